This is an optimization exercise on Yosys and OpenROAD, whose aim is small area and few clock cycles, not a production implementation. RTL that was checked went through simulation tests only; none was proved equivalent to the original. The runs stand in the order in which they began. Some may have run side by side, so a run need not build on the results above it, and the first need not be the original design. Some runs may be left out. An edit can pass the tests and still lose a function that they never use. Only the layout flow was run in run 1; the RTL was not checked for function there. The flow treats the clock pin as an ideal source, which a real chip does not have.

==> flow/design.v <==
module opc2ser #(
    parameter RXBUF_SIZE = 128
) (
    input  wire        clk,
    input  wire        rst,
    input  wire [1:0]  cfg_protocol,
    input  wire [7:0]  cfg_channel,
    input  wire [15:0] cfg_hs_timeout_ms,
    input  wire        dg_valid,
    output wire        dg_ready,
    input  wire [7:0]  dg_data,
    input  wire        dg_last,
    input  wire        dg_keep,
    output wire        tx_valid,
    input  wire        tx_ready,
    output reg  [7:0]  tx_data,
    output wire        tx_last,
    input  wire        srx_valid,
    input  wire [7:0]  srx_data,
    input  wire        tick_ms,
    output wire [1:0]  hs_state,
    output wire [2:0]  hs_cause,
    output wire        session_abort,
    output wire        busy,
    output wire [3:0]  err_code,
    output wire        warn3,
    output reg         evt_accept,
    output reg         evt_drop,
    output reg         evt_warn,
    output reg         evt_sent
);
    localparam LW = $clog2(RXBUF_SIZE + 1);    
    localparam IW = $clog2(RXBUF_SIZE);        
    localparam P_ADA  = 2'd0;
    localparam P_AWA  = 2'd1;
    localparam P_TPM2 = 2'd2;
    localparam HS_AWAITING = 2'd0;
    localparam HS_READY    = 2'd1;
    localparam HS_FAILED   = 2'd2;
    localparam C_NONE      = 3'd0;
    localparam C_MISMATCH  = 3'd1;
    localparam C_SHORT     = 3'd2;
    localparam C_TIMED_OUT = 3'd3;
    localparam C_CFG_INV   = 3'd4;
    localparam L_IDLE   = 3'd0;
    localparam L_RECV   = 3'd1;
    localparam L_DECODE = 3'd2;
    localparam L_ENCODE = 3'd3;
    localparam L_SEND   = 3'd4;
    localparam E_OK        = 4'd0;
    localparam E_TOO_SHORT = 4'd1;
    localparam E_CHANNEL   = 4'd2;
    localparam E_COMMAND   = 4'd3;
    localparam E_TOO_LARGE = 4'd4;
    localparam E_TRUNC     = 4'd5;
    reg [1:0]  cfg_proto_r;
    reg [7:0]  cfg_chan_r;
    reg [15:0] cfg_tmo_r;
    always @(posedge clk) begin
        if (rst) begin
            cfg_proto_r <= cfg_protocol;
            cfg_chan_r  <= cfg_channel;
            cfg_tmo_r   <= cfg_hs_timeout_ms;
        end
    end
    reg [1:0]  hs;
    reg [2:0]  hs_cause_r;
    reg [2:0]  hs_cnt;
    reg [15:0] hs_timer;
    reg [7:0]  hs_buf [0:3];
    wire [2:0]  hs_cnt_n   = srx_valid ? hs_cnt + 3'd1 : hs_cnt;
    wire        hs_done    = srx_valid && (hs_cnt_n == 3'd4);
    wire        hs_magic   = hs_buf[0] == 8'h41 && hs_buf[1] == 8'h64 &&
                             hs_buf[2] == 8'h61 && srx_data == 8'h0A;
    wire [16:0] hs_timer_n = {1'b0, hs_timer} + 17'd1;
    wire        hs_expire  = tick_ms && !hs_done && (hs_timer_n >= {1'b0, cfg_tmo_r});
    always @(posedge clk) begin
        if (rst) begin
            hs_cnt   <= 3'd0;
            hs_timer <= 16'd0;
            case (cfg_protocol)
                P_ADA:   begin hs <= HS_AWAITING; hs_cause_r <= C_NONE;    end
                P_AWA:   begin hs <= HS_READY;    hs_cause_r <= C_NONE;    end
                P_TPM2:  begin hs <= HS_READY;    hs_cause_r <= C_NONE;    end
                default: begin hs <= HS_FAILED;   hs_cause_r <= C_CFG_INV; end
            endcase
        end else if (hs == HS_AWAITING) begin
            if (srx_valid) begin
                hs_buf[hs_cnt[1:0]] <= srx_data;
                hs_cnt              <= hs_cnt_n;
            end
            if (tick_ms && !hs_done)
                hs_timer <= hs_timer_n[15:0];
            if (hs_done) begin
                if (hs_magic) begin
                    hs <= HS_READY;
                end else begin
                    hs         <= HS_FAILED;
                    hs_cause_r <= C_MISMATCH;
                end
            end else if (hs_expire) begin
                hs         <= HS_FAILED;
                hs_cause_r <= (hs_cnt_n == 3'd0) ? C_TIMED_OUT : C_SHORT;
            end
        end
    end
    assign hs_state      = hs;
    assign hs_cause      = hs_cause_r;
    assign session_abort = (hs == HS_FAILED);
    reg [2:0]    loop;
    reg [7:0]    rxbuf [0:RXBUF_SIZE-1];
    reg [LW-1:0] rx_len;
    reg [15:0]   f_len;
    reg [15:0]   ada_cnt;
    reg [7:0]    ada_ck;
    reg [7:0]    fl1, fl2;
    reg [16:0]   out_len;
    reg [16:0]   tx_ptr;
    reg [3:0]    err_r;
    reg          warn_r;
    wire         rx_beat = dg_valid && dg_ready;
    wire         tx_beat = tx_valid && tx_ready;
    assign dg_ready = (hs == HS_READY) && (loop == L_IDLE || loop == L_RECV);
    assign tx_valid = (loop == L_SEND);
    assign busy     = (loop != L_IDLE);
    assign err_code = err_r;
    assign warn3    = warn_r;
    wire [LW-1:0] wr_idx = (loop == L_IDLE) ? {LW{1'b0}} : rx_len;
    wire [7:0]  h_chan = rxbuf[0];
    wire [7:0]  h_cmd  = rxbuf[1];
    wire [15:0] h_len  = {rxbuf[2], rxbuf[3]};
    wire [16:0] h_need = {1'b0, h_len} + 17'd4;
    reg [3:0] verdict;
    always @(*) begin
        if (rx_len < 4)
            verdict = E_TOO_SHORT;
        else if (h_chan != 8'd0 && h_chan != cfg_chan_r)
            verdict = E_CHANNEL;
        else if (h_cmd != 8'd0)
            verdict = E_COMMAND;
        else if (h_need > RXBUF_SIZE)
            verdict = E_TOO_LARGE;
        else if (h_need > {{(17-LW){1'b0}}, rx_len})
            verdict = E_TRUNC;
        else
            verdict = E_OK;
    end
    wire [15:0] led_cnt_m1 = (f_len / 16'd3) - 16'd1;
    wire [16:0] pay_start = (cfg_proto_r == P_TPM2) ? 17'd4 : 17'd6;
    wire [16:0] pay_end   = pay_start + {1'b0, f_len};
    wire [16:0] rd_idx    = tx_ptr - pay_start + 17'd4;
    wire [7:0]  pay_byte  = rxbuf[rd_idx[IW-1:0]];
    wire        in_pay    = (tx_ptr >= pay_start) && (tx_ptr < pay_end);
    always @(*) begin
        if (cfg_proto_r == P_TPM2) begin
            if (tx_ptr == 17'd0)      tx_data = 8'hC9;
            else if (tx_ptr == 17'd1) tx_data = 8'hDA;
            else if (tx_ptr == 17'd2) tx_data = f_len[15:8];
            else if (tx_ptr == 17'd3) tx_data = f_len[7:0];
            else if (in_pay)          tx_data = pay_byte;
            else                      tx_data = 8'h36;
        end else begin
            if (tx_ptr == 17'd0)      tx_data = 8'h41;
            else if (tx_ptr == 17'd1) tx_data = (cfg_proto_r == P_AWA) ? 8'h77 : 8'h64;
            else if (tx_ptr == 17'd2) tx_data = 8'h61;
            else if (tx_ptr == 17'd3) tx_data = ada_cnt[15:8];
            else if (tx_ptr == 17'd4) tx_data = ada_cnt[7:0];
            else if (tx_ptr == 17'd5) tx_data = ada_ck;
            else if (in_pay)          tx_data = pay_byte;
            else if (tx_ptr == pay_end) tx_data = fl1;
            else                      tx_data = fl2;
        end
    end
    assign tx_last = (tx_ptr + 17'd1 == out_len);
    wire [8:0] fl1_sum = {1'b0, fl1} + {1'b0, pay_byte};
    wire [8:0] fl1_red = (fl1_sum >= 9'd255) ? fl1_sum - 9'd255 : fl1_sum;
    wire [7:0] fl1_n   = fl1_red[7:0];
    wire [8:0] fl2_sum = {1'b0, fl2} + {1'b0, fl1_n};
    wire [8:0] fl2_red = (fl2_sum >= 9'd255) ? fl2_sum - 9'd255 : fl2_sum;
    wire [7:0] fl2_n   = fl2_red[7:0];
    always @(posedge clk) begin
        if (rx_beat && dg_keep && wr_idx < RXBUF_SIZE)
            rxbuf[wr_idx[IW-1:0]] <= dg_data;
    end
    always @(posedge clk) begin
        if (rst) begin
            loop       <= L_IDLE;
            rx_len     <= {LW{1'b0}};
            f_len      <= 16'd0;
            ada_cnt    <= 16'd0;
            ada_ck     <= 8'd0;
            fl1        <= 8'd0;
            fl2        <= 8'd0;
            out_len    <= 17'd0;
            tx_ptr     <= 17'd0;
            err_r      <= E_OK;
            warn_r     <= 1'b0;
            evt_accept <= 1'b0;
            evt_drop   <= 1'b0;
            evt_warn   <= 1'b0;
            evt_sent   <= 1'b0;
        end else begin
            evt_accept <= 1'b0;
            evt_drop   <= 1'b0;
            evt_warn   <= 1'b0;
            evt_sent   <= 1'b0;
            case (loop)
                L_IDLE, L_RECV: begin
                    if (rx_beat) begin
                        if (dg_keep && wr_idx < RXBUF_SIZE)
                            rx_len <= wr_idx + 1'b1;
                        else
                            rx_len <= wr_idx;
                        loop <= dg_last ? L_DECODE : L_RECV;
                    end
                end
                L_DECODE: begin
                    if (verdict == E_OK || verdict == E_TOO_LARGE || verdict == E_TRUNC)
                        f_len <= h_len;
                    err_r <= verdict;
                    if (verdict == E_OK) begin
                        warn_r     <= (h_len % 16'd3) != 16'd0;
                        evt_accept <= 1'b1;
                        evt_warn   <= (h_len % 16'd3) != 16'd0;
                        loop       <= L_ENCODE;
                    end else begin
                        evt_drop <= 1'b1;
                        loop     <= L_IDLE;
                    end
                end
                L_ENCODE: begin
                    ada_cnt <= led_cnt_m1;
                    ada_ck  <= led_cnt_m1[15:8] ^ led_cnt_m1[7:0] ^ 8'h55;
                    fl1     <= 8'd0;
                    fl2     <= 8'd0;
                    case (cfg_proto_r)
                        P_ADA:   out_len <= 17'd6 + {1'b0, f_len};
                        P_AWA:   out_len <= 17'd8 + {1'b0, f_len};
                        default: out_len <= 17'd5 + {1'b0, f_len};
                    endcase
                    tx_ptr <= 17'd0;
                    loop   <= L_SEND;
                end
                L_SEND: begin
                    if (tx_beat) begin
                        if (in_pay) begin
                            fl1 <= fl1_n;
                            fl2 <= fl2_n;
                        end
                        tx_ptr <= tx_ptr + 17'd1;
                        if (tx_last) begin
                            evt_sent <= 1'b1;
                            loop     <= L_IDLE;
                        end
                    end
                end
                default: loop <= L_IDLE;
            endcase
        end
    end
endmodule
==> flow/run.sh <==
#!/bin/bash
# synth_recipe.tcl (not shown) runs the flow's synth.tcl, then flattens the netlist and writes it again
# the make line also repeats each setting of config.mk as NAME=value (left out here)
make -C /OpenROAD-flow-scripts/flow DESIGN_CONFIG=/design/flow/config.mk WORK_HOME=/design/flow/orfs CLKGATE_MAP_FILE= SYNTH_SCRIPT=/design/flow/synth_recipe.tcl finish
==> flow/config.mk <==
export PLATFORM = sky130hd
export DESIGN_NAME = opc2ser
export DESIGN_NICKNAME = opc2ser
export VERILOG_FILES = /design/flow/design.v
export SDC_FILE = /design/flow/constraint.sdc
export NUM_CORES = 4
export LEC_CHECK = 0
export CAP_MARGIN = 20
export CORE_MARGIN = 2
export CORE_UTILIZATION = 40
export PLACE_DENSITY = 0.6
export SLEW_MARGIN = 20
==> flow/constraint.sdc <==
create_clock -name core_clock -period 12.0 [get_ports {clk}]
set_input_delay 2.4000 -clock core_clock [delete_from_list [all_inputs] [get_ports {clk}]]
set_output_delay 2.4000 -clock core_clock [all_outputs]
set_load 0.01 [all_outputs]
==> run notes, run 1 <==
Total Routed Length=roughly 140000 microns; clock root buffer=clkbuf_16; Routed WL per cell=approximately 25 microns; RSZ-0062 raised after global routing=false; Initial Util=0.4034; synthesized area=around 55000 sq um; total grt overflow=0; cell family with most CP delay=adder cells; kind of critical path=flop to flop; slowest stage cell, crit path=fa_4; Die ar.=roughly 140000 sq um; Worst Path Arrival=between 10000 and 15000 ps; count of cell types in the netlist=slightly above 100; commonest non-fill, non-tap cells in the layout=1079 x edfxtp_1, 365 x nor2_1, 335 x mux4_2; status=no timing/DRC/antenna violations; Worst Tran Pin Value=between 1000 and 1500 ps; initial DRC count=3105; GPL Wtd Cong=just over 0.9; Worst-Skew Late Latency=approximately 770 ps; Via Count=31837; area grow syn2layout=13.21%; Critical Path Start Type=flop; Tightest Hold Check Type=flop to flop; Avg Vias per Cell=between 5 and 6; grt met3 use=0.03820; I/O pins=77; fillers=about 12000; relative max-transition margin=0.2723; global-route wire length before repair=a little over 200000 microns; grt met2 use=0.3060; Tcrit/Tclk final=0.8838; Port-buffer cells=75; CTS Hold Bufs=0; clk sinks=about 1200; cells after synthesis=approximately 3600; die height=approximately 370 microns; antenna-violating nets left=0; Setup Skew=44.20 ps; f_max=roughly 94 MHz; vias in the first global route=between 30000 and 40000; CTS max path bufs=3; Max Cap Viol=0; post_cts resized=0; minimum clock period=10610 ps; number of setup buffers added after CTS=0; number of synthesized flops with an enable pin=around 1100; hold-critical path depth=2; register area share after synthesis=0.6390; final slew viol count=0; Top FF cell, synth=edfxtp_1; crit-path max FO=29; Synthesis Warnings=1; largest net degree at the start of global routing=between 100 and 150; TritonCTS clock tree=built; clock slew at reported path FFs=60 ps; Worst Path Required=12610 ps; Fin Setup TNS=0 ps; number of detailed-route iterations in the first pass=9; Core ar.=135600 sq um; final hold violation count=0; cell row count=approximately 140; met1 Track Usage GR=0.2778; final setup vio count=0; GR peak layer=met2; share of cells above drive strength 1=0.1695; Crit. path cell count=37; antenna violations before repair=0; die span in x=~370 microns; synthesis-stage register bit count=about 1200; hpwl dp=a little under 90000 microns; number of remaining DRC errors=0; worst hold margin=roughly 450 ps; Mean Syn Cell Area=about 15 sq um; ys async rst share=0; CTS Buf Count=between 100 and 150; CP bufs+invs=5; R2R cell count=37; Crit. End Element=flop; Post-Syn Nets=between 3000 and 4000; commonest non-fill, non-tap cell in the layout=edfxtp_1; final-stage net count=around 3800; Total GRT Usage=0.1952; H-tree depth=4; slowest stage delay, CP=~1200 ps
## area by class of cell
cell class	instances	area, sq um	area share
flip-flops and latches	1207	34970	0.5645
multi-input cells	2083	18750	0.3027
clock buffers	171	3541	0.05716
well taps	1781	2228	0.03597
repair buffers	132	1275	0.02058
clock inverters	72	835.8	0.01349
inverters	93	349.1	0.005635
diodes	1	2.502	0.00004040
## sequential cells by signal, indices dropped and copies added (netlist names), 16 cells and up
signal	flops
out_len	17
rxbuf	1024
hs_timer	16
hs_buf	24
tx_ptr	17
ada_cnt	16
f_len	16
cfg_tmo_r	16
## cell usage after synthesis (8+ instances only)
| cell type | count | area share |
|---|---|---|
| edfxtp_1 | 1079 | 0.59 |
| nor2_1 | 367 | 0.025 |
| mux4_2 | 335 | 0.14 |
| nand2_1 | 189 | 0.013 |
| clkbuf_1 | 142 | 0.0097 |
| dfxtp_1 | 128 | 0.047 |
| a21oi_1 | 123 | 0.011 |
| ha_1 | 104 | 0.024 |
| xnor2_1 | 104 | 0.017 |
| o21ai_0 | 96 | 0.0088 |
| inv_1 | 87 | 0.0060 |
| xor2_1 | 71 | 0.011 |
| nor3_1 | 60 | 0.0055 |
| nand3_1 | 57 | 0.0052 |
| buf_1 | 39 | 0.0027 |
| and3_1 | 35 | 0.0040 |
| a211oi_1 | 34 | 0.0047 |
| mux2i_1 | 34 | 0.0062 |
| a22oi_1 | 33 | 0.0045 |
| nand4_1 | 31 | 0.0035 |
| nor2b_1 | 27 | 0.0031 |
| nor4_1 | 26 | 0.0030 |
| o21a_1 | 23 | 0.0032 |
| a31oi_1 | 21 | 0.0024 |
| nand2b_1 | 19 | 0.0022 |
| and2_1 | 18 | 0.0021 |
| or3_1 | 18 | 0.0021 |
| o211ai_1 | 15 | 0.0021 |
| a21o_1 | 14 | 0.0019 |
| o22ai_1 | 13 | 0.0015 |
| o221ai_1 | 12 | 0.0019 |
| a22o_1 | 11 | 0.0018 |
| o31ai_1 | 11 | 0.0015 |
| a311oi_1 | 9 | 0.0014 |
| nor3b_1 | 9 | 0.0012 |
| or2_2 | 9 | 0.0010 |
| nand3b_1 | 8 | 0.0011 |
## layer usage
layer	wire length, microns	vias up
met3	9074	209
met2	64660	1068
met5	0	-
met4	3097	0
li1	-	14233
met1	60210	16327
## stage by stage
step                      cells  instance area, sq um  utilization  worst slack [ps]
after floorplan            3574                 54730            -             40.90
after global placement     5294                 57490       0.4239              1614
after detailed placement   5294                 57500       0.4239              1364
after CTS                  5537                 61880       0.4562              1337
after global routing       5539                 61950       0.4567             513.1
final                      5540                 61950       0.4567              1394
## tightest hold or removal path, delay by kind of cell (launching register included)
kind,cells,cell delay (ps)
AOI/OAI and AO/OA,1,50
DFF,1,310
and+or+nand+nor,1,50
## cell families (layout without fill, tap and decap cells)
family | after synthesis | count (layout) | share of synthesized area
muxes | 376 | 376 | 0.1455
other | 1 | 2 | 0.00006853
DFF | 1207 | 1207 | 0.6390
xor gates and xnor gates | 176 | 176 | 0.02842
buffers and inverters | 284 | 468 | 0.01998
AOI/OAI and AO/OA | 507 | 507 | 0.06263
adders and majority gates | 108 | 108 | 0.02506
and+or+nand+nor | 915 | 915 | 0.07932
## worst paths after layout
kind                                     start        end  slack, ps
worst max-delay path            cfg_proto_r[1]     fl2[5]       1390
worst min-delay path                 ada_ck[6]  ada_ck[6]        450
worst max register to register  cfg_proto_r[1]     fl2[5]       1390
worst min register to register       ada_ck[6]  ada_ck[6]        450
Power of run 1 is not shown: the default activity estimate is doubtful for this run.
==> run 2: changes to the inputs <==
==> flow/design.v (replaced) <==
module opc2ser #(
    parameter RXBUF_SIZE = 128
) (
    input  wire        clk,
    input  wire        rst,
    input  wire [1:0]  cfg_protocol,
    input  wire [7:0]  cfg_channel,
    input  wire [15:0] cfg_hs_timeout_ms,
    input  wire        dg_valid,
    output wire        dg_ready,
    input  wire [7:0]  dg_data,
    input  wire        dg_last,
    input  wire        dg_keep,
    output wire        tx_valid,
    input  wire        tx_ready,
    output reg  [7:0]  tx_data,
    output wire        tx_last,
    input  wire        srx_valid,
    input  wire [7:0]  srx_data,
    input  wire        tick_ms,
    output wire [1:0]  hs_state,
    output wire [2:0]  hs_cause,
    output wire        session_abort,
    output wire        busy,
    output wire [3:0]  err_code,
    output wire        warn3,
    output reg         evt_accept,
    output reg         evt_drop,
    output wire        evt_warn,
    output reg         evt_sent
);
    localparam PMAX = RXBUF_SIZE - 4;           
    localparam P_ADA  = 2'd0;
    localparam P_AWA  = 2'd1;
    localparam P_TPM2 = 2'd2;
    localparam HS_AWAITING = 2'd0;
    localparam HS_READY    = 2'd1;
    localparam HS_FAILED   = 2'd2;
    reg [1:0] cfg_proto_r;
    reg [7:0] cfg_chan_r;
    always @(posedge clk) begin
        if (rst) begin
            cfg_proto_r <= cfg_protocol;
            cfg_chan_r  <= cfg_channel;
        end
    end
    reg [1:0]  hs;
    reg [2:0]  hs_cause_r;
    reg [1:0]  hs_cnt;
    reg        hs_bad;
    reg [15:0] acc;                    
    reg [7:0] hs_exp;
    always @(*) begin
        case (hs_cnt)
            2'd0: hs_exp = 8'h41;
            2'd1: hs_exp = 8'h64;
            2'd2: hs_exp = 8'h61;
            default: hs_exp = 8'h0A;
        endcase
    end
    wire hs_wait  = (hs == HS_AWAITING);
    wire hs_bad_n = hs_bad | (srx_data != hs_exp);
    wire hs_done  = srx_valid && (hs_cnt == 2'd3);
    wire hs_tick  = hs_wait && tick_ms && !hs_done;
    always @(posedge clk) begin
        if (rst) begin
            hs_cnt <= 2'd0;
            hs_bad <= 1'b0;
            case (cfg_protocol)
                P_ADA:   begin hs <= HS_AWAITING; hs_cause_r <= 3'd0; end
                P_AWA:   begin hs <= HS_READY;    hs_cause_r <= 3'd0; end
                P_TPM2:  begin hs <= HS_READY;    hs_cause_r <= 3'd0; end
                default: begin hs <= HS_FAILED;   hs_cause_r <= 3'd4; end
            endcase
        end else if (hs_wait) begin
            if (srx_valid) begin
                hs_cnt <= hs_cnt + 2'd1;
                hs_bad <= hs_bad_n;
            end
            if (hs_done) begin
                if (hs_bad_n) begin
                    hs         <= HS_FAILED;
                    hs_cause_r <= 3'd1;
                end else begin
                    hs <= HS_READY;
                end
            end else if (tick_ms && acc <= 16'd1) begin
                hs         <= HS_FAILED;
                hs_cause_r <= (hs_cnt == 2'd0 && !srx_valid) ? 3'd3 : 3'd2;
            end
        end
    end
    assign hs_state      = hs;
    assign hs_cause      = hs_cause_r;
    assign session_abort = (hs == HS_FAILED);
    reg          recv, send;           
    reg  [2:0]   ph;                   
    reg          chan_bad, cmd_bad, hi_nz, big;
    reg  [6:0]   len7;                 
    reg  [6:0]   need;                 
    reg  [6:0]   cm1;                  
    reg  [1:0]   m3;                   
    reg  [8*PMAX-1:0] ring;            
    reg          tt;                   
    reg  [2:0]   err_r;
    reg          warn_r;
    assign dg_ready = (hs == HS_READY) && !send;
    assign busy     = recv | send;
    assign err_code = {1'b0, err_r};
    wire rx_beat = dg_valid && dg_ready;
    wire kb      = rx_beat && dg_keep;
    wire in_hdr  = !ph[2];
    wire pay_in  = kb && !in_hdr && (need != 7'd0);
    wire hdr_full = !in_hdr || (ph == 3'd3 && kb);
    wire big_e    = in_hdr ? (hi_nz || dg_data > PMAX) : big;
    wire trunc_e  = in_hdr ? (dg_data != 8'd0)
                           : (need != 7'd0) && !(need == 7'd1 && kb);
    reg  [2:0] verdict;
    always @(*) begin
        if (!hdr_full)      verdict = 3'd1;
        else if (chan_bad)  verdict = 3'd2;
        else if (cmd_bad)   verdict = 3'd3;
        else if (big_e)     verdict = 3'd4;
        else if (trunc_e)   verdict = 3'd5;
        else                verdict = 3'd0;
    end
    wire accept = rx_beat && dg_last && (verdict == 3'd0);
    wire tpm      = (cfg_proto_r == P_TPM2);
    wire ada      = (cfg_proto_r == P_ADA);
    wire hdr_last = tpm ? (ph == 3'd3) : (ph == 3'd5);
    wire in_pay   = (ph == 3'd6);
    wire in_trl   = (ph == 3'd7);
    assign tx_valid = send;
    wire tx_beat  = send && tx_ready;
    wire fin      = (ada && ((in_pay && need == 7'd1) || (hdr_last && need == 7'd0))) ||
                    (in_trl && (tpm || tt));
    assign tx_last = fin;
    wire [6:0] u;
    wire [7:0] ub;                     
    assign ub[0] = 1'b0;
    genvar gi;
    generate
        for (gi = 0; gi < 7; gi = gi + 1) begin : g_u
            wire cb = (gi >= 2 && gi <= 6);    
            assign u[gi]    = cb ^ len7[gi] ^ ub[gi];
            assign ub[gi+1] = (!cb & (len7[gi] | ub[gi])) | (len7[gi] & ub[gi]);
        end
    endgenerate
    wire [1:0] ent  = u[3:2];
    wire [2:0] tsel = u[6:4];
    wire [1:0] al   = u[1:0];
    reg  [7:0] tap;
    always @(*) begin
        case (tsel)
            3'd0: tap = ring[8*123 +: 8];
            3'd1: tap = ring[8*107 +: 8];
            3'd2: tap = ring[8*91 +: 8];
            3'd3: tap = ring[8*75 +: 8];
            3'd4: tap = ring[8*59 +: 8];
            3'd5: tap = ring[8*43 +: 8];
            3'd6: tap = ring[8*27 +: 8];
            default: tap = ring[8*11 +: 8];
        endcase
    end
    wire       cz    = cm1[6];         
    wire [7:0] c_hi  = {8{cz}};
    wire [7:0] c_lo  = {cz, cm1};
    wire [7:0] fl1 = acc[7:0];
    wire [7:0] fl2 = acc[15:8];
    always @(*) begin
        if (tpm) begin
            case (ph)
                3'd0: tx_data = 8'hC9;
                3'd1: tx_data = 8'hDA;
                3'd2: tx_data = 8'h00;
                3'd3: tx_data = {1'b0, len7};
                3'd6: tx_data = tap;
                default: tx_data = 8'h36;
            endcase
        end else begin
            case (ph)
                3'd0: tx_data = 8'h41;
                3'd1: tx_data = ada ? 8'h64 : 8'h77;
                3'd2: tx_data = 8'h61;
                3'd3: tx_data = c_hi;
                3'd4: tx_data = c_lo;
                3'd5: tx_data = c_hi ^ c_lo ^ 8'h55;
                3'd6: tx_data = tap;
                default: tx_data = tt ? fl2 : fl1;
            endcase
        end
    end
    wire [8:0] fl1_sum = {1'b0, fl1} + {1'b0, tap};
    wire [8:0] fl1_red = (fl1_sum >= 9'd255) ? fl1_sum - 9'd255 : fl1_sum;
    wire [7:0] fl1_n   = fl1_red[7:0];
    wire [8:0] fl2_sum = {1'b0, fl2} + {1'b0, fl1_n};
    wire [8:0] fl2_red = (fl2_sum >= 9'd255) ? fl2_sum - 9'd255 : fl2_sum;
    wire [7:0] fl2_n   = fl2_red[7:0];
    wire pay_out = tx_beat && in_pay;
    wire align   = tx_beat && (ph < {1'b0, al});
    wire ring_sh = pay_in || align || pay_out;
    wire [8*PMAX-1:0] ring_n = {ring[8*PMAX-9:8*12],
                                (ent == 2'd3) ? dg_data : ring[8*11 +: 8],
                                ring[8*8 +: 24],
                                (ent == 2'd2) ? dg_data : ring[8*7 +: 8],
                                ring[8*4 +: 24],
                                (ent == 2'd1) ? dg_data : ring[8*3 +: 8],
                                ring[8*0 +: 24],
                                dg_data};
    always @(posedge clk) begin
        if (ring_sh)
            ring <= ring_n;
    end
    always @(posedge clk) begin
        if (rst)
            acc <= cfg_hs_timeout_ms;
        else if (hs_tick)
            acc <= acc - 16'd1;
        else if (accept)
            acc <= 16'd0;
        else if (pay_out)
            acc <= {fl2_n, fl1_n};
    end
    wire lw = (m3 != 2'd0);
    assign evt_warn = evt_accept && lw;
    assign warn3    = evt_accept ? lw : warn_r;
    always @(posedge clk) begin
        if (rst) begin
            recv       <= 1'b0;
            send       <= 1'b0;
            ph         <= 3'd0;
            err_r      <= 3'd0;
            warn_r     <= 1'b0;
            evt_accept <= 1'b0;
            evt_drop   <= 1'b0;
            evt_sent   <= 1'b0;
        end else begin
            warn_r     <= warn3;
            evt_accept <= 1'b0;
            evt_drop   <= 1'b0;
            evt_sent   <= 1'b0;
            if (kb && in_hdr) begin
                ph <= ph + 3'd1;
                case (ph[1:0])
                    2'd0: chan_bad <= (dg_data != 8'd0) && (dg_data != cfg_chan_r);
                    2'd1: cmd_bad  <= (dg_data != 8'd0);
                    2'd2: hi_nz    <= (dg_data != 8'd0);
                    default: begin
                        big  <= big_e;
                        len7 <= dg_data[6:0];
                        need <= dg_data[6:0];
                        cm1  <= 7'h7F;
                        m3   <= 2'd0;
                    end
                endcase
            end
            if (pay_in) begin
                need <= need - 7'd1;
                if (m3 == 2'd2) begin
                    m3  <= 2'd0;
                    cm1 <= cm1 + 7'd1;
                end else begin
                    m3  <= m3 + 2'd1;
                end
            end
            if (rx_beat) begin
                recv <= 1'b1;
                if (dg_last) begin
                    recv  <= 1'b0;
                    ph    <= 3'd0;
                    err_r <= verdict;
                    if (verdict == 3'd0) begin
                        evt_accept <= 1'b1;
                        send       <= 1'b1;
                        need       <= in_hdr ? 7'd0 : len7;
                        tt         <= 1'b0;
                    end else begin
                        evt_drop <= 1'b1;
                    end
                end
            end
            if (tx_beat) begin
                if (fin) begin
                    send     <= 1'b0;
                    evt_sent <= 1'b1;
                    ph       <= 3'd0;
                end else if (in_pay) begin
                    if (need == 7'd1)
                        ph <= 3'd7;
                end else if (in_trl) begin
                    tt <= 1'b1;
                end else if (hdr_last) begin
                    ph <= (need != 7'd0) ? 3'd6 : 3'd7;
                end else begin
                    ph <= ph + 3'd1;
                end
                if (in_pay)
                    need <= need - 7'd1;
            end
        end
    end
endmodule
==> run 2 against run 1 <==
  * Area after synthesis shrank 33%
  * Routed wire length down 55%
  * Worst hold slack lost 44 ps
  * Non-clock buffer count shrank 46
  * Final cell count fell by 42%
  * First-iteration DRC count is 50% lower
  * Via count down 49%
==> run notes, run 2 <==
status=no timing/DRC/antenna violations; Worst Path Required=12400 ps (-210 ps); Area contributors post-synth=edfxtp_1 86%, ha_1 1.5%, mux2_2 1.0%; GPL Wtd Cong=0.8542 (-6.5%); Post-Syn Nets=1907 (-49%); hold-critical path depth=0 (-2); grt met3 use=0.02495 (-0.01325); antenna violations before repair=1 (+1); ys async rst share=0 (unchanged); post_cts resized=0 (unchanged); n_diodes=0 (-1); I/O pins=77 (unchanged); Post-synth top cells=1051 x edfxtp_1, 90 x nor2_1, 76 x a21oi_1, 57 x nand2_1, 45 x ha_1; Port-buffer cells=75 (unchanged); largest net degree at the start of global routing=213 (+53%); kind of critical path=flop to flop; DP Area=38970 sq um (-32%); total grt overflow=0 (unchanged); Max Cap Viol=0 (unchanged); slowest stage cell, crit path=ha_1; CTS Buf Count=103 (-23%); global-route wire length before repair=92560 microns (-55%); clk sinks=1066 (-12%); Routed WL per cell=18.98 microns (-23%); Total Routed Length=61440 microns (-55%); final-stage net count=2064 (-46%); relative max-transition margin=0.2940 (+0.02167); die span in x=307 microns (-18%); worst hold margin=405.8 ps (-44.49 ps); TritonCTS clock tree=built; clock slew at reported path FFs=60 ps (about the same); Critical Path Start Type=flop; final slew viol count=0 (unchanged); Setup Skew=31.09 ps (-13.11 ps); Top FF cell, synth=edfxtp_1; Tcrit/Tclk final=0.6839 (-0.1999); grt met2 use=0.1876 (-0.1184); GR peak layer=met1; clock root buffer=clkbuf_16; synthesized area=36720 sq um (-33%); RSZ-0062 raised after global routing=false; minimum clock period=8207 ps (-2399 ps); most frequent cell after synthesis=edfxtp_1; area grow syn2layout=14.96%; Crit. End Element=flop; f_max=121.8 MHz (+29%); Worst Tran Pin Value=1059 ps (-32.50 ps); cells after synthesis=1810 (-49%); R2R cell count=30 (-19%); Final Cell Area=42220 sq um (-32%); H-tree depth=3 (-1); Die ar.=94250 sq um (-33%); met1 Track Usage GR=0.1895 (-0.08830); vias in the first global route=15632 (-50%); antenna-violating nets left=0 (unchanged); number of setup buffers added after CTS=0 (unchanged); slowest stage delay, CP=980 ps (-170 ps); synthesis-stage register bit count=1066 (-12%); Worst-Skew Late Latency=670 ps (-100 ps); Tightest Hold Check Type=flop to flop; Avg Vias per Cell=5.012 (-13%); register area share after synthesis=0.8676 (+0.2286); final setup vio count=0 (unchanged); post-synth top area share=0.8594 (+0.2673); count of cell types in the netlist=80 (-21%); cell row count=111 (-18%); Total GRT Usage=0.1280 (-0.06715); commonest non-fill, non-tap cells in the layout=1051 x edfxtp_1, 104 x clkbuf_16, 90 x nor2_1; number of remaining DRC errors=0 (unchanged); most used cell, CP=ha_1; share of cells above drive strength 1=0.1053 (-0.06419); Worst Path Arrival=8610 ps (-2600 ps); number of synthesized flops with an enable pin=1051 (-2.6%); Synthesis Warnings=1 (unchanged); CTS max path bufs=3 (unchanged); hpwl dp=36400 microns (-59%); largest area contributor in the netlist=edfxtp_1; Via Count=16224 (-49%); Initial Util=0.4019 (-0.001563); die height=307 microns (-18%); fillers=7590 (-36%); max reg flops=992 (-3.1%); commonest non-fill, non-tap cell in the layout=edfxtp_1; Mean Syn Cell Area=20.29 sq um (+33%); number of detailed-route iterations in the first pass=5 (-4); final hold violation count=0 (unchanged); Core ar.=91390 sq um (-33%); CTS Hold Bufs=0 (unchanged); initial DRC count=1551 (-50%); crit-path max FO=28 (-3.4%)
-- run 2: changes by cell type after synthesis, sizes merged, moves of 34 or more --
cell    previous run  this run
buf               49         7
o21ai            103        47
a21oi            124        77
xnor2            104        28
nor2             369        92
nand2            189        58
ha               104        45
dfxtp            128        15
inv               88        38
mux4             335         2
clkbuf           142        27
nor3              63        29
xor2              71        20
-- run 2: final cells by class --
| class | instances | area [sq um] | area share |
|---|---|---|---|
| repair buffers | 86 | 902.1 | 0.02137 |
| clock buffers | 127 | 2689 | 0.06369 |
| multi-input cells | 672 | 4614 | 0.1093 |
| flip-flops and latches | 1066 | 31860 | 0.7546 |
| inverters | 38 | 142.6 | 0.003378 |
| clock inverters | 62 | 526.8 | 0.01248 |
| well taps | 1186 | 1484 | 0.03515 |
-- run 2: logic make-up (layout without fill, tap and decap cells) --
| logic type | after synthesis | in the layout | synth area share |
|---|---|---|---|
| xor+xnor | 48 | 48 | 0.01186 |
| compound gates | 237 | 237 | 0.04211 |
| mux | 48 | 48 | 0.01492 |
| fa+ha+maj | 47 | 47 | 0.01642 |
| buf+inv | 72 | 313 | 0.007734 |
| simple gates | 291 | 291 | 0.03928 |
| flops | 1066 | 1066 | 0.8676 |
| other cells | 1 | 1 | 0.0001021 |
-- run 2: per-stage QoR --
| step | worst slack (ps) | setup TNS [ps] | cells | utilization |
|---|---|---|---|---|
| global placement | 4117 | 0 | 3047 | 0.4265 |
| CTS | 3804 | 0 | 3236 | 0.4617 |
| detailed placement | 3840 | 0 | 3047 | 0.4265 |
| global route | 3271 | 0 | 3237 | 0.4620 |
| floorplan | -6911 | -6855520 | 1810 | - |
| finish | 3793 | 0 | 3237 | 0.4620 |
-- run 2: critical path, delay by kind of cell, from the launching register on --
kind / cells / cell delay (ps)
DFF: 1 / 410
xor gates and xnor gates: 2 / 510
and+or+nand+nor: 6 / 1150
AOI/OAI and AO/OA: 9 / 2580
adders and majority gates: 9 / 3040
buffers and inverters: 4 / 280
-- run 2: worst paths after layout --
path | start | to | slack [ps]
max | len7[0] | acc[14] | 3790
min reg2reg | ring[159] | ring[167] | 410
max reg2reg | len7[0] | acc[14] | 3790
min | ring[159] | ring[167] | 410
-- run 2: layer usage --
layer / routed length, microns / share of wire
met5: 0 / 0
met4: 1948 / 0.032
met3: 2998 / 0.049
met2: 26870 / 0.44
met1: 29620 / 0.48
Testbench counts for the RTL of run 2, summed over its fixed seeds: cycles 102,288.
Power of run 2 is not shown: the default activity estimate is doubtful for this run.
==> run 3: changes to the inputs <==
--- a/flow/config.mk
+++ b/flow/config.mk
@@ -7,6 +7,7 @@
 export LEC_CHECK = 0
 export CAP_MARGIN = 20
 export CORE_MARGIN = 2
-export CORE_UTILIZATION = 40
-export PLACE_DENSITY = 0.6
+export CORE_UTILIZATION = 55
+export CTS_BUF_LIST = sky130_fd_sc_hd__clkbuf_4
+export PLACE_DENSITY = 0.7
 export SLEW_MARGIN = 20
==> run 3 against run 2 <==
  * Cell area fell by 0.65%
  * Fmax rose by 0.11%
  * Via count rose by 6.9%
  * Die area fell by 27%
  * Worst hold slack got worse by 40 ps
  * Critical path depth did not move
  * Sequential cell count did not move
  * Critical endpoint unchanged
  * First-iteration DRC count rose by 3.9%
  * Clock skew rose by 49 ps
  * Non-clock buffer count rose by 1
  * Core utilization rose by 17 points
  * Still clean on timing, DRC and antenna
  * Clock-buffer cell count rose by 257
==> run notes, run 3 <==
initial DRC count=1611 (+3.9%); clk sinks=1066 (unchanged); post-synth top area share=0.8594 (unchanged); final setup vio count=0 (unchanged); vias in the first global route=17199 (+10%); Post-synth top cells=1051 x edfxtp_1, 90 x nor2_1, 76 x a21oi_1, 57 x nand2_1, 45 x ha_1; status=no timing/DRC/antenna violations; count of cell types in the netlist=80 (unchanged); Die ar.=68850 sq um (-27%); worst hold margin=366.0 ps (-39.81 ps); crit-path max FO=28 (unchanged); total grt overflow=0 (unchanged); Total GRT Usage=0.1783 (+0.05031); clock slew at reported path FFs=70 ps (about the same); post-synthesis xor/xnor area fraction=0.01186 (unchanged); largest net degree at the start of global routing=222 (+4.2%); Simple-Gate Fraction of Synth Area=0.03928 (unchanged); Worst-Skew Late Latency=1080 ps (+410 ps); Top FF cell, synth=edfxtp_1; Mean Syn Cell Area=20.29 sq um (unchanged); CTS Hold Bufs=0 (unchanged); final-stage net count=2237 (+8.4%); Avg Vias per Cell=5.437 (+8.5%); Core ar.=65980 sq um (-28%); complex-gate fraction of the synthesized area=0.04211 (unchanged); synthesis-stage register bit count=1066 (unchanged); share of cells above drive strength 1=0.2053 (+0.1000); slowest stage cell, crit path=ha_1; largest area contributor in the netlist=edfxtp_1; RSZ-0062 raised after global routing=false; H-tree depth=5 (+2); GPL Wtd Cong=0.8799 (+3.0%); register area share after synthesis=0.8676 (unchanged); fillers=4465 (-41%); relative max-transition margin=0.2918 (-0.002226); number of remaining DRC errors=0 (unchanged); Worst Path Arrival=8950 ps (+340 ps); post_cts resized=0 (unchanged); most used cell, CP=ha_1; commonest non-fill, non-tap cell in the layout=edfxtp_1; hpwl dp=35730 microns (-1.8%); DP Area=38560 sq um (-1.0%); cells after synthesis=1810 (unchanged); area grow syn2layout=14.21%; slowest stage delay, CP=960 ps (-20 ps); commonest non-fill, non-tap cells in the layout=1051 x edfxtp_1, 384 x clkbuf_4, 90 x nor2_1; max reg flops=992 (unchanged); Initial Util=0.5566 (+0.1547); ys async rst share=0 (unchanged); Critical Path Start Type=flop; Tcrit/Tclk final=0.6832 (-0.0007575); Setup Skew=80.16 ps (+49.07 ps); die span in x=262.4 microns (-15%); most frequent cell after synthesis=edfxtp_1; fraction of the mapped netlist area in adder cells=0.01642 (unchanged); Port-buffer cells=75 (unchanged); Total Routed Length=61770 microns (+0.55%); minimum clock period=8198 ps (-9.090 ps); CTS max path bufs=4 (+1); antenna-violating nets left=0 (unchanged); CTS Buf Count=275 (+170%); Final Cell Area=41940 sq um (-0.65%); global-route wire length before repair=93210 microns (+0.71%); die height=262.4 microns (-15%); Routed WL per cell=19.37 microns (+2.1%); post-synthesis mux area share=0.01492 (unchanged); number of detailed-route iterations in the first pass=8 (+3); TritonCTS clock tree=built; kind of critical path=flop to flop; final hold violation count=0 (unchanged); main combinational cell family by area after synthesis=compound AO/OA/AOI/OAI gates; Synthesis Warnings=1 (unchanged); clock root buffer=clkbuf_4; Post-Syn Nets=1907 (unchanged); Tightest Hold Check Type=flop to flop; Worst Tran Pin Value=1062 ps (+3.339 ps); antenna violations before repair=4 (+3); Max Cap Viol=0 (unchanged); number of setup buffers added after CTS=0 (unchanged); Crit. End Element=flop; f_max=122.0 MHz (+0.11%); Worst Path Required=12750 ps (+350 ps); number of synthesized flops with an enable pin=1051 (unchanged); final slew viol count=0 (unchanged); cell row count=94 (-15%); I/O pins=77 (unchanged); Via Count=17338 (+6.9%); Area contributors post-synth=edfxtp_1 86%, ha_1 1.5%, mux2_2 1.0%; synthesized area=36720 sq um (unchanged)
run 3: cell counts after synthesis:
No cell type changed its count.
run 3: final timing paths:
path                            startpoint         to  slack [ps]  cells after the start
worst max-delay path               len7[1]    acc[14]        3800                     30
worst min-delay path             ring[102]  ring[110]         370                      0
worst max register to register     len7[1]    acc[14]        3800                     30
worst min register to register   ring[102]  ring[110]         370                      0
run 3: worst max-delay path: cells and delay by family (launching register included):
kind | cells | cell delay (ps)
xor+xnor | 2 | 510
compound gates | 10 | 2410
fa+ha+maj | 9 | 2990
flops | 1 | 430
buf+inv | 4 | 240
simple gates | 5 | 1300
run 3: metrics by stage:
step | instances | TNS (ps) | setup WS [ps] | utilization
floorplan | 1810 | -6855520 | -6911 | -
global placement | 2726 | 0 | 4344 | 0.5845
detailed placement | 2726 | 0 | 3968 | 0.5845
CTS | 3181 | 0 | 3912 | 0.6348
global route | 3187 | 0 | 3286 | 0.6356
finish | 3189 | 0 | 3802 | 0.6357
run 3: cell type report:
type | count | area [sq um] | share of cell area
Multi-Input combinational cell | 672 | 4614 | 0.1100
Clock buffer | 384 | 2883 | 0.06873
Inverter | 38 | 142.6 | 0.003401
Timing Repair Buffer | 87 | 904.6 | 0.02157
Clock inverter | 71 | 439.2 | 0.01047
Antenna cell | 7 | 17.52 | 0.0004176
Tap cell | 864 | 1081 | 0.02577
Sequential cell | 1066 | 31860 | 0.7596
run 3: cells by family (layout without fill, tap and decap cells):
family | after synthesis | count (layout)
muxes | 48 | 48
xor gates and xnor gates | 48 | 48
AOI/OAI and AO/OA | 237 | 237
DFF | 1066 | 1066
adders and majority gates | 47 | 47
buffers and inverters | 72 | 580
other | 1 | 8
and+or+nand+nor | 291 | 291
run 3: routing by layer:
metal / part of all wire / GRT usage / vias to the layer above
met5: 0 / 0 / -
met4: 0.030 / 0.08869 / 0
met3: 0.063 / 0.04516 / 150
met2: 0.44 / 0.2549 / 623
met1: 0.46 / 0.2585 / 8588
li1: - / - / 7977
Power of run 3 is not shown: the default activity estimate is doubtful for this run.
==> run 4: changes to the inputs <==
--- a/flow/design.v
+++ b/flow/design.v
@@ -95,11 +95,9 @@
     assign session_abort = (hs == HS_FAILED);
     reg          recv, send;           
     reg  [2:0]   ph;                   
-    reg          chan_bad, cmd_bad, hi_nz, big;
+    reg          chan_bad, cmd_bad, big;
     reg  [6:0]   len7;                 
     reg  [6:0]   need;                 
-    reg  [6:0]   cm1;                  
-    reg  [1:0]   m3;                   
     reg  [8*PMAX-1:0] ring;            
     reg          tt;                   
     reg  [2:0]   err_r;
@@ -112,7 +110,7 @@
     wire in_hdr  = !ph[2];
     wire pay_in  = kb && !in_hdr && (need != 7'd0);
     wire hdr_full = !in_hdr || (ph == 3'd3 && kb);
-    wire big_e    = in_hdr ? (hi_nz || dg_data > PMAX) : big;
+    wire big_e    = big || (in_hdr && dg_data > PMAX);
     wire trunc_e  = in_hdr ? (dg_data != 8'd0)
                            : (need != 7'd0) && !(need == 7'd1 && kb);
     reg  [2:0] verdict;
@@ -162,9 +160,28 @@
             default: tap = ring[8*11 +: 8];
         endcase
     end
-    wire       cz    = cm1[6];         
+    wire [15:0] dr;                    
+    wire [6:0]  lq;
+    assign dr[15:14] = 2'd0;
+    generate
+        for (gi = 6; gi >= 0; gi = gi - 1) begin : g_div3
+            wire [2:0] t = {dr[2*gi+3 -: 2], len7[gi]};
+            assign lq[gi] = (t >= 3'd3);
+            assign dr[2*gi+1 -: 2] = lq[gi] ? t[1:0] - 2'd3 : t[1:0];
+        end
+    endgenerate
+    wire [6:0] qb;                     
+    wire [6:0] qm1;
+    assign qb[0] = 1'b1;
+    generate
+        for (gi = 0; gi < 6; gi = gi + 1) begin : g_qm1
+            assign qm1[gi]  = lq[gi] ^ qb[gi];
+            assign qb[gi+1] = qb[gi] & !lq[gi];
+        end
+    endgenerate
+    wire       cz    = qb[6];          
     wire [7:0] c_hi  = {8{cz}};
-    wire [7:0] c_lo  = {cz, cm1};
+    wire [7:0] c_lo  = {cz, cz, qm1[5:0]};
     wire [7:0] fl1 = acc[7:0];
     wire [7:0] fl2 = acc[15:8];
     always @(*) begin
@@ -190,12 +207,24 @@
             endcase
         end
     end
-    wire [8:0] fl1_sum = {1'b0, fl1} + {1'b0, tap};
-    wire [8:0] fl1_red = (fl1_sum >= 9'd255) ? fl1_sum - 9'd255 : fl1_sum;
-    wire [7:0] fl1_n   = fl1_red[7:0];
-    wire [8:0] fl2_sum = {1'b0, fl2} + {1'b0, fl1_n};
-    wire [8:0] fl2_red = (fl2_sum >= 9'd255) ? fl2_sum - 9'd255 : fl2_sum;
-    wire [7:0] fl2_n   = fl2_red[7:0];
+    wire [8:0] c1, c2, i1, i2;
+    wire [7:0] s1, s2, fl1_n, fl2_n;
+    assign c1[0] = 1'b0;
+    assign c2[0] = 1'b0;
+    generate
+        for (gi = 0; gi < 8; gi = gi + 1) begin : g_fl
+            assign s1[gi]    = fl1[gi] ^ tap[gi] ^ c1[gi];
+            assign c1[gi+1]  = (fl1[gi] & tap[gi]) | (c1[gi] & (fl1[gi] ^ tap[gi]));
+            assign fl1_n[gi] = s1[gi] ^ i1[gi];
+            assign i1[gi+1]  = s1[gi] & i1[gi];
+            assign s2[gi]    = fl2[gi] ^ fl1_n[gi] ^ c2[gi];
+            assign c2[gi+1]  = (fl2[gi] & fl1_n[gi]) | (c2[gi] & (fl2[gi] ^ fl1_n[gi]));
+            assign fl2_n[gi] = s2[gi] ^ i2[gi];
+            assign i2[gi+1]  = s2[gi] & i2[gi];
+        end
+    endgenerate
+    assign i1[0] = c1[8] | (&s1);
+    assign i2[0] = c2[8] | (&s2);
     wire pay_out = tx_beat && in_pay;
     wire align   = tx_beat && (ph < {1'b0, al});
     wire ring_sh = pay_in || align || pay_out;
@@ -221,7 +250,7 @@
         else if (pay_out)
             acc <= {fl2_n, fl1_n};
     end
-    wire lw = (m3 != 2'd0);
+    wire lw = (dr[1:0] != 2'd0);
     assign evt_warn = evt_accept && lw;
     assign warn3    = evt_accept ? lw : warn_r;
     always @(posedge clk) begin
@@ -244,25 +273,16 @@
                 case (ph[1:0])
                     2'd0: chan_bad <= (dg_data != 8'd0) && (dg_data != cfg_chan_r);
                     2'd1: cmd_bad  <= (dg_data != 8'd0);
-                    2'd2: hi_nz    <= (dg_data != 8'd0);
+                    2'd2: big      <= (dg_data != 8'd0);
                     default: begin
                         big  <= big_e;
                         len7 <= dg_data[6:0];
                         need <= dg_data[6:0];
-                        cm1  <= 7'h7F;
-                        m3   <= 2'd0;
                     end
                 endcase
             end
-            if (pay_in) begin
+            if (pay_in)
                 need <= need - 7'd1;
-                if (m3 == 2'd2) begin
-                    m3  <= 2'd0;
-                    cm1 <= cm1 + 7'd1;
-                end else begin
-                    m3  <= m3 + 2'd1;
-                end
-            end
             if (rx_beat) begin
                 recv <= 1'b1;
                 if (dg_last) begin
--- a/flow/config.mk
+++ b/flow/config.mk
@@ -8,6 +8,7 @@
 export CAP_MARGIN = 20
 export CORE_MARGIN = 2
 export CORE_UTILIZATION = 55
-export CTS_BUF_LIST = sky130_fd_sc_hd__clkbuf_4
+export CTS_CLUSTER_DIAMETER = 55
+export CTS_CLUSTER_SIZE = 36
 export PLACE_DENSITY = 0.7
 export SLEW_MARGIN = 20
==> run 4 against run 3 <==
  * Area after synthesis decreased by 1.4%
  * Critical endpoint unchanged
  * Worst hold slack improved by 18 ps
  * Critical path type unchanged
  * Critical path depth increased by 16
  * Sequential share of layout area increased by 1.8 points
  * Global-route usage decreased by 1.3 points
  * Clock skew decreased by 5.9 ps
  * Synthesized cell count decreased by 4.9%
==> run notes, run 4 <==
RSZ-0062 raised after global routing=false; Routed WL per cell=20.49 microns (+5.8%); TritonCTS clock tree=built; Core ar.=65510 sq um (-0.71%); hold-critical path depth=0 (unchanged); kind of critical path=flop to flop; cells after synthesis=1722 (-4.9%); Worst-Skew Late Latency=650 ps (-430 ps); CTS max path bufs=3 (-1); routed wl met2=24540 microns (-10%); Fin Setup TNS=0 ps (unchanged); Via Count=15093 (-13%); number of remaining DRC errors=0 (unchanged); max reg flops=992 (unchanged); antenna-violating nets left=0 (unchanged); Worst Tran Pin Value=1138 ps (+75.24 ps); Avg Vias per Cell=5.476 (+0.73%); die height=260.5 microns (-0.72%); multi-input combinational cell area=4350 sq um (-5.7%); largest net degree at the start of global routing=221 (-0.45%); Setup Skew=74.25 ps (-5.911 ps); clock root buffer=clkbuf_16; non-filler cells, final=2756 (-14%); utilization after layout=0.6194 (-0.01631); Worst Path Arrival=11280 ps (+2330 ps); ys async rst share=0 (unchanged); die span in x=260.5 microns (-0.72%); Mean Syn Cell Area=21.02 sq um (+3.6%); most frequent cell after synthesis=edfxtp_1; commonest non-fill, non-tap cell in the layout=edfxtp_1; r2r setup slk=1030 ps (-2770 ps); commonest non-fill, non-tap cells in the layout=1041 x edfxtp_1, 74 x clkdlybuf4s50_1, 71 x clkbuf_16; most used cell, CP=ha_1; Total Routed Length=56480 microns (-8.6%); antenna violations before repair=6 (+2); n_diodes=0 (-7); Tcrit/Tclk final=0.9141 (+0.2309); Worst Path Required=12310 ps (-440 ps); Post-Syn Nets=1835 (-3.8%); area grow syn2layout=12.11%; cell row count=94 (unchanged); Top FF cell, synth=edfxtp_1; fillers=4359 (-2.4%); number of setup buffers added after CTS=0 (unchanged); final-stage net count=1953 (-13%); GPL Wtd Cong=0.8693 (-1.2%); Cells after DPL=2634 (-3.4%); Initial Util=0.5525 (-0.004120); status=no timing/DRC/antenna violations; FF+latch area=31560 sq um (-0.94%); Critical Path Start Type=flop; final slew viol count=0 (unchanged); Synthesis Warnings=1 (unchanged); hpwl dp=33620 microns (-5.9%); global-route wire length before repair=83750 microns (-10%); CP endpoint=acc[14]; number of synthesized flops with an enable pin=1041 (-0.95%); Total GRT Usage=0.1656 (-0.01271); clock slew at reported path FFs=100 ps (+30 ps); total grt overflow=0 (unchanged); Crit. End Element=flop; largest area contributor in the netlist=edfxtp_1; Top Metal Used=met5; crit path launch=len7[1]; Post-Route M1 WL=26990 microns (-5.8%); share of cells above drive strength 1=0.09989 (-0.1055); Post-synth top cells=1041 x edfxtp_1, 66 x a21oi_1, 63 x nand2_1, 58 x nor2_1, 49 x ha_1; vias in the first global route=14549 (-15%); relative max-transition margin=0.2416 (-0.05016); Tightest Hold Check Type=flop to flop; count of cell types in the netlist=74 (-7.5%); slowest stage delay, CP=530 ps (-430 ps); post_cts resized=0 (unchanged); Area contributors post-synth=edfxtp_1 86%, ha_1 1.7%, mux2_2 1.0%; synthesis-stage register bit count=1056 (-0.94%); f_max=91.17 MHz (-25%); final setup vio count=0 (unchanged); R2R cell count=46 (+53%); slowest stage cell, crit path=edfxtp_1; worst flop-to-flop path endpoint=acc[14]; H-tree depth=3 (-2); Die ar.=67870 sq um (-1.4%); register area share after synthesis=0.8720 (+0.004450); I/O pins=77 (unchanged); CTS Buf Count=67 (-76%); clk sinks=1056 (-0.94%); Max Cap Viol=0 (unchanged); r2r startpoint=len7[1]; Port-buffer cells=75 (unchanged); initial DRC count=1537 (-4.6%); post-synth top area share=0.8637 (+0.004330); synthesized area=36190 sq um (-1.4%); CTS Hold Bufs=0 (unchanged); met3 routed wirelength=3063 microns (-22%); minimum clock period=10970 ps (+2771 ps); crit-path max FO=16 (-43%); final hold violation count=0 (unchanged); number of detailed-route iterations in the first pass=5 (-3)
-- run 4: cell types whose count changed after synthesis, sizes merged, moves of 6 or more --
| cell | before | now |
|---|---|---|
| nand3 | 26 | 15 |
| nor2 | 92 | 58 |
| a21oi | 77 | 68 |
| and2 | 15 | 9 |
| edfxtp | 1051 | 1041 |
| fa | 2 | 14 |
| xnor2 | 28 | 17 |
| o21ai | 47 | 37 |
| nor3 | 29 | 21 |
| inv | 38 | 45 |
| and3 | 14 | 7 |
| a22oi | 10 | 16 |
| o22ai | 9 | 1 |
-- run 4: metal layers --
metal / up-vias / GRT usage
met4: 2 / 0.06175
met1: 7623 / 0.2556
met2: 374 / 0.2388
met3: 113 / 0.03069
met5: - / 0
li1: 6981 / -
-- run 4: stage by stage --
step                      instance area [sq um]  hold slack (ps)  setup WS (ps)
final                                     40580            383.6           1031
after global routing                      40580            389.7          412.7
after CTS                                 40540            384.9           1048
after detailed placement                  38040            404.5           1077
after global placement                    38040            400.1           1303
after floorplan                           36220            400.3          -5794
-- run 4: cell families (layout without fill, tap and decap cells) --
| logic type | Yosys count | after routing | share of synthesized area |
|---|---|---|---|
| flops | 1056 | 1056 | 0.8720 |
| simple gates | 239 | 239 | 0.03257 |
| compound gates | 193 | 193 | 0.03509 |
| buf+inv | 83 | 253 | 0.008850 |
| fa+ha+maj | 63 | 63 | 0.02468 |
| mux | 54 | 54 | 0.01850 |
| xor+xnor | 33 | 33 | 0.008193 |
| other cells | 1 | 1 | 0.0001036 |
-- run 4: worst max-delay path, delay by kind of cell, from the launching register on --
| family | cells | cell delay [ps] |
|---|---|---|
| AOI/OAI and AO/OA | 6 | 910 |
| DFF | 1 | 530 |
| buffers and inverters | 4 | 420 |
| muxes | 2 | 420 |
| xor gates and xnor gates | 1 | 440 |
| adders and majority gates | 29 | 7540 |
| and+or+nand+nor | 4 | 370 |
-- run 4: worst min path at each step --
stage / startpoint / end / slack [ps]
2_1_floorplan: ring[96] / ring[104] / 400
3_3_place_gp: ring[290] / ring[298] / 400
3_5_place_dp: ring[115] / ring[123] / 400
4_1_cts: ring[618] / ring[626] / 380
5_1_grt: ring[618] / ring[626] / 390
6_report: ring[618] / ring[626] / 380
-- run 4: final cells by class --
class,count,share of cell area
flip-flops and latches,1056,0.7779
multi-input cells,583,0.1072
clock buffers,71,0.04379
well taps,864,0.02664
repair buffers,87,0.02242
clock inverters,50,0.01792
inverters,45,0.004163
Testbench counts for the RTL of run 4, summed over its fixed seeds: cycles 102,288.
Power of run 4 is not shown: the default activity estimate is doubtful for this run.
==> run 5: changes to the inputs <==
--- a/flow/config.mk
+++ b/flow/config.mk
@@ -8,7 +8,7 @@
 export CAP_MARGIN = 20
 export CORE_MARGIN = 2
 export CORE_UTILIZATION = 55
-export CTS_CLUSTER_DIAMETER = 55
-export CTS_CLUSTER_SIZE = 36
+export CTS_CLUSTER_DIAMETER = 80
+export CTS_CLUSTER_SIZE = 30
 export PLACE_DENSITY = 0.7
 export SLEW_MARGIN = 20
==> run 5 against run 4 <==
  * Via count is 1.4% lower
  * Core utilization down 1.7 points
  * Clock-buffer cell count is 23 lower
  * Still clean on timing, DRC and antenna
  * Area after synthesis unchanged
  * Synthesized cell count is the same
  * First-iteration DRC count shrank 3.8%
  * Routed wire length shrank 2.3%
==> run notes, run 5 <==
status=no timing/DRC/antenna violations; Post-synth top cells=1041 x edfxtp_1, 66 x a21oi_1, 63 x nand2_1, 58 x nor2_1, 49 x ha_1; number of remaining DRC errors=0 (unchanged); number of detailed-route iterations in the first pass=5 (unchanged); post_cts resized=0 (unchanged); final-stage net count=1931 (-1.1%); Die ar.=67870 sq um (unchanged); Port-buffer cells=75 (unchanged); Total GRT Usage=0.1603 (-0.005274); max reg flops=992 (unchanged); die span in x=260.5 microns (unchanged); Core ar.=65510 sq um (unchanged); number of synthesized flops with an enable pin=1041 (unchanged); register area share after synthesis=0.8720 (unchanged); antenna violations before repair=5 (-1); Via Count=14880 (-1.4%); r2r setup slk=1050 ps (+20 ps); Setup WS post-layout=1049 ps (+18.35 ps); most frequent cell after synthesis=edfxtp_1; kind of critical path=flop to flop; largest net degree at the start of global routing=221 (unchanged); Worst Path Required=12330 ps (+20 ps); CTS Hold Bufs=0 (unchanged); utilization after layout=0.6025 (-0.01688); slowest stage delay, CP=530 ps (about the same); global-route wire length before repair=81650 microns (-2.5%); Routed WL per cell=20.47 microns (about the same); GPL Wtd Cong=0.8693 (unchanged); Mean Syn Cell Area=21.02 sq um (unchanged); TritonCTS clock tree=built; hpwl dp=33620 microns (unchanged); clock root buffer=clkbuf_16; Avg Vias per Cell=5.519 (+0.78%); synthesis-stage register bit count=1056 (unchanged); Max Cap Viol=0 (unchanged); ys async rst share=0 (unchanged); total grt overflow=0 (unchanged); final setup vio count=0 (unchanged); vias in the first global route=14120 (-2.9%); most used cell, CP=ha_1; dpl ws=1077 ps (unchanged); final hold violation count=0 (unchanged); I/O pins=77 (unchanged); area grow syn2layout=9.054%; f_max=91.32 MHz (+0.17%); n_diodes=0 (unchanged); number of setup buffers added after CTS=0 (unchanged); Worst Tran Pin Value=1130 ps (-7.617 ps); worst flop-to-flop path endpoint=acc[15]; Area contributors post-synth=edfxtp_1 86%, ha_1 1.7%, mux2_2 1.0%; Worst Path Arrival=11280 ps (about the same); r2r startpoint=len7[1]; Top FF cell, synth=edfxtp_1; Crit. End Element=flop; Total Routed Length=55200 microns (-2.3%); R2R cell count=47 (+2.2%); die height=260.5 microns (unchanged); Tcrit/Tclk final=0.9125 (-0.001529); Setup Skew=20.51 ps (-53.74 ps); cell row count=94 (unchanged); minimum clock period=10950 ps (-18.35 ps); largest area contributor in the netlist=edfxtp_1; post-synth top area share=0.8637 (unchanged); final slew viol count=0 (unchanged); CTS max path bufs=3 (unchanged); relative max-transition margin=0.2467 (+0.005078); count of cell types in the netlist=74 (unchanged); synthesized area=36190 sq um (unchanged); hold-critical path depth=0 (unchanged); fillers=4458 (+2.3%); clk sinks=1056 (unchanged); H-tree depth=2 (-1); Initial Util=0.5525 (unchanged); clock slew at reported path FFs=100 ps (about the same); commonest non-fill, non-tap cell in the layout=edfxtp_1; worst min-delay path startpoint=ring[631]; initial DRC count=1478 (-3.8%); RSZ-0062 raised after global routing=false; Critical Path Start Type=flop; Worst-Skew Late Latency=610 ps (-40 ps); slowest stage cell, crit path=edfxtp_1; Tightest Hold Check Type=flop to flop; Post-Syn Nets=1835 (unchanged); Hold EP=ring[639]; share of cells above drive strength 1=0.07151 (-0.02839); cells after synthesis=1722 (unchanged); Synthesis Warnings=1 (unchanged); CTS Buf Count=45 (-33%); commonest non-fill, non-tap cells in the layout=1041 x edfxtp_1, 74 x clkdlybuf4s50_1, 66 x a21oi_1; crit-path max FO=16 (unchanged); antenna-violating nets left=0 (unchanged)
-- run 5: cell counts after synthesis --
No cell type changed its count.
-- run 5: stage by stage --
stage | cells | setup TNS, ps | hold WS (ps) | cell area (sq um)
floorplan | 1722 | -5747630 | 400.3 | 36220
global placement | 2634 | 0 | 400.1 | 38040
detailed placement | 2634 | 0 | 404.5 | 38040
CTS | 2695 | 0 | 410.7 | 39440
global route | 2696 | 0 | 428.0 | 39470
finish | 2696 | 0 | 413.2 | 39470
-- run 5: worst max path at each step --
stage,endpoint,from,slack (ps)
global route,acc[14],len7[1],460
CTS,acc[14],len7[1],1090
global placement,acc[15],len7[1],1300
finish,acc[15],len7[1],1050
detailed placement,acc[14],len7[1],1080
floorplan,ring[0],tx_ready,-5790
-- run 5: kinds of logic (layout without fill, tap and decap cells) --
kind of cell             after synthesis  count (layout)  synth area share
multiplexers                          54              54           0.01850
buffers and inverters                 83             193          0.008850
AND/OR/NAND/NOR                      239             239           0.03257
AO/OA/AOI/OAI                        193             193           0.03509
XOR/XNOR                              33              33          0.008193
adder cells (fa/ha/maj)               63              63           0.02468
flip-flops                          1056            1056            0.8720
other                                  1               1         0.0001036
-- run 5: area by class of cell --
cell class                      instances  area (sq um)  share of cell area
Multi-Input combinational cell        583          4350              0.1102
Clock buffer                           48          1159             0.02935
Sequential cell                      1056         31560              0.7997
Clock inverter                         13         239.0            0.006055
Inverter                               45         168.9            0.004280
Timing Repair Buffer                   87         909.6             0.02305
Tap cell                              864          1081             0.02739
-- run 5: critical path, delay by kind of cell, from the launching register on --
kind / cells / cell delay (ps)
xor gates and xnor gates: 2 / 500
buffers and inverters: 4 / 420
DFF: 1 / 530
muxes: 2 / 420
and+or+nand+nor: 4 / 370
AOI/OAI and AO/OA: 6 / 910
adders and majority gates: 29 / 7490
-- run 5: routing by layer --
metal | routed length [microns] | share of wire | global-route usage
met1 | 26880 | 0.49 | 0.2534
met2 | 24060 | 0.44 | 0.2338
met3 | 2747 | 0.050 | 0.02622
met4 | 1501 | 0.027 | 0.04635
met5 | 7 | 0.00013 | 0
Power of run 5 is not shown: the default activity estimate is doubtful for this run.
==> run 6: changes to the inputs <==
==> flow/flow/run.sh (new file) <==
#!/bin/bash
# The standard layout (standard.sh) with two changes made through ORFS's own
# variables: ports are buffered with buf_1 instead of the buffer buffer_ports
# picks by default, and clock tree synthesis uses larger sink clusters and
# inserts no dummy loads. Each tool's output is kept in orfs/logs/; the make
# output of each run goes to a log file here.
set -euo pipefail
export BUFFER_PORTS_ARGS="-buffer_cell sky130_fd_sc_hd__buf_1"
export CTS_ARGS="-sink_clustering_enable -repair_clock_nets -sink_clustering_size 30 -sink_clustering_max_diameter 80 -dont_use_dummy_load"
bash standard.sh synth > make_synth.log 2>&1
bash standard.sh finish > make_finish.log 2>&1
==> flow/standard.sh (new file) <==
#!/bin/bash
# synth_recipe.tcl (not shown) runs the flow's synth.tcl, then flattens the netlist and writes it again
# the make line also repeats each setting of config.mk as NAME=value (left out here)
make -C /OpenROAD-flow-scripts/flow DESIGN_CONFIG=/design/flow/config.mk WORK_HOME=/design/flow/orfs CLKGATE_MAP_FILE= SYNTH_SCRIPT=/design/flow/synth_recipe.tcl "${@:-finish}"
--- a/flow/config.mk
+++ b/flow/config.mk
@@ -8,7 +8,5 @@
 export CAP_MARGIN = 20
 export CORE_MARGIN = 2
 export CORE_UTILIZATION = 55
-export CTS_CLUSTER_DIAMETER = 80
-export CTS_CLUSTER_SIZE = 30
 export PLACE_DENSITY = 0.7
 export SLEW_MARGIN = 20
removed: flow/run.sh
==> run 6 against run 5 <==
  * Area after synthesis is the same
  * Via count is 0.26% higher
  * Sequential cell count unchanged
  * Final cell count shrank 0.48%
  * Critical path type unchanged
  * Clock skew rose by 47 ps
  * Critical endpoint is now acc[14]
  * Clock-buffer cell count down 4
  * Register-to-register slack worse by 210 ps
  * Critical path depth is 1 lower
  * Non-clock buffer count increased by 4
==> run notes, run 6 <==
antenna-violating nets left=0 (unchanged); largest net degree at the start of global routing=220 (-0.45%); Top FF cell, synth=edfxtp_1; area grow syn2layout=6.976%; final setup vio count=0 (unchanged); r2r setup slk=840 ps (-210 ps); number of synthesized flops with an enable pin=1041 (unchanged); minimum clock period=11160 ps (+210.0 ps); commonest non-fill, non-tap cells in the layout=1041 x edfxtp_1, 74 x buf_1, 66 x a21oi_1; largest area contributor in the netlist=edfxtp_1; die height=260.5 microns (unchanged); synthesized area=36190 sq um (unchanged); share of cells above drive strength 1=0.06542 (-0.006086); global-route wire length before repair=82410 microns (+0.93%); Setup Skew=67.38 ps (+46.87 ps); slowest stage delay, CP=680 ps (+150 ps); ys async rst share=0 (unchanged); commonest non-fill, non-tap cell in the layout=edfxtp_1; I/O pins=77 (unchanged); clk sinks=1056 (unchanged); Post-synth top cells=1041 x edfxtp_1, 66 x a21oi_1, 63 x nand2_1, 58 x nor2_1, 49 x ha_1; Via Count=14919 (+0.26%); clock slew at reported path FFs=100 ps (about the same); crit path launch=len7[1]; cell row count=94 (unchanged); n_diodes=0 (unchanged); final-stage net count=1934 (+0.16%); max reg flops=992 (unchanged); number of setup buffers added after CTS=0 (unchanged); non-filler cells, final=2683 (-0.48%); worst hold margin=361.1 ps (-52.15 ps); kind of critical path=flop to flop; CTS Buf Count=44 (-2.2%); Routed WL per cell=20.27 microns (-1.0%); post_cts resized=0 (unchanged); Avg Vias per Cell=5.561 (+0.75%); number of detailed-route iterations in the first pass=5 (unchanged); Worst Path Required=12300 ps (-30 ps); Cells after DPL=2638 (+0.15%); final slew viol count=0 (unchanged); register area share after synthesis=0.8720 (unchanged); Fin Setup TNS=0 ps (unchanged); crit-path max FO=27 (+11); Worst Path Arrival=11460 ps (+180 ps); initial DRC count=1432 (-3.1%); f_max=89.60 MHz (-1.9%); Worst Tran Pin Value=994.0 ps (-136.0 ps); status=no timing/DRC/antenna violations; vias in the first global route=14149 (+0.21%); clock root buffer=clkbuf_16; Die ar.=67870 sq um (unchanged); Max Cap Viol=0 (unchanged); final hold violation count=0 (unchanged); Port-buffer cells=75 (unchanged); R2R cell count=46 (-2.1%); RSZ-0062 raised after global routing=false; TritonCTS clock tree=built; cells after synthesis=1722 (unchanged); CTS Hold Bufs=0 (unchanged); relative max-transition margin=0.3373 (+0.09064); Post-Syn Nets=1835 (unchanged); Worst-Skew Late Latency=600 ps (about the same); number of remaining DRC errors=0 (unchanged); total grt overflow=0 (unchanged); r2r startpoint=len7[1]; Core ar.=65510 sq um (unchanged); CTS max path bufs=3 (unchanged); Tightest Hold Check Type=flop to flop; post-synth top area share=0.8637 (unchanged); Total GRT Usage=0.1604 (about the same); H-tree depth=2 (unchanged); die span in x=260.5 microns (unchanged); Area contributors post-synth=edfxtp_1 86%, ha_1 1.7%, mux2_2 1.0%; fillers=4593 (+3.0%); Synthesis Warnings=1 (unchanged); synthesis-stage register bit count=1056 (unchanged); worst flop-to-flop path endpoint=acc[14]; CP endpoint=acc[14]; count of cell types in the netlist=74 (unchanged); most used cell, CP=ha_1; hpwl dp=33810 microns (+0.55%); GPL Wtd Cong=0.8744 (+0.59%); most frequent cell after synthesis=edfxtp_1; Crit. End Element=flop; Critical Path Start Type=flop; slowest stage cell, crit path=xor2_4; antenna violations before repair=7 (+2); Initial Util=0.5525 (unchanged); Tcrit/Tclk final=0.9300 (+0.01750); Mean Syn Cell Area=21.02 sq um (unchanged); Total Routed Length=54380 microns (-1.5%)
## run 6: cell counts after synthesis
Identical to the previous run, type by type.
## run 6: cell families (layout without fill, tap and decap cells)
kind of cell,count (synthesis),after routing,synth area share
multiplexers,54,54,0.01850
buffers and inverters,83,180,0.008850
other,1,1,0.0001036
flip-flops,1056,1056,0.8720
adder cells (fa/ha/maj),63,63,0.02468
AO/OA/AOI/OAI,193,193,0.03509
AND/OR/NAND/NOR,239,239,0.03257
XOR/XNOR,33,33,0.008193
## run 6: cell type report
cell class	count	area, sq um	area share
inverter	45	168.9	0.004363
sequential	1056	31560	0.8152
timing repair buffer	91	455.4	0.01176
multi-input combinational	583	4350	0.1124
clock buffer	44	1101	0.02844
tap	864	1081	0.02792
## run 6: layer usage
metal	GRT usage	up-vias	share of wire
li1	-	6865	-
met1	0.2596	7663	0.49
met2	0.2284	318	0.44
met3	0.02195	73	0.043
met4	0.05079	0	0.028
met5	0	-	0
## run 6: how the worst min path moves through the flow
stage	start	endpoint	slack [ps]	depth (start not counted)
after global routing	ring[36]	ring[44]	330	0
after global placement	ring[32]	ring[40]	400	0
final	ring[36]	ring[44]	360	0
after CTS	ring[36]	ring[44]	360	0
after detailed placement	ring[125]	ring[133]	400	0
after floorplan	ring[96]	ring[104]	400	0
## run 6: worst max-delay path: cells and delay by family, from the launching register on
family | cells | cell delay (ps)
adder cells (fa/ha/maj) | 29 | 7580
buffers and inverters | 4 | 420
XOR/XNOR | 1 | 680
AND/OR/NAND/NOR | 4 | 360
AO/OA/AOI/OAI | 6 | 920
flip-flops | 1 | 510
multiplexers | 2 | 430
## run 6: through the flow
step                  util  worst slack [ps]  area, sq um
CTS                 0.5905             913.1        38680
finish              0.5910             839.5        38720
global route        0.5910             162.1        38720
floorplan                -             -5794        36220
detailed placement  0.5737             871.7        37580
global placement    0.5737              1090        37580
Power of run 6 is not shown: the default activity estimate is doubtful for this run.
==> run 7: changes to the inputs <==
==> flow/flow/run.sh (replaced) <==
#!/bin/bash
# The standard layout (standard.sh) with these changes, all made through
# ORFS's own variables:
#  - synthesis maps logic with an area-oriented ABC script (flow/abc_map.script
#    in place of ORFS's abc_speed.script); the Yosys steps, and so the
#    registers, are those of the standard synthesis;
#  - ports are buffered with buf_1;
#  - clock tree synthesis uses larger sink clusters and no dummy loads.
# make's output goes to make_synth.log and make_finish.log here; each tool's
# own log is in orfs/logs/.
set -euo pipefail
here=$(pwd)
rm -rf "$here/scripts_area"
cp -r "$FLOW_HOME/scripts" "$here/scripts_area"
cp "$here/flow/abc_map.script" "$here/scripts_area/abc_speed.script"
sed "s#CLKGATE_MAP_FILE= #CLKGATE_MAP_FILE= SCRIPTS_DIR=$here/scripts_area #" standard.sh > synth_area.sh
export BUFFER_PORTS_ARGS="-buffer_cell sky130_fd_sc_hd__buf_1"
export CTS_ARGS="-sink_clustering_enable -repair_clock_nets -sink_clustering_size 30 -sink_clustering_max_diameter 80 -dont_use_dummy_load"
bash synth_area.sh synth > make_synth.log 2>&1
bash standard.sh finish > make_finish.log 2>&1
==> flow/flow/abc_map.script (new file) <==
&get -n
&st
&dch
&nf -R 1000
&put
==> run 7 against run 6 <==
  * Clock-buffer cell count did not move
  * Core utilization rose by 0.44 points
  * Sequential cell count is the same
  * Cell area shrank 1.2%
  * Fmax shrank 2.5%
  * Area after synthesis decreased by 1.7%
  * Die area is 1.7% lower
  * Still clean
==> run notes, run 7 <==
Total Routed Length=57800 microns (+6.3%); Crit. End Element=flop; Setup Skew=74.30 ps (+6.924 ps); hold-critical path depth=0 (unchanged); number of synthesized flops with an enable pin=1041 (unchanged); clock slew at reported path FFs=110 ps (about the same); r2r startpoint=len7[1]; die height=258.3 microns (-0.85%); Avg Vias per Cell=5.612 (+0.93%); Core ar.=64230 sq um (-2.0%); clk sinks=1056 (unchanged); Area contributors post-synth=edfxtp_1 88%, ha_1 1.7%, nor2_1 0.96%; Routed WL per cell=21.83 microns (+7.7%); global-route wire length before repair=84380 microns (+2.4%); cell row count=93 (-1.1%); GPL Wtd Cong=0.9362 (+7.1%); Worst Path Arrival=11780 ps (+320 ps); most frequent cell after synthesis=edfxtp_1; Post-Syn Nets=1772 (-3.4%); I/O pins=77 (unchanged); worst flop-to-flop path endpoint=acc[15]; count of cell types in the netlist=52 (-30%); ys async rst share=0 (unchanged); clock root buffer=clkbuf_16; final setup vio count=0 (unchanged); commonest non-fill, non-tap cells in the layout=1041 x edfxtp_1, 90 x nor2_1, 74 x buf_1; Via Count=14861 (-0.39%); f_max=87.37 MHz (-2.5%); initial DRC count=1582 (+10%); Worst Path Required=12340 ps (+40 ps); Worst Tran Pin Value=1147 ps (+152.8 ps); crit-path max FO=16 (-41%); synthesized area=35570 sq um (-1.7%); slowest stage delay, CP=460 ps (-220 ps); worst min-delay path startpoint=ring[482]; Post-synth top cells=1041 x edfxtp_1, 91 x nor2_1, 62 x nand2_1, 49 x ha_1, 48 x o21ai_0; Total GRT Usage=0.1698 (+0.009421); Die ar.=66720 sq um (-1.7%); Final Cell Area=38240 sq um (-1.2%); RSZ-0062 raised after global routing=false; Mean Syn Cell Area=21.44 sq um (+2.0%); vias in the first global route=13685 (-3.3%); CTS Hold Bufs=0 (unchanged); number of detailed-route iterations in the first pass=7 (+2); n_diodes=0 (unchanged); Tcrit/Tclk final=0.9538 (+0.02380); H-tree depth=2 (unchanged); area grow syn2layout=7.521%; most used cell, CP=ha_1; final-stage net count=1908 (-1.3%); share of cells above drive strength 1=0.03514 (-0.03028); R2R cell count=47 (+2.2%); CTS max path bufs=3 (unchanged); Critical Path Start Type=flop; Top FF cell, synth=edfxtp_1; TritonCTS clock tree=built; commonest non-fill, non-tap cell in the layout=edfxtp_1; register area share after synthesis=0.8874 (+0.01534); die span in x=258.3 microns (-0.85%); post-synth top area share=0.8789 (+0.01519); synthesis-stage register bit count=1056 (unchanged); fillers=4515 (-1.7%); status=no timing/DRC/antenna violations; final slew viol count=0 (unchanged); Initial Util=0.5537 (+0.001259); FF+latch area=31560 sq um (unchanged); multi-input combinational cell area=3860 sq um (-11%); slowest stage cell, crit path=edfxtp_1; kind of critical path=flop to flop; Hold EP=ring[490]; max reg flops=992 (unchanged); Synthesis Warnings=1 (unchanged); final hold violation count=0 (unchanged); CTS Buf Count=44 (unchanged); total grt overflow=0 (unchanged); largest area contributor in the netlist=edfxtp_1; hpwl dp=36230 microns (+7.2%); Tightest Hold Check Type=flop to flop; relative max-transition margin=0.2355 (-0.1018); utilization after layout=0.5954 (+0.004364); number of remaining DRC errors=0 (unchanged); Worst-Skew Late Latency=610 ps (about the same); Max Cap Viol=0 (unchanged); cells after synthesis=1659 (-3.7%); DP Area=37080 sq um (-1.3%); r2r setup slk=550 ps (-290 ps); antenna violations before repair=3 (-4); largest net degree at the start of global routing=226 (+2.7%); Port-buffer cells=75 (unchanged); antenna-violating nets left=0 (unchanged); Fin Setup TNS=0 ps (unchanged); minimum clock period=11450 ps (+285.6 ps)
## run 7: cell count changes after synthesis, sizes merged, moves of 11 or more
| cell | before | now |
|---|---|---|
| a21oi | 68 | 45 |
| a22oi | 16 | 2 |
| a31oi | 12 | 25 |
| clkbuf | 31 | 0 |
| clkinv | 0 | 42 |
| inv | 45 | 0 |
| mux2i | 14 | 3 |
| nor2 | 58 | 91 |
| o21ai | 37 | 48 |
## run 7: area by class of cell
cell class                 instances  area share
timing repair buffer              91     0.01289
sequential                      1056      0.8253
multi-input combinational        560      0.1009
clock buffer                      44     0.02879
tap                              855     0.02797
inverter                          42    0.004122
## run 7: how the worst max path moves through the flow
| stage | startpoint | to | depth (start not counted) |
|---|---|---|---|
| 4_1_cts | len7[1] | acc[15] | 47 |
| 6_report | len7[1] | acc[15] | 47 |
| 5_1_grt | len7[1] | acc[15] | 47 |
| 3_3_place_gp | len7[0] | acc[15] | 47 |
| 2_1_floorplan | tx_ready | ring[0] | 4 |
| 3_5_place_dp | len7[1] | acc[15] | 47 |
## run 7: cells by family after synthesis
kind of cell / synth area share
compound gates: 0.03711
simple gates: 0.03075
mux: 0.008760
xor+xnor: 0.006156
other cells: 0.0001054
buf+inv: 0.004644
fa+ha+maj: 0.02512
flops: 0.8874
## run 7: per-layer routing
layer / wire, microns / global-route usage
met1: 28380 / 0.2743
met2: 25030 / 0.2435
met3: 3135 / 0.03013
met4: 1245 / 0.04255
met5: 0 / 0
## run 7: through the flow
stage	hold WS (ps)	instances	setup slack, ps
global route	358.7	2648	75.07
global placement	400.4	2602	932.0
detailed placement	404.5	2602	576.8
finish	365.9	2648	553.8
floorplan	400.3	1659	1549
CTS	366.7	2646	530.5
## run 7: what timing repair did
action                     CTS  global route
hold endpoints to repair     0             0
setup buffers                0             0
setup endpoints to repair    0             2
gates resized for setup      0             1
## run 7: worst max-delay path: cells and delay by family, from the launching register on
family / cells / cell delay (ps)
AO/OA/AOI/OAI: 5 / 980
XOR/XNOR: 2 / 500
AND/OR/NAND/NOR: 7 / 1360
buffers and inverters: 4 / 320
adder cells (fa/ha/maj): 29 / 7520
flip-flops: 1 / 460
Power of run 7 is not shown: the default activity estimate is doubtful for this run.
==> run 8: changes to the inputs <==
--- a/flow/design.v
+++ b/flow/design.v
@@ -213,8 +213,8 @@
     assign c2[0] = 1'b0;
     generate
         for (gi = 0; gi < 8; gi = gi + 1) begin : g_fl
-            assign s1[gi]    = fl1[gi] ^ tap[gi] ^ c1[gi];
-            assign c1[gi+1]  = (fl1[gi] & tap[gi]) | (c1[gi] & (fl1[gi] ^ tap[gi]));
+            assign s1[gi]    = fl1[gi] ^ dg_data[gi] ^ c1[gi];
+            assign c1[gi+1]  = (fl1[gi] & dg_data[gi]) | (c1[gi] & (fl1[gi] ^ dg_data[gi]));
             assign fl1_n[gi] = s1[gi] ^ i1[gi];
             assign i1[gi+1]  = s1[gi] & i1[gi];
             assign s2[gi]    = fl2[gi] ^ fl1_n[gi] ^ c2[gi];
@@ -245,9 +245,9 @@
             acc <= cfg_hs_timeout_ms;
         else if (hs_tick)
             acc <= acc - 16'd1;
-        else if (accept)
+        else if (kb && ph == 3'd3)
             acc <= 16'd0;
-        else if (pay_out)
+        else if (pay_in)
             acc <= {fl2_n, fl1_n};
     end
     wire lw = (dr[1:0] != 2'd0);
==> run 8 against run 7 <==
  * Still clean on timing, DRC and antenna
  * Sequential cell count stayed put
  * Critical path depth down 11
  * Global-route usage shrank 0.75 points
==> run notes, run 8 <==
status=no timing/DRC/antenna violations; clock root buffer=clkbuf_16; GPL Wtd Cong=0.8350 (-11%); Worst Path Arrival=10560 ps (-1220 ps); antenna violations before repair=2 (-1); Avg Vias per Cell=5.530 (-1.5%); Critical Path Start Type=input pin; Top FF cell, synth=edfxtp_1; f_max=97.36 MHz (+11%); post_cts resized=0 (unchanged); kind of critical path=input pin to flop; Port-buffer cells=75 (unchanged); Total GRT Usage=0.1623 (-0.007546); R2R cell count=35 (-26%); max reg flops=992 (unchanged); slowest stage cell, crit path=fa_1; post-synthesis mux area share=0.005837 (-0.002922); synthesis-stage register bit count=1056 (unchanged); synthesized area=35580 sq um (about the same); final setup vio count=0 (unchanged); Worst-Skew Late Latency=620 ps (about the same); count of cell types in the netlist=54 (+3.8%); Worst Path Required=12280 ps (-60 ps); RSZ-0062 raised after global routing=false; number of synthesized flops with an enable pin=1041 (unchanged); Hold EP=ring[421]; total grt overflow=0 (unchanged); CTS max path bufs=3 (unchanged); clk sinks=1056 (unchanged); number of detailed-route iterations in the first pass=7 (unchanged); crit-path max FO=9 (-7); Die ar.=66740 sq um (about the same); routed wl met2=25130 microns (+0.40%); Tcrit/Tclk final=0.8559 (-0.09793); global-route wire length before repair=82650 microns (-2.1%); Initial Util=0.5540 (about the same); post-synth top area share=0.8785 (about the same); final hold violation count=0 (unchanged); commonest non-fill, non-tap cell in the layout=edfxtp_1; number of setup buffers added after CTS=0 (unchanged); ys async rst share=0 (unchanged); minimum clock period=10270 ps (-1175 ps); Simple-Gate Fraction of Synth Area=0.03309 (+0.002343); Area contributors post-synth=edfxtp_1 88%, ha_1 1.7%, nor2_1 0.92%; Mean Syn Cell Area=21.20 sq um (-1.1%); CTS Hold Bufs=0 (unchanged); Core ar.=64230 sq um (unchanged); r2r setup slk=3590 ps (+3040 ps); share of cells above drive strength 1=0.03585 (+0.0007155); hpwl dp=32000 microns (-12%); I/O pins=77 (unchanged); clock slew at reported path FFs=90 ps (-20 ps); most used cell, CP=fa_1; TritonCTS clock tree=built; Routed WL per cell=20.70 microns (-5.1%); final slew viol count=0 (unchanged); met3 routed wirelength=2363 microns (-25%); Fin Setup TNS=0 ps (unchanged); Worst Tran Pin Value=1039 ps (-107.5 ps); register area share after synthesis=0.8870 (about the same); vias in the first global route=14127 (+3.2%); Post-synth top cells=1041 x edfxtp_1, 87 x nor2_1, 86 x nand2_1, 62 x o21ai_0, 48 x ha_1; r2r startpoint=acc[0]; complex-gate fraction of the synthesized area=0.03541 (-0.001704); die span in x=258.4 microns (about the same); die height=258.4 microns (about the same); Max Cap Viol=0 (unchanged); cell row count=93 (unchanged); final-stage net count=1927 (+1.0%); slowest stage delay, CP=450 ps (about the same); Crit. End Element=flop; number of remaining DRC errors=0 (unchanged); largest area contributor in the netlist=edfxtp_1; Post-Syn Nets=1790 (+1.0%); largest net degree at the start of global routing=196 (-13%); CTS Buf Count=46 (+4.5%); most frequent cell after synthesis=edfxtp_1; Post-Route M1 WL=26300 microns (-7.4%); post-synthesis xor/xnor area fraction=0.008861 (+0.002705); antenna-violating nets left=0 (unchanged); commonest non-fill, non-tap cells in the layout=1041 x edfxtp_1, 87 x nor2_1, 85 x nand2_1; Total Routed Length=55240 microns (-4.4%); worst flop-to-flop path endpoint=acc[15]; fraction of the mapped netlist area in adder cells=0.02476 (-0.0003622); Tightest Hold Check Type=flop to flop; hold-critical path depth=0 (unchanged); Synthesis Warnings=1 (unchanged); Setup Skew=94.18 ps (+19.88 ps); initial DRC count=1603 (+1.3%); H-tree depth=2 (unchanged); worst min-delay path startpoint=ring[413]; relative max-transition margin=0.3072 (+0.07165); n_diodes=0 (unchanged); Via Count=14755 (-0.71%); Top Metal Used=met4; cells after synthesis=1678 (+1.1%); area grow syn2layout=7.550% (about the same); main combinational cell family by area after synthesis=compound AO/OA/AOI/OAI gates
-- run 8: final cells by class --
cell class                      count  area, sq um
Timing Repair Buffer               90        445.4
Tap cell                          855         1070
Multi-Input combinational cell    576         3872
Clock buffer                       46         1151
Inverter                           45        168.9
Fill cell                        4536        25960
Sequential cell                  1056        31560
-- run 8: routing by layer --
metal | GRT usage | vias to the layer above
met1 | 0.2491 | 7531
li1 | - | 6813
met3 | 0.02318 | 76
met4 | 0.05010 | 0
met5 | 0 | -
met2 | 0.2460 | 335
-- run 8: how the worst max path moves through the flow --
stage / startpoint / end / slack (ps) / cells after the start
floorplan: dg_valid / ring[0] / 1440 / 3
detailed placement: dg_data[0] / acc[15] / 1150 / 36
CTS: dg_data[0] / acc[15] / 1760 / 36
global route: dg_data[0] / acc[15] / 1250 / 36
finish: dg_data[0] / acc[15] / 1730 / 36
global placement: dg_data[0] / acc[15] / 1320 / 36
-- run 8: worst max-delay path: cells and delay by family --
family | cells | cell delay [ps]
and+or+nand+nor | 2 | 210
buffers and inverters | 4 | 630
xor gates and xnor gates | 1 | 140
AOI/OAI and AO/OA | 5 | 630
adders and majority gates | 24 | 6520
-- run 8: metrics by stage --
step	hold slack, ps	utilization	setup slack (ps)	cells	instance area, sq um
global placement	400.8	0.5779	1316	2622	37120
global route	344.8	0.5958	1247	2668	38270
floorplan	400.3	-	1435	1678	35590
detailed placement	404.5	0.5779	1146	2622	37120
finish	338.9	0.5958	1729	2668	38270
CTS	331.5	0.5958	1756	2668	38270
-- run 8: cells by family after synthesis --
logic type / Yosys count
AO/OA/AOI/OAI: 195
XOR/XNOR: 36
adder cells (fa/ha/maj): 62
buffers and inverters: 46
flip-flops: 1056
multiplexers: 19
other: 1
AND/OR/NAND/NOR: 263
Testbench counts for the RTL of run 8, summed over its fixed seeds: cycles 102,288.
Power of run 8 is not shown: the default activity estimate is doubtful for this run.
==> run 9: changes to the inputs <==
--- a/flow/design.v
+++ b/flow/design.v
@@ -30,6 +30,7 @@
     output reg         evt_sent
 );
     localparam PMAX = RXBUF_SIZE - 4;           
+    localparam NR   = 16;                       
     localparam P_ADA  = 2'd0;
     localparam P_AWA  = 2'd1;
     localparam P_TPM2 = 2'd2;
@@ -99,6 +100,13 @@
     reg  [6:0]   len7;                 
     reg  [6:0]   need;                 
     reg  [8*PMAX-1:0] ring;            
+    reg  [63:0]  stg;                  
+    reg  [2:0]   rc;                   
+    reg  [2:0]   phi0;                 
+    reg  [6:0]   wcnt;                 
+    reg  [6:0]   rcnt;                 
+    reg  [7:0]   outb;                 
+    reg          outv;
     reg          tt;                   
     reg  [2:0]   err_r;
     reg          warn_r;
@@ -128,38 +136,55 @@
     wire hdr_last = tpm ? (ph == 3'd3) : (ph == 3'd5);
     wire in_pay   = (ph == 3'd6);
     wire in_trl   = (ph == 3'd7);
-    assign tx_valid = send;
-    wire tx_beat  = send && tx_ready;
-    wire fin      = (ada && ((in_pay && need == 7'd1) || (hdr_last && need == 7'd0))) ||
+    wire len_nz   = (len7 != 7'd0);
+    wire rd_last  = (rcnt == len7);    
+    assign tx_valid = send && (outv || !in_pay);
+    wire tx_beat  = tx_valid && tx_ready;
+    wire fin      = (ada && ((in_pay && rd_last) || (hdr_last && !len_nz))) ||
                     (in_trl && (tpm || tt));
     assign tx_last = fin;
-    wire [6:0] u;
-    wire [7:0] ub;                     
-    assign ub[0] = 1'b0;
+    wire [2:0] arr   = len7[2:0] - need[2:0];      
+    wire       stg_v = (arr != wcnt[2:0]);          
+    reg  [7:0] stg_o;
+    always @(*) begin
+        case (wcnt[2:0])
+            3'd0: stg_o = stg[8*0 +: 8];
+            3'd1: stg_o = stg[8*1 +: 8];
+            3'd2: stg_o = stg[8*2 +: 8];
+            3'd3: stg_o = stg[8*3 +: 8];
+            3'd4: stg_o = stg[8*4 +: 8];
+            3'd5: stg_o = stg[8*5 +: 8];
+            3'd6: stg_o = stg[8*6 +: 8];
+            default: stg_o = stg[8*7 +: 8];
+        endcase
+    end
+    wire [2:0] wph = phi0 + wcnt[2:0];
+    wire       wr  = (rc == wph) && (stg_v || pay_in);
+    wire [7:0] din = stg_v ? stg_o : dg_data;
+    wire [8*PMAX-1:0] ring_n;
+    wire [8*NR-1:0]   port;
     genvar gi;
     generate
-        for (gi = 0; gi < 7; gi = gi + 1) begin : g_u
-            wire cb = (gi >= 2 && gi <= 6);    
-            assign u[gi]    = cb ^ len7[gi] ^ ub[gi];
-            assign ub[gi+1] = (!cb & (len7[gi] | ub[gi])) | (len7[gi] & ub[gi]);
+        for (gi = 0; gi < NR; gi = gi + 1) begin : g_ring
+            localparam B = 64 * gi;                       
+            localparam L = (gi == NR - 1) ? 4 : 8;        
+            wire ws = wr && (wcnt[6:3] == gi);
+            assign ring_n[B +: 8*L] = {ring[B +: 8*(L-1)],
+                                       ws ? din : ring[B + 8*(L-1) +: 8]};
+            assign port[8*gi +: 8] = ring[B +: 8];
         end
     endgenerate
-    wire [1:0] ent  = u[3:2];
-    wire [2:0] tsel = u[6:4];
-    wire [1:0] al   = u[1:0];
-    reg  [7:0] tap;
-    always @(*) begin
-        case (tsel)
-            3'd0: tap = ring[8*123 +: 8];
-            3'd1: tap = ring[8*107 +: 8];
-            3'd2: tap = ring[8*91 +: 8];
-            3'd3: tap = ring[8*75 +: 8];
-            3'd4: tap = ring[8*59 +: 8];
-            3'd5: tap = ring[8*43 +: 8];
-            3'd6: tap = ring[8*27 +: 8];
-            default: tap = ring[8*11 +: 8];
-        endcase
+    always @(posedge clk) begin
+        ring <= ring_n;
     end
+    always @(posedge clk) begin
+        if (pay_in)
+            stg[8*arr +: 8] <= dg_data;
+    end
+    wire [2:0] rph   = phi0 + 3'd1 + rcnt[2:0];
+    wire       take  = tx_beat && in_pay;
+    wire       fetch = send && (wcnt != rcnt) && (rc == rph) && (!outv || take);
+    wire [2:0] phi0_n = rc + dg_data[2:0] + (tpm ? 3'd3 : 3'd5);
     wire [15:0] dr;                    
     wire [6:0]  lq;
     assign dr[15:14] = 2'd0;
@@ -191,7 +216,7 @@
                 3'd1: tx_data = 8'hDA;
                 3'd2: tx_data = 8'h00;
                 3'd3: tx_data = {1'b0, len7};
-                3'd6: tx_data = tap;
+                3'd6: tx_data = outb;
                 default: tx_data = 8'h36;
             endcase
         end else begin
@@ -202,7 +227,7 @@
                 3'd3: tx_data = c_hi;
                 3'd4: tx_data = c_lo;
                 3'd5: tx_data = c_hi ^ c_lo ^ 8'h55;
-                3'd6: tx_data = tap;
+                3'd6: tx_data = outb;
                 default: tx_data = tt ? fl2 : fl1;
             endcase
         end
@@ -225,21 +250,6 @@
     endgenerate
     assign i1[0] = c1[8] | (&s1);
     assign i2[0] = c2[8] | (&s2);
-    wire pay_out = tx_beat && in_pay;
-    wire align   = tx_beat && (ph < {1'b0, al});
-    wire ring_sh = pay_in || align || pay_out;
-    wire [8*PMAX-1:0] ring_n = {ring[8*PMAX-9:8*12],
-                                (ent == 2'd3) ? dg_data : ring[8*11 +: 8],
-                                ring[8*8 +: 24],
-                                (ent == 2'd2) ? dg_data : ring[8*7 +: 8],
-                                ring[8*4 +: 24],
-                                (ent == 2'd1) ? dg_data : ring[8*3 +: 8],
-                                ring[8*0 +: 24],
-                                dg_data};
-    always @(posedge clk) begin
-        if (ring_sh)
-            ring <= ring_n;
-    end
     always @(posedge clk) begin
         if (rst)
             acc <= cfg_hs_timeout_ms;
@@ -263,11 +273,16 @@
             evt_accept <= 1'b0;
             evt_drop   <= 1'b0;
             evt_sent   <= 1'b0;
+            rc         <= 3'd0;
+            outv       <= 1'b0;
         end else begin
+            rc         <= rc + 3'd1;
             warn_r     <= warn3;
             evt_accept <= 1'b0;
             evt_drop   <= 1'b0;
             evt_sent   <= 1'b0;
+            if (wr)
+                wcnt <= wcnt + 7'd1;
             if (kb && in_hdr) begin
                 ph <= ph + 3'd1;
                 case (ph[1:0])
@@ -278,6 +293,9 @@
                         big  <= big_e;
                         len7 <= dg_data[6:0];
                         need <= dg_data[6:0];
+                        phi0 <= phi0_n;
+                        wcnt <= 7'd0;
+                        rcnt <= 7'd0;
                     end
                 endcase
             end
@@ -292,30 +310,34 @@
                     if (verdict == 3'd0) begin
                         evt_accept <= 1'b1;
                         send       <= 1'b1;
-                        need       <= in_hdr ? 7'd0 : len7;
                         tt         <= 1'b0;
                     end else begin
                         evt_drop <= 1'b1;
                     end
                 end
             end
+            if (fetch) begin
+                outb <= port[8*rcnt[6:3] +: 8];
+                rcnt <= rcnt + 7'd1;
+                outv <= 1'b1;
+            end else if (take) begin
+                outv <= 1'b0;
+            end
             if (tx_beat) begin
                 if (fin) begin
                     send     <= 1'b0;
                     evt_sent <= 1'b1;
                     ph       <= 3'd0;
                 end else if (in_pay) begin
-                    if (need == 7'd1)
+                    if (rd_last)
                         ph <= 3'd7;
                 end else if (in_trl) begin
                     tt <= 1'b1;
                 end else if (hdr_last) begin
-                    ph <= (need != 7'd0) ? 3'd6 : 3'd7;
+                    ph <= len_nz ? 3'd6 : 3'd7;
                 end else begin
                     ph <= ph + 3'd1;
                 end
-                if (in_pay)
-                    need <= need - 7'd1;
             end
         end
     end
==> run 9 against run 8 <==
  * Highest routed layer unchanged
  * Die area fell by 10%
  * Critical path depth grew 1
  * Largest cell class unchanged
  * Still clean
  * Fmax about the same
  * Critical path type unchanged
  * Core utilization increased by 0.69 points
  * Clock-buffer cell count increased by 2
  * Non-clock buffer count rose by 23
  * Synthesized cell count is 38% higher
  * Routed wire length grew 15%
==> run notes, run 9 <==
status=no timing/DRC/antenna violations; Top FF cell, synth=dfxtp_1; slowest stage cell, crit path=fa_1; largest net degree at the start of global routing=65 (-67%); hpwl dp=41730 microns (+30%); CTS Hold Bufs=0 (unchanged); final setup vio count=0 (unchanged); clock slew at reported path FFs=100 ps (about the same); post_cts resized=0 (unchanged); Synthesis Warnings=1 (unchanged); clk sinks=1149 (+8.8%); antenna-violating nets left=0 (unchanged); Routed WL per cell=19.60 microns (-5.3%); global-route wire length before repair=99420 microns (+20%); R2R cell count=36 (+2.9%); Fin Setup TNS=0 ps (unchanged); number of detailed-route iterations in the first pass=5 (-2); Critical Path Start Type=input pin; Post-synth top cells=1011 x dfxtp_1, 232 x nor2_1, 172 x a21oi_1, 138 x edfxtp_1, 138 x nand2_1; area grow syn2layout=8.675%; Area contributors post-synth=dfxtp_1 63%, edfxtp_1 13%, nor2_1 2.7%; Worst Tran Pin Value=1091 ps (+51.96 ps); die span in x=244.7 microns (-5.3%); r2r setup slk=3430 ps (-160 ps); Max Cap Viol=0 (unchanged); relative max-transition margin=0.2710 (-0.03613); Crit. End Element=flop; Worst Path Arrival=10550 ps (about the same); most used cell, CP=fa_1; count of cell types in the netlist=55 (+1.9%); I/O pins=77 (unchanged); Mean Syn Cell Area=13.74 sq um (-35%); final slew viol count=0 (unchanged); vias in the first global route=17278 (+22%); f_max=97.28 MHz (about the same); Total Routed Length=63620 microns (+15%); Core ar.=57480 sq um (-11%); FF+latch area=24380 sq um (-23%); r2r startpoint=acc[0]; initial DRC count=1091 (-32%); Setup Skew=75.75 ps (-18.44 ps); number of remaining DRC errors=0 (unchanged); CP endpoint=acc[15]; cells after synthesis=2320 (+38%); synthesis-stage register bit count=1149 (+8.8%); multi-input combinational cell area=7259 sq um (+87%); commonest non-fill, non-tap cell in the layout=dfxtp_1; synthesized area=31870 sq um (-10%); ys async rst share=0 (unchanged); Port-buffer cells=75 (unchanged); Die ar.=59900 sq um (-10%); H-tree depth=2 (unchanged); cell row count=88 (-5.4%); Worst-Skew Late Latency=630 ps (about the same); post-synth top area share=0.6350 (-0.2436); utilization after layout=0.6027 (+0.006905); Post-Syn Nets=2449 (+37%); RSZ-0062 raised after global routing=false; worst flop-to-flop path endpoint=acc[15]; Tightest Hold Check Type=flop to flop; fillers=4515 (-0.46%); register area share after synthesis=0.7650 (-0.1220); final-stage net count=2611 (+35%); number of synthesized flops with an enable pin=138 (-87%); CTS max path bufs=3 (unchanged); GPL Wtd Cong=0.9484 (+14%); n_diodes=0 (unchanged); Total GRT Usage=0.2141 (+0.05185); Worst Path Required=12270 ps (about the same); total grt overflow=0 (unchanged); Tcrit/Tclk final=0.8566 (about the same); share of cells above drive strength 1=0.05121 (+0.01536); slowest stage delay, CP=460 ps (about the same); die height=244.7 microns (-5.3%); crit-path max FO=7 (-2); minimum clock period=10280 ps (+8.520 ps); clock root buffer=clkbuf_16; Avg Vias per Cell=5.286 (-4.4%); commonest non-fill, non-tap cells in the layout=1011 x dfxtp_1, 231 x nor2_1, 170 x a21oi_1; largest area contributor in the netlist=dfxtp_1; max reg flops=992 (unchanged); antenna violations before repair=0 (-2); final hold violation count=0 (unchanged); TritonCTS clock tree=built; crit path launch=dg_data[1]; CTS Buf Count=48 (+4.3%); Via Count=17154 (+16%); number of setup buffers added after CTS=0 (unchanged); most frequent cell after synthesis=dfxtp_1; Initial Util=0.5546 (+0.0006177); kind of critical path=input pin to flop
run 9: layout make-up:
| class | instances | area share |
|---|---|---|
| Clock buffer | 48 | 0.03468 |
| Inverter | 71 | 0.007694 |
| Multi-Input combinational cell | 1099 | 0.2096 |
| Sequential cell | 1149 | 0.7039 |
| Tap cell | 765 | 0.02763 |
| Timing Repair Buffer | 113 | 0.01651 |
run 9: how the worst min path moves through the flow:
stage | from | end | slack (ps) | cells after the start
6_report | ring[233] | ring[241] | 280 | 0
2_1_floorplan | ring[92] | ring[100] | 310 | 0
3_3_place_gp | ring[373] | ring[381] | 310 | 0
3_5_place_dp | ring[307] | ring[315] | 310 | 0
4_1_cts | ring[233] | ring[241] | 280 | 0
5_1_grt | ring[745] | ring[753] | 280 | 0
run 9: through the flow:
stage | worst slack, ps | instance area [sq um] | std cells | hold slack, ps
floorplan | 1937 | 31870 | 2320 | 309.6
global placement | 1220 | 33410 | 3196 | 309.5
detailed placement | 1194 | 33420 | 3196 | 312.1
CTS | 1739 | 34620 | 3244 | 282.8
global route | 1260 | 34640 | 3245 | 277.7
finish | 1720 | 34640 | 3245 | 283.9
run 9: layer usage:
| layer | track usage | wire [microns] |
|---|---|---|
| met1 | 0.2976 | 29400 |
| met2 | 0.3497 | 29550 |
| met3 | 0.03072 | 2800 |
| met4 | 0.06618 | 1867 |
| met5 | 0 | 0 |
run 9: logic make-up (layout without fill, tap and decap cells):
group,count (synthesis),count (layout),share of synthesized area
other,1,1,0.0001176
DFF,1149,1149,0.7650
adders and majority gates,79,79,0.03525
muxes,42,42,0.02579
and+or+nand+nor,494,494,0.06701
xor gates and xnor gates,66,66,0.01814
buffers and inverters,72,232,0.008597
AOI/OAI and AO/OA,417,417,0.08012
run 9: worst max-delay path: cells and delay by family:
kind                     cells  cell delay [ps]
adder cells (fa/ha/maj)     23             6360
AO/OA/AOI/OAI                5              670
XOR/XNOR                     1              140
buffers and inverters        5              550
AND/OR/NAND/NOR              3              410
Testbench counts for the RTL of run 9, summed over its fixed seeds: cycles 102,288.
Power of run 9 is not shown: the default activity estimate is doubtful for this run.
==> run 10: changes to the inputs <==
--- a/flow/design.v
+++ b/flow/design.v
@@ -100,7 +100,8 @@
     reg  [6:0]   len7;                 
     reg  [6:0]   need;                 
     reg  [8*PMAX-1:0] ring;            
-    reg  [63:0]  stg;                  
+    reg  [55:0]  dl;                   
+    reg  [6:0]   dv;                   
     reg  [2:0]   rc;                   
     reg  [2:0]   phi0;                 
     reg  [6:0]   wcnt;                 
@@ -143,19 +144,29 @@
     wire fin      = (ada && ((in_pay && rd_last) || (hdr_last && !len_nz))) ||
                     (in_trl && (tpm || tt));
     assign tx_last = fin;
-    wire [2:0] arr   = len7[2:0] - need[2:0];      
-    wire       stg_v = (arr != wcnt[2:0]);          
+    reg  [2:0] old;
+    always @(*) begin
+        casez (dv)
+            7'b1??????: old = 3'd6;
+            7'b01?????: old = 3'd5;
+            7'b001????: old = 3'd4;
+            7'b0001???: old = 3'd3;
+            7'b00001??: old = 3'd2;
+            7'b000001?: old = 3'd1;
+            default:    old = 3'd0;
+        endcase
+    end
+    wire       stg_v = (dv != 7'd0);
     reg  [7:0] stg_o;
     always @(*) begin
-        case (wcnt[2:0])
-            3'd0: stg_o = stg[8*0 +: 8];
-            3'd1: stg_o = stg[8*1 +: 8];
-            3'd2: stg_o = stg[8*2 +: 8];
-            3'd3: stg_o = stg[8*3 +: 8];
-            3'd4: stg_o = stg[8*4 +: 8];
-            3'd5: stg_o = stg[8*5 +: 8];
-            3'd6: stg_o = stg[8*6 +: 8];
-            default: stg_o = stg[8*7 +: 8];
+        case (old)
+            3'd0: stg_o = dl[8*0 +: 8];
+            3'd1: stg_o = dl[8*1 +: 8];
+            3'd2: stg_o = dl[8*2 +: 8];
+            3'd3: stg_o = dl[8*3 +: 8];
+            3'd4: stg_o = dl[8*4 +: 8];
+            3'd5: stg_o = dl[8*5 +: 8];
+            default: stg_o = dl[8*6 +: 8];
         endcase
     end
     wire [2:0] wph = phi0 + wcnt[2:0];
@@ -177,9 +188,14 @@
     always @(posedge clk) begin
         ring <= ring_n;
     end
+    wire [6:0] dv_k = ~({7{wr && stg_v}} & (7'd1 << old));
+    wire       hdr3 = kb && (ph == 3'd3);
     always @(posedge clk) begin
-        if (pay_in)
-            stg[8*arr +: 8] <= dg_data;
+        dl <= {dl[47:0], dg_data};
+        if (hdr3)
+            dv <= 7'd0;
+        else
+            dv <= {dv[5:0] & dv_k[5:0], pay_in && !(wr && !stg_v)};
     end
     wire [2:0] rph   = phi0 + 3'd1 + rcnt[2:0];
     wire       take  = tx_beat && in_pay;
==> run 10 against run 9 <==
  * Routed wire length decreased by 11%
  * Global-route usage decreased by 1.5 points
  * Clock-buffer cell count decreased by 2
  * Synthesized cell count decreased by 6.9%
  * Sequential share of layout area increased by 2.2 points
  * Non-clock buffer count decreased by 21
  * Register-to-register slack improved by 180 ps
  * Worst hold slack improved by 1.5 ps
  * Area after synthesis decreased by 5.2%
  * Die area decreased by 5.1%
  * Largest cell class unchanged
  * Setup slack improved by 130 ps
==> run notes, run 10 <==
Post-Syn Nets=2278 (-7.0%); Worst-Skew Late Latency=620 ps (about the same); antenna-violating nets left=0 (unchanged); largest area contributor in the netlist=dfxtp_1; number of remaining DRC errors=0 (unchanged); Initial Util=0.5595 (+0.004919); non-filler cells, final=2995 (-7.7%); Setup Skew=63.74 ps (-12.00 ps); Worst Tran Pin Value=1084 ps (-7.364 ps); DP Area=31530 sq um (-5.7%); slowest stage delay, CP=460 ps (about the same); Area contributors post-synth=dfxtp_1 71%, edfxtp_1 7.4%, o21ai_0 2.8%; synthesis-stage register bit count=1148 (-0.087%); fillers=4166 (-7.7%); crit path launch=dg_data[0]; count of cell types in the netlist=55 (unchanged); total grt overflow=0 (unchanged); Post-synth top cells=1074 x dfxtp_1, 195 x nand2_1, 168 x o21ai_0, 118 x nor2_1, 87 x a21oi_1; Via Count=15466 (-9.8%); global-route wire length before repair=87760 microns (-12%); largest net degree at the start of global routing=64 (-1.5%); clk sinks=1148 (-0.087%); share of cells above drive strength 1=0.04395 (-0.007258); most used cell, CP=fa_1; RSZ-0062 raised after global routing=false; synthesized area=30230 sq um (-5.2%); Die ar.=56850 sq um (-5.1%); relative max-transition margin=0.2770 (+0.005997); number of setup buffers added after CTS=0 (unchanged); max reg flops=992 (unchanged); post_cts resized=0 (unchanged); status=no timing/DRC/antenna violations; number of detailed-route iterations in the first pass=6 (+1); f_max=98.51 MHz (+1.3%); register area share after synthesis=0.7848 (+0.01982); CTS Hold Bufs=0 (unchanged); Worst Path Arrival=10450 ps (-100 ps); Total Routed Length=56350 microns (-11%); final-stage net count=2417 (-7.4%); Core ar.=54030 sq um (-6.0%); CTS max path bufs=3 (unchanged); r2r setup slk=3610 ps (+180 ps); Setup WS post-layout=1849 ps (+128.4 ps); commonest non-fill, non-tap cells in the layout=1074 x dfxtp_1, 195 x nand2_1, 160 x o21ai_0; commonest non-fill, non-tap cell in the layout=dfxtp_1; clock slew at reported path FFs=100 ps (about the same); hold-critical path depth=0 (unchanged); kind of critical path=input pin to flop; most frequent cell after synthesis=dfxtp_1; final hold violation count=0 (unchanged); Tcrit/Tclk final=0.8459 (-0.01070); I/O pins=77 (unchanged); Fin Setup TNS=0 ps (unchanged); TritonCTS clock tree=built; minimum clock period=10150 ps (-128.4 ps); crit-path max FO=8 (+1); Crit. End Element=flop; ys async rst share=0 (unchanged); CP endpoint=acc[15]; area grow syn2layout=8.138%; Port-buffer cells=75 (unchanged); number of synthesized flops with an enable pin=74 (-46%); Final Cell Area=32690 sq um (-5.6%); slowest stage cell, crit path=fa_1; final setup vio count=0 (unchanged); H-tree depth=2 (unchanged); post-synth top area share=0.7113 (+0.07631); Avg Vias per Cell=5.164 (-2.3%); Worst Path Required=12300 ps (+30 ps); cells after synthesis=2161 (-6.9%); hpwl dp=36120 microns (-13%); antenna violations before repair=1 (+1); die span in x=238.4 microns (-2.6%); worst flop-to-flop path endpoint=acc[15]; final slew viol count=0 (unchanged); die height=238.4 microns (-2.6%); r2r startpoint=acc[0]; GPL Wtd Cong=0.8780 (-7.4%); R2R cell count=35 (-2.8%); Tightest Hold Check Type=flop to flop; Mean Syn Cell Area=13.99 sq um (+1.8%); vias in the first global route=15603 (-9.7%); Synthesis Warnings=1 (unchanged); Critical Path Start Type=input pin; Total GRT Usage=0.1995 (-0.01460); cell row count=85 (-3.4%); Cells after DPL=2948 (-7.8%); Routed WL per cell=18.82 microns (-4.0%); clock root buffer=clkbuf_16; dpl ws=1287 ps (+92.50 ps); initial DRC count=1100 (+0.82%); Top FF cell, synth=dfxtp_1; Max Cap Viol=0 (unchanged); CTS Buf Count=46 (-4.2%)
## run 10: logic make-up (layout without fill, tap and decap cells)
logic type | count (synthesis) | count (layout) | synth area share
flip-flops | 1148 | 1148 | 0.7848
AND/OR/NAND/NOR | 436 | 436 | 0.06317
AO/OA/AOI/OAI | 341 | 341 | 0.06548
adder cells (fa/ha/maj) | 67 | 67 | 0.03196
XOR/XNOR | 67 | 67 | 0.01941
buffers and inverters | 57 | 194 | 0.007202
multiplexers | 44 | 44 | 0.02786
other | 1 | 2 | 0.0001241
## run 10: how the worst min path moves through the flow
stage	slack, ps	endpoint	start
finish	290	ring[807]	ring[799]
global route	280	ring[807]	ring[799]
CTS	280	ring[807]	ring[799]
detailed placement	310	ring[666]	ring[658]
global placement	310	ring[114]	ring[106]
floorplan	310	ring[100]	ring[92]
## run 10: cell type report
type,instances,area (sq um),share of cell area
multi-input combinational,956,6320,0.1933
tap,696,870.8,0.02664
clock buffer,46,1151,0.03522
antenna,1,2.502,0.00007656
timing repair buffer,92,410.4,0.01256
inverter,56,210.2,0.006431
sequential,1148,23720,0.7257
## run 10: critical path, delay by kind of cell
kind            cells  cell delay [ps]
simple gates        2              210
buf+inv             4              540
xor+xnor            1              140
compound gates      5              620
fa+ha+maj          24             6540
## run 10: through the flow
| step | hold WS (ps) | utilization |
|---|---|---|
| floorplan | 309.6 | - |
| global placement | 310.4 | 0.5833 |
| detailed placement | 312.1 | 0.5835 |
| CTS | 279.3 | 0.6048 |
| global route | 283.1 | 0.6050 |
| finish | 285.4 | 0.6050 |
## run 10: per-layer routing
| layer | GRT usage | vias to the layer above | wire, microns |
|---|---|---|---|
| met3 | 0.02360 | 79 | 2180 |
| met5 | 0 | - | 0 |
| met2 | 0.3197 | 295 | 25680 |
| met1 | 0.2873 | 7517 | 27120 |
| li1 | - | 7575 | - |
| met4 | 0.05928 | 0 | 1375 |
Testbench counts for the RTL of run 10, summed over its fixed seeds: cycles 102,288.
Power of run 10 is not shown: the default activity estimate is doubtful for this run.
==> run 11: changes to the inputs <==
--- a/flow/design.v
+++ b/flow/design.v
@@ -105,7 +105,6 @@
     reg  [2:0]   rc;                   
     reg  [2:0]   phi0;                 
     reg  [6:0]   wcnt;                 
-    reg  [6:0]   rcnt;                 
     reg  [7:0]   outb;                 
     reg          outv;
     reg          tt;                   
@@ -138,6 +137,7 @@
     wire in_pay   = (ph == 3'd6);
     wire in_trl   = (ph == 3'd7);
     wire len_nz   = (len7 != 7'd0);
+    wire [6:0] rcnt = need;
     wire rd_last  = (rcnt == len7);    
     assign tx_valid = send && (outv || !in_pay);
     wire tx_beat  = tx_valid && tx_ready;
@@ -311,7 +311,6 @@
                         need <= dg_data[6:0];
                         phi0 <= phi0_n;
                         wcnt <= 7'd0;
-                        rcnt <= 7'd0;
                     end
                 endcase
             end
@@ -334,7 +333,7 @@
             end
             if (fetch) begin
                 outb <= port[8*rcnt[6:3] +: 8];
-                rcnt <= rcnt + 7'd1;
+                need <= need + 7'd1;
                 outv <= 1'b1;
             end else if (take) begin
                 outv <= 1'b0;
==> run 11 against run 10 <==
  * Still clean on timing, DRC and antenna
  * Setup slack worse by 20 ps
  * First-iteration DRC count down 2.7%
  * Sequential share of layout area fell by 0.15 points
  * Routed wire length decreased by 0.74%
  * Non-clock buffer count grew 6
  * Final cell count fell by 0.20%
  * Worst hold slack gained 6.7 ps
  * Register-to-register slack lost 180 ps
  * Clock skew up 7.3 ps
  * Cell area decreased by 0.68%
  * Area after synthesis is 0.83% lower
  * Critical path type unchanged
  * Largest cell class unchanged
  * Highest routed layer unchanged
==> run notes, run 11 <==
CTS max path bufs=3 (unchanged); slowest stage cell, crit path=fa_1; area grow syn2layout=8.302%; crit path launch=dg_data[0]; Total GRT Usage=0.1998 (+0.0002739); clk sinks=1141 (-0.61%); final hold violation count=0 (unchanged); total grt overflow=0 (unchanged); Tightest Hold Check Type=flop to flop; Area contributors post-synth=dfxtp_1 72%, edfxtp_1 6.7%, o21ai_0 2.6%; clock slew at reported path FFs=100 ps (about the same); initial DRC count=1070 (-2.7%); most used cell, CP=fa_1; Fin Setup TNS=0 ps (unchanged); f_max=98.32 MHz (-0.19%); Worst Path Required=12290 ps (about the same); number of synthesized flops with an enable pin=67 (-9.5%); status=no timing/DRC/antenna violations; TritonCTS clock tree=built; Post-Syn Nets=2266 (-0.53%); hold-critical path depth=0 (unchanged); vias in the first global route=15533 (-0.45%); R2R cell count=36 (+2.9%); Routed WL per cell=18.71 microns (-0.54%); antenna violations before repair=0 (-1); Worst Tran Pin Value=1016 ps (-67.90 ps); hpwl dp=35650 microns (-1.3%); CTS Hold Bufs=0 (unchanged); Die ar.=56380 sq um (-0.82%); Worst Path Arrival=10470 ps (+20 ps); share of cells above drive strength 1=0.04623 (+0.002276); post-synth top area share=0.7173 (+0.005967); Critical Path Start Type=input pin; ys async rst share=0 (unchanged); RSZ-0062 raised after global routing=false; die span in x=237.5 microns (-0.41%); Setup Skew=71.09 ps (+7.347 ps); commonest non-fill, non-tap cells in the layout=1074 x dfxtp_1, 167 x nand2_1, 148 x nor2_1; Total Routed Length=55930 microns (-0.74%); Post-synth top cells=1074 x dfxtp_1, 167 x nand2_1, 153 x o21ai_0, 148 x nor2_1, 94 x a21oi_1; count of cell types in the netlist=59 (+7.3%); largest area contributor in the netlist=dfxtp_1; Top FF cell, synth=dfxtp_1; most frequent cell after synthesis=dfxtp_1; cells after synthesis=2150 (-0.51%); max reg flops=992 (unchanged); n_diodes=0 (-1); clock root buffer=clkbuf_16; fillers=4190 (+0.58%); worst min-delay path startpoint=ring[557]; antenna-violating nets left=0 (unchanged); cell row count=85 (unchanged); relative max-transition margin=0.3209 (+0.04390); final slew viol count=0 (unchanged); die height=237.5 microns (-0.41%); number of detailed-route iterations in the first pass=5 (-1); commonest non-fill, non-tap cell in the layout=dfxtp_1; largest net degree at the start of global routing=65 (+1.6%); global-route wire length before repair=87050 microns (-0.81%); synthesis-stage register bit count=1141 (-0.61%); r2r startpoint=acc[0]; final-stage net count=2411 (-0.25%); H-tree depth=2 (unchanged); Avg Vias per Cell=5.129 (-0.67%); minimum clock period=10170 ps (+19.70 ps); kind of critical path=input pin to flop; CTS Buf Count=46 (unchanged); number of setup buffers added after CTS=0 (unchanged); GPL Wtd Cong=0.8898 (+1.3%); Port-buffer cells=75 (unchanged); Crit. End Element=flop; Synthesis Warnings=1 (unchanged); Mean Syn Cell Area=13.94 sq um (-0.32%); Worst-Skew Late Latency=620 ps (about the same); I/O pins=77 (unchanged); Initial Util=0.5570 (-0.002462); final setup vio count=0 (unchanged); register area share after synthesis=0.7844 (about the same); number of remaining DRC errors=0 (unchanged); synthesized area=29980 sq um (-0.83%); slowest stage delay, CP=450 ps (about the same); Max Cap Viol=0 (unchanged); crit-path max FO=8 (unchanged); Tcrit/Tclk final=0.8476 (+0.001642); Core ar.=53810 sq um (-0.39%); post_cts resized=0 (unchanged); Via Count=15332 (-0.87%)
[run 11: changes by cell type in the layout (fill, tap and decap cells not counted), moves of 7 or more]
| cell | delta |
|---|---|
| a21oi_1 | +7 |
| o32ai_1 | +7 |
| o21ai_0 | -15 |
| nand2_1 | -28 |
| xor2_1 | -14 |
| xnor2_1 | +11 |
| edfxtp_1 | -7 |
| nor2_1 | +30 |
[run 11: through the flow]
stage	hold WS (ps)	setup slack [ps]	util	cell area, sq um	instances
floorplan	309.6	2180	-	29980	2150
global placement	309.7	1563	0.5818	31310	2943
detailed placement	312.1	1318	0.5819	31310	2943
CTS	294.0	1930	0.6033	32460	2989
global route	290.7	1478	0.6033	32460	2989
finish	292.2	1829	0.6033	32460	2989
[run 11: final cells by class]
type                            instances  area (sq um)  share of cell area
Inverter                               56         210.2            0.006475
Multi-Input combinational cell        952          6265              0.1930
Timing Repair Buffer                   98         455.4             0.01403
Clock buffer                           46          1151             0.03546
Tap cell                              696         870.8             0.02682
Sequential cell                      1141         23510              0.7242
[run 11: path summary, 6_finish.rpt]
kind | to | slack, ps
max | acc[15] | 1830
min | ring[565] | 290
max reg2reg | acc[15] | 3430
min reg2reg | ring[565] | 290
[run 11: logic make-up after synthesis]
family,Yosys count,synth area share
other,1,0.0001251
XOR/XNOR,64,0.01870
multiplexers,41,0.02709
AO/OA/AOI/OAI,333,0.06491
buffers and inverters,57,0.007263
AND/OR/NAND/NOR,447,0.06574
flip-flops,1141,0.7844
adder cells (fa/ha/maj),66,0.03181
[run 11: routing by layer]
metal / track usage / share of wire / routed length, microns / vias to the layer above
met5: 0 / 0 / 0 / -
met4: 0.05432 / 0.025 / 1381 / 0
met3: 0.03403 / 0.049 / 2717 / 91
met2: 0.3194 / 0.45 / 25020 / 349
met1: 0.2838 / 0.48 / 26820 / 7338
li1: - / - / - / 7554
[run 11: critical path: cells and delay by family]
family	cells	cell delay (ps)
buffers and inverters	5	460
AOI/OAI and AO/OA	5	520
and+or+nand+nor	3	330
adders and majority gates	24	6570
xor gates and xnor gates	1	160
Testbench counts for the RTL of run 11, summed over its fixed seeds: cycles 102,288.
Power of run 11 is not shown: the default activity estimate is doubtful for this run.
==> run 12: changes to the inputs <==
--- a/flow/flow/run.sh
+++ b/flow/flow/run.sh
@@ -15,6 +15,6 @@
 cp "$here/flow/abc_map.script" "$here/scripts_area/abc_speed.script"
 sed "s#CLKGATE_MAP_FILE= #CLKGATE_MAP_FILE= SCRIPTS_DIR=$here/scripts_area #" standard.sh > synth_area.sh
 export BUFFER_PORTS_ARGS="-buffer_cell sky130_fd_sc_hd__buf_1"
-export CTS_ARGS="-sink_clustering_enable -repair_clock_nets -sink_clustering_size 30 -sink_clustering_max_diameter 80 -dont_use_dummy_load"
+export CTS_ARGS="-sink_clustering_enable -repair_clock_nets -sink_clustering_size 36 -sink_clustering_max_diameter 80 -dont_use_dummy_load"
 bash synth_area.sh synth > make_synth.log 2>&1
 bash standard.sh finish > make_finish.log 2>&1
--- a/flow/config.mk
+++ b/flow/config.mk
@@ -5,8 +5,8 @@
 export SDC_FILE = /design/flow/constraint.sdc
 export NUM_CORES = 4
 export LEC_CHECK = 0
-export CAP_MARGIN = 20
+export CAP_MARGIN = 5
 export CORE_MARGIN = 2
 export CORE_UTILIZATION = 55
 export PLACE_DENSITY = 0.7
-export SLEW_MARGIN = 20
+export SLEW_MARGIN = 5
==> run 12 against run 11 <==
  * Setup slack gained 31 ps
  * Final cell count is 0.13% lower
  * Global-route usage shrank 0.091 points
  * Critical path depth did not move
  * Cell area fell by 0.39%
  * Fmax up 0.31%
  * Die area unchanged
  * Sequential share of layout area rose by 0.29 points
  * Sequential cell count unchanged
  * Routed wire length decreased by 0.17%
  * Worst hold slack worse by 47 ps
==> run notes, run 12 <==
status=no timing/DRC/antenna violations; r2r startpoint=acc[0]; max reg flops=992 (unchanged); R2R cell count=36 (unchanged); worst flop-to-flop path endpoint=acc[15]; f_max=98.62 MHz (+0.31%); final slew viol count=0 (unchanged); cell family with most CP delay=adder cells; share of cells above drive strength 1=0.04371 (-0.002521); most used cell, CP=fa_1; register area share after synthesis=0.7844 (unchanged); ys async rst share=0 (unchanged); commonest non-fill, non-tap cells in the layout=1074 x dfxtp_1, 167 x nand2_1, 148 x nor2_1; final-stage net count=2406 (-0.21%); RSZ-0062 raised after global routing=false; CTS Hold Bufs=0 (unchanged); utilization after layout=0.6009 (-0.002371); Via Count=15326 (-0.039%); clock slew at reported path FFs=120 ps (+20 ps); TritonCTS clock tree=built; number of detailed-route iterations in the first pass=5 (unchanged); largest area contributor in the netlist=dfxtp_1; Worst-Skew Late Latency=610 ps (about the same); GPL Wtd Cong=0.8898 (unchanged); Core ar.=53810 sq um (unchanged); post-synth top area share=0.7173 (unchanged); minimum clock period=10140 ps (-31.02 ps); Tightest Hold Check Type=flop to flop; CTS max path bufs=3 (unchanged); CP bufs+invs=5 (unchanged); final hold violation count=0 (unchanged); largest net degree at the start of global routing=65 (unchanged); Worst Tran Pin Value=1298 ps (+281.7 ps); Tcrit/Tclk final=0.8450 (-0.002585); H-tree depth=2 (unchanged); crit-path max FO=8 (unchanged); cell row count=85 (unchanged); r2r setup slk=3490 ps (+60 ps); die span in x=237.5 microns (unchanged); cells after synthesis=2150 (unchanged); Crit. path cell count=38 (unchanged); Avg Vias per Cell=5.134 (about the same); Worst Path Required=12280 ps (about the same); Crit. End Element=flop; Synthesis Warnings=1 (unchanged); Critical Path Start Type=input pin; die height=237.5 microns (unchanged); Mean Syn Cell Area=13.94 sq um (unchanged); Die ar.=56380 sq um (unchanged); area grow syn2layout=7.876%; relative max-transition margin=0.1282 (-0.1927); Fin Setup TNS=0 ps (unchanged); number of synthesized flops with an enable pin=67 (unchanged); most frequent cell after synthesis=dfxtp_1; Cells after DPL=2943 (unchanged); total grt overflow=0 (unchanged); slowest stage cell, crit path=fa_1; antenna-violating nets left=0 (unchanged); number of remaining DRC errors=0 (unchanged); kind of critical path=input pin to flop; Post-synth top cells=1074 x dfxtp_1, 167 x nand2_1, 153 x o21ai_0, 148 x nor2_1, 94 x a21oi_1; vias in the first global route=15518 (-0.097%); hpwl dp=35760 microns (+0.31%); post_cts resized=0 (unchanged); dpl ws=1326 ps (+7.160 ps); CTS Buf Count=41 (-11%); I/O pins=77 (unchanged); fillers=4208 (+0.43%); Post-Syn Nets=2266 (unchanged); synthesized area=29980 sq um (unchanged); initial DRC count=1161 (+8.5%); Worst Path Arrival=10420 ps (-50 ps); Port-buffer cells=75 (unchanged); synthesis-stage register bit count=1141 (unchanged); Max Cap Viol=0 (unchanged); antenna violations before repair=0 (unchanged); Routed WL per cell=18.71 microns (about the same); Area contributors post-synth=dfxtp_1 72%, edfxtp_1 6.7%, o21ai_0 2.6%; Initial Util=0.5570 (unchanged); Setup WS post-layout=1860 ps (+31.02 ps); crit path launch=dg_data[0]; count of cell types in the netlist=59 (unchanged); non-filler cells, final=2985 (-0.13%); clock root buffer=clkbuf_16; Top FF cell, synth=dfxtp_1; slowest stage delay, CP=450 ps (about the same); Total GRT Usage=0.1989 (-0.0009112); CP endpoint=acc[15]; final setup vio count=0 (unchanged); Total Routed Length=55840 microns (-0.17%); clk sinks=1141 (unchanged); Setup Skew=81.18 ps (+10.09 ps); commonest non-fill, non-tap cell in the layout=dfxtp_1; number of setup buffers added after CTS=0 (unchanged); global-route wire length before repair=86710 microns (-0.40%)
run 12: cell count changes in the layout (fill, tap and decap cells not counted):
cell | previous run | this run
clkbuf_16 | 46 | 41
diode_2 | 0 | 1
nor3_1 | 24 | 25
nor3_2 | 2 | 1
run 12: worst min-delay path by stage:
stage          slack, ps      start        end  cells after the start
2_1_floorplan        310   ring[92]  ring[100]                      0
6_report             250  ring[343]  ring[351]                      0
5_1_grt              240  ring[343]  ring[351]                      0
3_5_place_dp         310  ring[659]  ring[667]                      0
3_3_place_gp         310  ring[820]  ring[828]                      0
4_1_cts              240  ring[495]  ring[503]                      0
run 12: logic make-up after synthesis:
logic type,count (synthesis),synth area share
muxes,41,0.02709
DFF,1141,0.7844
xor gates and xnor gates,64,0.01870
other,1,0.0001251
buffers and inverters,57,0.007263
AOI/OAI and AO/OA,333,0.06491
adders and majority gates,66,0.03181
and+or+nand+nor,447,0.06574
run 12: metal layers:
| layer | GRT usage | routed length (microns) |
|---|---|---|
| met5 | 0 | 0 |
| met2 | 0.3180 | 25040 |
| met1 | 0.2848 | 27180 |
| met3 | 0.02683 | 2278 |
| met4 | 0.05984 | 1342 |
run 12: metrics by stage:
step	hold slack, ps	area [sq um]
floorplan	309.6	29980
global placement	309.7	31310
detailed placement	312.1	31310
CTS	242.2	32330
global route	235.9	32330
finish	245.1	32340
run 12: area by class of cell:
| type | instances | area [sq um] | area share |
|---|---|---|---|
| flip-flops and latches | 1141 | 23510 | 0.7271 |
| repair buffers | 98 | 455.4 | 0.01408 |
| well taps | 696 | 870.8 | 0.02693 |
| diodes | 1 | 2.502 | 0.00007738 |
| clock buffers | 41 | 1026 | 0.03173 |
| inverters | 56 | 210.2 | 0.006500 |
| multi-input cells | 952 | 6260 | 0.1936 |
Power of run 12 is not shown: the default activity estimate is doubtful for this run.
==> run 13: changes to the inputs <==
--- a/flow/flow/run.sh
+++ b/flow/flow/run.sh
@@ -15,6 +15,6 @@
 cp "$here/flow/abc_map.script" "$here/scripts_area/abc_speed.script"
 sed "s#CLKGATE_MAP_FILE= #CLKGATE_MAP_FILE= SCRIPTS_DIR=$here/scripts_area #" standard.sh > synth_area.sh
 export BUFFER_PORTS_ARGS="-buffer_cell sky130_fd_sc_hd__buf_1"
-export CTS_ARGS="-sink_clustering_enable -repair_clock_nets -sink_clustering_size 36 -sink_clustering_max_diameter 80 -dont_use_dummy_load"
+export CTS_ARGS="-sink_clustering_enable -repair_clock_nets -sink_clustering_size 30 -sink_clustering_max_diameter 80 -dont_use_dummy_load"
 bash synth_area.sh synth > make_synth.log 2>&1
 bash standard.sh finish > make_finish.log 2>&1
--- a/flow/config.mk
+++ b/flow/config.mk
@@ -7,6 +7,6 @@
 export LEC_CHECK = 0
 export CAP_MARGIN = 5
 export CORE_MARGIN = 2
-export CORE_UTILIZATION = 55
-export PLACE_DENSITY = 0.7
+export CORE_UTILIZATION = 62
+export PLACE_DENSITY = 0.78
 export SLEW_MARGIN = 5
==> run 13 against run 12 <==
  * Critical path type unchanged
  * Final cell count decreased by 2.5%
  * Via count increased by 2.2%
  * Synthesized cell count unchanged
  * Clock-buffer cell count increased by 7
  * Global-route usage increased by 2.8 points
  * First-iteration DRC count increased by 13%
  * Register-to-register slack about the same
  * Die area decreased by 11%
  * Largest cell class unchanged
  * Non-clock buffer count decreased by 2
==> run notes, run 13 <==
Core ar.=47750 sq um (-11%); f_max=99.23 MHz (+0.62%); post-synthesis mux area share=0.02709 (unchanged); Tightest Hold Check Type=flop to flop; relative max-transition margin=0.08023 (-0.04797); complex-gate fraction of the synthesized area=0.06491 (unchanged); number of detailed-route iterations in the first pass=7 (+2); hpwl dp=35770 microns (about the same); largest area contributor in the netlist=dfxtp_1; CTS Hold Bufs=0 (unchanged); post_cts resized=0 (unchanged); Post-Syn Nets=2266 (unchanged); Worst Tran Pin Value=1369 ps (+71.40 ps); Simple-Gate Fraction of Synth Area=0.06574 (unchanged); largest net degree at the start of global routing=53 (-18%); CTS Buf Count=48 (+17%); Total GRT Usage=0.2268 (+0.02798); Synthesis Warnings=1 (unchanged); ys async rst share=0 (unchanged); register area share after synthesis=0.7844 (unchanged); Worst Path Required=12260 ps (-20 ps); Worst Path Arrival=10330 ps (-90 ps); clk sinks=1141 (unchanged); main combinational cell family by area after synthesis=simple AND/OR/NAND/NOR gates; Total Routed Length=55990 microns (+0.26%); Fin Setup TNS=0 ps (unchanged); clock root buffer=clkbuf_16; post-synth top area share=0.7173 (unchanged); commonest non-fill, non-tap cells in the layout=1074 x dfxtp_1, 167 x nand2_1, 148 x nor2_1; number of remaining DRC errors=0 (unchanged); kind of critical path=input pin to flop; number of synthesized flops with an enable pin=67 (unchanged); Area contributors post-synth=dfxtp_1 72%, edfxtp_1 6.7%, o21ai_0 2.6%; Max Cap Viol=0 (unchanged); fillers=3195 (-24%); Via Count=15667 (+2.2%); global-route wire length before repair=87600 microns (+1.0%); GPL Wtd Cong=0.8644 (-2.9%); slowest stage cell, crit path=fa_1; commonest non-fill, non-tap cell in the layout=dfxtp_1; Setup Skew=80.05 ps (-1.136 ps); vias in the first global route=15900 (+2.5%); die height=223.9 microns (-5.7%); cell row count=80 (-5.9%); Routed WL per cell=19.24 microns (+2.8%); final setup vio count=0 (unchanged); area grow syn2layout=8.098%; Crit. End Element=flop; Worst-Skew Late Latency=640 ps (+30 ps); number of setup buffers added after CTS=0 (unchanged); slowest stage delay, CP=460 ps (about the same); Critical Path Start Type=input pin; most frequent cell after synthesis=dfxtp_1; clock slew at reported path FFs=100 ps (-20 ps); Die ar.=50120 sq um (-11%); share of cells above drive strength 1=0.04623 (+0.002521); total grt overflow=0 (unchanged); initial DRC count=1316 (+13%); fraction of the mapped netlist area in adder cells=0.03181 (unchanged); Tcrit/Tclk final=0.8398 (-0.005227); Avg Vias per Cell=5.384 (+4.9%); Initial Util=0.6278 (+0.07080); H-tree depth=2 (unchanged); post-synthesis xor/xnor area fraction=0.01870 (unchanged); count of cell types in the netlist=59 (unchanged); Port-buffer cells=75 (unchanged); Top FF cell, synth=dfxtp_1; die span in x=223.9 microns (-5.7%); synthesized area=29980 sq um (unchanged); cells after synthesis=2150 (unchanged); max reg flops=992 (unchanged); status=no timing/DRC/antenna violations; synthesis-stage register bit count=1141 (unchanged); RSZ-0062 raised after global routing=false; antenna-violating nets left=0 (unchanged); final-stage net count=2411 (+0.21%); minimum clock period=10080 ps (-62.73 ps); Post-synth top cells=1074 x dfxtp_1, 167 x nand2_1, 153 x o21ai_0, 148 x nor2_1, 94 x a21oi_1; Mean Syn Cell Area=13.94 sq um (unchanged); CTS max path bufs=3 (unchanged); most used cell, CP=fa_1; crit-path max FO=8 (unchanged); I/O pins=77 (unchanged); TritonCTS clock tree=built; final hold violation count=0 (unchanged); antenna violations before repair=0 (unchanged); final slew viol count=0 (unchanged)
## run 13: cell counts after synthesis
Identical to the previous run, type by type.
## run 13: layout make-up
type / count / area, sq um / area share
well taps: 615 / 769.5 / 0.02375
clock buffers: 48 / 1201 / 0.03707
multi-input cells: 952 / 6265 / 0.1933
diodes: 2 / 5.005 / 0.0001545
repair buffers: 96 / 440.4 / 0.01359
flip-flops and latches: 1141 / 23510 / 0.7256
inverters: 56 / 210.2 / 0.006487
## run 13: worst paths after layout
| path | endpoint | cells after the start | from | slack, ps |
|---|---|---|---|---|
| max | acc[15] | 38 | dg_data[0] | 1920 |
| min | ring[740] | 0 | ring[732] | 270 |
| max reg2reg | acc[15] | 36 | acc[0] | 3500 |
| min reg2reg | ring[740] | 0 | ring[732] | 270 |
## run 13: worst max-delay path: cells and delay by family
kind                       cells  cell delay [ps]
and+or+nand+nor                3              320
xor gates and xnor gates       1              140
AOI/OAI and AO/OA              5              510
buffers and inverters          5              460
adders and majority gates     24             6500
## run 13: kinds of logic after synthesis
kind of cell | Yosys count
buffers and inverters | 57
muxes | 41
other | 1
adders and majority gates | 66
AOI/OAI and AO/OA | 333
and+or+nand+nor | 447
xor gates and xnor gates | 64
DFF | 1141
## run 13: routing by layer
layer	GRT usage	part of all wire	vias up	routed length [microns]
met3	0.04420	0.057	114	3211
met4	0.08473	0.034	0	1922
met5	0	0	-	0
met1	0.3143	0.45	7566	25430
met2	0.3580	0.45	418	25420
li1	-	-	7569	-
## run 13: per-stage QoR
stage            util  setup WS (ps)  instance area [sq um]  instances  hold WS (ps)
2_1_floorplan       -           2180                  29980       2150         309.6
3_3_place_gp   0.6533           1596                  31190       2860         309.9
3_5_place_dp   0.6533           1391                  31190       2860         312.1
4_1_cts        0.6785           1969                  32390       2908         276.0
5_1_grt        0.6786           1392                  32400       2908         275.2
6_report       0.6787           1923                  32400       2910         271.1
Power of run 13 is not shown: the default activity estimate is doubtful for this run.
==> run 14: changes to the inputs <==
--- a/flow/config.mk
+++ b/flow/config.mk
@@ -7,6 +7,6 @@
 export LEC_CHECK = 0
 export CAP_MARGIN = 5
 export CORE_MARGIN = 2
-export CORE_UTILIZATION = 62
-export PLACE_DENSITY = 0.78
+export CORE_UTILIZATION = 55
+export PLACE_DENSITY = 0.7
 export SLEW_MARGIN = 5
==> run 14 against run 13 <==
  * Worst hold slack improved by 4.7 ps
  * Routed wire length fell by 0.47%
  * Area after synthesis did not move
  * Still clean
  * Register-to-register slack barely moved
  * Critical endpoint unchanged
  * First-iteration DRC count fell by 24%
  * Synthesized cell count did not move
  * Clock-buffer cell count fell by 2
  * Sequential share of layout area fell by 0.13 points
==> run notes, run 14 <==
global-route wire length before repair=86730 microns (-0.99%); largest area contributor in the netlist=dfxtp_1; cell family with most CP delay=adder cells; commonest non-fill, non-tap cell in the layout=dfxtp_1; cell row count=85 (+6.3%); synthesis-stage register bit count=1141 (unchanged); number of remaining DRC errors=0 (unchanged); most frequent cell after synthesis=dfxtp_1; clk sinks=1141 (unchanged); TritonCTS clock tree=built; Fin Setup TNS=0 ps (unchanged); hold-critical path depth=0 (unchanged); CTS Hold Bufs=0 (unchanged); crit-path max FO=8 (unchanged); met1 Track Usage GR=0.2830 (-0.03133); Avg Vias per Cell=5.161 (-4.1%); count of cell types in the netlist=59 (unchanged); final hold violation count=0 (unchanged); Area contributors post-synth=dfxtp_1 72%, edfxtp_1 6.7%, o21ai_0 2.6%; final setup vio count=0 (unchanged); initial DRC count=1000 (-24%); CP bufs+invs=5 (unchanged); Port-buffer cells=75 (unchanged); worst hold margin=275.9 ps (+4.729 ps); GPL Wtd Cong=0.8898 (+2.9%); clock slew at reported path FFs=100 ps (about the same); Setup Skew=75.17 ps (-4.875 ps); total grt overflow=0 (unchanged); Initial Util=0.5570 (-0.07080); post-synth top area share=0.7173 (unchanged); Worst Path Arrival=10440 ps (+110 ps); Die ar.=56380 sq um (+12%); clock root buffer=clkbuf_16; Post-Syn Nets=2266 (unchanged); grt met3 use=0.03136 (-0.01285); Total Routed Length=55730 microns (-0.47%); kind of critical path=input pin to flop; Total GRT Usage=0.1989 (-0.02796); slowest stage delay, CP=450 ps (about the same); r2r setup slk=3490 ps (about the same); Tcrit/Tclk final=0.8448 (+0.005001); synthesized area=29980 sq um (unchanged); Crit. path cell count=38 (unchanged); Post-synth top cells=1074 x dfxtp_1, 167 x nand2_1, 153 x o21ai_0, 148 x nor2_1, 94 x a21oi_1; antenna violations before repair=0 (unchanged); slowest stage cell, crit path=fa_1; grt met2 use=0.3157 (-0.04231); post_cts resized=0 (unchanged); Top FF cell, synth=dfxtp_1; Worst-Skew Late Latency=620 ps (-20 ps); area grow syn2layout=8.285%; number of setup buffers added after CTS=0 (unchanged); Mean Syn Cell Area=13.94 sq um (unchanged); share of cells above drive strength 1=0.04579 (-0.0004361); non-filler cells, final=2989 (+2.7%); final slew viol count=0 (unchanged); CTS max path bufs=3 (unchanged); ys async rst share=0 (unchanged); R2R cell count=36 (unchanged); die height=237.5 microns (+6.1%); Synthesis Warnings=1 (unchanged); Via Count=15426 (-1.5%); hpwl dp=35760 microns (about the same); n_diodes=0 (-2); Routed WL per cell=18.64 microns (-3.1%); Hold EP=ring[351]; antenna-violating nets left=0 (unchanged); r2r startpoint=acc[0]; I/O pins=77 (unchanged); Worst Tran Pin Value=1309 ps (-60.17 ps); max reg flops=992 (unchanged); number of synthesized flops with an enable pin=67 (unchanged); Cells after DPL=2943 (+2.9%); H-tree depth=2 (unchanged); final-stage net count=2411 (unchanged); number of detailed-route iterations in the first pass=5 (-2); die span in x=237.5 microns (+6.1%); largest net degree at the start of global routing=65 (+23%); relative max-transition margin=0.1207 (+0.04042); minimum clock period=10140 ps (+60.01 ps); status=no timing/DRC/antenna violations; worst flop-to-flop path endpoint=acc[15]; f_max=98.65 MHz (-0.59%); Tightest Hold Check Type=flop to flop; most used cell, CP=fa_1; Critical Path Start Type=input pin; Max Cap Viol=0 (unchanged); commonest non-fill, non-tap cells in the layout=1074 x dfxtp_1, 167 x nand2_1, 148 x nor2_1; GR peak layer=met2; fillers=4191 (+31%); cells after synthesis=2150 (unchanged); worst min-delay path startpoint=ring[343]; Core ar.=53810 sq um (+13%); register area share after synthesis=0.7844 (unchanged); Worst Path Required=12300 ps (+40 ps); CTS Buf Count=46 (-4.2%); vias in the first global route=15546 (-2.2%); RSZ-0062 raised after global routing=false; Crit. End Element=flop
==> run 14: layer usage <==
metal  up-vias  wire length, microns
met4         0                  1561
met2       349                 24960
li1       7556                     -
met1      7419                 26600
met5         -                     0
met3       102                  2605
==> run 14: layout make-up <==
class | count | area [sq um] | area share
well taps | 696 | 870.8 | 0.02683
multi-input cells | 952 | 6260 | 0.1928
inverters | 56 | 210.2 | 0.006476
repair buffers | 98 | 455.4 | 0.01403
clock buffers | 46 | 1151 | 0.03546
flip-flops and latches | 1141 | 23510 | 0.7244
==> run 14: how the worst max path moves through the flow <==
stage | start | end | slack [ps]
floorplan | dg_data[0] | acc[15] | 2180
global placement | dg_data[0] | acc[15] | 1560
detailed placement | dg_data[0] | acc[15] | 1330
CTS | dg_data[0] | acc[15] | 1940
global route | dg_data[0] | acc[15] | 1490
finish | dg_data[0] | acc[15] | 1860
==> run 14: cells by family after synthesis <==
group | count (synthesis) | share of synthesized area
AOI/OAI and AO/OA | 333 | 0.06491
xor gates and xnor gates | 64 | 0.01870
adders and majority gates | 66 | 0.03181
buffers and inverters | 57 | 0.007263
DFF | 1141 | 0.7844
muxes | 41 | 0.02709
other | 1 | 0.0001251
and+or+nand+nor | 447 | 0.06574
==> run 14: per-stage QoR <==
| step | utilization | instance area [sq um] | setup slack (ps) |
|---|---|---|---|
| after floorplan | - | 29980 | 2180 |
| after global placement | 0.5818 | 31310 | 1563 |
| after detailed placement | 0.5818 | 31310 | 1326 |
| after CTS | 0.6032 | 32460 | 1938 |
| after global routing | 0.6032 | 32460 | 1489 |
| final | 0.6032 | 32460 | 1863 |
==> run 14: worst reg2reg max path: cells and delay by family, from the launching register on <==
family | cells | cell delay, ps
simple gates | 3 | 330
xor+xnor | 1 | 160
fa+ha+maj | 24 | 6590
compound gates | 5 | 520
flops | 1 | 450
buf+inv | 3 | 200
Power of run 14 is not shown: the default activity estimate is doubtful for this run.
==> run 15: changes to the inputs <==
--- a/flow/flow/run.sh
+++ b/flow/flow/run.sh
@@ -15,6 +15,6 @@
 cp "$here/flow/abc_map.script" "$here/scripts_area/abc_speed.script"
 sed "s#CLKGATE_MAP_FILE= #CLKGATE_MAP_FILE= SCRIPTS_DIR=$here/scripts_area #" standard.sh > synth_area.sh
 export BUFFER_PORTS_ARGS="-buffer_cell sky130_fd_sc_hd__buf_1"
-export CTS_ARGS="-sink_clustering_enable -repair_clock_nets -sink_clustering_size 30 -sink_clustering_max_diameter 80 -dont_use_dummy_load"
+export CTS_ARGS="-sink_clustering_enable -repair_clock_nets -sink_clustering_size 36 -sink_clustering_max_diameter 80 -dont_use_dummy_load"
 bash synth_area.sh synth > make_synth.log 2>&1
 bash standard.sh finish > make_finish.log 2>&1
--- a/flow/config.mk
+++ b/flow/config.mk
@@ -5,8 +5,8 @@
 export SDC_FILE = /design/flow/constraint.sdc
 export NUM_CORES = 4
 export LEC_CHECK = 0
-export CAP_MARGIN = 5
+export CAP_MARGIN = 20
 export CORE_MARGIN = 2
 export CORE_UTILIZATION = 55
 export PLACE_DENSITY = 0.7
-export SLEW_MARGIN = 5
+export SLEW_MARGIN = 20
==> run 15 against run 14 <==
  * Worst hold slack lost 6.6 ps
  * Die area stayed put
  * Sequential share of layout area is 0.27 points higher
  * Global-route usage decreased by 0.058 points
  * Clock skew is 11 ps higher
  * Critical endpoint unchanged
  * Critical path type unchanged
  * Fmax is 0.60% lower
  * Final cell count decreased by 0.17%
  * Via count is 0.66% lower
==> run notes, run 15 <==
cells after synthesis=2150 (unchanged); max reg flops=992 (unchanged); area grow syn2layout=7.885%; CP endpoint=acc[15]; register area share after synthesis=0.7844 (unchanged); largest area contributor in the netlist=dfxtp_1; Initial Util=0.5570 (unchanged); Avg Vias per Cell=5.135 (-0.49%); clock root buffer=clkbuf_16; cell row count=85 (unchanged); Core ar.=53810 sq um (unchanged); RSZ-0062 raised after global routing=false; CTS Hold Bufs=0 (unchanged); Fin Setup TNS=0 ps (unchanged); TritonCTS clock tree=built; die span in x=237.5 microns (unchanged); count of cell types in the netlist=59 (unchanged); CTS max path bufs=3 (unchanged); R2R cell count=36 (unchanged); status=no timing/DRC/antenna violations; Area contributors post-synth=dfxtp_1 72%, edfxtp_1 6.7%, o21ai_0 2.6%; Worst Path Arrival=10480 ps (+40 ps); Mean Syn Cell Area=13.94 sq um (unchanged); Crit. End Element=flop; clk sinks=1141 (unchanged); Cells after DPL=2943 (unchanged); Worst Tran Pin Value=1068 ps (-240.8 ps); global-route wire length before repair=86600 microns (-0.15%); vias in the first global route=15535 (-0.071%); Tightest Hold Check Type=flop to flop; Via Count=15324 (-0.66%); antenna-violating nets left=0 (unchanged); synthesized area=29980 sq um (unchanged); final hold violation count=0 (unchanged); Worst Path Required=12280 ps (-20 ps); Total Routed Length=55480 microns (-0.44%); final setup vio count=0 (unchanged); Port-buffer cells=75 (unchanged); H-tree depth=2 (unchanged); non-filler cells, final=2984 (-0.17%); kind of critical path=input pin to flop; Critical Path Start Type=input pin; clock slew at reported path FFs=120 ps (+20 ps); post-synth top area share=0.7173 (unchanged); total grt overflow=0 (unchanged); Max Cap Viol=0 (unchanged); Top FF cell, synth=dfxtp_1; I/O pins=77 (unchanged); number of setup buffers added after CTS=0 (unchanged); crit-path max FO=8 (unchanged); n_diodes=0 (unchanged); crit path launch=dg_data[0]; slowest stage cell, crit path=fa_1; Post-Syn Nets=2266 (unchanged); commonest non-fill, non-tap cell in the layout=dfxtp_1; share of cells above drive strength 1=0.04414 (-0.001648); f_max=98.06 MHz (-0.60%); synthesis-stage register bit count=1141 (unchanged); r2r setup slk=3420 ps (-70 ps); CTS Buf Count=41 (-11%); antenna violations before repair=0 (unchanged); Total GRT Usage=0.1983 (-0.0005789); r2r startpoint=acc[0]; Routed WL per cell=18.59 microns (-0.27%); utilization after layout=0.6010 (-0.002232); Post-synth top cells=1074 x dfxtp_1, 167 x nand2_1, 153 x o21ai_0, 148 x nor2_1, 94 x a21oi_1; minimum clock period=10200 ps (+60.70 ps); worst flop-to-flop path endpoint=acc[15]; Die ar.=56380 sq um (unchanged); Tcrit/Tclk final=0.8498 (+0.005058); commonest non-fill, non-tap cells in the layout=1074 x dfxtp_1, 167 x nand2_1, 148 x nor2_1; number of synthesized flops with an enable pin=67 (unchanged); final slew viol count=0 (unchanged); die height=237.5 microns (unchanged); post_cts resized=0 (unchanged); Synthesis Warnings=1 (unchanged); GPL Wtd Cong=0.8898 (unchanged); largest net degree at the start of global routing=65 (unchanged); DP Area=31310 sq um (about the same); Worst-Skew Late Latency=620 ps (about the same); number of remaining DRC errors=0 (unchanged); most used cell, CP=fa_1; final-stage net count=2406 (-0.21%); Setup Skew=85.84 ps (+10.66 ps); relative max-transition margin=0.2860 (+0.1654); most frequent cell after synthesis=dfxtp_1; initial DRC count=1175 (+18%); number of detailed-route iterations in the first pass=6 (+1); ys async rst share=0 (unchanged); hpwl dp=35650 microns (-0.31%); slowest stage delay, CP=450 ps (about the same); Final Cell Area=32340 sq um (-0.37%)
==> run 15: worst min path at each step <==
stage / from / end / slack (ps) / cells after the start
finish: ring[327] / ring[335] / 270 / 0
CTS: ring[327] / ring[335] / 270 / 0
floorplan: ring[92] / ring[100] / 310 / 0
global placement: ring[820] / ring[828] / 310 / 0
detailed placement: ring[169] / ring[177] / 310 / 0
global route: ring[327] / ring[335] / 260 / 0
==> run 15: logic make-up (layout without fill, tap and decap cells) <==
| group | Yosys count | in the layout | share of synthesized area |
|---|---|---|---|
| DFF | 1141 | 1141 | 0.7844 |
| and+or+nand+nor | 447 | 447 | 0.06574 |
| AOI/OAI and AO/OA | 333 | 333 | 0.06491 |
| adders and majority gates | 66 | 66 | 0.03181 |
| xor gates and xnor gates | 64 | 64 | 0.01870 |
| buffers and inverters | 57 | 195 | 0.007263 |
| muxes | 41 | 41 | 0.02709 |
| other | 1 | 1 | 0.0001251 |
==> run 15: area by class of cell <==
cell class | instances | area, sq um
tap | 696 | 870.8
sequential | 1141 | 23510
multi-input combinational | 952 | 6265
fill | 4211 | 21470
clock buffer | 41 | 1026
timing repair buffer | 98 | 455.4
inverter | 56 | 210.2
==> run 15: through the flow <==
stage | setup slack (ps) | hold WS (ps)
floorplan | 2180 | 309.6
global placement | 1563 | 309.7
detailed placement | 1318 | 312.1
CTS | 1901 | 265.3
global route | 1438 | 263.0
finish | 1802 | 269.3
==> run 15: layer usage <==
layer / vias to the layer above / GRT usage / routed length [microns]
li1: 7538 / - / -
met1: 7384 / 0.2814 / 26520
met2: 332 / 0.3219 / 25250
met3: 70 / 0.02741 / 2484
met4: 0 / 0.05470 / 1226
met5: - / 0 / 0
==> run 15: critical path: cells and delay by family <==
kind | cells | cell delay [ps]
xor gates and xnor gates | 1 | 160
and+or+nand+nor | 3 | 330
AOI/OAI and AO/OA | 5 | 530
buffers and inverters | 5 | 470
adders and majority gates | 24 | 6580
Power of run 15 is not shown: the default activity estimate is doubtful for this run.
==> run 16: changes to the inputs <==
--- a/flow/design.v
+++ b/flow/design.v
@@ -138,7 +138,9 @@
     wire in_trl   = (ph == 3'd7);
     wire len_nz   = (len7 != 7'd0);
     wire [6:0] rcnt = need;
-    wire rd_last  = (rcnt == len7);    
+    wire stg_v;
+    wire wr_all   = (wcnt == rcnt);    
+    wire rd_last  = wr_all && !stg_v;  
     assign tx_valid = send && (outv || !in_pay);
     wire tx_beat  = tx_valid && tx_ready;
     wire fin      = (ada && ((in_pay && rd_last) || (hdr_last && !len_nz))) ||
@@ -156,7 +158,7 @@
             default:    old = 3'd0;
         endcase
     end
-    wire       stg_v = (dv != 7'd0);
+    assign     stg_v = (dv != 7'd0);
     reg  [7:0] stg_o;
     always @(*) begin
         case (old)
@@ -199,7 +201,7 @@
     end
     wire [2:0] rph   = phi0 + 3'd1 + rcnt[2:0];
     wire       take  = tx_beat && in_pay;
-    wire       fetch = send && (wcnt != rcnt) && (rc == rph) && (!outv || take);
+    wire       fetch = send && !wr_all && (rc == rph) && (!outv || take);
     wire [2:0] phi0_n = rc + dg_data[2:0] + (tpm ? 3'd3 : 3'd5);
     wire [15:0] dr;                    
     wire [6:0]  lq;
==> flow/flow/abc_map.script (replaced) <==
&get -n
&st
&syn2
&dch
&nf -R 1000
&put
==> run 16 against run 15 <==
  * Still clean on timing, DRC and antenna
  * Via count is 0.68% higher
  * Clock skew is 38 ps higher
  * Non-clock buffer count is 3 higher
  * Fmax is 2.1% lower
  * Critical path depth is 2 lower
  * Clock-buffer cell count is 1 higher
  * Critical path type unchanged
  * Largest cell class unchanged
==> run notes, run 16 <==
synthesized area=29890 sq um (-0.29%); kind of critical path=input pin to flop; number of remaining DRC errors=0 (unchanged); Port-buffer cells=75 (unchanged); register area share after synthesis=0.7867 (+0.002298); vias in the first global route=15285 (-1.6%); I/O pins=77 (unchanged); Cells after DPL=2930 (-0.44%); Area contributors post-synth=dfxtp_1 72%, edfxtp_1 6.7%, mux4_2 2.4%; global-route wire length before repair=87870 microns (+1.5%); fillers=4140 (-1.7%); n_diodes=0 (unchanged); r2r setup slk=3230 ps (-190 ps); Worst Tran Pin Value=1034 ps (-34.45 ps); slowest stage delay, CP=490 ps (+40 ps); antenna violations before repair=1 (+1); GPL Wtd Cong=0.9038 (+1.6%); Die ar.=56220 sq um (-0.29%); worst flop-to-flop path endpoint=acc[14]; number of detailed-route iterations in the first pass=5 (-1); Worst Path Required=12300 ps (+20 ps); Crit. End Element=flop; initial DRC count=1026 (-13%); Mean Syn Cell Area=14.01 sq um (+0.46%); Total Routed Length=56540 microns (+1.9%); Hold EP=ring[245]; hold-critical path depth=0 (unchanged); TritonCTS clock tree=built; post-synth top area share=0.7194 (+0.002102); largest area contributor in the netlist=dfxtp_1; final-stage net count=2395 (-0.46%); hpwl dp=37010 microns (+3.8%); ys async rst share=0 (unchanged); H-tree depth=2 (unchanged); Initial Util=0.5554 (-0.001628); Fin Setup TNS=0 ps (unchanged); Setup WS post-layout=1582 ps (-219.7 ps); synthesis-stage register bit count=1141 (unchanged); Via Count=15428 (+0.68%); number of setup buffers added after CTS=0 (unchanged); r2r startpoint=acc[0]; final hold violation count=0 (unchanged); post_cts resized=0 (unchanged); Avg Vias per Cell=5.191 (+1.1%); count of cell types in the netlist=54 (-8.5%); CTS Buf Count=42 (+2.4%); cells after synthesis=2134 (-0.74%); Core ar.=53810 sq um (unchanged); antenna-violating nets left=0 (unchanged); relative max-transition margin=0.3071 (+0.02107); Setup Skew=123.3 ps (+37.50 ps); die height=237.1 microns (-0.14%); final slew viol count=0 (unchanged); Worst Path Arrival=10710 ps (+230 ps); R2R cell count=34 (-5.6%); status=no timing/DRC/antenna violations; area grow syn2layout=8.088%; commonest non-fill, non-tap cells in the layout=1074 x dfxtp_1, 150 x nand2_1, 143 x nor2_1; CTS Hold Bufs=0 (unchanged); Routed WL per cell=19.02 microns (+2.3%); crit-path max FO=9 (+1); cell row count=85 (unchanged); slowest stage cell, crit path=or4b_1; most frequent cell after synthesis=dfxtp_1; Tcrit/Tclk final=0.8681 (+0.01831); max reg flops=992 (unchanged); die span in x=237.1 microns (-0.14%); Tightest Hold Check Type=flop to flop; Post-synth top cells=1074 x dfxtp_1, 150 x nand2_1, 143 x nor2_1, 141 x a21oi_1, 110 x o21ai_0; Total GRT Usage=0.2022 (+0.003855); f_max=95.99 MHz (-2.1%); Top FF cell, synth=dfxtp_1; minimum clock period=10420 ps (+219.7 ps); clock root buffer=clkbuf_16; non-filler cells, final=2972 (-0.40%); clk sinks=1141 (unchanged); Critical Path Start Type=input pin; final setup vio count=0 (unchanged); CTS max path bufs=3 (unchanged); Max Cap Viol=0 (unchanged); most used cell, CP=fa_1; Post-Syn Nets=2251 (-0.66%); Worst-Skew Late Latency=630 ps (about the same); total grt overflow=0 (unchanged); clock slew at reported path FFs=120 ps (about the same); commonest non-fill, non-tap cell in the layout=dfxtp_1; RSZ-0062 raised after global routing=false; worst min-delay path startpoint=ring[237]; largest net degree at the start of global routing=38 (-42%); dpl ws=1091 ps (-227.0 ps); share of cells above drive strength 1=0.04613 (+0.001990); Synthesis Warnings=1 (unchanged); number of synthesized flops with an enable pin=67 (unchanged)
-- run 16: changes by cell type in the layout (fill, tap and decap cells not counted), sizes merged, moves of 10 or more --
| cell | previous run | this run |
|---|---|---|
| a222oi | 15 | 0 |
| xnor2 | 47 | 31 |
| o21ai | 153 | 110 |
| a21oi | 94 | 141 |
| a221oi | 2 | 16 |
| nand2 | 167 | 150 |
| o22ai | 2 | 12 |
-- run 16: cells by family after synthesis --
| kind of cell | synth area share |
|---|---|
| compound gates | 0.07008 |
| xor+xnor | 0.01553 |
| fa+ha+maj | 0.03232 |
| buf+inv | 0.006531 |
| flops | 0.7867 |
| mux | 0.02554 |
| other cells | 0.0001255 |
| simple gates | 0.06321 |
-- run 16: final cells by class --
type	count	area [sq um]	area share
Tap cell	696	870.8	0.02696
Sequential cell	1141	23510	0.7278
Clock buffer	42	1051	0.03253
Multi-Input combinational cell	942	6206	0.1921
Timing Repair Buffer	101	478.0	0.01479
Inverter	50	187.7	0.005809
-- run 16: worst max-delay path: cells and delay by family --
kind | cells | cell delay [ps]
adder cells (fa/ha/maj) | 24 | 6590
AO/OA/AOI/OAI | 5 | 670
buffers and inverters | 5 | 450
AND/OR/NAND/NOR | 2 | 610
-- run 16: per-stage QoR --
| stage | instance area (sq um) | hold slack [ps] | utilization |
|---|---|---|---|
| 3_3_place_gp | 31240 | 310.2 | 0.5806 |
| 3_5_place_dp | 31260 | 312.1 | 0.5808 |
| 6_report | 32310 | 282.6 | 0.6003 |
| 4_1_cts | 32310 | 278.7 | 0.6003 |
| 5_1_grt | 32310 | 281.7 | 0.6003 |
| 2_1_floorplan | 29890 | 309.6 | - |
-- run 16: worst max-delay path by stage --
stage / from / end / cells after the start
after floorplan: dg_data[0] / acc[14] / 34
after global placement: dg_data[0] / acc[14] / 36
after detailed placement: dg_data[0] / acc[14] / 36
after global routing: dg_data[0] / acc[14] / 36
after CTS: dg_data[0] / acc[14] / 36
final: dg_data[0] / acc[14] / 36
-- run 16: metal layers --
| layer | track usage | wire [microns] | vias up |
|---|---|---|---|
| met4 | 0.06270 | 1506 | 0 |
| met2 | 0.3286 | 25710 | 344 |
| li1 | - | - | 7529 |
| met1 | 0.2864 | 27110 | 7467 |
| met3 | 0.02390 | 2211 | 88 |
| met5 | 0 | 0 | - |
Testbench counts for the RTL of run 16, summed over its fixed seeds: cycles 102,288.
Power of run 16 is not shown: the default activity estimate is doubtful for this run.
==> run 17: changes to the inputs <==
--- a/flow/config.mk
+++ b/flow/config.mk
@@ -8,5 +8,7 @@
 export CAP_MARGIN = 20
 export CORE_MARGIN = 2
 export CORE_UTILIZATION = 55
+export GPL_ROUTABILITY_DRIVEN = 0
+export GPL_TIMING_DRIVEN = 0
 export PLACE_DENSITY = 0.7
 export SLEW_MARGIN = 20
==> run 17 against run 16 <==
  * Final cell count decreased by 0.40%
  * Clock skew decreased by 53 ps
  * Area after synthesis unchanged
  * Die area unchanged
==> run notes, run 17 <==
final setup vio count=0 (unchanged); Area contributors post-synth=dfxtp_1 72%, edfxtp_1 6.7%, mux4_2 2.4%; hpwl dp=35860 microns (-3.1%); Post-Syn Nets=2251 (unchanged); commonest non-fill, non-tap cells in the layout=1074 x dfxtp_1, 150 x nand2_1, 137 x nor2_1; slowest stage cell, crit path=buf_1; Worst Tran Pin Value=963.1 ps (-70.59 ps); post-synth top area share=0.7194 (unchanged); CTS Buf Count=39 (-7.1%); Worst Path Arrival=11310 ps (+600 ps); Worst Path Required=12350 ps (+50 ps); die height=237.1 microns (unchanged); largest net degree at the start of global routing=37 (-2.6%); synthesis-stage register bit count=1141 (unchanged); H-tree depth=2 (unchanged); slowest stage delay, CP=580 ps (+90 ps); register area share after synthesis=0.7867 (unchanged); status=no timing/DRC/antenna violations; largest area contributor in the netlist=dfxtp_1; Cells after DPL=2921 (-0.31%); Die ar.=56220 sq um (unchanged); area grow syn2layout=8.351%; kind of critical path=input pin to flop; Core ar.=53810 sq um (unchanged); Fin Setup TNS=0 ps (unchanged); clock slew at reported path FFs=120 ps (about the same); Top FF cell, synth=dfxtp_1; Tcrit/Tclk final=0.9134 (+0.04524); Initial Util=0.5554 (unchanged); final slew viol count=0 (unchanged); antenna-violating nets left=0 (unchanged); Worst-Skew Late Latency=610 ps (-20 ps); Avg Vias per Cell=5.214 (+0.44%); most frequent cell after synthesis=dfxtp_1; Max Cap Viol=0 (unchanged); global-route wire length before repair=84060 microns (-4.3%); Crit. End Element=flop; clk sinks=1141 (unchanged); cell family with most CP delay=adder cells; Mean Syn Cell Area=14.01 sq um (unchanged); clock root buffer=clkbuf_16; number of remaining DRC errors=0 (unchanged); share of cells above drive strength 1=0.04726 (+0.001128); Tightest Hold Check Type=flop to flop; CTS max path bufs=3 (unchanged); Post-synth top cells=1074 x dfxtp_1, 150 x nand2_1, 143 x nor2_1, 141 x a21oi_1, 110 x o21ai_0; most used cell, CP=fa_1; cells after synthesis=2134 (unchanged); number of synthesized flops with an enable pin=67 (unchanged); non-filler cells, final=2960 (-0.40%); initial DRC count=1167 (+14%); antenna violations before repair=0 (-1); Port-buffer cells=75 (unchanged); TritonCTS clock tree=built; ys async rst share=0 (unchanged); synthesized area=29890 sq um (unchanged); commonest non-fill, non-tap cell in the layout=dfxtp_1; vias in the first global route=15191 (-0.61%); number of setup buffers added after CTS=0 (unchanged); Critical Path Start Type=input pin; I/O pins=77 (unchanged); max reg flops=992 (unchanged); die span in x=237.1 microns (unchanged); CP bufs+invs=4 (-1); final-stage net count=2383 (-0.50%); count of cell types in the netlist=54 (unchanged); minimum clock period=10960 ps (+542.9 ps); RSZ-0062 raised after global routing=false; Via Count=15434 (+0.039%); relative max-transition margin=0.3579 (+0.05081); Setup Skew=70.19 ps (-53.15 ps); Synthesis Warnings=1 (unchanged); Routed WL per cell=18.07 microns (-5.0%); CTS Hold Bufs=0 (unchanged); crit-path max FO=8 (-1); fillers=4140 (unchanged); total grt overflow=0 (unchanged); final hold violation count=0 (unchanged); Total Routed Length=53480 microns (-5.4%); number of detailed-route iterations in the first pass=5 (unchanged); f_max=91.24 MHz (-5.0%); n_diodes=0 (unchanged); cell row count=85 (unchanged); post_cts resized=0 (unchanged); Total GRT Usage=0.1919 (-0.01029)
-- run 17: routing by layer --
layer  GRT usage  share of wire
met1      0.2710           0.47
met2      0.3078           0.45
met3     0.02891          0.048
met4     0.05965          0.025
met5           0              0
-- run 17: layout make-up --
type	instances	area, sq um	area share
Buffer	1	7.507	0.0002318
Clock buffer	39	975.9	0.03014
Inverter	50	187.7	0.005795
Multi-Input combinational cell	942	6279	0.1939
Sequential cell	1141	23510	0.7260
Tap cell	696	870.8	0.02689
Timing Repair Buffer	91	551.8	0.01704
-- run 17: cells by family (layout without fill, tap and decap cells) --
| logic type | count (synthesis) | count (layout) | share of synthesized area |
|---|---|---|---|
| flops | 1141 | 1141 | 0.7867 |
| simple gates | 428 | 428 | 0.06321 |
| compound gates | 357 | 357 | 0.07008 |
| fa+ha+maj | 67 | 67 | 0.03232 |
| xor+xnor | 53 | 53 | 0.01553 |
| buf+inv | 51 | 181 | 0.006531 |
| mux | 36 | 36 | 0.02554 |
| other cells | 1 | 1 | 0.0001255 |
-- run 17: worst register-to-register path: cells and delay by family (launching register included) --
| kind | cells | cell delay (ps) |
|---|---|---|
| AO/OA/AOI/OAI | 4 | 600 |
| XOR/XNOR | 1 | 130 |
| adder cells (fa/ha/maj) | 23 | 6470 |
| buffers and inverters | 3 | 380 |
| flip-flops | 1 | 390 |
| AND/OR/NAND/NOR | 2 | 590 |
-- run 17: worst paths after layout --
path | slack, ps | end | start | cells past startpoint
max | 1040 | acc[15] | dg_data[1] | 34
min | 280 | ring[471] | ring[463] | 0
min reg2reg | 280 | ring[471] | ring[463] | 0
max reg2reg | 3210 | acc[15] | acc[1] | 33
-- run 17: per-stage QoR --
step | worst slack, ps | area (sq um) | hold WS (ps) | util
3_3_place_gp | 728.4 | 31040 | 309.6 | 0.5768
4_1_cts | 1125 | 32380 | 268.6 | 0.6018
6_report | 1040 | 32380 | 278.4 | 0.6018
5_1_grt | 591.7 | 32380 | 275.7 | 0.6018
2_1_floorplan | 1894 | 29890 | 309.6 | -
3_5_place_dp | 556.8 | 31410 | 312.1 | 0.5837
Power of run 17 is not shown: the default activity estimate is doubtful for this run.
==> run 18: changes to the inputs <==
--- a/flow/config.mk
+++ b/flow/config.mk
@@ -8,7 +8,5 @@
 export CAP_MARGIN = 20
 export CORE_MARGIN = 2
 export CORE_UTILIZATION = 55
-export GPL_ROUTABILITY_DRIVEN = 0
-export GPL_TIMING_DRIVEN = 0
-export PLACE_DENSITY = 0.7
+export PLACE_DENSITY = 0.85
 export SLEW_MARGIN = 20
==> run 18 against run 17 <==
  * Critical endpoint is now acc[14]
  * Worst hold slack worse by 3.6 ps
  * Highest routed layer unchanged
  * Synthesized cell count stayed put
  * Global-route usage is 2.2 points higher
  * Cell area is 0.34% lower
  * Final cell count is 0.27% higher
  * Still clean on timing, DRC and antenna
  * Non-clock buffer count is 5 higher
==> run notes, run 18 <==
commonest non-fill, non-tap cell in the layout=dfxtp_1; RSZ-0062 raised after global routing=false; synthesized area=29890 sq um (unchanged); Worst Path Arrival=10970 ps (-340 ps); cell row count=85 (unchanged); status=no timing/DRC/antenna violations; Core ar.=53810 sq um (unchanged); register area share after synthesis=0.7867 (unchanged); non-filler cells, final=2968 (+0.27%); commonest non-fill, non-tap cells in the layout=1074 x dfxtp_1, 150 x nand2_1, 141 x a21oi_1; utilization after layout=0.5997 (-0.002069); most frequent cell after synthesis=dfxtp_1; largest area contributor in the netlist=dfxtp_1; Area contributors post-synth=dfxtp_1 72%, edfxtp_1 6.7%, mux4_2 2.4%; post-synthesis mux area share=0.02554 (unchanged); Max Cap Viol=0 (unchanged); CP bufs+invs=4 (unchanged); Port-buffer cells=75 (unchanged); post_cts resized=0 (unchanged); number of setup buffers added after CTS=0 (unchanged); cells after synthesis=2134 (unchanged); Avg Vias per Cell=5.268 (+1.0%); post-synthesis xor/xnor area fraction=0.01553 (unchanged); count of cell types in the netlist=54 (unchanged); slowest stage cell, crit path=or4b_1; Total Routed Length=59460 microns (+11%); largest net degree at the start of global routing=52 (+41%); synthesis-stage register bit count=1141 (unchanged); complex-gate fraction of the synthesized area=0.07008 (unchanged); hpwl dp=38840 microns (+8.3%); clock root buffer=clkbuf_16; Tcrit/Tclk final=0.8876 (-0.02573); Cells after DPL=2926 (+0.17%); clk sinks=1141 (unchanged); Tightest Hold Check Type=flop to flop; number of synthesized flops with an enable pin=67 (unchanged); CTS Buf Count=42 (+7.7%); relative max-transition margin=0.3023 (-0.05561); final hold violation count=0 (unchanged); fraction of the mapped netlist area in adder cells=0.03232 (unchanged); Top FF cell, synth=dfxtp_1; slowest stage delay, CP=500 ps (-80 ps); CTS Hold Bufs=0 (unchanged); Setup Skew=99.65 ps (+29.47 ps); Initial Util=0.5554 (unchanged); post-synth top area share=0.7194 (unchanged); final-stage net count=2391 (+0.34%); Total GRT Usage=0.2137 (+0.02179); Worst Tran Pin Value=1045 ps (+82.29 ps); Worst Path Required=12320 ps (-30 ps); CTS max path bufs=3 (unchanged); clock slew at reported path FFs=120 ps (about the same); die height=237.1 microns (unchanged); final slew viol count=0 (unchanged); antenna-violating nets left=0 (unchanged); Post-Syn Nets=2251 (unchanged); Routed WL per cell=20.03 microns (+11%); Die ar.=56220 sq um (unchanged); cell family with most CP delay=adder cells; share of cells above drive strength 1=0.04533 (-0.001927); total grt overflow=0 (unchanged); number of remaining DRC errors=0 (unchanged); initial DRC count=1162 (-0.43%); max reg flops=992 (unchanged); Simple-Gate Fraction of Synth Area=0.06321 (unchanged); H-tree depth=2 (unchanged); Mean Syn Cell Area=14.01 sq um (unchanged); Synthesis Warnings=1 (unchanged); ys async rst share=0 (unchanged); final setup vio count=0 (unchanged); n_diodes=0 (unchanged); GPL Wtd Cong=between 0.8 and 0.9; Crit. End Element=flop; I/O pins=77 (unchanged); die span in x=237.1 microns (unchanged); f_max=93.88 MHz (+2.9%); Worst-Skew Late Latency=630 ps (+20 ps); area grow syn2layout=7.979%; antenna violations before repair=0 (unchanged); Critical Path Start Type=input pin; vias in the first global route=16114 (+6.1%); global-route wire length before repair=92610 microns (+10%); main combinational cell family by area after synthesis=compound AO/OA/AOI/OAI gates; Fin Setup TNS=0 ps (unchanged); TritonCTS clock tree=built; Post-synth top cells=1074 x dfxtp_1, 150 x nand2_1, 143 x nor2_1, 141 x a21oi_1, 110 x o21ai_0; kind of critical path=input pin to flop; crit-path max FO=9 (+1); most used cell, CP=fa_1; number of detailed-route iterations in the first pass=5 (unchanged); minimum clock period=10650 ps (-308.7 ps); Via Count=15636 (+1.3%)
==> run 18: cell types whose count changed in the layout (fill, tap and decap cells not counted), sizes merged <==
cell and change:
buf +4, clkbuf +4
==> run 18: per-layer routing <==
| metal | share of wire | up-vias | wire length (microns) | global-route usage |
|---|---|---|---|---|
| met5 | 0 | - | 0 | 0 |
| met4 | 0.027 | 0 | 1597 | 0.06175 |
| met3 | 0.044 | 90 | 2633 | 0.02856 |
| met2 | 0.48 | 378 | 28500 | 0.3628 |
| met1 | 0.45 | 7673 | 26740 | 0.2887 |
| li1 | - | 7495 | - | - |
==> run 18: path summary, 6_finish.rpt <==
check / start / end / slack, ps / depth (start not counted)
worst max-delay path: dg_data[0] / acc[14] / 1350 / 35
worst min-delay path: ring[854] / ring[862] / 270 / 0
worst max register to register: acc[0] / acc[14] / 3150 / 34
worst min register to register: ring[854] / ring[862] / 270 / 0
==> run 18: per-stage QoR <==
stage / setup slack, ps / cell area [sq um] / hold slack (ps)
final: 1348 / 32270 / 274.8
after global routing: 796.6 / 32270 / 267.5
after CTS: 1487 / 32270 / 277.8
after detailed placement: 934.5 / 31220 / 312.1
after global placement: 996.3 / 31220 / 309.7
after floorplan: 1894 / 29890 / 309.6
==> run 18: cell families (layout without fill, tap and decap cells) <==
logic type | count (synthesis) | in the layout
AO/OA/AOI/OAI | 357 | 357
XOR/XNOR | 53 | 53
adder cells (fa/ha/maj) | 67 | 67
buffers and inverters | 51 | 189
flip-flops | 1141 | 1141
multiplexers | 36 | 36
other | 1 | 1
AND/OR/NAND/NOR | 428 | 428
==> run 18: area by class of cell <==
class | count | area (sq um)
multi-input combinational | 942 | 6203
inverter | 50 | 187.7
clock buffer | 42 | 1051
fill | 3944 | 21540
sequential | 1141 | 23510
timing repair buffer | 97 | 447.9
tap | 696 | 870.8
Power of run 18 is not shown: the default activity estimate is doubtful for this run.
==> run 19: changes to the inputs <==
--- a/flow/design.v
+++ b/flow/design.v
@@ -252,31 +252,31 @@
     end
     wire [8:0] c1, c2, i1, i2;
     wire [7:0] s1, s2, fl1_n, fl2_n;
+    wire [7:0] b1 = dg_data | {8{hs_wait}};
+    wire [7:0] b2 = fl1_n | {8{hs_wait}};
     assign c1[0] = 1'b0;
-    assign c2[0] = 1'b0;
+    assign c2[0] = hs_wait & c1[8];
     generate
         for (gi = 0; gi < 8; gi = gi + 1) begin : g_fl
-            assign s1[gi]    = fl1[gi] ^ dg_data[gi] ^ c1[gi];
-            assign c1[gi+1]  = (fl1[gi] & dg_data[gi]) | (c1[gi] & (fl1[gi] ^ dg_data[gi]));
+            assign s1[gi]    = fl1[gi] ^ b1[gi] ^ c1[gi];
+            assign c1[gi+1]  = (fl1[gi] & b1[gi]) | (c1[gi] & (fl1[gi] ^ b1[gi]));
             assign fl1_n[gi] = s1[gi] ^ i1[gi];
             assign i1[gi+1]  = s1[gi] & i1[gi];
-            assign s2[gi]    = fl2[gi] ^ fl1_n[gi] ^ c2[gi];
-            assign c2[gi+1]  = (fl2[gi] & fl1_n[gi]) | (c2[gi] & (fl2[gi] ^ fl1_n[gi]));
+            assign s2[gi]    = fl2[gi] ^ b2[gi] ^ c2[gi];
+            assign c2[gi+1]  = (fl2[gi] & b2[gi]) | (c2[gi] & (fl2[gi] ^ b2[gi]));
             assign fl2_n[gi] = s2[gi] ^ i2[gi];
             assign i2[gi+1]  = s2[gi] & i2[gi];
         end
     endgenerate
-    assign i1[0] = c1[8] | (&s1);
-    assign i2[0] = c2[8] | (&s2);
+    assign i1[0] = !hs_wait & (c1[8] | (&s1));
+    assign i2[0] = !hs_wait & (c2[8] | (&s2));
     always @(posedge clk) begin
         if (rst)
             acc <= cfg_hs_timeout_ms;
-        else if (hs_tick)
-            acc <= acc - 16'd1;
+        else if (hs_tick || pay_in)
+            acc <= {fl2_n, fl1_n};
         else if (kb && ph == 3'd3)
             acc <= 16'd0;
-        else if (pay_in)
-            acc <= {fl2_n, fl1_n};
     end
     wire lw = (dr[1:0] != 2'd0);
     assign evt_warn = evt_accept && lw;
--- a/flow/config.mk
+++ b/flow/config.mk
@@ -8,5 +8,5 @@
 export CAP_MARGIN = 20
 export CORE_MARGIN = 2
 export CORE_UTILIZATION = 55
-export PLACE_DENSITY = 0.85
+export PLACE_DENSITY = 0.7
 export SLEW_MARGIN = 20
==> run 19 against run 18 <==
  * Core utilization decreased by 0.082 points
  * Fmax decreased by 0.45%
  * Non-clock buffer count increased by 6
  * Synthesized cell count decreased by 1.8%
  * Critical path type unchanged
  * Highest routed layer unchanged
==> run notes, run 19 <==
status=no timing/DRC/antenna violations; total grt overflow=0 (unchanged); largest net degree at the start of global routing=66 (+27%); CP endpoint=acc[15]; TritonCTS clock tree=built; Worst Tran Pin Value=979.0 ps (-66.46 ps); Max Cap Viol=0 (unchanged); Synthesis Warnings=1 (unchanged); Via Count=15051 (-3.7%); hpwl dp=36290 microns (-6.6%); antenna violations before repair=1 (+1); kind of critical path=input pin to flop; GPL Wtd Cong=0.9124 (+2.0%); final-stage net count=2355 (-1.5%); Post-Syn Nets=2210 (-1.8%); register area share after synthesis=0.7938 (+0.007145); Initial Util=0.5537 (-0.001716); Fin Setup TNS=0 ps (unchanged); CTS max path bufs=3 (unchanged); r2r setup slk=2860 ps (-290 ps); share of cells above drive strength 1=0.04734 (+0.002008); slowest stage delay, CP=480 ps (-20 ps); number of synthesized flops with an enable pin=67 (unchanged); Top FF cell, synth=dfxtp_1; cells after synthesis=2096 (-1.8%); Worst-Skew Late Latency=610 ps (-20 ps); utilization after layout=0.5989 (-0.0008200); number of remaining DRC errors=0 (unchanged); crit-path max FO=8 (-1); I/O pins=77 (unchanged); R2R cell count=40 (+18%); number of setup buffers added after CTS=0 (unchanged); Total GRT Usage=0.1981 (-0.01554); Die ar.=55730 sq um (-0.88%); commonest non-fill, non-tap cell in the layout=dfxtp_1; CP bufs+invs=7 (+3); FF+latch area=23510 sq um (unchanged); most frequent cell after synthesis=dfxtp_1; Critical Path Start Type=input pin; die span in x=236.1 microns (-0.44%); area grow syn2layout=8.165%; synthesized area=29620 sq um (-0.90%); largest area contributor in the netlist=dfxtp_1; Crit. End Element=flop; global-route wire length before repair=85270 microns (-7.9%); Worst Path Required=12370 ps (+50 ps); post-synth top area share=0.7259 (+0.006533); number of detailed-route iterations in the first pass=5 (unchanged); synthesis-stage register bit count=1141 (unchanged); slowest stage cell, crit path=fa_1; clock root buffer=clkbuf_16; Core ar.=53500 sq um (-0.59%); die height=236.1 microns (-0.44%); Routed WL per cell=18.81 microns (-6.1%); Tightest Hold Check Type=flop to flop; RSZ-0062 raised after global routing=false; Port-buffer cells=75 (unchanged); minimum clock period=10700 ps (+48.10 ps); Worst Path Arrival=11070 ps (+100 ps); clock slew at reported path FFs=120 ps (about the same); antenna-violating nets left=0 (unchanged); CTS Buf Count=41 (-2.4%); Post-synth top cells=1074 x dfxtp_1, 165 x nand2_1, 138 x nor2_1, 125 x a21oi_1, 120 x o21ai_0; dpl ws=809.0 ps (-125.5 ps); max reg flops=992 (unchanged); Setup Skew=80.69 ps (-18.96 ps); fillers=4161 (+5.5%); final setup vio count=0 (unchanged); Area contributors post-synth=dfxtp_1 73%, edfxtp_1 6.8%, mux4_2 2.4%; count of cell types in the netlist=54 (unchanged); cell row count=85 (unchanged); worst flop-to-flop path endpoint=acc[15]; Total Routed Length=55240 microns (-7.1%); final hold violation count=0 (unchanged); relative max-transition margin=0.3470 (+0.04469); f_max=93.46 MHz (-0.45%); final slew viol count=0 (unchanged); Avg Vias per Cell=5.126 (-2.7%); CTS Hold Bufs=0 (unchanged); initial DRC count=1097 (-5.6%); Mean Syn Cell Area=14.13 sq um (+0.90%); post_cts resized=0 (unchanged); cell family with most CP delay=adder cells; H-tree depth=2 (unchanged); most used cell, CP=fa_1; vias in the first global route=15030 (-6.7%); r2r startpoint=hs[1]; ys async rst share=0 (unchanged); clk sinks=1141 (unchanged); multi-input combinational cell area=5961 sq um (-3.9%); Tcrit/Tclk final=0.8916 (+0.004008); commonest non-fill, non-tap cells in the layout=1074 x dfxtp_1, 165 x nand2_1, 138 x nor2_1; Setup WS post-layout=1300 ps (-48.10 ps); crit path launch=dg_data[0]; Crit. path cell count=43 (+23%)
==> run 19: worst min-delay path by stage <==
| stage | from | to | slack, ps | cells past startpoint |
|---|---|---|---|---|
| floorplan | ring[92] | ring[100] | 310 | 0 |
| global placement | ring[497] | ring[505] | 310 | 0 |
| detailed placement | ring[139] | ring[147] | 310 | 0 |
| CTS | ring[884] | ring[892] | 310 | 0 |
| global route | ring[103] | ring[111] | 320 | 0 |
| finish | ring[87] | ring[95] | 300 | 0 |
==> run 19: cell families (layout without fill, tap and decap cells) <==
family | Yosys count | after routing | synth area share
other | 1 | 2 | 0.0001266
buffers and inverters | 47 | 190 | 0.006083
AO/OA/AOI/OAI | 335 | 335 | 0.06598
multiplexers | 36 | 36 | 0.02581
XOR/XNOR | 44 | 44 | 0.01301
adder cells (fa/ha/maj) | 64 | 64 | 0.03160
flip-flops | 1141 | 1141 | 0.7938
AND/OR/NAND/NOR | 428 | 428 | 0.06357
==> run 19: area by class of cell <==
| class | instances | share of cell area |
|---|---|---|
| well taps | 696 | 0.02718 |
| inverters | 46 | 0.005389 |
| multi-input cells | 908 | 0.1861 |
| flip-flops and latches | 1141 | 0.7339 |
| diodes | 1 | 0.00007811 |
| repair buffers | 103 | 0.01539 |
| clock buffers | 41 | 0.03202 |
==> run 19: routing by layer <==
metal	share of wire	wire [microns]	vias to the layer above	track usage
met2	0.45	24840	379	0.3101
met3	0.058	3187	85	0.04026
met4	0.025	1380	0	0.05443
li1	-	-	7364	-
met5	0	0	-	0
met1	0.47	25830	7223	0.2823
==> run 19: through the flow <==
stage,hold slack (ps),area [sq um],std cells
2_1_floorplan,309.6,29620,2096
3_3_place_gp,309.8,30990,2894
3_5_place_dp,312.1,31000,2894
4_1_cts,305.3,32030,2935
5_1_grt,317.0,32040,2935
6_report,299.9,32040,2936
==> run 19: worst reg2reg max path, delay by kind of cell (launching register included) <==
family                   cells  cell delay (ps)
adder cells (fa/ha/maj)     24             6450
AO/OA/AOI/OAI                7             1000
AND/OR/NAND/NOR              5              680
flip-flops                   1              530
buffers and inverters        4              280
Testbench counts for the RTL of run 19, summed over its fixed seeds: cycles 102,288.
Power of run 19 is not shown: the default activity estimate is doubtful for this run.
==> run 20: changes to the inputs <==
--- a/flow/design.v
+++ b/flow/design.v
@@ -102,8 +102,7 @@
     reg  [8*PMAX-1:0] ring;            
     reg  [55:0]  dl;                   
     reg  [6:0]   dv;                   
-    reg  [2:0]   rc;                   
-    reg  [2:0]   phi0;                 
+    reg  [2:0]   pc;                   
     reg  [6:0]   wcnt;                 
     reg  [7:0]   outb;                 
     reg          outv;
@@ -171,8 +170,7 @@
             default: stg_o = dl[8*6 +: 8];
         endcase
     end
-    wire [2:0] wph = phi0 + wcnt[2:0];
-    wire       wr  = (rc == wph) && (stg_v || pay_in);
+    wire       wr  = (pc == wcnt[2:0]) && (stg_v || pay_in);
     wire [7:0] din = stg_v ? stg_o : dg_data;
     wire [8*PMAX-1:0] ring_n;
     wire [8*NR-1:0]   port;
@@ -199,10 +197,15 @@
         else
             dv <= {dv[5:0] & dv_k[5:0], pay_in && !(wr && !stg_v)};
     end
-    wire [2:0] rph   = phi0 + 3'd1 + rcnt[2:0];
+    wire [2:0] rph   = rcnt[2:0] + 3'd1;
     wire       take  = tx_beat && in_pay;
-    wire       fetch = send && !wr_all && (rc == rph) && (!outv || take);
-    wire [2:0] phi0_n = rc + dg_data[2:0] + (tpm ? 3'd3 : 3'd5);
+    wire       fetch = send && !wr_all && (pc == rph) && (!outv || take);
+    always @(posedge clk) begin
+        if (hdr3)
+            pc <= (tpm ? 3'd6 : 3'd4) - dg_data[2:0];
+        else
+            pc <= pc + 3'd1;
+    end
     wire [15:0] dr;                    
     wire [6:0]  lq;
     assign dr[15:14] = 2'd0;
@@ -291,10 +294,8 @@
             evt_accept <= 1'b0;
             evt_drop   <= 1'b0;
             evt_sent   <= 1'b0;
-            rc         <= 3'd0;
             outv       <= 1'b0;
         end else begin
-            rc         <= rc + 3'd1;
             warn_r     <= warn3;
             evt_accept <= 1'b0;
             evt_drop   <= 1'b0;
@@ -311,7 +312,6 @@
                         big  <= big_e;
                         len7 <= dg_data[6:0];
                         need <= dg_data[6:0];
-                        phi0 <= phi0_n;
                         wcnt <= 7'd0;
                     end
                 endcase
==> run 20 against run 19 <==
  * Still clean
  * Clock-buffer cell count stayed put
  * Routed wire length is 0.73% lower
  * Final cell count is 1.8% lower
  * Core utilization is 0.43 points higher
  * Via count is 1.3% lower
  * Clock skew is 3.4 ps lower
  * Cell area is 0.87% lower
  * Largest cell class unchanged
  * Highest routed layer unchanged
==> run notes, run 20 <==
status=no timing/DRC/antenna violations; r2r startpoint=hs[1]; Die ar.=55250 sq um (-0.85%); worst min-delay path startpoint=ring[535]; f_max=92.86 MHz (-0.65%); n_diodes=0 (-1); Total GRT Usage=0.1989 (+0.0007529); hpwl dp=35380 microns (-2.5%); die height=235.1 microns (-0.43%); RSZ-0062 raised after global routing=false; Initial Util=0.5576 (+0.003957); utilization after layout=0.6032 (+0.004274); max reg flops=992 (unchanged); number of remaining DRC errors=0 (unchanged); I/O pins=77 (unchanged); commonest non-fill, non-tap cell in the layout=dfxtp_1; TritonCTS clock tree=built; Worst-Skew Late Latency=600 ps (about the same); Total Routed Length=54840 microns (-0.73%); number of synthesized flops with an enable pin=64 (-4.5%); Top FF cell, synth=dfxtp_1; die span in x=235.1 microns (-0.43%); Tightest Hold Check Type=flop to flop; CTS Buf Count=41 (unchanged); Crit. End Element=flop; final-stage net count=2306 (-2.1%); relative max-transition margin=0.2566 (-0.09044); largest net degree at the start of global routing=47 (-29%); Post-synth top cells=1074 x dfxtp_1, 164 x nor2_1, 147 x a21oi_1, 113 x nand2_1, 88 x o21ai_0; clock root buffer=clkbuf_16; crit-path max FO=8 (unchanged); register area share after synthesis=0.7977 (+0.003866); minimum clock period=10770 ps (+69.71 ps); Routed WL per cell=19.02 microns (+1.1%); clock slew at reported path FFs=110 ps (about the same); slowest stage cell, crit path=or4_1; H-tree depth=2 (unchanged); cells after synthesis=2054 (-2.0%); antenna violations before repair=0 (-1); Via Count=14855 (-1.3%); clk sinks=1138 (-0.26%); Avg Vias per Cell=5.153 (+0.51%); global-route wire length before repair=85320 microns (about the same); vias in the first global route=15001 (-0.19%); cell row count=84 (-1.2%); Core ar.=52660 sq um (-1.6%); Worst Path Required=12290 ps (-80 ps); area grow syn2layout=8.164% (about the same); r2r setup slk=2430 ps (-430 ps); antenna-violating nets left=0 (unchanged); Post-Syn Nets=2163 (-2.1%); most frequent cell after synthesis=dfxtp_1; R2R cell count=38 (-5.0%); Setup Skew=77.30 ps (-3.383 ps); synthesis-stage register bit count=1138 (-0.26%); Hold EP=ring[543]; initial DRC count=1030 (-6.1%); count of cell types in the netlist=48 (-11%); Worst Path Arrival=11060 ps (about the same); number of detailed-route iterations in the first pass=5 (unchanged); largest area contributor in the netlist=dfxtp_1; ys async rst share=0 (unchanged); Tcrit/Tclk final=0.8975 (+0.005809); Port-buffer cells=75 (unchanged); share of cells above drive strength 1=0.04875 (+0.001405); CTS max path bufs=3 (unchanged); Critical Path Start Type=input pin; final hold violation count=0 (unchanged); commonest non-fill, non-tap cells in the layout=1074 x dfxtp_1, 164 x nor2_1, 142 x a21oi_1; total grt overflow=0 (unchanged); post_cts resized=0 (unchanged); Max Cap Viol=0 (unchanged); final setup vio count=0 (unchanged); CTS Hold Bufs=0 (unchanged); Mean Syn Cell Area=14.30 sq um (+1.2%); slowest stage delay, CP=510 ps (+30 ps); worst flop-to-flop path endpoint=acc[14]; Worst Tran Pin Value=1115 ps (+136.2 ps); Synthesis Warnings=1 (unchanged); Area contributors post-synth=dfxtp_1 73%, edfxtp_1 6.5%, a21oi_1 2.5%; number of setup buffers added after CTS=0 (unchanged); post-synth top area share=0.7322 (+0.006341); GPL Wtd Cong=0.9235 (+1.2%); synthesized area=29360 sq um (-0.87%); most used cell, CP=fa_1; final slew viol count=0 (unchanged); hold-critical path depth=0 (unchanged); Fin Setup TNS=0 ps (unchanged); kind of critical path=input pin to flop
run 20: changes by cell type after synthesis, sizes merged, moves of 5 or more:
cell,change
a21oi,+22
a22o,+16
a22oi,-7
clkinv,-8
nand2,-52
nand3,-6
nor2,+26
o21ai,-32
or3,+5
run 20: layer usage:
layer	vias to the layer above	track usage	wire length, microns
li1	7242	-	-
met1	7219	0.2807	26160
met2	311	0.3149	24740
met3	83	0.02679	2153
met4	0	0.07537	1779
met5	-	0	0
run 20: stage by stage:
step / setup WS (ps) / hold WS, ps / cells / cell area [sq um]
finish: 1231 / 284.9 / 2883 / 31760
global route: 748.8 / 286.2 / 2883 / 31760
global placement: 726.3 / 309.7 / 2841 / 30720
detailed placement: 689.8 / 312.1 / 2842 / 30730
floorplan: 1367 / 309.6 / 2054 / 29360
CTS: 1260 / 284.2 / 2883 / 31760
run 20: worst max-delay path by stage:
stage | startpoint | to | slack [ps] | depth (start not counted)
after floorplan | dg_data[0] | acc[14] | 1370 | 36
after global placement | dg_data[1] | acc[14] | 730 | 35
after detailed placement | dg_data[1] | acc[14] | 690 | 35
after CTS | dg_data[1] | acc[14] | 1260 | 35
after global routing | dg_data[1] | acc[14] | 750 | 35
final | dg_data[1] | acc[14] | 1230 | 35
run 20: final cells by class:
class | instances | area (sq um)
inverters | 38 | 142.6
flip-flops and latches | 1138 | 23420
clock buffers | 41 | 1026
fillers | 4068 | 20900
repair buffers | 101 | 481.7
well taps | 688 | 860.8
multi-input cells | 877 | 5827
run 20: logic make-up after synthesis:
group                    Yosys count  share of synthesized area
AO/OA/AOI/OAI                    334                    0.06784
XOR/XNOR                          43                    0.01283
adder cells (fa/ha/maj)           59                    0.02923
buffers and inverters             39                   0.005114
flip-flops                      1138                     0.7977
multiplexers                      33                    0.02493
other                              1                  0.0001277
AND/OR/NAND/NOR                  407                    0.06225
run 20: critical path: cells and delay by family:
family / cells / cell delay (ps)
adder cells (fa/ha/maj): 23 / 6400
AO/OA/AOI/OAI: 3 / 540
AND/OR/NAND/NOR: 5 / 1130
buffers and inverters: 4 / 600
Testbench counts for the RTL of run 20, summed over its fixed seeds: cycles 102,288.
Power of run 20 is not shown: the default activity estimate is doubtful for this run.
==> run 21: changes to the inputs <==
--- a/flow/flow/run.sh
+++ b/flow/flow/run.sh
@@ -15,6 +15,6 @@
 cp "$here/flow/abc_map.script" "$here/scripts_area/abc_speed.script"
 sed "s#CLKGATE_MAP_FILE= #CLKGATE_MAP_FILE= SCRIPTS_DIR=$here/scripts_area #" standard.sh > synth_area.sh
 export BUFFER_PORTS_ARGS="-buffer_cell sky130_fd_sc_hd__buf_1"
-export CTS_ARGS="-sink_clustering_enable -repair_clock_nets -sink_clustering_size 36 -sink_clustering_max_diameter 80 -dont_use_dummy_load"
+export CTS_ARGS="-sink_clustering_enable -repair_clock_nets -sink_clustering_size 30 -sink_clustering_max_diameter 80 -dont_use_dummy_load"
 bash synth_area.sh synth > make_synth.log 2>&1
 bash standard.sh finish > make_finish.log 2>&1
==> run 21 against run 20 <==
  * Still clean on timing, DRC and antenna
  * First-iteration DRC count decreased by 5.7%
  * Clock skew fell by 11 ps
  * Core utilization grew 0.26 points
  * Register-to-register slack barely moved
  * Global-route usage about the same
  * Via count rose by 0.60%
  * Non-clock buffer count grew 1
  * Synthesized cell count unchanged
==> run notes, run 21 <==
clock slew at reported path FFs=100 ps (about the same); count of cell types in the netlist=48 (unchanged); most used cell, CP=fa_1; Die ar.=55250 sq um (unchanged); Via Count=14944 (+0.60%); max reg flops=992 (unchanged); CTS max path bufs=3 (unchanged); Synthesis Warnings=1 (unchanged); Port-buffer cells=75 (unchanged); Setup Skew=65.87 ps (-11.43 ps); Top FF cell, synth=dfxtp_1; number of remaining DRC errors=0 (unchanged); f_max=93.09 MHz (+0.25%); most frequent cell after synthesis=dfxtp_1; largest area contributor in the netlist=dfxtp_1; slowest stage cell, crit path=or4_1; CP bufs+invs=4 (unchanged); antenna-violating nets left=0 (unchanged); final-stage net count=2312 (+0.26%); met1 Track Usage GR=0.2772 (-0.003451); final slew viol count=0 (unchanged); die height=235.1 microns (unchanged); Post-Syn Nets=2163 (unchanged); Core ar.=52660 sq um (unchanged); register area share after synthesis=0.7977 (unchanged); Avg Vias per Cell=5.173 (+0.39%); ys async rst share=0 (unchanged); n_diodes=0 (unchanged); kind of critical path=input pin to flop; RSZ-0062 raised after global routing=false; crit-path max FO=8 (unchanged); number of synthesized flops with an enable pin=64 (unchanged); GPL Wtd Cong=0.9235 (unchanged); utilization after layout=0.6058 (+0.002590); Critical Path Start Type=input pin; final hold violation count=0 (unchanged); dpl ws=689.8 ps (unchanged); minimum clock period=10740 ps (-27.16 ps); commonest non-fill, non-tap cell in the layout=dfxtp_1; Crit. End Element=flop; Setup WS post-layout=1258 ps (+27.16 ps); Area contributors post-synth=dfxtp_1 73%, edfxtp_1 6.5%, a21oi_1 2.5%; CTS Buf Count=46 (+12%); largest net degree at the start of global routing=47 (unchanged); clock root buffer=clkbuf_16; Fin Setup TNS=0 ps (unchanged); Routed WL per cell=18.95 microns (-0.37%); Initial Util=0.5576 (unchanged); initial DRC count=971 (-5.7%); Worst Path Arrival=11060 ps (about the same); Tightest Hold Check Type=flop to flop; Worst Tran Pin Value=955.4 ps (-159.8 ps); fillers=4063 (-0.12%); Max Cap Viol=0 (unchanged); Tcrit/Tclk final=0.8952 (-0.002263); die span in x=235.1 microns (unchanged); synthesized area=29360 sq um (unchanged); Post-synth top cells=1074 x dfxtp_1, 164 x nor2_1, 147 x a21oi_1, 113 x nand2_1, 88 x o21ai_0; H-tree depth=2 (unchanged); number of setup buffers added after CTS=0 (unchanged); Mean Syn Cell Area=14.30 sq um (unchanged); area grow syn2layout=8.629%; total grt overflow=0 (unchanged); post_cts resized=0 (unchanged); antenna violations before repair=0 (unchanged); clk sinks=1138 (unchanged); grt met2 use=0.3152 (about the same); share of cells above drive strength 1=0.05134 (+0.002593); slowest stage delay, CP=510 ps (about the same); relative max-transition margin=0.3631 (+0.1065); vias in the first global route=15041 (+0.27%); I/O pins=77 (unchanged); Total Routed Length=54750 microns (-0.16%); GR peak layer=met2; number of detailed-route iterations in the first pass=5 (unchanged); post-synth top area share=0.7322 (unchanged); CTS Hold Bufs=0 (unchanged); TritonCTS clock tree=built; Total GRT Usage=0.1987 (about the same); Worst Path Required=12320 ps (+30 ps); global-route wire length before repair=85330 microns (about the same); synthesis-stage register bit count=1138 (unchanged); final setup vio count=0 (unchanged); worst hold margin=303.8 ps (+18.90 ps); grt met3 use=0.03172 (+0.004934); status=no timing/DRC/antenna violations; commonest non-fill, non-tap cells in the layout=1074 x dfxtp_1, 164 x nor2_1, 142 x a21oi_1; Worst-Skew Late Latency=610 ps (about the same); cell family with most CP delay=adder cells; hpwl dp=35380 microns (unchanged); cell row count=84 (unchanged); cells after synthesis=2054 (unchanged)
## run 21: cell counts after synthesis
Identical to the previous run, type by type.
## run 21: through the flow
step / instances / area [sq um]
2_1_floorplan: 2054 / 29360
3_3_place_gp: 2841 / 30720
3_5_place_dp: 2842 / 30730
4_1_cts: 2888 / 31890
5_1_grt: 2889 / 31900
6_report: 2889 / 31900
## run 21: final timing paths
kind	from	endpoint	slack, ps	cells past startpoint
setup reg to reg	hs[1]	acc[14]	2430	38
setup / recovery	dg_data[1]	acc[14]	1260	35
hold / removal	ring[535]	ring[543]	300	0
hold reg to reg	ring[535]	ring[543]	300	0
## run 21: logic make-up after synthesis
group / Yosys count / synth area share
buffers and inverters: 39 / 0.005114
AO/OA/AOI/OAI: 334 / 0.06784
multiplexers: 33 / 0.02493
other: 1 / 0.0001277
AND/OR/NAND/NOR: 407 / 0.06225
flip-flops: 1138 / 0.7977
adder cells (fa/ha/maj): 59 / 0.02923
XOR/XNOR: 43 / 0.01283
## run 21: worst register-to-register path: cells and delay by family, from the launching register on
kind                       cells  cell delay, ps
DFF                            1             470
and+or+nand+nor                6            1300
AOI/OAI and AO/OA              3             540
buffers and inverters          5             520
adders and majority gates     24            6500
## run 21: routing by layer
metal | part of all wire | wire length (microns)
met1 | 0.47 | 25930
met4 | 0.032 | 1778
met3 | 0.045 | 2485
met5 | 0 | 0
met2 | 0.45 | 24550
## run 21: cell type report
cell class	count	area, sq um	area share
Tap cell	688	860.8	0.02699
Sequential cell	1138	23420	0.7343
Timing Repair Buffer	102	493.0	0.01546
Multi-Input combinational cell	877	5827	0.1827
Inverter	38	142.6	0.004472
Clock buffer	46	1151	0.03609
Power of run 21 is not shown: the default activity estimate is doubtful for this run.
==> run 22: changes to the inputs <==
--- a/flow/design.v
+++ b/flow/design.v
@@ -47,8 +47,10 @@
     end
     reg [1:0]  hs;
     reg [2:0]  hs_cause_r;
-    reg [1:0]  hs_cnt;
-    reg        hs_bad;
+    reg [2:0]  ph;                     
+    reg        tt;                     
+    wire [1:0] hs_cnt = ph[1:0];
+    wire       hs_bad = tt;
     reg [15:0] acc;                    
     reg [7:0] hs_exp;
     always @(*) begin
@@ -65,8 +67,6 @@
     wire hs_tick  = hs_wait && tick_ms && !hs_done;
     always @(posedge clk) begin
         if (rst) begin
-            hs_cnt <= 2'd0;
-            hs_bad <= 1'b0;
             case (cfg_protocol)
                 P_ADA:   begin hs <= HS_AWAITING; hs_cause_r <= 3'd0; end
                 P_AWA:   begin hs <= HS_READY;    hs_cause_r <= 3'd0; end
@@ -74,10 +74,6 @@
                 default: begin hs <= HS_FAILED;   hs_cause_r <= 3'd4; end
             endcase
         end else if (hs_wait) begin
-            if (srx_valid) begin
-                hs_cnt <= hs_cnt + 2'd1;
-                hs_bad <= hs_bad_n;
-            end
             if (hs_done) begin
                 if (hs_bad_n) begin
                     hs         <= HS_FAILED;
@@ -95,7 +91,6 @@
     assign hs_cause      = hs_cause_r;
     assign session_abort = (hs == HS_FAILED);
     reg          recv, send;           
-    reg  [2:0]   ph;                   
     reg          chan_bad, cmd_bad, big;
     reg  [6:0]   len7;                 
     reg  [6:0]   need;                 
@@ -106,7 +101,6 @@
     reg  [6:0]   wcnt;                 
     reg  [7:0]   outb;                 
     reg          outv;
-    reg          tt;                   
     reg  [2:0]   err_r;
     reg          warn_r;
     assign dg_ready = (hs == HS_READY) && !send;
@@ -289,6 +283,7 @@
             recv       <= 1'b0;
             send       <= 1'b0;
             ph         <= 3'd0;
+            tt         <= 1'b0;
             err_r      <= 3'd0;
             warn_r     <= 1'b0;
             evt_accept <= 1'b0;
@@ -302,6 +297,10 @@
             evt_sent   <= 1'b0;
             if (wr)
                 wcnt <= wcnt + 7'd1;
+            if (hs_wait && srx_valid) begin
+                ph <= hs_done ? 3'd0 : ph + 3'd1;
+                tt <= hs_bad_n;
+            end
             if (kb && in_hdr) begin
                 ph <= ph + 3'd1;
                 case (ph[1:0])
==> run 22 against run 21 <==
  * Still clean
  * Largest cell class unchanged
  * Fmax increased by 0.48%
  * Global-route usage decreased by 0.54 points
  * Critical path depth increased by 4
==> run notes, run 22 <==
status=no timing/DRC/antenna violations; Via Count=14715 (-1.5%); final-stage net count=2290 (-0.95%); n_diodes=0 (unchanged); Crit. End Element=flop; number of setup buffers added after CTS=0 (unchanged); Top FF cell, synth=dfxtp_1; Worst Path Arrival=11000 ps (-60 ps); R2R cell count=39 (+2.6%); max reg flops=992 (unchanged); largest area contributor in the netlist=dfxtp_1; antenna-violating nets left=0 (unchanged); Hold EP=ring[480]; Worst Path Required=12310 ps (about the same); CP bufs+invs=6 (+2); Post-synth top cells=1072 x dfxtp_1, 150 x nor2_1, 142 x a21oi_1, 105 x nand2_1, 86 x o21ai_0; count of cell types in the netlist=51 (+6.3%); r2r startpoint=hs[1]; I/O pins=77 (unchanged); hold-critical path depth=0 (unchanged); clk sinks=1135 (-0.26%); Area contributors post-synth=dfxtp_1 73%, edfxtp_1 6.5%, mux4_2 2.5%; TritonCTS clock tree=built; number of synthesized flops with an enable pin=63 (-1.6%); H-tree depth=2 (unchanged); Critical Path Start Type=input pin; Routed WL per cell=18.51 microns (-2.3%); Worst-Skew Late Latency=610 ps (about the same); share of cells above drive strength 1=0.05085 (-0.0004928); f_max=93.53 MHz (+0.48%); total grt overflow=0 (unchanged); worst flop-to-flop path endpoint=acc[14]; number of detailed-route iterations in the first pass=6 (+1); kind of critical path=input pin to flop; Avg Vias per Cell=5.125 (-0.92%); Port-buffer cells=75 (unchanged); Setup Skew=60.65 ps (-5.219 ps); r2r setup slk=2630 ps (+200 ps); GPL Wtd Cong=0.8764 (-5.1%); Max Cap Viol=0 (unchanged); final slew viol count=0 (unchanged); synthesized area=29280 sq um (-0.28%); area grow syn2layout=8.585% (about the same); Fin Setup TNS=0 ps (unchanged); CTS Hold Bufs=0 (unchanged); ys async rst share=0 (unchanged); Post-Syn Nets=2140 (-1.1%); fillers=3999 (-1.6%); relative max-transition margin=0.2717 (-0.09142); Synthesis Warnings=1 (unchanged); global-route wire length before repair=83980 microns (-1.6%); RSZ-0062 raised after global routing=false; synthesis-stage register bit count=1135 (-0.26%); die span in x=234.7 microns (-0.14%); initial DRC count=1110 (+14%); number of remaining DRC errors=0 (unchanged); Mean Syn Cell Area=14.39 sq um (+0.65%); vias in the first global route=14848 (-1.3%); minimum clock period=10690 ps (-50.94 ps); clock slew at reported path FFs=100 ps (about the same); worst min-delay path startpoint=ring[472]; post_cts resized=0 (unchanged); die height=234.7 microns (-0.14%); Die ar.=55100 sq um (-0.28%); antenna violations before repair=0 (unchanged); commonest non-fill, non-tap cells in the layout=1072 x dfxtp_1, 148 x nor2_1, 142 x a21oi_1; register area share after synthesis=0.7975 (about the same); final setup vio count=0 (unchanged); Total Routed Length=53130 microns (-2.9%); largest net degree at the start of global routing=50 (+6.4%); clock root buffer=clkbuf_16; Total GRT Usage=0.1933 (-0.005439); cells after synthesis=2035 (-0.93%); cell row count=84 (unchanged); cell family with most CP delay=adder cells; Core ar.=52550 sq um (-0.20%); commonest non-fill, non-tap cell in the layout=dfxtp_1; most used cell, CP=fa_1; Initial Util=0.5572 (about the same); post-synth top area share=0.7329 (about the same); CTS max path bufs=3 (unchanged); most frequent cell after synthesis=dfxtp_1; hpwl dp=33730 microns (-4.7%); crit-path max FO=10 (+2); Tcrit/Tclk final=0.8909 (-0.004245); Tightest Hold Check Type=flop to flop; slowest stage cell, crit path=fa_1; CTS Buf Count=46 (unchanged); final hold violation count=0 (unchanged); slowest stage delay, CP=460 ps (-50 ps); Worst Tran Pin Value=1090 ps (+134.3 ps)
## run 22: cell count changes after synthesis, moves of 5 or more
| cell | change |
|---|---|
| nor2_1 | -14 |
| a22oi_1 | +10 |
| mux2i_1 | +9 |
| nand2_1 | -8 |
| nor2b_1 | +8 |
| a32oi_1 | -6 |
| xnor2_1 | -6 |
| a21oi_1 | -5 |
| and3_1 | -5 |
## run 22: layout make-up
| class | instances | area, sq um | share of cell area |
|---|---|---|---|
| flip-flops and latches | 1135 | 23350 | 0.7345 |
| multi-input cells | 861 | 5794 | 0.1822 |
| clock buffers | 46 | 1151 | 0.03620 |
| well taps | 688 | 860.8 | 0.02707 |
| repair buffers | 103 | 493.0 | 0.01551 |
| inverters | 38 | 142.6 | 0.004486 |
## run 22: metrics by stage
| stage | util | instances | hold WS (ps) | cell area [sq um] | setup slack, ps |
|---|---|---|---|---|---|
| 6_report | 0.6050 | 2871 | 269.8 | 31790 | 1309 |
| 5_1_grt | 0.6050 | 2871 | 269.7 | 31790 | 844.6 |
| 4_1_cts | 0.6049 | 2871 | 270.5 | 31790 | 1360 |
| 3_5_place_dp | 0.5830 | 2825 | 312.1 | 30640 | 791.4 |
| 3_3_place_gp | 0.5830 | 2825 | 309.9 | 30640 | 919.5 |
| 2_1_floorplan | - | 2035 | 309.6 | 29280 | 1672 |
## run 22: per-layer routing
metal,up-vias,share of wire,track usage,wire length [microns]
li1,7194,-,-,-
met1,7106,0.49,0.2817,25790
met2,331,0.44,0.2984,23420
met3,84,0.047,0.03160,2487
met4,0,0.027,0.05907,1434
met5,-,0,0,0
## run 22: worst max path at each step
stage,from,to,slack [ps],depth (start not counted)
after floorplan,dg_data[0],acc[14],1670,37
after global placement,dg_data[0],acc[14],920,39
after detailed placement,dg_data[0],acc[14],790,39
after CTS,dg_data[0],acc[14],1360,39
after global routing,dg_data[0],acc[14],840,39
final,dg_data[0],acc[14],1310,39
## run 22: cell families after synthesis
group                    synth area share
XOR/XNOR                          0.01226
multiplexers                      0.02923
other                           0.0001281
buffers and inverters            0.005128
flip-flops                         0.7975
adder cells (fa/ha/maj)           0.02760
AND/OR/NAND/NOR                   0.05944
AO/OA/AOI/OAI                     0.06867
Testbench counts for the RTL of run 22, summed over its fixed seeds: cycles 102,288.
Power of run 22 is not shown: the default activity estimate is doubtful for this run.
==> run 23: changes to the inputs <==
--- a/flow/flow/run.sh
+++ b/flow/flow/run.sh
@@ -15,6 +15,6 @@
 cp "$here/flow/abc_map.script" "$here/scripts_area/abc_speed.script"
 sed "s#CLKGATE_MAP_FILE= #CLKGATE_MAP_FILE= SCRIPTS_DIR=$here/scripts_area #" standard.sh > synth_area.sh
 export BUFFER_PORTS_ARGS="-buffer_cell sky130_fd_sc_hd__buf_1"
-export CTS_ARGS="-sink_clustering_enable -repair_clock_nets -sink_clustering_size 30 -sink_clustering_max_diameter 80 -dont_use_dummy_load"
+export CTS_ARGS="-sink_clustering_enable -repair_clock_nets -sink_clustering_size 30 -sink_clustering_max_diameter 100 -dont_use_dummy_load"
 bash synth_area.sh synth > make_synth.log 2>&1
 bash standard.sh finish > make_finish.log 2>&1
==> run 23 against run 22 <==
  * Still clean
  * Final cell count down 0.10%
  * Synthesized cell count unchanged
  * Sequential share of layout area up 0.17 points
  * Via count down 0.71%
  * Critical path type unchanged
==> run notes, run 23 <==
slowest stage cell, crit path=fa_1; grt met2 use=0.2968 (-0.001604); number of detailed-route iterations in the first pass=5 (-1); cell family with most CP delay=adder cells; largest area contributor in the netlist=dfxtp_1; Area contributors post-synth=dfxtp_1 73%, edfxtp_1 6.5%, mux4_2 2.5%; Port-buffer cells=75 (unchanged); share of cells above drive strength 1=0.04954 (-0.001306); Total Routed Length=52850 microns (-0.53%); non-filler cells, final=2868 (-0.10%); hpwl dp=33730 microns (unchanged); count of cell types in the netlist=51 (unchanged); Total GRT Usage=0.1932 (about the same); kind of critical path=input pin to flop; final hold violation count=0 (unchanged); status=no timing/DRC/antenna violations; H-tree depth=2 (unchanged); clock root buffer=clkbuf_16; final slew viol count=0 (unchanged); CTS max path bufs=3 (unchanged); area grow syn2layout=8.328%; Setup Skew=26.66 ps (-33.99 ps); cell row count=84 (unchanged); die span in x=234.7 microns (unchanged); antenna-violating nets left=0 (unchanged); clock slew at reported path FFs=110 ps (about the same); met1 Track Usage GR=0.2798 (-0.001931); Routed WL per cell=18.43 microns (-0.43%); most used cell, CP=fa_1; CTS Buf Count=43 (-6.5%); die height=234.7 microns (unchanged); Top FF cell, synth=dfxtp_1; clk sinks=1135 (unchanged); antenna violations before repair=0 (unchanged); f_max=94.15 MHz (+0.66%); post_cts resized=0 (unchanged); number of synthesized flops with an enable pin=63 (unchanged); final-stage net count=2287 (-0.13%); Tcrit/Tclk final=0.8851 (-0.005874); Avg Vias per Cell=5.094 (-0.61%); Post-Syn Nets=2140 (unchanged); Worst Path Required=12370 ps (+60 ps); number of remaining DRC errors=0 (unchanged); Fin Setup TNS=0 ps (unchanged); Critical Path Start Type=input pin; Via Count=14610 (-0.71%); final setup vio count=0 (unchanged); initial DRC count=966 (-13%); slowest stage delay, CP=450 ps (about the same); CTS Hold Bufs=0 (unchanged); Final Cell Area=31720 sq um (-0.24%); synthesis-stage register bit count=1135 (unchanged); grt met3 use=0.02914 (-0.002467); Worst Path Arrival=10990 ps (about the same); minimum clock period=10620 ps (-70.49 ps); post-synth top area share=0.7329 (unchanged); Max Cap Viol=0 (unchanged); Synthesis Warnings=1 (unchanged); crit-path max FO=10 (unchanged); Crit. End Element=flop; Mean Syn Cell Area=14.39 sq um (unchanged); commonest non-fill, non-tap cells in the layout=1072 x dfxtp_1, 148 x nor2_1, 142 x a21oi_1; max reg flops=992 (unchanged); global-route wire length before repair=83780 microns (-0.24%); Post-synth top cells=1072 x dfxtp_1, 150 x nor2_1, 142 x a21oi_1, 105 x nand2_1, 86 x o21ai_0; largest net degree at the start of global routing=50 (unchanged); Worst Tran Pin Value=1076 ps (-13.76 ps); Die ar.=55100 sq um (unchanged); total grt overflow=0 (unchanged); CP bufs+invs=6 (unchanged); GR peak layer=met2; ys async rst share=0 (unchanged); n_diodes=0 (unchanged); DP Area=30640 sq um (unchanged); utilization after layout=0.6036 (-0.001429); register area share after synthesis=0.7975 (unchanged); fillers=4011 (+0.30%); Initial Util=0.5572 (unchanged); Worst-Skew Late Latency=610 ps (about the same); I/O pins=77 (unchanged); GPL Wtd Cong=0.8764 (unchanged); TritonCTS clock tree=built; Cells after DPL=2825 (unchanged); synthesized area=29280 sq um (unchanged); most frequent cell after synthesis=dfxtp_1; Core ar.=52550 sq um (unchanged); commonest non-fill, non-tap cell in the layout=dfxtp_1; Tightest Hold Check Type=flop to flop; cells after synthesis=2035 (unchanged); number of setup buffers added after CTS=0 (unchanged); vias in the first global route=14799 (-0.33%); relative max-transition margin=0.2809 (+0.009198); RSZ-0062 raised after global routing=false
## run 23: changes by cell type in the layout (fill, tap and decap cells not counted), sizes merged
cell    previous run  this run
clkbuf            47        44
## run 23: layout make-up
| cell class | instances | area (sq um) | area share |
|---|---|---|---|
| flip-flops and latches | 1135 | 23350 | 0.7362 |
| multi-input cells | 861 | 5794 | 0.1827 |
| clock buffers | 43 | 1076 | 0.03392 |
| well taps | 688 | 860.8 | 0.02714 |
| repair buffers | 103 | 493.0 | 0.01554 |
| inverters | 38 | 142.6 | 0.004497 |
## run 23: worst reg2reg max path, delay by kind of cell, from the launching register on
| kind | cells | cell delay, ps |
|---|---|---|
| AO/OA/AOI/OAI | 3 | 520 |
| AND/OR/NAND/NOR | 7 | 1010 |
| buffers and inverters | 5 | 520 |
| adder cells (fa/ha/maj) | 24 | 6590 |
| flip-flops | 1 | 470 |
## run 23: final timing paths
| check | from | cells after the start | to | slack (ps) |
|---|---|---|---|---|
| worst min register to register | ring[842] | 0 | ring[850] | 320 |
| worst max-delay path | dg_data[0] | 39 | acc[14] | 1380 |
| worst min-delay path | ring[842] | 0 | ring[850] | 320 |
| worst max register to register | hs[1] | 39 | acc[14] | 2660 |
## run 23: kinds of logic (layout without fill, tap and decap cells)
group           Yosys count  count (layout)  synth area share
flops                  1135            1135            0.7975
simple gates            383             383           0.05944
compound gates          336             336           0.06867
fa+ha+maj                55              55           0.02760
mux                      45              45           0.02923
xor+xnor                 41              41           0.01226
buf+inv                  39             184          0.005128
other cells               1               1         0.0001281
## run 23: routing by layer
layer | up-vias | part of all wire | routed length (microns)
met4 | 0 | 0.032 | 1681
met5 | - | 0 | 0
li1 | 7191 | - | -
met3 | 90 | 0.042 | 2227
met1 | 7034 | 0.49 | 25740
met2 | 295 | 0.44 | 23200
## run 23: stage by stage
| step | worst slack, ps | hold WS [ps] |
|---|---|---|
| 2_1_floorplan | 1672 | 309.6 |
| 3_3_place_gp | 919.5 | 309.9 |
| 3_5_place_dp | 791.4 | 312.1 |
| 4_1_cts | 1434 | 312.8 |
| 5_1_grt | 920.3 | 329.0 |
| 6_report | 1379 | 320.6 |
Power of run 23 is not shown: the default activity estimate is doubtful for this run.
==> run 24: changes to the inputs <==
--- a/flow/flow/run.sh
+++ b/flow/flow/run.sh
@@ -15,6 +15,6 @@
 cp "$here/flow/abc_map.script" "$here/scripts_area/abc_speed.script"
 sed "s#CLKGATE_MAP_FILE= #CLKGATE_MAP_FILE= SCRIPTS_DIR=$here/scripts_area #" standard.sh > synth_area.sh
 export BUFFER_PORTS_ARGS="-buffer_cell sky130_fd_sc_hd__buf_1"
-export CTS_ARGS="-sink_clustering_enable -repair_clock_nets -sink_clustering_size 30 -sink_clustering_max_diameter 100 -dont_use_dummy_load"
+export CTS_ARGS="-sink_clustering_enable -repair_clock_nets -sink_clustering_size 33 -sink_clustering_max_diameter 80 -dont_use_dummy_load"
 bash synth_area.sh synth > make_synth.log 2>&1
 bash standard.sh finish > make_finish.log 2>&1
==> run 24 against run 23 <==
  * Non-clock buffer count is the same
  * Register-to-register slack is essentially flat
  * Sequential share of layout area unchanged
  * Setup slack lost 73 ps
  * Worst hold slack got worse by 52 ps
  * Clock skew up 73 ps
  * Fmax fell by 0.69%
  * Critical endpoint unchanged
==> run notes, run 24 <==
cell row count=84 (unchanged); cells after synthesis=2035 (unchanged); vias in the first global route=14804 (+0.034%); R2R cell count=39 (unchanged); Top Metal Used=met4; Simple-Gate Fraction of Synth Area=0.05944 (unchanged); most used cell, CP=fa_1; post_cts resized=0 (unchanged); r2r setup slk=2670 ps (about the same); r2r startpoint=hs[1]; count of cell types in the netlist=51 (unchanged); main combinational cell family by area after synthesis=compound AO/OA/AOI/OAI gates; Tightest Hold Check Type=flop to flop; crit-path max FO=10 (unchanged); die span in x=234.7 microns (unchanged); number of setup buffers added after CTS=0 (unchanged); clock slew at reported path FFs=110 ps (about the same); most frequent cell after synthesis=dfxtp_1; met3 routed wirelength=2433 microns (+9.3%); final slew viol count=0 (unchanged); ys async rst share=0 (unchanged); Core ar.=52550 sq um (unchanged); Post-Syn Nets=2140 (unchanged); Max Cap Viol=0 (unchanged); post-synthesis mux area share=0.02923 (unchanged); Hold EP=ring[32]; Port-buffer cells=75 (unchanged); antenna violations before repair=0 (unchanged); Post-Route M1 WL=25590 microns (-0.58%); commonest non-fill, non-tap cells in the layout=1072 x dfxtp_1, 148 x nor2_1, 142 x a21oi_1; Worst-Skew Late Latency=630 ps (+20 ps); CTS max path bufs=3 (unchanged); area grow syn2layout=8.328% (unchanged); Area contributors post-synth=dfxtp_1 73%, edfxtp_1 6.5%, mux4_2 2.5%; Routed WL per cell=18.48 microns (+0.31%); number of synthesized flops with an enable pin=63 (unchanged); worst flop-to-flop path endpoint=acc[14]; largest area contributor in the netlist=dfxtp_1; CTS Hold Bufs=0 (unchanged); Worst Tran Pin Value=1068 ps (-8.152 ps); die height=234.7 microns (unchanged); total grt overflow=0 (unchanged); number of detailed-route iterations in the first pass=5 (unchanged); Initial Util=0.5572 (unchanged); Fin Setup TNS=0 ps (unchanged); slowest stage delay, CP=450 ps (about the same); largest net degree at the start of global routing=50 (unchanged); TritonCTS clock tree=built; fraction of the mapped netlist area in adder cells=0.02760 (unchanged); GPL Wtd Cong=0.8764 (unchanged); antenna-violating nets left=0 (unchanged); synthesis-stage register bit count=1135 (unchanged); Crit. End Element=flop; n_diodes=0 (unchanged); worst min-delay path startpoint=ring[24]; Total Routed Length=53010 microns (+0.31%); I/O pins=77 (unchanged); Avg Vias per Cell=5.123 (+0.56%); max reg flops=992 (unchanged); number of remaining DRC errors=0 (unchanged); hpwl dp=33730 microns (unchanged); Worst Path Arrival=10980 ps (about the same); Die ar.=55100 sq um (unchanged); f_max=93.51 MHz (-0.69%); Total GRT Usage=0.1931 (about the same); synthesized area=29280 sq um (unchanged); routed wl met2=23190 microns (about the same); initial DRC count=1122 (+16%); register area share after synthesis=0.7975 (unchanged); Tcrit/Tclk final=0.8912 (+0.006111); RSZ-0062 raised after global routing=false; H-tree depth=2 (unchanged); commonest non-fill, non-tap cell in the layout=dfxtp_1; clock root buffer=clkbuf_16; post-synthesis xor/xnor area fraction=0.01226 (unchanged); final-stage net count=2287 (unchanged); Critical Path Start Type=input pin; Worst Path Required=12280 ps (-90 ps); global-route wire length before repair=83660 microns (-0.14%); clk sinks=1135 (unchanged); Synthesis Warnings=1 (unchanged); kind of critical path=input pin to flop; slowest stage cell, crit path=fa_1; relative max-transition margin=0.2863 (+0.005450); share of cells above drive strength 1=0.04954 (unchanged); complex-gate fraction of the synthesized area=0.06867 (unchanged); minimum clock period=10690 ps (+73.33 ps); hold-critical path depth=0 (unchanged); final hold violation count=0 (unchanged); final setup vio count=0 (unchanged); status=no timing/DRC/antenna violations; Mean Syn Cell Area=14.39 sq um (unchanged); Via Count=14692 (+0.56%); Post-synth top cells=1072 x dfxtp_1, 150 x nor2_1, 142 x a21oi_1, 105 x nand2_1, 86 x o21ai_0; post-synth top area share=0.7329 (unchanged); Top FF cell, synth=dfxtp_1; CTS Buf Count=43 (unchanged); Setup Skew=99.85 ps (+73.20 ps)
[run 24: cell type report]
cell class                 instances  area, sq um
sequential                      1135        23350
fill                            4018        20830
multi-input combinational        861         5794
clock buffer                      43         1076
tap                              688        860.8
timing repair buffer             103        493.0
inverter                          38        142.6
[run 24: per-layer routing]
metal | global-route usage | up-vias
li1 | - | 7190
met2 | 0.2956 | 328
met3 | 0.03254 | 94
met5 | 0 | -
met4 | 0.07077 | 0
met1 | 0.2783 | 7080
[run 24: stage by stage]
stage | utilization | cell area, sq um | worst slack [ps] | hold slack [ps] | instances
detailed placement | 0.5830 | 30640 | 791.4 | 312.1 | 2825
CTS | 0.6035 | 31710 | 1336 | 273.4 | 2868
global placement | 0.5830 | 30640 | 919.5 | 309.9 | 2825
global route | 0.6036 | 31720 | 835.4 | 271.1 | 2868
floorplan | - | 29280 | 1672 | 309.6 | 2035
finish | 0.6036 | 31720 | 1306 | 268.6 | 2868
[run 24: how the worst max path moves through the flow]
stage / startpoint / cells past startpoint / endpoint / slack, ps
after floorplan: dg_data[0] / 37 / acc[14] / 1670
after global placement: dg_data[0] / 39 / acc[14] / 920
after detailed placement: dg_data[0] / 39 / acc[14] / 790
after CTS: dg_data[0] / 39 / acc[14] / 1340
after global routing: dg_data[0] / 39 / acc[14] / 840
final: dg_data[0] / 39 / acc[14] / 1310
[run 24: critical path: cells and delay by family]
kind / cells / cell delay [ps]
buffers and inverters: 6 / 520
AOI/OAI and AO/OA: 3 / 520
adders and majority gates: 24 / 6580
and+or+nand+nor: 6 / 950
[run 24: kinds of logic after synthesis]
| logic type | Yosys count |
|---|---|
| AO/OA/AOI/OAI | 336 |
| multiplexers | 45 |
| adder cells (fa/ha/maj) | 55 |
| other | 1 |
| AND/OR/NAND/NOR | 383 |
| XOR/XNOR | 41 |
| buffers and inverters | 39 |
| flip-flops | 1135 |
Power of run 24 is not shown: the default activity estimate is doubtful for this run.

[separate check: timing with driven ports]
In the flow no input, the clock included, has a driving cell. The finished layouts below were timed again as built, in two steps. Step 1 assumes that a clkbuf_16 drives the clock port and a buf_2 every other input. Step 2, shift: input delay + t, output delay - t, t = (earliest + latest rising clock arrival at the registers) / 2. This alone moves slack from input paths to output paths. Slacks: ideal ports / drivers / drivers and shift; pairs: ideal ports / drivers.
run	t, ns	setup WS [ns]	worst setup path after step 2
run 1	0.822	1.394 / 1.394 / 1.394	register to register
run 2	0.714	3.793 / 3.793 / 3.793	register to register
run 3	1.103	3.802 / 3.802 / 3.802	register to register
run 4	0.678	1.031 / 1.031 / 1.031	register to register
run 5	0.655	1.049 / 1.049 / 1.049	register to register
run 6	0.622	0.839 / 0.839 / 0.839	register to register
run 7	0.637	0.554 / 0.554 / 0.554	register to register
run 8	0.639	1.729 / 1.768 / 1.129	input to register
run 9	0.650	1.720 / 1.754 / 1.104	input to register
run 10	0.648	1.849 / 1.884 / 1.236	input to register
run 11	0.647	1.829 / 1.864 / 1.218	input to register
run 12	0.629	1.860 / 1.886 / 1.257	input to register
run 13	0.643	1.923 / 1.952 / 1.308	input to register
run 14	0.643	1.863 / 1.894 / 1.251	input to register
run 15	0.635	1.802 / 1.838 / 1.202	input to register
run 16	0.625	1.582 / 1.620 / 0.995	input to register
run 17	0.628	1.040 / 1.064 / 0.436	input to register
run 18	0.638	1.348 / 1.376 / 0.738	input to register
run 19	0.627	1.300 / 1.332 / 0.705	input to register
run 20	0.625	1.231 / 1.256 / 0.630	input to register
run 21	0.637	1.258 / 1.277 / 0.639	input to register
run 22	0.637	1.309 / 1.340 / 0.702	input to register
run 23	0.647	1.379 / 1.410 / 0.763	input to register
run 24	0.629	1.306 / 1.338 / 0.708	input to register
After both steps every run listed still meets setup and hold. For run 21, which loses most, drivers alone change the setup slack by +0.019 ns; drivers and shift together by -0.619 ns.
